Context: an optimization exercise on an open-source flow, tuned for small area. The choices shown serve that exercise and are no tape-out recipe.
At most, simulation tests tie the RTL to the original design; equivalence was not proved.
Runs are listed by start time; runs that overlapped did not see each other's results, and the first one shown may already differ from the original design.
Some runs may be left out. An edit can pass the tests and still lose a function that they never use.
Only the layout flow was run in runs 4 and 5; the RTL was not checked for function there.
Power is estimated from default activity; no workload was simulated.

## run.sh

```bash
#!/bin/bash
# synth_recipe.tcl (not shown) runs the flow's synth.tcl, then flattens the netlist and writes it again
# the make line also repeats each setting of config.mk as NAME=value (left out here)
make -C /OpenROAD-flow-scripts/flow DESIGN_CONFIG=/design/flow/config.mk WORK_HOME=/design/flow/orfs CLKGATE_MAP_FILE= SYNTH_SCRIPT=/design/flow/synth_recipe.tcl finish
```

## design.v

```verilog
module mbfs #(
    parameter [31:0] T_SETTLE1_MS    = 32'd50,
    parameter [9:0]  PREAMBLE_LEN    = 10'd528,
    parameter [31:0] T_WAKE_PAUSE_MS = 32'd350,
    parameter [31:0] T_SETTLE2_MS    = 32'd10,
    parameter [8:0]  APP_HDR_SKIP    = 9'd12
) (
    input             clk,
    input             rst,
    input             start,
    input      [31:0] timeout_ms,
    input             req_en,
    input      [6:0]  sink_mask,
    input             tick_1ms,
    output            busy,
    output reg        done,
    output reg [3:0]  result,
    output     [3:0]  flags,
    output reg [31:0] frame_hdr,
    output reg [7:0]  vf_cs,
    output reg        cfg_strobe,
    output reg [1:0]  cfg_parity,
    output            flush_req,
    input             flush_done,
    output            tx_valid,
    output     [7:0]  tx_data,
    input             tx_ready,
    input             rx_valid,
    input      [7:0]  rx_data,
    output            rx_pop,
    output reg        meas_valid,
    output reg [2:0]  meas_kind,
    output reg [63:0] meas_raw,
    output reg [2:0]  meas_exp
);
    localparam [3:0] R_OK        = 4'd0,
                     R_NOSTART   = 4'd1,
                     R_SUSPLEN   = 4'd2,
                     R_TOOLONG   = 4'd3,
                     R_TIMEOUT   = 4'd4,
                     R_OVERRUN   = 4'd5,
                     R_BADHDR    = 4'd6,
                     R_CSIDX     = 4'd7,
                     R_BADPAYLEN = 4'd8,
                     R_BADLCODE  = 4'd9;
    localparam [4:0] P_IDLE      = 5'd0,
                     P_W1_FLUSH  = 5'd1,
                     P_W2_SETTLE = 5'd2,
                     P_W3_PREAMB = 5'd3,
                     P_W4_FLUSH  = 5'd4,
                     P_W4_PAUSE  = 5'd5,
                     P_W5_SETTLE = 5'd6,
                     P_REQ_SEND  = 5'd7,
                     P_REQ_FLUSH = 5'd8,
                     P_RX_START  = 5'd9,
                     P_RX_LEN    = 5'd10,
                     P_RX_BODY   = 5'd11,
                     P_VALIDATE  = 5'd12,
                     P_D_DIF     = 5'd13,
                     P_D_VIF     = 5'd14,
                     P_D_VAL     = 5'd15,
                     P_D_PUB     = 5'd16;
    localparam [7:0] START_BYTE    = 8'h68;
    localparam [7:0] PREAMBLE_BYTE = 8'h55;
    localparam [7:0] FILLER        = 8'h2F;
    localparam [8:0] BUF_CAP       = 9'd256;
    localparam [8:0] PAY_OFF       = 9'd7;
    reg [4:0]  phase;
    reg [31:0] to_ms;
    reg        req_en_r;
    reg [6:0]  mask_r;
    reg        checksum_ok;
    reg        w_cs;
    reg        w_bcd;
    reg [31:0] dly;
    reg [9:0]  txcnt;
    reg [7:0]  rbuf [0:255];
    reg [31:0] elapsed;
    reg [8:0]  pos;
    reg [8:0]  total;
    reg [7:0]  len;
    reg [7:0]  sum;
    reg [8:0]  cur;
    reg [8:0]  pay_len;
    reg [3:0]  lcode;
    reg [3:0]  vlen;
    reg [3:0]  vcnt;
    reg [7:0]  vif;
    reg [63:0] val;
    assign busy      = (phase != P_IDLE);
    assign flags     = {w_bcd, w_cs, checksum_ok, busy};
    assign flush_req = (phase == P_W1_FLUSH) || (phase == P_W4_FLUSH) || (phase == P_REQ_FLUSH);
    assign tx_valid  = (phase == P_W3_PREAMB) || (phase == P_REQ_SEND);
    assign rx_pop    = (phase == P_RX_START) || (phase == P_RX_LEN) || (phase == P_RX_BODY);
    reg [7:0] req_byte;
    always @(*) begin
        case (txcnt[2:0])
            3'd5:    req_byte = 8'h10;
            3'd4:    req_byte = 8'h5B;
            3'd3:    req_byte = 8'hFE;
            3'd2:    req_byte = 8'h59;
            default: req_byte = 8'h16;
        endcase
    end
    assign tx_data = (phase == P_W3_PREAMB) ? PREAMBLE_BYTE : req_byte;
    wire [8:0] rd_addr = PAY_OFF + cur;
    wire [7:0] rd_byte = rbuf[rd_addr[7:0]];
    function [3:0] vlen_of;
        input [3:0] lc;
        case (lc)
            4'd0:  vlen_of = 4'd0;
            4'd1:  vlen_of = 4'd1;
            4'd2:  vlen_of = 4'd2;
            4'd3:  vlen_of = 4'd3;
            4'd4:  vlen_of = 4'd4;
            4'd5:  vlen_of = 4'd4;
            4'd6:  vlen_of = 4'd6;
            4'd7:  vlen_of = 4'd8;
            4'd9:  vlen_of = 4'd1;
            4'd10: vlen_of = 4'd2;
            4'd11: vlen_of = 4'd3;
            4'd12: vlen_of = 4'd4;
            4'd14: vlen_of = 4'd6;
            4'd15: vlen_of = 4'd8;
            default: vlen_of = 4'd0;
        endcase
    endfunction
    wire [3:0] dif_lc   = rd_byte[3:0];
    wire [3:0] dif_vlen = vlen_of(dif_lc);
    wire is_bcd = (lcode == 4'd9) || (lcode == 4'd10) || (lcode == 4'd11) ||
                  (lcode == 4'd12) || (lcode == 4'd14);
    reg        bcd_ok;
    reg [63:0] bcd_raw;
    integer i;
    always @(*) begin
        bcd_ok  = 1'b1;
        bcd_raw = 64'd0;
        for (i = 7; i >= 0; i = i - 1) begin
            if (val[8*i+4 +: 4] > 4'd9 || val[8*i +: 4] > 4'd9)
                bcd_ok = 1'b0;
            bcd_raw = bcd_raw * 64'd100 + {60'd0, val[8*i+4 +: 4]} * 64'd10 + {60'd0, val[8*i +: 4]};
        end
    end
    reg       vif_known;
    reg [2:0] vif_kind;
    reg [2:0] vif_exp;
    always @(*) begin
        vif_known = 1'b1;
        vif_kind  = 3'd0;
        vif_exp   = 3'd0;
        case (vif)
            8'h06: begin vif_kind = 3'd0; vif_exp = 3'd0;  end  
            8'h14: begin vif_kind = 3'd1; vif_exp = -3'd2; end  
            8'h2D: begin vif_kind = 3'd2; vif_exp = 3'd2;  end  
            8'h3B: begin vif_kind = 3'd3; vif_exp = -3'd3; end  
            8'h5A: begin vif_kind = 3'd4; vif_exp = -3'd1; end  
            8'h5E: begin vif_kind = 3'd5; vif_exp = -3'd1; end  
            8'h61: begin vif_kind = 3'd6; vif_exp = -3'd2; end  
            default: vif_known = 1'b0;
        endcase
    end
    wire       expire   = tick_1ms && (elapsed + 32'd1 >= to_ms);
    wire       take     = rx_valid && !expire;
    wire [8:0] len_tot  = {1'b0, rx_data} + 9'd5;
    wire [8:0] cs_index = 9'd4 + {1'b0, len};
    wire store = take && ((phase == P_RX_START && rx_data == START_BYTE) ||
                          (phase == P_RX_LEN) ||
                          (phase == P_RX_BODY && pos < BUF_CAP));
    always @(posedge clk) begin
        if (store)
            rbuf[pos[7:0]] <= rx_data;
    end
    always @(posedge clk) begin
        if (rst) begin
            phase       <= P_IDLE;
            done        <= 1'b0;
            result      <= R_OK;
            checksum_ok <= 1'b0;
            w_cs        <= 1'b0;
            w_bcd       <= 1'b0;
            cfg_strobe  <= 1'b0;
            cfg_parity  <= 2'd1;
            meas_valid  <= 1'b0;
            dly         <= 32'd0;
            txcnt       <= 10'd0;
            elapsed     <= 32'd0;
            pos         <= 9'd0;
            cur         <= 9'd0;
        end else begin
            done       <= 1'b0;
            cfg_strobe <= 1'b0;
            meas_valid <= 1'b0;
            case (phase)
                P_IDLE: begin
                    if (start) begin
                        to_ms       <= timeout_ms;
                        req_en_r    <= req_en;
                        mask_r      <= sink_mask;
                        checksum_ok <= 1'b0;
                        w_cs        <= 1'b0;
                        w_bcd       <= 1'b0;
                        phase       <= P_W1_FLUSH;
                    end
                end
                P_W1_FLUSH: begin
                    if (flush_done) begin
                        cfg_strobe <= 1'b1;
                        cfg_parity <= 2'd0;            
                        dly        <= T_SETTLE1_MS;
                        phase      <= P_W2_SETTLE;
                    end
                end
                P_W2_SETTLE: begin
                    if (tick_1ms) begin
                        dly <= dly - 32'd1;
                        if (dly == 32'd1) begin
                            txcnt <= PREAMBLE_LEN;
                            phase <= P_W3_PREAMB;
                        end
                    end
                end
                P_W3_PREAMB: begin
                    if (tx_ready) begin
                        txcnt <= txcnt - 10'd1;
                        if (txcnt == 10'd1)
                            phase <= P_W4_FLUSH;
                    end
                end
                P_W4_FLUSH: begin
                    if (flush_done) begin
                        dly   <= T_WAKE_PAUSE_MS;
                        phase <= P_W4_PAUSE;
                    end
                end
                P_W4_PAUSE: begin
                    if (tick_1ms) begin
                        dly <= dly - 32'd1;
                        if (dly == 32'd1) begin
                            cfg_strobe <= 1'b1;
                            cfg_parity <= 2'd1;        
                            dly        <= T_SETTLE2_MS;
                            phase      <= P_W5_SETTLE;
                        end
                    end
                end
                P_W5_SETTLE: begin
                    if (tick_1ms) begin
                        dly <= dly - 32'd1;
                        if (dly == 32'd1) begin
                            if (req_en_r) begin
                                txcnt <= 10'd5;
                                phase <= P_REQ_SEND;
                            end else begin
                                pos     <= 9'd0;
                                elapsed <= 32'd0;
                                phase   <= P_RX_START;
                            end
                        end
                    end
                end
                P_REQ_SEND: begin
                    if (tx_ready) begin
                        txcnt <= txcnt - 10'd1;
                        if (txcnt == 10'd1)
                            phase <= P_REQ_FLUSH;
                    end
                end
                P_REQ_FLUSH: begin
                    if (flush_done) begin
                        pos     <= 9'd0;
                        elapsed <= 32'd0;
                        phase   <= P_RX_START;
                    end
                end
                P_RX_START, P_RX_LEN, P_RX_BODY: begin
                    if (tick_1ms)
                        elapsed <= elapsed + 32'd1;
                    if (expire) begin
                        result <= (phase == P_RX_START) ? R_NOSTART : R_TIMEOUT;
                        done   <= 1'b1;
                        phase  <= P_IDLE;
                    end else if (take) begin
                        case (phase)
                            P_RX_START: begin
                                if (rx_data == START_BYTE) begin
                                    pos   <= 9'd1;
                                    phase <= P_RX_LEN;
                                end
                            end
                            P_RX_LEN: begin
                                pos <= 9'd2;
                                len <= rx_data;
                                sum <= 8'd0;
                                if (rx_data < 8'd1 || rx_data > 8'd250) begin
                                    result <= R_SUSPLEN;
                                    done   <= 1'b1;
                                    phase  <= P_IDLE;
                                end else if (len_tot > BUF_CAP) begin
                                    result <= R_TOOLONG;
                                    done   <= 1'b1;
                                    phase  <= P_IDLE;
                                end else begin
                                    total <= len_tot;
                                    phase <= P_RX_BODY;
                                end
                            end
                            default: begin  
                                if (pos >= BUF_CAP) begin
                                    result <= R_OVERRUN;
                                    done   <= 1'b1;
                                    phase  <= P_IDLE;
                                end else begin
                                    pos <= pos + 9'd1;
                                    if (pos >= 9'd4 && pos < cs_index)
                                        sum <= sum + rx_data;
                                    if (pos == cs_index)
                                        vf_cs <= rx_data;
                                    if (pos + 9'd1 >= total)
                                        phase <= P_VALIDATE;
                                end
                            end
                        endcase
                    end
                end
                P_VALIDATE: begin
                    if (rbuf[0] != START_BYTE || rbuf[3] != START_BYTE) begin
                        result <= R_BADHDR;
                        done   <= 1'b1;
                        phase  <= P_IDLE;
                    end else if (cs_index >= total) begin
                        result <= R_CSIDX;
                        done   <= 1'b1;
                        phase  <= P_IDLE;
                    end else begin
                        if (sum == rbuf[cs_index[7:0]]) begin
                            checksum_ok <= 1'b1;
                        end else begin
                            checksum_ok <= 1'b0;
                            w_cs        <= 1'b1;
                        end
                        if (cs_index <= PAY_OFF || cs_index - PAY_OFF > 9'd254) begin
                            result <= R_BADPAYLEN;
                            done   <= 1'b1;
                            phase  <= P_IDLE;
                        end else begin
                            frame_hdr <= {rbuf[6], rbuf[5], rbuf[4], len};
                            pay_len   <= cs_index - PAY_OFF;
                            cur       <= APP_HDR_SKIP;
                            phase     <= P_D_DIF;
                        end
                    end
                end
                P_D_DIF: begin
                    if (cur + 9'd2 > pay_len) begin
                        result <= R_OK;
                        done   <= 1'b1;
                        phase  <= P_IDLE;
                    end else if (rd_byte == FILLER) begin
                        cur <= cur + 9'd1;
                    end else if (dif_lc == 4'd8 || dif_lc == 4'd13) begin
                        result <= R_BADLCODE;
                        done   <= 1'b1;
                        phase  <= P_IDLE;
                    end else if (cur + 9'd2 + {5'd0, dif_vlen} > pay_len) begin
                        result <= R_OK;                     
                        done   <= 1'b1;
                        phase  <= P_IDLE;
                    end else begin
                        lcode <= dif_lc;
                        vlen  <= dif_vlen;
                        cur   <= cur + 9'd1;
                        phase <= P_D_VIF;
                    end
                end
                P_D_VIF: begin
                    vif   <= rd_byte;
                    val   <= 64'd0;
                    vcnt  <= 4'd0;
                    cur   <= cur + 9'd1;
                    phase <= (vlen == 4'd0) ? P_D_PUB : P_D_VAL;
                end
                P_D_VAL: begin
                    val[8*vcnt[2:0] +: 8] <= rd_byte;
                    vcnt <= vcnt + 4'd1;
                    cur  <= cur + 9'd1;
                    if (vcnt + 4'd1 == vlen)
                        phase <= P_D_PUB;
                end
                P_D_PUB: begin
                    if (is_bcd && !bcd_ok) begin
                        w_bcd <= 1'b1;                      
                    end else if (vif_known && mask_r[vif_kind]) begin
                        meas_valid <= 1'b1;
                        meas_kind  <= vif_kind;
                        meas_exp   <= vif_exp;
                        meas_raw   <= is_bcd ? bcd_raw : val;
                    end
                    phase <= P_D_DIF;
                end
                default: phase <= P_IDLE;
            endcase
        end
    end
endmodule
```

## constraint.sdc

```tcl
create_clock -name core_clock -period 30.0 [get_ports {clk}]
set_input_delay 6.0000 -clock core_clock [delete_from_list [all_inputs] [get_ports {clk}]]
set_output_delay 6.0000 -clock core_clock [all_outputs]
set_load 0.01 [all_outputs]
```

## config.mk

```make
export PLATFORM = sky130hd
export DESIGN_NAME = mbfs
export DESIGN_NICKNAME = mbfs
export VERILOG_FILES = /design/flow/design.v
export SDC_FILE = /design/flow/constraint.sdc
export NUM_CORES = 4
export LEC_CHECK = 0
export CAP_MARGIN = 20
export CORE_MARGIN = 2
export CORE_UTILIZATION = 40
export SLEW_MARGIN = 20
```

==> results of run 1 <==
[layer usage]
layer  vias to the layer above  part of all wire  global-route usage  wire [um]
li1                      41300                 -                   -          -
met1                     50100              0.39               0.307     174000
met4                         8             0.043              0.0887      19500
met2                      4964              0.48               0.381     215000
met5                         -           0.00012                   0         53
met3                       888             0.094              0.0479      42100
[stage by stage]
stage	hold slack (ns)	util	setup slack [ns]	std cells
5_1_grt	0.484	0.445	0.787	15700
4_1_cts	0.462	0.444	2.74	15700
6_report	0.470	0.445	2.76	15700
2_1_floorplan	0.427	-	6.13	10400
3_5_place_dp	0.464	0.421	2.82	15200
3_3_place_gp	0.457	0.421	3.10	15200
[cells in the mapped netlist, drive strengths merged (183+ instances only)]
library cell / instances / area, sq um
a21oi: 412 / 2060
nand3: 183 / 916
nand2: 546 / 2050
clkbuf: 357 / 1340
xor2: 200 / 1750
fa: 242 / 4840
xnor2: 394 / 3450
o21ai: 295 / 1480
mux4: 1305 / 29400
ha: 992 / 12400
edfxtp: 2316 / 69500
inv: 489 / 1840
nor2: 733 / 2750
[worst min-delay path by stage]
stage	to
global route	frame_hdr[11]$_DFFE_PP_
CTS	frame_hdr[11]$_DFFE_PP_
global placement	dly[27]$_SDFFE_PP0P_
floorplan	meas_raw[0]$_DFFE_PP_
finish	frame_hdr[11]$_DFFE_PP_
detailed placement	frame_hdr[11]$_DFFE_PP_
[cells by family after synthesis]
family / after synthesis / synth area share
flops: 2424 / 0.481
simple gates: 2320 / 0.0754
compound gates: 1420 / 0.0610
mux: 1403 / 0.204
fa+ha+maj: 1234 / 0.116
buf+inv: 1023 / 0.0276
xor+xnor: 594 / 0.0349
other cells: 2 / 0.0000504
[critical path, delay by kind of cell (launching register included)]
family          cells  cell delay, ns
fa+ha+maj          26           10.03
simple gates       24            5.95
compound gates     19            5.24
xor+xnor           17            4.21
buf+inv            17            1.05
flops               1            0.49
[flip-flops by register name (all words and copies together), names as in the netlist, 10 cells and up]
register / count
frame_hdr: 32
meas_raw: 64
val: 64
rbuf: 2048
elapsed: 32
txcnt: 10
to_ms: 32
dly: 32
[area by class of cell]
cell class	instances	area (sq um)
Tap cell	4972	6220
Antenna cell	3	7.51
Sequential cell	2424	71700
Inverter	491	1850
Clock buffer	339	7220
Timing Repair Buffer	356	3380
Multi-Input combinational cell	6973	73500
Fill cell	32700	206000
Clock inverter	128	1360
==> flow_summary.ini, run 1 <==
[run_status]
status = complete, no violations

[synthesis]
yosysWarnings = 1
synth_seq_area_share = 0.481
synth_edf_count = 2316
netlist_instances = 10400
ys.flop_type = edfxtp_1
syn_area_sq_um = 149000
syn_avg_cell_area_sq_um = 14.3
ys_ff_latch = 2424
async_flop_share = 0
ys_types = 89
syn_nets = 11700

[global_routing]
grt_max_degree = 209
antenna_found_initial = 23
grt_pass1_vias = 97800
grt_use_total = 0.233
grt_pass1_wl_um = 662000
gr-total-overflow = 0

[critical_path]
r2r-start = val[61]$_SDFFCE_PP0P_
r2r_cells = 103
slowest_stage = a311oi_1
startpoint_type = register
startpoint = val[61]$_SDFFCE_PP0P_
crit_required_ns = 30.59
r2r_end = meas_raw[63]$_DFFE_PP_
worst-setup-path-type = register to register
critPathMostFrequentCell = ha_1
r2r_slack_ns = 2.76
critPathMaxStageDelay_ns = 0.69
endpoint = meas_raw[63]$_DFFE_PP_
arrival_ns = 27.84
endpoint_kind = register
crit_fanout = 12

[clock_tree]
cts_max_path_buffers = 4
htreeDepth = 5
postCtsSetupBuffers = 0
path_clk_slew_ns = 0.07
cts.sinks = 2424
numCtsBuffers = 270
tritoncts = built
clk_latency_ns = 0.89
ctsHoldBuffers = 0
cts_resized = 0
root_buffer = clkbuf_16

[final_layout]
nets = 11800
stdcell_area_sq_um = 165000
area_growth_pct = 10.9
mostFrequentLayoutCell = edfxtp_1
drive_above_1_share = 0.185
layout_common_cells = 2316 x edfxtp_1, 1305 x mux4_2, 991 x ha_1

[route]
firstDrtPassIters = 8
drt-initial-drc-count = 11100
wl_per_cell_um = 28.7
drc = 0
routed_wl_um = 450000
postRouteAntennaNets = 0
vias = 97200
via_per_inst = 6.20

[min_path]
hold_path.class = register to register
hold_depth = 0
hp-start = rbuf[4][3]$_DFFE_PP_

[timing]
fmax_mhz = 36.7
max_slew_margin = 0.177
grt_setup_unrepaired = no
finalHoldViolations = 0
setup_viol = 0
period_needed_ns = 27.24
skew_ns = 0.0800
period_share = 0.908
setup_tns_ns = 0
tightest_slew_ns = 1.23
slew_viol_final = 0

[placed_design]
place.gp.congestion = 0.906
dpl_cell_area_sq_um = 157000
numPortBuffers = 187
dp_hpwl_um = 313000

[floorplan]
placementRows = 224
core-area_sq_um = 372000
die_h_um = 614
io_pins = 190
start_util = 0.401
die_w_um = 614
die_area_sq_um = 377000

[run]
maxCapViolations = 0
Power of run 1 is left out: the tool's default activity adds up to more than one toggle a clock period on the data nets, which glitch-free logic cannot reach.
==> inputs of run 2 (changes only) <==
==> design.v (replaced) <==
module mbfs (
    input             clk,
    input             rst,
    input             start,
    input      [31:0] timeout_ms,
    input             req_en,
    input      [6:0]  sink_mask,
    input             tick_1ms,
    output            busy,
    output reg        done,
    output reg [3:0]  result,
    output     [3:0]  flags,
    output reg [31:0] frame_hdr,
    output reg [7:0]  vf_cs,
    output reg        cfg_strobe,
    output     [1:0]  cfg_parity,
    output            flush_req,
    input             flush_done,
    output            tx_valid,
    output     [7:0]  tx_data,
    input             tx_ready,
    input             rx_valid,
    input      [7:0]  rx_data,
    output            rx_pop,
    output reg        meas_valid,
    output reg [2:0]  meas_kind,
    output reg [63:0] meas_raw,
    output     [2:0]  meas_exp
);
    localparam [3:0] R_OK        = 4'd0,
                     R_NOSTART   = 4'd1,
                     R_SUSPLEN   = 4'd2,
                     R_TIMEOUT   = 4'd4,
                     R_BADHDR    = 4'd6,
                     R_BADPAYLEN = 4'd8,
                     R_BADLCODE  = 4'd9;
    localparam [4:0] P_IDLE      = 5'd0,
                     P_W1_FLUSH  = 5'd1,
                     P_W2_SETTLE = 5'd2,
                     P_W3_PREAMB = 5'd3,
                     P_W4_FLUSH  = 5'd4,
                     P_W4_PAUSE  = 5'd5,
                     P_W5_SETTLE = 5'd6,
                     P_REQ_SEND  = 5'd7,
                     P_REQ_FLUSH = 5'd8,
                     P_RX_START  = 5'd9,
                     P_RX_LEN    = 5'd10,
                     P_RX_BODY   = 5'd11,
                     P_D_ALIGN   = 5'd12,
                     P_D_TOKEN   = 5'd13,
                     P_D_LOAD    = 5'd14,
                     P_D_CONV    = 5'd15;
    localparam [2:0] S_HDR = 3'd0,
                     S_DIF = 3'd1,
                     S_VIF = 3'd2,
                     S_VAL = 3'd3,
                     S_END = 3'd4;
    localparam [7:0] START_BYTE = 8'h68;
    localparam [7:0] FILLER     = 8'h2F;
    localparam [7:0] END_TOKEN  = 8'hE0;    
    localparam integer DEPTH    = 211;      
    reg [4:0]  phase;
    reg [2:0]  ps;
    reg [31:0] budget;         
    reg        req_en_r;
    reg [6:0]  mask_r;
    reg        checksum_ok;
    reg        w_cs;
    reg        w_bcd;
    reg [9:0]  cnt;            
    reg [4:0]  k;              
    reg [7:0]  nw;             
    reg [7:0]  sum;
    reg        hdr_ok;
    reg        abort9;
    reg        rec_pub;
    reg        rec_bcd;
    reg [3:0]  rec_vlen;
    reg        bad;
    reg [8*DEPTH-1:0] fifo;
    wire [7:0] head = fifo[8*DEPTH-1 -: 8];
    assign busy       = (phase != P_IDLE);
    assign flags      = {w_bcd, w_cs, checksum_ok, busy};
    assign flush_req  = (phase == P_W1_FLUSH) || (phase == P_W4_FLUSH) || (phase == P_REQ_FLUSH);
    assign tx_valid   = (phase == P_W3_PREAMB) || (phase == P_REQ_SEND);
    assign rx_pop     = (phase == P_RX_START) || (phase == P_RX_LEN) || (phase == P_RX_BODY);
    assign cfg_parity = {1'b0, phase == P_W5_SETTLE};
    reg [7:0] req_byte;
    always @(*) begin
        case (cnt[2:0])
            3'd5:    req_byte = 8'h10;
            3'd4:    req_byte = 8'h5B;
            3'd3:    req_byte = 8'hFE;
            3'd2:    req_byte = 8'h59;
            default: req_byte = 8'h16;
        endcase
    end
    assign tx_data = (phase == P_W3_PREAMB) ? 8'h55 : req_byte;
    reg [2:0] exp_of;
    always @(*) begin
        case (meas_kind)
            3'd0:    exp_of = 3'd0;
            3'd1:    exp_of = -3'd2;
            3'd2:    exp_of = 3'd2;
            3'd3:    exp_of = -3'd3;
            3'd4:    exp_of = -3'd1;
            3'd5:    exp_of = -3'd1;
            default: exp_of = -3'd2;
        endcase
    end
    assign meas_exp = exp_of;
    wire [3:0] lc = rx_data[3:0];
    reg  [3:0] lc_vlen;
    always @(*) begin
        case (lc)
            4'd0:  lc_vlen = 4'd0;
            4'd1:  lc_vlen = 4'd1;
            4'd2:  lc_vlen = 4'd2;
            4'd3:  lc_vlen = 4'd3;
            4'd4:  lc_vlen = 4'd4;
            4'd5:  lc_vlen = 4'd4;
            4'd6:  lc_vlen = 4'd6;
            4'd7:  lc_vlen = 4'd8;
            4'd9:  lc_vlen = 4'd1;
            4'd10: lc_vlen = 4'd2;
            4'd11: lc_vlen = 4'd3;
            4'd12: lc_vlen = 4'd4;
            4'd14: lc_vlen = 4'd6;
            4'd15: lc_vlen = 4'd8;
            default: lc_vlen = 4'd0;
        endcase
    end
    wire lc_bcd = (lc == 4'd9) || (lc == 4'd10) || (lc == 4'd11) ||
                  (lc == 4'd12) || (lc == 4'd14);
    reg       vif_known;
    reg [2:0] vif_kind;
    always @(*) begin
        vif_known = 1'b1;
        vif_kind  = 3'd0;
        case (rx_data)
            8'h06: vif_kind = 3'd0;
            8'h14: vif_kind = 3'd1;
            8'h2D: vif_kind = 3'd2;
            8'h3B: vif_kind = 3'd3;
            8'h5A: vif_kind = 3'd4;
            8'h5E: vif_kind = 3'd5;
            8'h61: vif_kind = 3'd6;
            default: vif_known = 1'b0;
        endcase
    end
    wire vif_pub = vif_known && mask_r[vif_kind];
    function bcd_bad;
        input [7:0] b;
        bcd_bad = (b[7] && (b[6] || b[5])) || (b[3] && (b[2] || b[1]));
    endfunction
    wire expire = tick_1ms && (budget[31:1] == 31'd0);
    wire take   = rx_valid && !expire;
    wire last   = (cnt[7:0] == 8'd1);
    wire push_tok = (phase == P_RX_BODY) && take && !last && (ps == S_VIF) && vif_pub;
    wire push_val = (phase == P_RX_BODY) && take && !last && (ps == S_VAL) && rec_pub;
    wire head_end  = (head[7:5] == 3'b111);
    wire ld_take   = ({1'b0, k[2:0]} < rec_vlen);
    wire [7:0] ld_byte = ld_take ? head : 8'h00;
    wire align_sh  = (phase == P_D_ALIGN) && (nw != DEPTH[7:0]);
    wire pop       = ((phase == P_D_TOKEN) && !head_end) || ((phase == P_D_LOAD) && ld_take);
    wire fifo_sh   = push_tok || push_val || align_sh || pop;
    wire [7:0] fifo_in = push_tok ? {vif_kind, rec_bcd, rec_vlen} :
                         push_val ? rx_data : END_TOKEN;
    always @(posedge clk) begin
        if (fifo_sh)
            fifo <= {fifo[8*DEPTH-9:0], fifo_in};
    end
    wire [63:0] rot = {meas_raw[0], meas_raw[63:1]};
    reg  [63:0] conv;
    integer i;
    always @(*) begin
        conv = rot;
        for (i = 0; i < 12; i = i + 1) begin
            if (rot[4*i+3] && ({4'd0, cnt[5:0]} <= 10'd59 - 10'd4 * i))
                conv[4*i +: 4] = rot[4*i +: 4] - 4'd3;
        end
    end
    always @(posedge clk) begin
        if (rst) begin
            phase       <= P_IDLE;
            done        <= 1'b0;
            result      <= R_OK;
            checksum_ok <= 1'b0;
            w_cs        <= 1'b0;
            w_bcd       <= 1'b0;
            cfg_strobe  <= 1'b0;
            meas_valid  <= 1'b0;
        end else begin
            done       <= 1'b0;
            cfg_strobe <= 1'b0;
            meas_valid <= 1'b0;
            case (phase)
                P_IDLE: begin
                    if (start) begin
                        budget      <= timeout_ms;
                        req_en_r    <= req_en;
                        mask_r      <= sink_mask;
                        checksum_ok <= 1'b0;
                        w_cs        <= 1'b0;
                        w_bcd       <= 1'b0;
                        phase       <= P_W1_FLUSH;
                    end
                end
                P_W1_FLUSH: begin
                    if (flush_done) begin
                        cfg_strobe <= 1'b1;
                        cnt        <= 10'd50;
                        phase      <= P_W2_SETTLE;
                    end
                end
                P_W2_SETTLE: begin
                    if (tick_1ms) begin
                        cnt <= cnt - 10'd1;
                        if (cnt == 10'd1) begin
                            cnt   <= 10'd528;
                            phase <= P_W3_PREAMB;
                        end
                    end
                end
                P_W3_PREAMB: begin
                    if (tx_ready) begin
                        cnt <= cnt - 10'd1;
                        if (cnt == 10'd1)
                            phase <= P_W4_FLUSH;
                    end
                end
                P_W4_FLUSH: begin
                    if (flush_done) begin
                        cnt   <= 10'd350;
                        phase <= P_W4_PAUSE;
                    end
                end
                P_W4_PAUSE: begin
                    if (tick_1ms) begin
                        cnt <= cnt - 10'd1;
                        if (cnt == 10'd1) begin
                            cfg_strobe <= 1'b1;
                            cnt        <= 10'd10;
                            phase      <= P_W5_SETTLE;
                        end
                    end
                end
                P_W5_SETTLE: begin
                    if (tick_1ms) begin
                        cnt <= cnt - 10'd1;
                        if (cnt == 10'd1) begin
                            if (req_en_r) begin
                                cnt   <= 10'd5;
                                phase <= P_REQ_SEND;
                            end else begin
                                phase <= P_RX_START;
                            end
                        end
                    end
                end
                P_REQ_SEND: begin
                    if (tx_ready) begin
                        cnt <= cnt - 10'd1;
                        if (cnt == 10'd1)
                            phase <= P_REQ_FLUSH;
                    end
                end
                P_REQ_FLUSH: begin
                    if (flush_done)
                        phase <= P_RX_START;
                end
                P_RX_START, P_RX_LEN, P_RX_BODY: begin
                    if (tick_1ms)
                        budget <= budget - 32'd1;
                    if (expire) begin
                        result <= (phase == P_RX_START) ? R_NOSTART : R_TIMEOUT;
                        w_bcd  <= 1'b0;
                        done   <= 1'b1;
                        phase  <= P_IDLE;
                    end else if (take) begin
                        case (phase)
                            P_RX_START: begin
                                if (rx_data == START_BYTE)
                                    phase <= P_RX_LEN;
                            end
                            P_RX_LEN: begin
                                frame_hdr[7:0] <= rx_data;
                                cnt    <= {2'd0, rx_data} + 10'd3;
                                k      <= 5'd0;
                                ps     <= S_HDR;
                                sum    <= 8'd0;
                                nw     <= 8'd0;
                                abort9 <= 1'b0;
                                if (rx_data == 8'd0 || rx_data > 8'd250) begin
                                    result <= R_SUSPLEN;
                                    done   <= 1'b1;
                                    phase  <= P_IDLE;
                                end else begin
                                    phase <= P_RX_BODY;
                                end
                            end
                            default: begin  
                                cnt <= cnt - 10'd1;
                                if (fifo_sh)
                                    nw <= nw + 8'd1;
                                if (!last && !(ps == S_HDR && k < 5'd2))
                                    sum <= sum + rx_data;
                                if (last) begin
                                    vf_cs <= rx_data;
                                    if (!hdr_ok) begin
                                        result <= R_BADHDR;
                                        w_bcd  <= 1'b0;
                                        done   <= 1'b1;
                                        phase  <= P_IDLE;
                                    end else begin
                                        checksum_ok <= (sum == rx_data);
                                        w_cs        <= (sum != rx_data);
                                        if (frame_hdr[7:2] == 6'd0) begin
                                            result <= R_BADPAYLEN;
                                            done   <= 1'b1;
                                            phase  <= P_IDLE;
                                        end else begin
                                            phase <= P_D_ALIGN;
                                        end
                                    end
                                end
                                case (ps)
                                    S_HDR: begin
                                        k <= k + 5'd1;
                                        if (k == 5'd1)
                                            hdr_ok <= (rx_data == START_BYTE);
                                        if (k == 5'd2)
                                            frame_hdr[15:8] <= rx_data;
                                        if (k == 5'd3)
                                            frame_hdr[23:16] <= rx_data;
                                        if (k == 5'd4)
                                            frame_hdr[31:24] <= rx_data;
                                        if (k == 5'd16)
                                            ps <= S_DIF;
                                    end
                                    S_DIF: begin
                                        if (cnt[7:0] < 8'd3) begin
                                            ps <= S_END;
                                        end else if (rx_data == FILLER) begin
                                            ps <= S_DIF;
                                        end else if (lc == 4'd8 || lc == 4'd13) begin
                                            abort9 <= 1'b1;
                                            ps     <= S_END;
                                        end else if (cnt[7:0] < {4'd0, lc_vlen} + 8'd3) begin
                                            ps <= S_END;
                                        end else begin
                                            rec_bcd  <= lc_bcd;
                                            rec_vlen <= lc_vlen;
                                            ps       <= S_VIF;
                                        end
                                    end
                                    S_VIF: begin
                                        rec_pub <= vif_pub;
                                        k       <= {1'b0, rec_vlen};
                                        ps      <= (rec_vlen == 4'd0) ? S_DIF : S_VAL;
                                    end
                                    S_VAL: begin
                                        if (rec_bcd && bcd_bad(rx_data))
                                            w_bcd <= 1'b1;
                                        k <= k - 5'd1;
                                        if (k == 5'd1)
                                            ps <= S_DIF;
                                    end
                                    default: ;
                                endcase
                            end
                        endcase
                    end
                end
                P_D_ALIGN: begin
                    if (nw == DEPTH[7:0])
                        phase <= P_D_TOKEN;
                    else
                        nw <= nw + 8'd1;
                end
                P_D_TOKEN: begin
                    meas_kind <= head[7:5];
                    rec_bcd   <= head[4];
                    rec_vlen  <= head[3:0];
                    k         <= 5'd0;
                    bad       <= 1'b0;
                    if (head_end) begin
                        result <= abort9 ? R_BADLCODE : R_OK;
                        done   <= 1'b1;
                        phase  <= P_IDLE;
                    end else begin
                        phase <= P_D_LOAD;
                    end
                end
                P_D_LOAD: begin
                    meas_raw <= {ld_byte, meas_raw[63:8]};
                    k        <= k + 5'd1;
                    if (bcd_bad(ld_byte))
                        bad <= 1'b1;
                    if (k[2:0] == 3'd7) begin
                        cnt <= 10'd0;
                        if (!rec_bcd) begin
                            meas_valid <= 1'b1;
                            phase      <= P_D_TOKEN;
                        end else if (bad || bcd_bad(ld_byte)) begin
                            phase <= P_D_TOKEN;             
                        end else begin
                            phase <= P_D_CONV;
                        end
                    end
                end
                P_D_CONV: begin
                    meas_raw <= conv;
                    cnt      <= cnt + 10'd1;
                    if (cnt[5:0] == 6'd63) begin
                        meas_valid <= 1'b1;
                        phase      <= P_D_TOKEN;
                    end
                end
                default: phase <= P_IDLE;
            endcase
        end
    end
endmodule
==> run 2 against run 1 <==
  * Still clean
  * Die area fell by 58%
  * Via count fell by 73%
  * Cell area fell by 56%
  * Global-route usage fell by 11 points
  * First-iteration DRC count fell by 74%
  * Worst hold slack got worse by 0.093 ns
  * Sequential cell count fell by 532
  * Final cell count fell by 65%
  * Maximum frequency rose by 130%
==> flow_summary.ini, run 2 <==
[synthesis]
synth_top_area_frac = 0.898
ys_types = 85
synth_seq_area_share = 0.902
synth_area_leaders = edfxtp_1 90%, nand2_1 1.3%, ha_1 0.96%
async_flop_share = 0
syn_avg_cell_area_sq_um = 21.4
netlist_top_cells_count = 1878 x edfxtp_1, 219 x nand2_1, 109 x nor2_1, 109 x o21ai_0, 54 x clkbuf_1
yosys.area.top_type = edfxtp_1
syn_nets = 3041
ys_ff_latch = 1892
synth_edf_count = 1878
syn_area_sq_um = 62800
yosysWarnings = 1
ys.flop_type = edfxtp_1
synth.most_common_cell = edfxtp_1
netlist_instances = 2937

[route]
drt-initial-drc-count = 2839
wl_per_cell_um = 18.8
routed_wl_um = 103000
via_per_inst = 4.83
firstDrtPassIters = 5
vias = 26500
drc = 0
postRouteAntennaNets = 0

[placed_design]
dp_hpwl_um = 57800
dpl.cell_count = 5148
place.gp.congestion = 0.861
numPortBuffers = 187

[floorplan]
die_w_um = 400
placementRows = 145
core-area_sq_um = 156000
die_h_um = 400
die_area_sq_um = 160000
start_util = 0.403
io_pins = 190

[clock_tree]
root_buffer = clkbuf_16
tritoncts = built
htreeDepth = 4
cts.sinks = 1892
cts_resized = 0
numCtsBuffers = 182
path_clk_slew_ns = 0.06
clk_latency_ns = 0.79
ctsHoldBuffers = 0
cts_max_path_buffers = 3
postCtsSetupBuffers = 0

[global_routing]
antenna_found_initial = 7
grt_pass1_wl_um = 156000
gr-total-overflow = 0
grt_pass1_vias = 25100
grt_use_total = 0.126
grt_max_degree = 207

[pwr]
ir_drop_mv = 0.0544
leakage_nw = 18.9
powerDensity_nw_per_um2 = 76.0

[final_layout]
area_growth_pct = 16.7
layout_common_cells = 1878 x edfxtp_1, 218 x nand2_1, 187 x clkdlybuf4s50_1
drive_above_1_share = 0.0957
fin_cells = 5487
n_antenna_cell = 0
utilization = 0.470
largest_register_ffs = 1688
fillers = 12900
nets = 3381
mostFrequentLayoutCell = edfxtp_1

[critical_path]
critPathMaxStageDelay_ns = 0.93
endpoint_kind = register
arrival_ns = 12.48
crit_fanout = 206
slowest_stage = buf_4
r2r_slack_ns = 23.33
r2r_cells = 10
crit_chain = clkdlybuf4s50_1 -> inv_1 -> ha_1 -> nand2_1 -> nor4_1 -> a211o_1 -> nand3_1 -> o221ai_1 -> nand3_2 -> nand2_8 -> buf_12 -> buf_4 -> buf_4
worst-setup-path-type = input pin to register
crit_required_ns = 30.40
startpoint_type = input pin
critPathMostFrequentCell = buf_4

[min_path]
hold_depth = 0
hold_path.class = register to register

[timing]
period_needed_ns = 12.08
setup_viol = 0
setup_tns_ns = 0
finalHoldViolations = 0
max_slew_margin = 0.247
grt_setup_unrepaired = no
slew_viol_final = 0
period_share = 0.403
skew_ns = 0.0465
fmax_mhz = 82.8
tightest_slew_ns = 1.13

[run]
maxCapViolations = 0

[run_status]
status = complete, no violations
==> run 2: final timing paths <==
kind,start,to
setup / recovery,rx_data[0],fifo[567]$_DFFE_PP_
hold / removal,fifo[582]$_DFFE_PP_,fifo[590]$_DFFE_PP_
setup reg to reg,phase[1]$_SDFFE_PP0P_,fifo[567]$_DFFE_PP_
hold reg to reg,fifo[582]$_DFFE_PP_,fifo[590]$_DFFE_PP_
==> run 2: final cells by class <==
class / count / area, sq um / area share
Sequential cell: 1892 / 56700 / 0.773
Multi-Input combinational cell: 945 / 5800 / 0.0791
Clock buffer: 232 / 4780 / 0.0653
Tap cell: 2058 / 2570 / 0.0351
Timing Repair Buffer: 228 / 2280 / 0.0311
Clock inverter: 104 / 1070 / 0.0145
Inverter: 28 / 105 / 0.00143
==> run 2: kinds of logic after synthesis <==
logic type	share of synthesized area
AO/OA/AOI/OAI	0.0263
XOR/XNOR	0.0117
adder cells (fa/ha/maj)	0.00988
buffers and inverters	0.00653
flip-flops	0.902
multiplexers	0.00337
other	0.000120
AND/OR/NAND/NOR	0.0399
==> run 2: per-layer routing <==
metal,share of wire,vias up,track usage
met5,0,-,0
met4,0.024,0,0.0433
met3,0.076,177,0.0382
met2,0.39,787,0.156
met1,0.51,13400,0.205
li1,-,12100,-
==> run 2: where the power goes <==
group / switching (W) / total (W) / internal, W / leakage (nW)
Sequential: 0.0000307 / 0.00301 / 0.00298 / 12.7
Combinational: 0.000243 / 0.000339 / 0.0000964 / 3.40
Clock: 0.000958 / 0.00222 / 0.00126 / 2.83
==> run 2: stage by stage <==
step	setup slack, ns	total power [W]	instance area (sq um)	hold WS [ns]
after floorplan	1.11	0.00348	62800	0.400
after global placement	17.25	0.00340	67300	0.400
after detailed placement	17.11	0.00341	67300	0.405
after CTS	18.01	0.00565	73200	0.377
after global routing	17.44	0.00578	73300	0.390
final	17.92	0.00557	73300	0.377
==> run 2: worst max-delay path: cells and delay by family <==
family	cells	cell delay, ns
AND/OR/NAND/NOR	5	1.84
AO/OA/AOI/OAI	2	0.42
buffers and inverters	5	3.60
adder cells (fa/ha/maj)	1	0.32
==> inputs of run 3 (changes only) <==
--- a/design.v
+++ b/design.v
@@ -60,3 +60,6 @@
     localparam [7:0] END_TOKEN  = 8'hE0;    
-    localparam integer DEPTH    = 211;      
+    localparam integer C        = 8;        
+    localparam integer NINS     = 27;
+    localparam integer RING     = C * NINS;
+    localparam [7:0]   LASTPOS  = RING - 1;
     reg [4:0]  phase;
@@ -66,8 +69,9 @@
     reg [6:0]  mask_r;
-    reg        checksum_ok;
-    reg        w_cs;
+    reg        cs_valid;       
     reg        w_bcd;
+    wire       cs_match    = (sum == vf_cs);
+    wire       checksum_ok = cs_valid && cs_match;
+    wire       w_cs        = cs_valid && !cs_match;
     reg [9:0]  cnt;            
     reg [4:0]  k;              
-    reg [7:0]  nw;             
     reg [7:0]  sum;
@@ -79,4 +83,9 @@
     reg        bad;
-    reg [8*DEPTH-1:0] fifo;
-    wire [7:0] head = fifo[8*DEPTH-1 -: 8];
+    reg [8*RING-1:0] ring;
+    wire [7:0] head = ring[8*RING-1 -: 8];
+    reg [7:0]  wpos;           
+    reg [7:0]  rpos;           
+    reg [7:0]  buff [0:7];
+    reg [2:0]  bw, br;
+    reg [3:0]  bn;
     assign busy       = (phase != P_IDLE);
@@ -160,14 +169,20 @@
     wire push_val = (phase == P_RX_BODY) && take && !last && (ps == S_VAL) && rec_pub;
-    wire head_end  = (head[7:5] == 3'b111);
-    wire ld_take   = ({1'b0, k[2:0]} < rec_vlen);
-    wire [7:0] ld_byte = ld_take ? head : 8'h00;
-    wire align_sh  = (phase == P_D_ALIGN) && (nw != DEPTH[7:0]);
-    wire pop       = ((phase == P_D_TOKEN) && !head_end) || ((phase == P_D_LOAD) && ld_take);
-    wire fifo_sh   = push_tok || push_val || align_sh || pop;
-    wire [7:0] fifo_in = push_tok ? {vif_kind, rec_bcd, rec_vlen} :
-                         push_val ? rx_data : END_TOKEN;
+    wire push_end = (phase == P_RX_BODY) && take && last;
+    wire push     = push_tok || push_val || push_end;
+    wire [7:0] push_data = push_tok ? {vif_kind, rec_bcd, rec_vlen} :
+                           push_val ? rx_data : END_TOKEN;
+    wire       wr    = (bn != 4'd0) && (wpos[2:0] == 3'd0);
+    wire [7:0] wdata = buff[br];
+    integer j;
     always @(posedge clk) begin
-        if (fifo_sh)
-            fifo <= {fifo[8*DEPTH-9:0], fifo_in};
+        ring <= {ring[8*RING-9:0], head};
+        for (j = 0; j < NINS; j = j + 1)
+            if (wr && wpos[7:3] == j)
+                ring[8*C*j +: 8] <= wdata;
+        if (push)
+            buff[bw] <= push_data;
     end
+    wire head_end = (head[7:5] == 3'b111);
+    wire at_head  = (rpos == LASTPOS);
+    wire consume  = at_head && ((phase == P_D_TOKEN) || (phase == P_D_LOAD));
     wire [63:0] rot = {meas_raw[0], meas_raw[63:1]};
@@ -183,2 +198,20 @@
     always @(posedge clk) begin
+        if (!wr)
+            wpos <= (wpos == LASTPOS) ? 8'd0 : wpos + 8'd1;
+        if (!consume)
+            rpos <= (rpos == LASTPOS) ? 8'd0 : rpos + 8'd1;
+        if (wr)
+            br <= br + 3'd1;
+        if (push)
+            bw <= bw + 3'd1;
+        bn <= bn + {3'd0, push} - {3'd0, wr};
+        if (phase == P_RX_LEN) begin
+            wpos <= 8'd0;
+            rpos <= LASTPOS;
+            br   <= 3'd0;
+            bw   <= 3'd0;
+            bn   <= 4'd0;
+        end
+    end
+    always @(posedge clk) begin
         if (rst) begin
@@ -187,4 +220,3 @@
             result      <= R_OK;
-            checksum_ok <= 1'b0;
-            w_cs        <= 1'b0;
+            cs_valid    <= 1'b0;
             w_bcd       <= 1'b0;
@@ -202,4 +234,3 @@
                         mask_r      <= sink_mask;
-                        checksum_ok <= 1'b0;
-                        w_cs        <= 1'b0;
+                        cs_valid    <= 1'b0;
                         w_bcd       <= 1'b0;
@@ -291,3 +322,2 @@
                                 sum    <= 8'd0;
-                                nw     <= 8'd0;
                                 abort9 <= 1'b0;
@@ -303,4 +333,2 @@
                                 cnt <= cnt - 10'd1;
-                                if (fifo_sh)
-                                    nw <= nw + 8'd1;
                                 if (!last && !(ps == S_HDR && k < 5'd2))
@@ -315,4 +343,3 @@
                                     end else begin
-                                        checksum_ok <= (sum == rx_data);
-                                        w_cs        <= (sum != rx_data);
+                                        cs_valid <= 1'b1;
                                         if (frame_hdr[7:2] == 6'd0) begin
@@ -374,20 +401,23 @@
                 end
-                P_D_ALIGN: begin
-                    if (nw == DEPTH[7:0])
+                P_D_ALIGN: begin                            
+                    if (bn == 4'd0)
                         phase <= P_D_TOKEN;
-                    else
-                        nw <= nw + 8'd1;
                 end
                 P_D_TOKEN: begin
-                    meas_kind <= head[7:5];
-                    rec_bcd   <= head[4];
-                    rec_vlen  <= head[3:0];
-                    k         <= 5'd0;
-                    bad       <= 1'b0;
-                    if (head_end) begin
-                        result <= abort9 ? R_BADLCODE : R_OK;
-                        done   <= 1'b1;
-                        phase  <= P_IDLE;
-                    end else begin
-                        phase <= P_D_LOAD;
+                    if (at_head) begin
+                        meas_kind <= head[7:5];
+                        rec_bcd   <= head[4];
+                        rec_vlen  <= head[3:0];
+                        meas_raw  <= 64'd0;
+                        k         <= 5'd0;
+                        bad       <= 1'b0;
+                        if (head_end) begin
+                            result <= abort9 ? R_BADLCODE : R_OK;
+                            done   <= 1'b1;
+                            phase  <= P_IDLE;
+                        end else if (head[3:0] == 4'd0) begin
+                            meas_valid <= 1'b1;
+                        end else begin
+                            phase <= P_D_LOAD;
+                        end
                     end
@@ -395,7 +425,7 @@
                 P_D_LOAD: begin
-                    meas_raw <= {ld_byte, meas_raw[63:8]};
-                    k        <= k + 5'd1;
-                    if (bcd_bad(ld_byte))
+                    meas_raw[8*k[2:0] +: 8] <= head;
+                    k <= k + 5'd1;
+                    if (bcd_bad(head))
                         bad <= 1'b1;
-                    if (k[2:0] == 3'd7) begin
+                    if ({1'b0, k[2:0]} + 4'd1 == rec_vlen) begin
                         cnt <= 10'd0;
@@ -404,3 +434,3 @@
                             phase      <= P_D_TOKEN;
-                        end else if (bad || bcd_bad(ld_byte)) begin
+                        end else if (bad || bcd_bad(head)) begin
                             phase <= P_D_TOKEN;             
==> run 3 against run 2 <==
  * Critical path depth grew 2
  * Die area shrank 16%
  * Cell area shrank 14%
  * Total power grew 2.0%
  * Final cell count grew 8.2%
  * First-iteration DRC count shrank 30%
  * Utilization grew 0.95 points
  * Combinational power grew 22%
  * Global-route usage grew 2.0 points
  * Register-to-register slack gained 2.7 ns
  * Routed wire length shrank 3.1%
  * Clock power grew 3%
==> flow_summary.ini, run 3 <==
[pwr]
ir_drop_mv = 0.0556
powerDensity_nw_per_um2 = 90.2
leakage_nw = 24.1

[route]
wl_per_cell_um = 16.8
postRouteAntennaNets = 0
routed_wl_um = 100000
drt-initial-drc-count = 2000
vias = 27500
firstDrtPassIters = 5
drc = 0
via_per_inst = 4.63

[floorplan]
core-area_sq_um = 131000
placementRows = 133
io_pins = 190
start_util = 0.403
die_w_um = 368
die_h_um = 368
die_area_sq_um = 135000

[final_layout]
drive_above_1_share = 0.0957
fillers = 11500
layout_common_cells = 1769 x dfxtp_1, 314 x nand2_1, 246 x edfxtp_1
mostFrequentLayoutCell = dfxtp_1
area_growth_pct = 19.0
nets = 4148
largest_register_ffs = 1728

[min_path]
holdPathEnd = ring[790]$_DFF_P_
hold_depth = 0
hp-start = ring[782]$_DFF_P_
hold_path.class = register to register

[critical_path]
crit_fanout = 16
r2r-start = budget[14]$_DFFE_PP_
arrival_ns = 10.50
endpoint_kind = register
r2r_slack_ns = 25.99
worst-setup-path-type = input pin to register
crit_required_ns = 30.66
startpoint_type = input pin
r2r_cells = 12
r2r_end = bn[1]$_SDFF_PP0_

[synthesis]
synth.area.mux_share = 0.0118
synth_top_area_frac = 0.670
synth_area_leaders = dfxtp_1 67%, edfxtp_1 14%, o21ai_0 2.3%
synth_xor_area_frac = 0.0179
synth_seq_area_share = 0.809
synth_edf_count = 246
syn_avg_cell_area_sq_um = 14.1
netlist_top_cells_count = 1770 x dfxtp_1, 315 x nand2_1, 246 x edfxtp_1
yosys.area.top_type = dfxtp_1
syn_nets = 3882
synthAdderAreaFrac = 0.0147
ys.flop_type = dfxtp_1
yosysWarnings = 1
yosys.area_share.simple = 0.0660
synth.most_common_cell = dfxtp_1
netlist_instances = 3766
ys_types = 79
syn_area_sq_um = 52900
synth_compound_area_frac = 0.0672
synth_comb_area_leader = compound AO/OA/AOI/OAI gates
async_flop_share = 0
ys_ff_latch = 2016

[clock_tree]
cts.sinks = 2016
clk_latency_ns = 0.78
htreeDepth = 4
ctsHoldBuffers = 0
cts_max_path_buffers = 3
numCtsBuffers = 178
cts_resized = 0
path_clk_slew_ns = 0.07
tritoncts = built
postCtsSetupBuffers = 0
root_buffer = clkbuf_16

[global_routing]
gr-total-overflow = 0
grt_pass1_vias = 26900
grt_pass1_wl_um = 155000
grt_use_total = 0.146
antenna_found_initial = 3
grt_max_degree = 65

[placed_design]
numPortBuffers = 187
dp_hpwl_um = 60000
place.gp.congestion = 0.872
place_ws_ns = 19.28

[timing]
fmax_mhz = 102
timing.final.ws_setup_ns = 20.17
period_needed_ns = 9.84
setup_tns_ns = 0
slew_viol_final = 0
period_share = 0.328
tightest_slew_ns = 1.09
max_slew_margin = 0.263
setup_viol = 0
grt_setup_unrepaired = no
finalHoldViolations = 0
skew_ns = 0.0360

[run]
maxCapViolations = 0

[run_status]
status = complete, no violations
-- run 3: worst max-delay path by stage --
stage          slack, ns  depth (start not counted)               endpoint        from
2_1_floorplan      18.68                          3  meas_raw[0]$_DFFE_PP_         rst
3_3_place_gp       19.47                         17       bn[3]$_SDFF_PP0_  rx_data[1]
3_5_place_dp       19.28                         11   buff[5][0]$_DFFE_PP_  rx_data[1]
4_1_cts            20.12                         11   buff[5][6]$_DFFE_PP_  rx_data[1]
5_1_grt            19.86                         17       bn[3]$_SDFF_PP0_  rx_data[1]
6_report           20.17                         15       bn[1]$_SDFF_PP0_  rx_data[1]
-- run 3: cells by family after synthesis --
group | count (synthesis)
AOI/OAI and AO/OA | 600
xor gates and xnor gates | 108
adders and majority gates | 61
buffers and inverters | 177
DFF | 2016
muxes | 41
other | 2
and+or+nand+nor | 761
-- run 3: report_power, final --
part           leakage [nW]  switching [W]  internal, W  total, W
clock network          3.02       0.000990      0.00130   0.00229
registers              16.7      0.0000893      0.00290   0.00298
logic                  4.39       0.000259     0.000156  0.000414
total                  24.1        0.00134      0.00435   0.00568
-- run 3: worst max-delay path: stages --
cell	delay, ns
clkdlybuf4s50_1	0.97
inv_1	0.33
ha_1	0.34
and4bb_2	0.28
a22oi_1	0.30
nand3_1	0.15
o32ai_1	0.43
nor4_2	0.10
buf_4	0.19
nor2_2	0.30
ha_1	0.29
inv_1	0.05
ha_1	0.18
fa_1	0.43
and2_1	0.14
-- run 3: layout make-up --
type / instances / area (sq um) / share of cell area
inverters: 39 / 146 / 0.00232
repair buffers: 224 / 2150 / 0.0341
clock buffers: 252 / 5310 / 0.0844
well taps: 1755 / 2200 / 0.0349
flip-flops and latches: 2016 / 42800 / 0.680
multi-input cells: 1573 / 9590 / 0.152
clock inverters: 76 / 776 / 0.0123
diodes: 1 / 2.50 / 0.0000397
-- run 3: routing by layer --
metal / part of all wire / global-route usage / wire length (um) / vias up
li1: - / - / - / 13300
met1: 0.49 / 0.208 / 48800 / 13300
met2: 0.43 / 0.216 / 42800 / 699
met3: 0.053 / 0.0303 / 5260 / 205
met4: 0.032 / 0.0637 / 3160 / 4
met5: 0.00027 / 0 / 27 / -
-- run 3: through the flow --
| stage | instances | utilization | power [W] | area (sq um) | hold WS (ns) |
|---|---|---|---|---|---|
| 3_5_place_dp | 5607 | 0.433 | 0.00346 | 56900 | 0.312 |
| 5_1_grt | 5935 | 0.479 | 0.00591 | 63000 | 0.310 |
| 4_1_cts | 5935 | 0.479 | 0.00575 | 63000 | 0.306 |
| 6_report | 5936 | 0.479 | 0.00568 | 63000 | 0.294 |
| 2_1_floorplan | 3766 | - | 0.00327 | 52900 | 0.310 |
| 3_3_place_gp | 5606 | 0.432 | 0.00345 | 56900 | 0.310 |
==> inputs of run 4 (changes only) <==
--- a/design.v
+++ b/design.v
@@ -61,4 +61,4 @@
     localparam integer C        = 8;        
-    localparam integer NINS     = 27;
-    localparam integer RING     = C * NINS;
+    localparam integer NINS     = 27;       
+    localparam integer RING     = 212;
     localparam [7:0]   LASTPOS  = RING - 1;
--- a/config.mk
+++ b/config.mk
@@ -9,3 +9,6 @@
 export CORE_MARGIN = 2
-export CORE_UTILIZATION = 40
+export CORE_UTILIZATION = 65
+export CTS_BUF_LIST = sky130_fd_sc_hd__clkbuf_8
+export CTS_CLUSTER_SIZE = 25
+export PLACE_DENSITY = 0.75
 export SLEW_MARGIN = 20
==> run 4 against run 3 <==
  * Still clean
  * First-iteration DRC count decreased by 3.3%
  * Register-to-register slack got worse by 0.38 ns
  * Sequential share of layout area increased by 1.0 points
  * Cell area decreased by 2.9%
  * Routed wire length increased by 4.5%
  * Non-clock buffer count increased by 13
  * Global-route usage increased by 11 points
  * Count of clock-buffer cells in the layout increased by 107
  * Clock skew increased by 0.034 ns
==> flow_summary.ini, run 4 <==
[run_status]
status = complete, no violations

[pwr]
totalPowerFinal_w = 0.00526
p_int_w = 0.00405
swShare = 0.231
leakage_nw = 23.9
clockPowerShare = 0.392
comb_power_share = 0.063
powerDensity_nw_per_um2 = 86.1
seqPwrFrac = 0.545
ir_drop_mv = 0.0544
p_switching_w = 0.00122

[route]
drt-initial-drc-count = 1935
wl_per_cell_um = 19.5
postRouteAntennaNets = 0
drc = 0
routed_wl_um = 105000
firstDrtPassIters = 9
via_per_inst = 5.29
vias = 28400

[min_path]
holdPathEnd = ring[1033]$_DFF_P_
hold_depth = 0
hold_path.class = register to register
hp-start = ring[1025]$_DFF_P_

[final_layout]
drive_above_1_share = 0.119
area_growth_pct = 16.7
nets = 4238
largest_register_ffs = 1696
stdcell_area_sq_um = 61100
layout_common_cells = 1738 x dfxtp_1, 359 x clkbuf_8, 289 x nand2_1
mostFrequentLayoutCell = dfxtp_1
fin_cells = 5374
fillers = 4690

[floorplan]
start_util = 0.654
io_pins = 190
die_h_um = 288
placementRows = 104
die_area_sq_um = 82900
core-area_sq_um = 80200
die_w_um = 288

[critical_path]
startpoint_type = register
r2r-start = phase[3]$_SDFFE_PP0P_
r2r_cells = 9
r2r_end = frame_hdr[16]$_DFFE_PP_
endpoint_kind = output port
arrival_ns = 4.34
worst-setup-path-type = register to output port
r2r_slack_ns = 25.61
crit_required_ns = 24.00
crit_fanout = 53

[global_routing]
grt_use_total = 0.255
grt_max_degree = 65
antenna_found_initial = 1
grt_pass1_vias = 29100
grt_pass1_wl_um = 163000
gr-total-overflow = 0

[clock_tree]
clk_latency_ns = 0.92
numCtsBuffers = 294
ctsHoldBuffers = 0
tritoncts = built
cts_max_path_buffers = 4
root_buffer = clkbuf_8
path_clk_slew_ns = 0.07
cts_resized = 0
cts.sinks = 1984
postCtsSetupBuffers = 0
htreeDepth = 5

[synthesis]
syn_avg_cell_area_sq_um = 14.0
synth_top_area_frac = 0.664
syn_area_sq_um = 52400
syn_nets = 3846
ys_types = 89
synth_edf_count = 246
netlist_top_cells_count = 1738 x dfxtp_1, 290 x nand2_1, 246 x edfxtp_1
yosysWarnings = 1
netlist_instances = 3731
synth_area_leaders = dfxtp_1 66%, edfxtp_1 14%, o21ai_0 2.2%
ys.flop_type = dfxtp_1
async_flop_share = 0
synth_seq_area_share = 0.805
ys_ff_latch = 1984
synth.most_common_cell = dfxtp_1
yosys.area.top_type = dfxtp_1

[timing]
timing.final.ws_setup_ns = 19.66
finalHoldViolations = 0
slew_viol_final = 0
grt_setup_unrepaired = no
fmax_mhz = 96.7
setup_tns_ns = 0
period_share = 0.345
max_slew_margin = 0.212
skew_ns = 0.0703
setup_viol = 0
tightest_slew_ns = 1.15
period_needed_ns = 10.34

[placed_design]
dpl.cell_count = 4886
place_ws_ns = 19.79
dpl_cell_area_sq_um = 55500
place.gp.congestion = 0.929
numPortBuffers = 187
dp_hpwl_um = 58900

[run]
maxCapViolations = 0
## run 4: worst max path at each step
stage / startpoint / end / slack (ns) / cells after the start
2_1_floorplan: rst / meas_raw[0]$_DFFE_PP_ / 18.85 / 2
3_3_place_gp: rx_data[0] / buff[7][6]$_DFFE_PP_ / 19.86 / 12
3_5_place_dp: rx_data[0] / buff[7][1]$_DFFE_PP_ / 19.79 / 12
4_1_cts: phase[3]$_SDFFE_PP0P_ / rx_pop / 19.69 / 6
5_1_grt: phase[3]$_SDFFE_PP0P_ / rx_pop / 19.45 / 6
6_report: phase[3]$_SDFFE_PP0P_ / rx_pop / 19.66 / 6
## run 4: per-stage QoR
stage | hold slack, ns | utilization
after global routing | 0.292 | 0.763
after CTS | 0.280 | 0.763
after global placement | 0.310 | 0.693
after detailed placement | 0.312 | 0.693
final | 0.283 | 0.763
after floorplan | 0.310 | -
## run 4: area by class of cell
class                   count  area [sq um]  share of cell area
flip-flops and latches   1984         42200               0.690
clock inverters           127           651              0.0106
inverters                  43           161             0.00264
clock buffers             359          4940              0.0808
repair buffers            237          2240              0.0367
diodes                      1          2.50           0.0000409
well taps                1060          1330              0.0217
multi-input cells        1563          9640               0.158
## run 4: layer usage
layer / up-vias / GRT usage / wire (um)
met3: 227 / 0.0552 / 6220
met5: - / 0 / 0
met2: 947 / 0.405 / 49500
met1: 13700 / 0.347 / 46000
li1: 13500 / - / -
met4: 0 / 0.0986 / 2800
## run 4: cells by family after synthesis
kind of cell / synth area share
DFF: 0.805
buffers and inverters: 0.0142
AOI/OAI and AO/OA: 0.0670
muxes: 0.0131
adders and majority gates: 0.0146
other: 0.000143
and+or+nand+nor: 0.0673
xor gates and xnor gates: 0.0186
## run 4: power by group through the flow
stage / Combinational (W) / Sequential, W / Clock, W
after floorplan: 0.000240 / 0.00289 / 0
after global placement: 0.000323 / 0.00292 / 0
after detailed placement: 0.000328 / 0.00292 / 0
after CTS: 0.000332 / 0.00287 / 0.00211
after global routing: 0.000369 / 0.00288 / 0.00222
final: 0.000333 / 0.00287 / 0.00206
## run 4: critical path, stage by stage (launching register included)
cell and delay, ns:
dfxtp_1 0.81, clkinv_1 0.51, nor2_1 0.47, o21ai_4 0.09, buf_4 0.29, inv_1 0.56, clkdlybuf4s50_1 0.68
==> inputs of run 5 (changes only) <==
--- a/design.v
+++ b/design.v
@@ -175,8 +175,13 @@
     wire [7:0] wdata = buff[br];
+    wire       clear = (phase == P_W3_PREAMB);
+    reg [8*RING-1:0] ring_nx;
     integer j;
-    always @(posedge clk) begin
-        ring <= {ring[8*RING-9:0], head};
+    always @(*) begin
+        ring_nx = {ring[8*RING-9:0], head & {8{!clear}}};
         for (j = 0; j < NINS; j = j + 1)
             if (wr && wpos[7:3] == j)
-                ring[8*C*j +: 8] <= wdata;
+                ring_nx[8*C*j +: 8] = ring_nx[8*C*j +: 8] | wdata;
+    end
+    always @(posedge clk) begin
+        ring <= ring_nx;
         if (push)
--- a/config.mk
+++ b/config.mk
@@ -10,4 +10,4 @@
 export CORE_UTILIZATION = 65
-export CTS_BUF_LIST = sky130_fd_sc_hd__clkbuf_8
-export CTS_CLUSTER_SIZE = 25
+export CTS_CLUSTER_DIAMETER = 60
+export CTS_CLUSTER_SIZE = 30
 export PLACE_DENSITY = 0.75
==> run 5 against run 4 <==
  * Via count fell by 7.1%
  * Worst hold slack gained 0.033 ns
  * Clock power shrank 26%
  * First-iteration DRC count rose by 24%
  * Register-to-register slack improved by 0.16 ns
  * Combinational power is 12% higher
  * Final cell count decreased by 11%
  * Critical endpoint is now bn[3]$_SDFF_PP0_
  * Highest routed layer unchanged
==> flow_summary.ini, run 5 <==
[run_status]
status = complete, no violations

[synthesis]
syn_avg_cell_area_sq_um = 14.9
synth_seq_area_share = 0.808
synth_top_area_frac = 0.666
synth_area_leaders = dfxtp_1 67%, edfxtp_1 14%, o21bai_1 2.1%
yosysWarnings = 1
async_flop_share = 0
yosys.area_share.simple = 0.0536
yosys.area.top_type = dfxtp_1
synth_xor_area_frac = 0.0181
ys.flop_type = dfxtp_1
synth_edf_count = 246
syn_nets = 3607
synth_comb_area_leader = compound AO/OA/AOI/OAI gates
synth.most_common_cell = dfxtp_1
ys_types = 98
synthAdderAreaFrac = 0.0137
ys_ff_latch = 1984
synth_compound_area_frac = 0.0789
synth.area.mux_share = 0.0155
netlist_instances = 3496
netlist_top_cells_count = 1738 x dfxtp_1, 246 x edfxtp_1, 174 x nand2_1
syn_area_sq_um = 52200

[final_layout]
largest_register_ffs = 1696
nets = 3811
drive_above_1_share = 0.0693
mostFrequentLayoutCell = dfxtp_1
area_growth_pct = 12.1
n_antenna_cell = 0
layout_common_cells = 1737 x dfxtp_1, 246 x edfxtp_1, 187 x clkdlybuf4s50_1
fillers = 4767

[clock_tree]
root_buffer = clkbuf_16
postCtsSetupBuffers = 0
cts_max_path_buffers = 3
cts.sinks = 1984
numCtsBuffers = 93
clk_latency_ns = 0.69
tritoncts = built
ctsHoldBuffers = 0
cts_resized = 0
path_clk_slew_ns = 0.11
htreeDepth = 3

[critical_path]
startpoint_type = input pin
critPathMaxStageDelay_ns = 0.95
crit_fanout = 16
r2r_end = bn[2]$_SDFF_PP0_
endpoint_kind = register
worst-setup-path-type = input pin to register
arrival_ns = 10.39
r2r-start = cnt[1]$_DFFE_PP_
cp.buffers_inverters = 4
slowest_stage = clkdlybuf4s50_1
crit_chain = clkdlybuf4s50_1 -> inv_1 -> ha_1 -> nor3b_1 -> o21ai_0 -> mux2_2 -> a221o_1 -> a41oi_4 -> nor2_4 -> inv_1 -> ha_1 -> inv_1 -> ha_1 -> a21o_1 -> a21oi_1 -> xnor2_1 -> nor2_1
crit_required_ns = 30.55
r2r_cells = 14
critPathTopFamily = buffers and inverters
r2r_slack_ns = 25.77

[route]
firstDrtPassIters = 6
via_per_inst = 5.49
drt-initial-drc-count = 2390
routed_wl_um = 107000
drc = 0
wl_per_cell_um = 22.2
vias = 26400
postRouteAntennaNets = 0

[floorplan]
die_w_um = 287
core-area_sq_um = 79300
io_pins = 190
die_h_um = 287
placementRows = 103
start_util = 0.659
die_area_sq_um = 82600

[timing]
max_slew_margin = 0.306
finalHoldViolations = 0
setup_tns_ns = 0
slew_viol_final = 0
period_share = 0.328
skew_ns = 0.0492
fmax_mhz = 102
tightest_slew_ns = 1.03
grt_setup_unrepaired = no
setup_viol = 0
period_needed_ns = 9.85

[pwr]
leakage_nw = 22.7
totalPowerFinal_w = 0.00480
powerDensity_nw_per_um2 = 81.9
ir_drop_mv = 0.0657

[run]
maxCapViolations = 0

[global_routing]
grt_pass1_wl_um = 163000
antenna_found_initial = 1
grt_use_total = 0.259
grt_pass1_vias = 27000
gr-total-overflow = 0
grt_max_degree = 71

[placed_design]
numPortBuffers = 187
dp_hpwl_um = 63800
place.gp.congestion = 0.884

[min_path]
hold_path.class = register to register
holdPathEnd = ring[190]$_DFF_P_
hp-start = ring[182]$_DFF_P_
hold_depth = 0
==> run 5: changes by cell type after synthesis, sizes merged, moves of 23 or more <==
| cell | change |
|---|---|
| a21o | +66 |
| o21bai | +145 |
| clkbuf | -31 |
| a21oi | -95 |
| a22oi | -24 |
| nor2 | -91 |
| nand2 | -116 |
| a32oi | +23 |
| o21ai | -124 |
==> run 5: worst max-delay path by stage <==
stage | endpoint | depth (start not counted) | start | slack [ns]
finish | bn[3]$_SDFF_PP0_ | 17 | rx_data[1] | 20.15
global route | bn[3]$_SDFF_PP0_ | 17 | rx_data[1] | 19.89
CTS | bn[3]$_SDFF_PP0_ | 17 | rx_data[1] | 20.23
detailed placement | bn[3]$_SDFF_PP0_ | 17 | rx_data[1] | 19.53
global placement | bn[3]$_SDFF_PP0_ | 17 | rx_data[1] | 19.62
floorplan | meas_raw[0]$_DFFE_PP_ | 2 | rst | 12.93
==> run 5: worst reg2reg max path, stage by stage (launching register included) <==
cell and delay, ns:
edfxtp_1 0.57, inv_1 0.14, ha_1 0.23, or3b_2 0.26
or2_1 0.42, nor4b_1 0.74, a41oi_4 0.27, nor2_4 0.26
inv_1 0.08, ha_1 0.28, inv_1 0.04, ha_1 0.20
fa_1 0.39, xnor2_1 0.17, nor2_1 0.05
==> run 5: cell type report <==
cell class	count	area (sq um)	share of cell area
Tap cell	1050	1310	0.0224
Timing Repair Buffer	222	2130	0.0365
Clock inverter	48	823	0.0141
Clock buffer	101	2380	0.0406
Inverter	40	150	0.00256
Multi-Input combinational cell	1359	9570	0.163
Sequential cell	1984	42200	0.720
==> run 5: kinds of logic after synthesis <==
logic type	count (synthesis)
compound gates	583
flops	1984
fa+ha+maj	56
mux	58
xor+xnor	108
buf+inv	153
simple gates	552
other cells	2
==> run 5: metrics by stage <==
step	util	instance area, sq um	cells	setup slack (ns)	hold WS, ns
after floorplan	-	52200	3496	12.93	0.310
after global placement	0.698	55300	4655	19.62	0.310
after detailed placement	0.698	55300	4655	19.53	0.312
after CTS	0.739	58500	4804	20.23	0.313
after global routing	0.739	58500	4804	19.89	0.329
final	0.739	58500	4804	20.15	0.316
==> run 5: routing by layer <==
layer	GRT usage	up-vias	wire length [um]
met5	0	-	0
met4	0.0797	0	3330
met3	0.0415	188	6000
met2	0.425	809	51000
met1	0.357	13000	46300
li1	-	12400	-
==> run 5: report_power, final <==
part / switching [W] / total [W] / internal, W
Sequential: 0.0000830 / 0.00290 / 0.00281
Combinational: 0.000220 / 0.000373 / 0.000153
Clock: 0.000883 / 0.00153 / 0.000643
Total: 0.00119 / 0.00480 / 0.00361
==> inputs of run 6 (changes only) <==
--- a/design.v
+++ b/design.v
@@ -50,3 +50,3 @@
                      P_D_TOKEN   = 5'd13,
-                     P_D_LOAD    = 5'd14,
+                     P_D_SKIP    = 5'd14,
                      P_D_CONV    = 5'd15;
@@ -82,3 +82,3 @@
     reg [3:0]  rec_vlen;
-    reg        bad;
+    reg        cv;             
     reg [8*RING-1:0] ring;
@@ -87,5 +87,4 @@
     reg [7:0]  rpos;           
-    reg [7:0]  buff [0:7];
-    reg [2:0]  bw, br;
-    reg [3:0]  bn;
+    reg [63:0] dl;             
+    reg [7:0]  dv;             
     assign busy       = (phase != P_IDLE);
@@ -173,4 +172,13 @@
                            push_val ? rx_data : END_TOKEN;
-    wire       wr    = (bn != 4'd0) && (wpos[2:0] == 3'd0);
-    wire [7:0] wdata = buff[br];
+    reg  [2:0] ds;
+    integer d;
+    always @(*) begin
+        ds = 3'd0;
+        for (d = 0; d < 8; d = d + 1)
+            if (dv[d])
+                ds = d[2:0];
+    end
+    wire       dany  = (dv != 8'd0);
+    wire       wr    = dany && (wpos[2:0] == 3'd0);
+    wire [7:0] wdata = dl[8*ds +: 8];
     wire       clear = (phase == P_W3_PREAMB);
@@ -184,6 +192,7 @@
     end
+    always @(posedge clk)
+        meas_raw <= load ? ld_val : conv;
     always @(posedge clk) begin
         ring <= ring_nx;
-        if (push)
-            buff[bw] <= push_data;
+        dl <= {dl[55:0], push_data};
     end
@@ -191,3 +200,15 @@
     wire at_head  = (rpos == LASTPOS);
-    wire consume  = at_head && ((phase == P_D_TOKEN) || (phase == P_D_LOAD));
+    wire consume  = at_head && ((phase == P_D_TOKEN) || (phase == P_D_SKIP));
+    wire load     = at_head && (phase == P_D_TOKEN) && !head_end;
+    reg [63:0] ld_val;
+    reg        ld_bad;
+    integer b;
+    always @(*) begin
+        ld_bad = 1'b0;
+        for (b = 0; b < 8; b = b + 1) begin
+            ld_val[8*b +: 8] = ({1'b0, b[2:0]} < head[3:0]) ? ring[8*(RING-2-b) +: 8] : 8'h00;
+            if (bcd_bad(ld_val[8*b +: 8]))
+                ld_bad = 1'b1;
+        end
+    end
     wire [63:0] rot = {meas_raw[0], meas_raw[63:1]};
@@ -207,7 +228,3 @@
             rpos <= (rpos == LASTPOS) ? 8'd0 : rpos + 8'd1;
-        if (wr)
-            br <= br + 3'd1;
-        if (push)
-            bw <= bw + 3'd1;
-        bn <= bn + {3'd0, push} - {3'd0, wr};
+        dv <= {dv[6:0] & ~(wr ? (7'd1 << ds) : 7'd0), push};
         if (phase == P_RX_LEN) begin
@@ -215,5 +232,3 @@
             rpos <= LASTPOS;
-            br   <= 3'd0;
-            bw   <= 3'd0;
-            bn   <= 4'd0;
+            dv   <= 8'd0;
         end
@@ -407,3 +422,3 @@
                 P_D_ALIGN: begin                            
-                    if (bn == 4'd0)
+                    if (!dany)
                         phase <= P_D_TOKEN;
@@ -411,9 +426,9 @@
                 P_D_TOKEN: begin
+                    cnt <= cnt + 10'd1;
                     if (at_head) begin
                         meas_kind <= head[7:5];
-                        rec_bcd   <= head[4];
                         rec_vlen  <= head[3:0];
-                        meas_raw  <= 64'd0;
-                        k         <= 5'd0;
-                        bad       <= 1'b0;
+                        k         <= {1'b0, head[3:0]};
+                        cnt       <= 10'd0;
+                        cv        <= head[4] && !ld_bad;
                         if (head_end) begin
@@ -422,6 +437,7 @@
                             phase  <= P_IDLE;
-                        end else if (head[3:0] == 4'd0) begin
-                            meas_valid <= 1'b1;
                         end else begin
-                            phase <= P_D_LOAD;
+                            if (!head[4])
+                                meas_valid <= 1'b1;
+                            if (head[3:0] != 4'd0)
+                                phase <= P_D_SKIP;
                         end
@@ -429,22 +445,10 @@
                 end
-                P_D_LOAD: begin
-                    meas_raw[8*k[2:0] +: 8] <= head;
-                    k <= k + 5'd1;
-                    if (bcd_bad(head))
-                        bad <= 1'b1;
-                    if ({1'b0, k[2:0]} + 4'd1 == rec_vlen) begin
-                        cnt <= 10'd0;
-                        if (!rec_bcd) begin
-                            meas_valid <= 1'b1;
-                            phase      <= P_D_TOKEN;
-                        end else if (bad || bcd_bad(head)) begin
-                            phase <= P_D_TOKEN;             
-                        end else begin
-                            phase <= P_D_CONV;
-                        end
-                    end
+                P_D_SKIP: begin                             
+                    cnt <= cnt + 10'd1;
+                    k   <= k - 5'd1;
+                    if (k == 5'd1)
+                        phase <= cv ? P_D_CONV : P_D_TOKEN;
                 end
                 P_D_CONV: begin
-                    meas_raw <= conv;
-                    cnt      <= cnt + 10'd1;
+                    cnt <= cnt + 10'd1;
                     if (cnt[5:0] == 6'd63) begin
==> run 6 against run 5 <==
  * First-iteration DRC count up 6.5%
  * Via count grew 5.7%
  * Clock skew rose by 0.019 ns
  * Synthesized cell count grew 3.1%
  * Die area down 1.8%
  * Highest routed layer is now met5
==> flow_summary.ini, run 6 <==
[route]
via_per_inst = 5.71
drc = 0
routed_wl_um = 114000
postRouteAntennaNets = 0
wl_per_cell_um = 23.2
vias = 27900
drt-initial-drc-count = 2546
firstDrtPassIters = 5

[timing]
fmax_mhz = 104
grt_setup_unrepaired = no
setup_viol = 0
skew_ns = 0.0683
max_slew_margin = 0.254
slew_viol_final = 0
setup_tns_ns = 0
hold_ws_ns = 0.291
finalHoldViolations = 0
period_share = 0.321
period_needed_ns = 9.64
tightest_slew_ns = 1.12

[min_path]
hold_depth = 0
hp-start = dl[44]$_DFF_P_
hold_path.class = register to register
holdPathEnd = dl[52]$_DFF_P_

[synthesis]
yosys.area.top_type = dfxtp_1
netlist_instances = 3604
synth_seq_area_share = 0.796
syn_nets = 3710
ys_ff_latch = 1979
synth_edf_count = 118
synth_top_area_frac = 0.727
ys.flop_type = dfxtp_1
syn_avg_cell_area_sq_um = 14.2
ys_types = 91
async_flop_share = 0
yosysWarnings = 1
synth.most_common_cell = dfxtp_1
syn_area_sq_um = 51300
netlist_top_cells_count = 1861 x dfxtp_1, 217 x a221o_1, 174 x nand2_1
synth_area_leaders = dfxtp_1 73%, edfxtp_1 6.9%, a221o_1 4.2%

[global_routing]
grt_pass1_vias = 28300
grt_pass1_wl_um = 172000
gr-total-overflow = 0
antenna_found_initial = 1
grt_max_degree = 130
grt_use_total = 0.278

[pwr]
leakage_nw = 22.1
p_switching_w = 0.00102
seqPwrFrac = 0.616
powerDensity_nw_per_um2 = 77.1
ir_drop_mv = 0.0640
totalPowerFinal_w = 0.00442
comb_power_share = 0.054
swShare = 0.232
p_int_w = 0.00340
clockPowerShare = 0.331

[clock_tree]
cts.sinks = 1979
postCtsSetupBuffers = 0
path_clk_slew_ns = 0.10
numCtsBuffers = 90
tritoncts = built
ctsHoldBuffers = 0
root_buffer = clkbuf_16
cts_max_path_buffers = 3
cts_resized = 0
clk_latency_ns = 0.70
htreeDepth = 3

[final_layout]
layout_common_cells = 1861 x dfxtp_1, 217 x a221o_1, 187 x clkdlybuf4s50_1
drive_above_1_share = 0.0627
nets = 3897
area_growth_pct = 11.8
largest_register_ffs = 1696
mostFrequentLayoutCell = dfxtp_1
stdcell_area_sq_um = 57300
fillers = 4674
n_antenna_cell = 0

[critical_path]
r2r_slack_ns = 25.94
worst-setup-path-type = register to output port
r2r_end = k[0]$_DFFE_PP_
arrival_ns = 3.64
endpoint_kind = output port
r2r-start = phase[2]$_SDFFE_PP0P_
r2r_cells = 6
startpoint_type = register
crit_fanout = 62
crit_required_ns = 24.00

[placed_design]
numPortBuffers = 187
dp_hpwl_um = 68900
place.gp.congestion = 0.905
dpl_cell_area_sq_um = 54400

[floorplan]
start_util = 0.660
io_pins = 190
die_h_um = 285
die_area_sq_um = 81100
placementRows = 102
core-area_sq_um = 77700
die_w_um = 285

[run]
maxCapViolations = 0

[run_status]
status = complete, no violations
## run 6: cell count changes after synthesis, sizes merged, moves of 23 or more
cell	before	now
a21o	70	8
o21bai	145	2
a221o	1	217
a22oi	41	4
o22ai	52	5
a21oi	35	135
dfxtp	1738	1861
a32oi	29	5
nor2	129	152
clkbuf	73	108
edfxtp	246	118
## run 6: power by group through the flow
stage / clock network [W] / logic [W] / registers [W]
2_1_floorplan: 0 / 0.000163 / 0.00276
3_3_place_gp: 0 / 0.000227 / 0.00278
3_5_place_dp: 0 / 0.000233 / 0.00278
4_1_cts: 0.00148 / 0.000236 / 0.00272
5_1_grt: 0.00157 / 0.000260 / 0.00273
6_report: 0.00146 / 0.000238 / 0.00272
## run 6: kinds of logic after synthesis
family	share of synthesized area
DFF	0.796
AOI/OAI and AO/OA	0.0957
and+or+nand+nor	0.0590
buffers and inverters	0.0136
xor gates and xnor gates	0.0164
adders and majority gates	0.0126
muxes	0.00676
other	0.000146
## run 6: cell type report
type | count | area (sq um) | share of cell area
Clock buffer | 101 | 2330 | 0.0407
Clock inverter | 44 | 643 | 0.0112
Inverter | 39 | 146 | 0.00255
Multi-Input combinational cell | 1449 | 9900 | 0.173
Sequential cell | 1979 | 40800 | 0.711
Tap cell | 1040 | 1300 | 0.0227
Timing Repair Buffer | 232 | 2210 | 0.0386
## run 6: stage by stage
| stage | instances | utilization | setup WS (ns) |
|---|---|---|---|
| 6_report | 4884 | 0.738 | 20.36 |
| 5_1_grt | 4884 | 0.738 | 20.11 |
| 4_1_cts | 4884 | 0.738 | 20.36 |
| 3_5_place_dp | 4739 | 0.699 | 20.08 |
| 3_3_place_gp | 4739 | 0.699 | 20.10 |
| 2_1_floorplan | 3604 | - | 21.09 |
## run 6: worst max-delay path by stage
stage	from	end	slack, ns
after CTS	phase[2]$_SDFFE_PP0P_	rx_pop	20.36
after detailed placement	rx_data[1]	rec_vlen[0]$_DFFE_PP_	20.08
final	phase[2]$_SDFFE_PP0P_	rx_pop	20.36
after floorplan	rx_data[2]	rec_vlen[0]$_DFFE_PP_	21.09
after global routing	phase[2]$_SDFFE_PP0P_	rx_pop	20.11
after global placement	rx_data[1]	rec_vlen[0]$_DFFE_PP_	20.10
## run 6: per-layer routing
layer	wire length (um)	share of wire	vias up	track usage
li1	-	-	12900	-
met3	6280	0.055	224	0.0367
met5	14	0.00012	-	0
met4	3240	0.029	2	0.0895
met2	53900	0.47	947	0.452
met1	50100	0.44	13800	0.391
## run 6: worst max-delay path: stages (launching register included)
cell,delay [ns]
dfxtp_1,0.33
buf_4,0.33
nand2b_1,0.24
or2_2,0.79
clkinv_1,0.65
clkdlybuf4s50_1,0.63
==> inputs of run 7 (changes only) <==
==> flow/run.sh (new file) <==
#!/bin/bash
# The standard layout (standard.sh, with flow/config.mk's settings), with two
# changes: the port buffers use the smallest buffer cell, and clock tree
# synthesis inserts no dummy loads. The whole ORFS output goes to
# standard.log; each step's own log is under orfs/logs/.
set -euo pipefail
export BUFFER_PORTS_ARGS="-buffer_cell sky130_fd_sc_hd__buf_1"
export CTS_ARGS="-sink_clustering_enable -repair_clock_nets -sink_clustering_size 30 -sink_clustering_max_diameter 60 -dont_use_dummy_load"
bash standard.sh > standard.log 2>&1
==> standard.sh (new file) <==
#!/bin/bash
# synth_recipe.tcl (not shown) runs the flow's synth.tcl, then flattens the netlist and writes it again
# the make line also repeats each setting of config.mk as NAME=value (left out here)
make -C /OpenROAD-flow-scripts/flow DESIGN_CONFIG=/design/flow/config.mk WORK_HOME=/design/flow/orfs CLKGATE_MAP_FILE= SYNTH_SCRIPT=/design/flow/synth_recipe.tcl "${@:-finish}"
removed: run.sh
==> run 7 against run 6 <==
  * Still clean on timing, DRC and antenna
  * Cell area fell by 3.3%
  * Total power fell by 4.7%
  * Sequential share of layout area grew 2.4 points
==> flow_summary.ini, run 7 <==
[critical_path]
arrival_ns = 3.16
r2r_slack_ns = 26.21
startpoint_type = register
r2r-start = phase[1]$_SDFFE_PP0P_
r2r_cells = 5
worst-setup-path-type = register to output port
crit_required_ns = 24.00
r2r_end = k[0]$_DFFE_PP_
crit_fanout = 23
endpoint_kind = output port

[route]
via_per_inst = 5.61
firstDrtPassIters = 6
drc = 0
drt-initial-drc-count = 2434
vias = 27100
wl_per_cell_um = 21.4
routed_wl_um = 103000
postRouteAntennaNets = 0

[clock_tree]
cts.sinks = 1979
htreeDepth = 3
cts_resized = 0
numCtsBuffers = 91
postCtsSetupBuffers = 0
tritoncts = built
path_clk_slew_ns = 0.11
clk_latency_ns = 0.69
cts_max_path_buffers = 3
root_buffer = clkbuf_16
ctsHoldBuffers = 0

[placed_design]
place.gp.congestion = 0.885
dp_hpwl_um = 64300
place_ws_ns = 20.65
dpl.cell_count = 4735
numPortBuffers = 187

[pwr]
powerDensity_nw_per_um2 = 76.0
ir_drop_mv = 0.0695
leakage_nw = 21.3

[floorplan]
die_h_um = 285
placementRows = 102
io_pins = 190
die_area_sq_um = 81100
core-area_sq_um = 77700
die_w_um = 285
start_util = 0.660

[min_path]
holdPathEnd = ring[56]$_DFF_P_
hold_depth = 0
hp-start = ring[48]$_DFF_P_
hold_path.class = register to register

[synthesis]
synthAdderAreaFrac = 0.0126
yosys.area_share.simple = 0.0590
syn_area_sq_um = 51300
synth_top_area_frac = 0.727
synth_xor_area_frac = 0.0164
synth_edf_count = 118
async_flop_share = 0
netlist_top_cells_count = 1861 x dfxtp_1, 217 x a221o_1, 174 x nand2_1
synth_compound_area_frac = 0.0957
syn_nets = 3710
synth.area.mux_share = 0.00676
syn_avg_cell_area_sq_um = 14.2
synth_comb_area_leader = compound AO/OA/AOI/OAI gates
synth_seq_area_share = 0.796
yosys.area.top_type = dfxtp_1
synth.most_common_cell = dfxtp_1
synth_area_leaders = dfxtp_1 73%, edfxtp_1 6.9%, a221o_1 4.2%
ys.flop_type = dfxtp_1
yosysWarnings = 1
netlist_instances = 3604
ys_ff_latch = 1979
ys_types = 91

[run]
maxCapViolations = 0

[timing]
timing.final.ws_setup_ns = 20.84
slew_viol_final = 0
max_slew_margin = 0.250
grt_setup_unrepaired = no
finalHoldViolations = 0
setup_tns_ns = 0
period_needed_ns = 9.16
tightest_slew_ns = 1.12
skew_ns = 0.107
setup_viol = 0
period_share = 0.305
fmax_mhz = 109

[final_layout]
fin_cells = 4826
largest_register_ffs = 1696
nets = 3894
layout_common_cells = 1861 x dfxtp_1, 217 x a221o_1, 187 x buf_1
area_growth_pct = 8.15
mostFrequentLayoutCell = dfxtp_1
drive_above_1_share = 0.0504
n_antenna_cell = 0
utilization = 0.713

[global_routing]
grt_max_degree = 130
antenna_found_initial = 2
gr-total-overflow = 0
grt_pass1_vias = 26000
grt_pass1_wl_um = 156000
grt_use_total = 0.252

[run_status]
status = complete, no violations
[run 7: cell counts after synthesis]
Identical to the previous run, type by type.
[run 7: kinds of logic after synthesis]
group,Yosys count
AOI/OAI and AO/OA,652
xor gates and xnor gates,96
adders and majority gates,51
buffers and inverters,176
DFF,1979
muxes,34
other,2
and+or+nand+nor,614
[run 7: worst max path at each step]
stage                                       end                  start  slack, ns
after CTS                            tx_data[7]  phase[1]$_SDFFE_PP0P_      20.89
after detailed placement  rec_vlen[0]$_DFFE_PP_             rx_data[1]      20.65
final                                tx_data[7]  phase[1]$_SDFFE_PP0P_      20.84
after global placement    rec_vlen[0]$_DFFE_PP_             rx_data[1]      20.69
after floorplan           rec_vlen[0]$_DFFE_PP_             rx_data[2]      21.09
after global routing                 tx_data[5]  phase[1]$_SDFFE_PP0P_      20.69
[run 7: per-stage QoR]
step	instance area, sq um	hold slack [ns]	power (W)
final	55400	0.255	0.00421
after global placement	53100	0.309	0.00299
after global routing	55400	0.256	0.00435
after detailed placement	53200	0.312	0.00299
after floorplan	51300	0.310	0.00292
after CTS	55400	0.262	0.00423
[run 7: area by class of cell]
| class | count | area [sq um] |
|---|---|---|
| clock buffer | 91 | 2280 |
| fill | 5129 | 22300 |
| inverter | 39 | 146 |
| multi-input combinational | 1449 | 9900 |
| sequential | 1979 | 40800 |
| tap | 1040 | 1300 |
| timing repair buffer | 228 | 1030 |
[run 7: per-layer routing]
metal,track usage,vias to the layer above,share of wire
met4,0.0625,2,0.023
li1,-,12900,-
met5,0.00407,-,0.00044
met1,0.362,13200,0.46
met2,0.398,867,0.45
met3,0.0472,173,0.067
[run 7: where the power goes]
part	internal, W	switching [W]
clock network	0.000542	0.000732
registers	0.00268	0.0000400
logic	0.0000766	0.000137
[run 7: worst max-delay path, cell delays in order (launching register included)]
cell	delay (ns)
dfxtp_1	0.63
buf_4	0.34
nor2b_1	0.30
nand3b_1	0.69
and2_1	0.45
buf_1	0.13
==> inputs of run 8 (changes only) <==
--- a/config.mk
+++ b/config.mk
@@ -7,8 +7,6 @@
 export LEC_CHECK = 0
-export CAP_MARGIN = 20
+export CAP_MARGIN = 0
 export CORE_MARGIN = 2
 export CORE_UTILIZATION = 65
-export CTS_CLUSTER_DIAMETER = 60
-export CTS_CLUSTER_SIZE = 30
 export PLACE_DENSITY = 0.75
-export SLEW_MARGIN = 20
+export SLEW_MARGIN = 0
==> run 8 against run 7 <==
  * Die area stayed put
  * Maximum frequency shrank 0.10%
  * Register-to-register slack worse by 0.04 ns
  * First-iteration DRC count up 3.7%
  * Highest routed layer unchanged
  * Area after synthesis is the same
  * Sequential power about the same
  * Via count is 0.63% higher
  * Routed wire length grew 1.1%
  * Setup slack worse by 0.0093 ns
  * Still clean on timing, DRC and antenna
  * Synthesized cell count unchanged
==> flow_summary.ini, run 8 <==
[critical_path]
r2r_slack_ns = 26.17
startpoint_type = register
crit_required_ns = 24.00
arrival_ns = 3.17
crit_chain = buf_4 -> nor2b_1 -> nand3b_1 -> and2_1 -> buf_1
r2r_end = ring[1281]$_DFF_P_
endpoint_kind = output port
r2r_cells = 5
crit_fanout = 23
critPathMaxStageDelay_ns = 0.72
r2r-start = dv[7]$_SDFF_PP0_
slowest_stage = nand3b_1
worst-setup-path-type = register to output port

[placed_design]
dp_hpwl_um = 64000
dpl.cell_count = 4733
numPortBuffers = 187
place.gp.congestion = 0.885
place_ws_ns = 20.67
dpl_cell_area_sq_um = 53100

[min_path]
hp-start = ring[806]$_DFF_P_
hold_depth = 0
hold_path.class = register to register
holdPathEnd = ring[814]$_DFF_P_

[route]
dr_wl_met3_um = 7230
routed_wl_um = 105000
drt-initial-drc-count = 2524
wl_met1_um = 46900
wl_per_cell_um = 21.7
routed-wl-met2_um = 47200
postRouteAntennaNets = 0
vias = 27300
dr.max_layer_used = met5
firstDrtPassIters = 6
via_per_inst = 5.65
drc = 0

[timing]
tightest_slew_ns = 1.24
fmax_mhz = 109
max_slew_margin = 0.169
period_share = 0.306
finalHoldViolations = 0
setup_tns_ns = 0
timing.final.ws_setup_ns = 20.83
period_needed_ns = 9.17
grt_setup_unrepaired = no
skew_ns = 0.112
slew_viol_final = 0
setup_viol = 0

[clock_tree]
htreeDepth = 3
path_clk_slew_ns = 0.10
root_buffer = clkbuf_16
clk_latency_ns = 0.70
numCtsBuffers = 92
tritoncts = built
ctsHoldBuffers = 0
cts_resized = 0
cts.sinks = 1979
postCtsSetupBuffers = 0
cts_max_path_buffers = 3

[floorplan]
core-area_sq_um = 77700
io_pins = 190
die_h_um = 285
die_w_um = 285
die_area_sq_um = 81100
start_util = 0.660
placementRows = 102

[synthesis]
yosysWarnings = 1
ys_ff_latch = 1979
synth_area_leaders = dfxtp_1 73%, edfxtp_1 6.9%, a221o_1 4.2%
synth_edf_count = 118
netlist_instances = 3604
synthAdderAreaFrac = 0.0126
yosys.area_share.simple = 0.0590
synth_seq_area_share = 0.796
synth.most_common_cell = dfxtp_1
yosys.area.top_type = dfxtp_1
synth_top_area_frac = 0.727
ys_types = 91
async_flop_share = 0
netlist_top_cells_count = 1861 x dfxtp_1, 217 x a221o_1, 174 x nand2_1
synth_xor_area_frac = 0.0164
syn_area_sq_um = 51300
synth.area.mux_share = 0.00676
synth_compound_area_frac = 0.0957
ys.flop_type = dfxtp_1
synth_comb_area_leader = compound AO/OA/AOI/OAI gates
syn_avg_cell_area_sq_um = 14.2
syn_nets = 3710

[pwr]
powerDensity_nw_per_um2 = 76.2
leakage_nw = 21.3
ir_drop_mv = 0.0862

[global_routing]
grt_pass1_wl_um = 157000
grt_pass1_vias = 26400
grt_use_total = 0.255
grt_max_degree = 130
gr-total-overflow = 0
antenna_found_initial = 0

[final_layout]
area_growth_pct = 8.13
largest_register_ffs = 1696
nets = 3893
drive_above_1_share = 0.0502
mostFrequentLayoutCell = dfxtp_1
n_antenna_cell = 0
fillers = 5047
fin_cells = 4825
layout_common_cells = 1861 x dfxtp_1, 217 x a221o_1, 187 x buf_1
stdcell_area_sq_um = 55400

[run_status]
status = complete, no violations

[run]
maxCapViolations = 0
[run 8: cell counts after synthesis]
No cell type changed its count.
[run 8: report_power, final]
group	internal [W]	total (W)	switching (W)
sequential	0.00268	0.00272	0.0000404
combinational	0.0000764	0.000213	0.000137
clock	0.000548	0.00129	0.000738
[run 8: routing by layer]
layer,track usage,up-vias
met2,0.400,938
met5,0.0128,-
met3,0.0416,210
li1,-,12900
met1,0.363,13200
met4,0.0850,4
[run 8: worst max-delay path: cells and delay by family, from the launching register on]
kind / cells / cell delay (ns)
buffers and inverters: 2 / 0.46
DFF: 1 / 0.62
and+or+nand+nor: 3 / 1.50
[run 8: worst max path at each step]
stage | startpoint | endpoint | slack (ns)
global route | phase[1]$_SDFFE_PP0P_ | tx_data[5] | 20.73
floorplan | rx_data[2] | rec_vlen[0]$_DFFE_PP_ | 21.09
detailed placement | rx_data[1] | rec_vlen[0]$_DFFE_PP_ | 20.67
CTS | phase[1]$_SDFFE_PP0P_ | tx_data[7] | 20.93
finish | phase[1]$_SDFFE_PP0P_ | tx_data[5] | 20.83
global placement | rx_data[1] | rec_vlen[0]$_DFFE_PP_ | 20.69
[run 8: logic make-up (layout without fill, tap and decap cells)]
group                      count (synthesis)  after routing
AOI/OAI and AO/OA                        652            652
xor gates and xnor gates                  96             96
muxes                                     34             34
buffers and inverters                    176            357
adders and majority gates                 51             51
DFF                                     1979           1979
and+or+nand+nor                          614            614
other                                      2              2
[run 8: cell type report]
| cell class | instances | area, sq um | share of cell area |
|---|---|---|---|
| clock buffers | 92 | 2300 | 0.0415 |
| inverters | 39 | 146 | 0.00264 |
| multi-input cells | 1449 | 9900 | 0.178 |
| flip-flops and latches | 1979 | 40800 | 0.736 |
| well taps | 1040 | 1300 | 0.0235 |
| repair buffers | 226 | 995 | 0.0179 |
[run 8: stage by stage]
stage / power [W] / utilization / hold WS (ns)
global placement: 0.00299 / 0.684 / 0.309
detailed placement: 0.00299 / 0.684 / 0.312
global route: 0.00436 / 0.713 / 0.259
finish: 0.00422 / 0.713 / 0.257
CTS: 0.00424 / 0.713 / 0.264
floorplan: 0.00292 / - / 0.310
==> inputs of run 9 (changes only) <==
--- a/flow/run.sh
+++ b/flow/run.sh
@@ -7,3 +7,3 @@
 export BUFFER_PORTS_ARGS="-buffer_cell sky130_fd_sc_hd__buf_1"
-export CTS_ARGS="-sink_clustering_enable -repair_clock_nets -sink_clustering_size 30 -sink_clustering_max_diameter 60 -dont_use_dummy_load"
+export CTS_ARGS="-sink_clustering_enable -repair_clock_nets -sink_clustering_size 20 -sink_clustering_max_diameter 50 -sink_clustering_buffer sky130_fd_sc_hd__clkbuf_8 -dont_use_dummy_load"
 bash standard.sh > standard.log 2>&1
--- a/config.mk
+++ b/config.mk
@@ -7,3 +7,3 @@
 export LEC_CHECK = 0
-export CAP_MARGIN = 0
+export CAP_MARGIN = 20
 export CORE_MARGIN = 2
@@ -11,2 +11,2 @@
 export PLACE_DENSITY = 0.75
-export SLEW_MARGIN = 0
+export SLEW_MARGIN = 20
==> run 9 against run 8 <==
  * Largest power group unchanged
  * Utilization shrank 0.32 points
  * Worst hold slack better by 0.019 ns
  * Cell area shrank 0.44%
  * Routed wire length is 2.4% lower
  * Combinational power hardly changed
  * Still clean
  * Register-to-register slack improved by 0.11 ns
  * Global-route usage fell by 0.50 points
  * Via count decreased by 0.30%
  * Setup slack improved by 0.028 ns
  * Clock power decreased by 9%
  * Sequential power hardly changed
==> flow_summary.ini, run 9 <==
[final_layout]
largest_register_ffs = 1696
stdcell_area_sq_um = 55200
fillers = 5191
area_growth_pct = 7.65
n_antenna_cell = 0
mostFrequentLayoutCell = dfxtp_1
nets = 3936
layout_common_cells = 1861 x dfxtp_1, 217 x a221o_1, 187 x buf_1
drive_above_1_share = 0.0609
fin_cells = 4868

[pwr]
ir_drop_mv = 0.0569
p_switching_w = 0.000905
p_int_w = 0.00321
seqPwrFrac = 0.662
clockPowerShare = 0.286
swShare = 0.220
comb_power_share = 0.052
powerDensity_nw_per_um2 = 74.6
leakage_nw = 21.2

[synthesis]
syn_avg_cell_area_sq_um = 14.2
synth.most_common_cell = dfxtp_1
ys_ff_latch = 1979
synth_area_leaders = dfxtp_1 73%, edfxtp_1 6.9%, a221o_1 4.2%
syn_area_sq_um = 51300
netlist_top_cells_count = 1861 x dfxtp_1, 217 x a221o_1, 174 x nand2_1
ys_types = 91
synth_edf_count = 118
yosysWarnings = 1
synth_seq_area_share = 0.796
syn_nets = 3710
netlist_instances = 3604
ys.flop_type = dfxtp_1
async_flop_share = 0
synth_top_area_frac = 0.727
yosys.area.top_type = dfxtp_1

[clock_tree]
cts.sinks = 1979
cts_max_path_buffers = 3
numCtsBuffers = 133
tritoncts = built
cts_resized = 0
htreeDepth = 4
postCtsSetupBuffers = 0
ctsHoldBuffers = 0
root_buffer = clkbuf_16
clk_latency_ns = 0.70
path_clk_slew_ns = 0.11

[critical_path]
worst-setup-path-type = register to output port
r2r_cells = 5
r2r-start = phase[1]$_SDFFE_PP0P_
startpoint_type = register
endpoint_kind = output port
slowest_stage = nand3b_1
cp.buffers_inverters = 2
arrival_ns = 3.14
critPathTopFamily = simple AND/OR/NAND/NOR gates
crit_fanout = 23
critPathMaxStageDelay_ns = 0.66
r2r_slack_ns = 26.28
r2r_end = k[0]$_DFFE_PP_
crit_chain = buf_4 -> nor2b_1 -> nand3b_1 -> and2_1 -> buf_1
crit_required_ns = 24.00

[global_routing]
grt_pass1_wl_um = 154000
gr-total-overflow = 0
antenna_found_initial = 0
grt_use_total = 0.250
grt_max_degree = 130
grt_pass1_vias = 26100

[timing]
finalHoldViolations = 0
setup_viol = 0
setup_tns_ns = 0
tightest_slew_ns = 1.10
period_needed_ns = 9.14
skew_ns = 0.0750
fmax_mhz = 109
hold_ws_ns = 0.277
max_slew_margin = 0.262
period_share = 0.305
slew_viol_final = 0
grt_setup_unrepaired = no

[placed_design]
dp_hpwl_um = 64300
numPortBuffers = 187
dpl_cell_area_sq_um = 53200
place.gp.congestion = 0.885
dpl.cell_count = 4735

[route]
via_per_inst = 5.58
vias = 27200
drt-initial-drc-count = 2193
wl_per_cell_um = 21.0
drc = 0
firstDrtPassIters = 6
postRouteAntennaNets = 0
routed_wl_um = 102000

[run_status]
status = complete, no violations

[floorplan]
start_util = 0.660
core-area_sq_um = 77700
io_pins = 190
placementRows = 102
die_w_um = 285
die_area_sq_um = 81100
die_h_um = 285

[min_path]
hp-start = ring[856]$_DFF_P_
holdPathEnd = ring[864]$_DFF_P_
hold_depth = 0
hold_path.class = register to register

[run]
maxCapViolations = 0
[run 9: cell count changes in the layout (fill, tap and decap cells not counted), sizes merged]
| cell | delta |
|---|---|
| clkbuf | +41 |
| buf | +2 |
[run 9: worst max-delay path by stage]
stage	slack, ns	depth (start not counted)	endpoint	from
final	20.86	5	tx_data[7]	phase[1]$_SDFFE_PP0P_
after global routing	20.68	5	tx_data[5]	phase[1]$_SDFFE_PP0P_
after CTS	20.86	5	tx_data[7]	phase[1]$_SDFFE_PP0P_
after detailed placement	20.65	14	rec_vlen[0]$_DFFE_PP_	rx_data[1]
after global placement	20.69	14	rec_vlen[0]$_DFFE_PP_	rx_data[1]
after floorplan	21.09	12	rec_vlen[0]$_DFFE_PP_	rx_data[2]
[run 9: kinds of logic after synthesis]
kind of cell             synth area share
adder cells (fa/ha/maj)            0.0126
AND/OR/NAND/NOR                    0.0590
other                            0.000146
AO/OA/AOI/OAI                      0.0957
flip-flops                          0.796
buffers and inverters              0.0136
multiplexers                      0.00676
XOR/XNOR                           0.0164
[run 9: cell type report]
class | instances | area [sq um] | area share
Clock buffer | 133 | 2020 | 0.0366
Timing Repair Buffer | 228 | 1030 | 0.0186
Inverter | 39 | 146 | 0.00265
Multi-Input combinational cell | 1449 | 9900 | 0.179
Tap cell | 1040 | 1300 | 0.0236
Sequential cell | 1979 | 40800 | 0.739
[run 9: power by group through the flow]
stage               registers (W)  clock network (W)  logic (W)
finish                    0.00272            0.00118   0.000214
floorplan                 0.00276                  0   0.000163
detailed placement        0.00278                  0   0.000209
global placement          0.00278                  0   0.000207
global route              0.00273            0.00130   0.000236
CTS                       0.00272            0.00120   0.000211
[run 9: per-stage QoR]
step	power (W)	setup slack, ns	utilization
detailed placement	0.00299	20.65	0.684
global route	0.00426	20.68	0.710
finish	0.00412	20.86	0.710
global placement	0.00299	20.69	0.684
floorplan	0.00292	21.09	-
CTS	0.00414	20.86	0.710
[run 9: layer usage]
metal | share of wire | up-vias | routed length [um] | track usage
met2 | 0.45 | 878 | 45800 | 0.389
met4 | 0.025 | 2 | 2540 | 0.0771
met5 | 0.00081 | - | 83 | 0.00698
met1 | 0.46 | 13200 | 46900 | 0.357
li1 | - | 12900 | - | -
met3 | 0.067 | 183 | 6800 | 0.0482
==> inputs of run 10 (changes only) <==
--- a/design.v
+++ b/design.v
@@ -86,2 +86,5 @@
     reg [7:0]  wpos;           
+    reg        wv;             
+    reg [4:0]  wi;             
+    reg [7:0]  wd;             
     reg [7:0]  rpos;           
@@ -182,3 +185,2 @@
     wire       wr    = dany && (wpos[2:0] == 3'd0);
-    wire [7:0] wdata = dl[8*ds +: 8];
     wire       clear = (phase == P_W3_PREAMB);
@@ -189,4 +191,4 @@
         for (j = 0; j < NINS; j = j + 1)
-            if (wr && wpos[7:3] == j)
-                ring_nx[8*C*j +: 8] = ring_nx[8*C*j +: 8] | wdata;
+            if (wv && wi == j)
+                ring_nx[8*C*j +: 8] = ring_nx[8*C*j +: 8] | wd;
     end
@@ -197,2 +199,4 @@
         dl <= {dl[55:0], push_data};
+        wd <= dl[8*ds +: 8];
+        wi <= wpos[7:3];
     end
@@ -229,4 +233,6 @@
         dv <= {dv[6:0] & ~(wr ? (7'd1 << ds) : 7'd0), push};
+        wv <= wr;
         if (phase == P_RX_LEN) begin
-            wpos <= 8'd0;
+            wpos <= 8'd1;
+            wv   <= 1'b0;
             rpos <= LASTPOS;
@@ -422,3 +428,3 @@
                 P_D_ALIGN: begin                            
-                    if (!dany)
+                    if (!dany && !wv)
                         phase <= P_D_TOKEN;
@@ -429,3 +435,2 @@
                         meas_kind <= head[7:5];
-                        rec_vlen  <= head[3:0];
                         k         <= {1'b0, head[3:0]};
--- a/flow/run.sh
+++ b/flow/run.sh
@@ -7,3 +7,3 @@
 export BUFFER_PORTS_ARGS="-buffer_cell sky130_fd_sc_hd__buf_1"
-export CTS_ARGS="-sink_clustering_enable -repair_clock_nets -sink_clustering_size 20 -sink_clustering_max_diameter 50 -sink_clustering_buffer sky130_fd_sc_hd__clkbuf_8 -dont_use_dummy_load"
+export CTS_ARGS="-sink_clustering_enable -repair_clock_nets -sink_clustering_size 30 -sink_clustering_max_diameter 60 -dont_use_dummy_load"
 bash standard.sh > standard.log 2>&1
--- a/config.mk
+++ b/config.mk
@@ -10,2 +10,4 @@
 export CORE_UTILIZATION = 65
+export CTS_CLUSTER_DIAMETER = 60
+export CTS_CLUSTER_SIZE = 30
 export PLACE_DENSITY = 0.75
==> run 10 against run 9 <==
  * Cell area down 1.4%
  * Utilization down 0.44 points
  * Die area down 1.7%
  * First-iteration DRC count down 15%
  * Sequential power up 2%
  * Total power up 3.6%
  * Worst hold slack worse by 0.017 ns
  * Combinational power up 9%
  * Maximum frequency up 4.5%
  * Clock power up 7%
  * Sequential cell count up 14
==> flow_summary.ini, run 10 <==
[route]
vias = 24700
routed_wl_um = 90500
drc = 0
wl_per_cell_um = 19.1
firstDrtPassIters = 6
via_per_inst = 5.22
postRouteAntennaNets = 0
drt-initial-drc-count = 1871

[timing]
max_slew_margin = 0.193
finalHoldViolations = 0
fmax_mhz = 114
tightest_slew_ns = 1.19
grt_setup_unrepaired = no
slew_viol_final = 0
setup_viol = 0
period_needed_ns = 8.75
skew_ns = 0.0792
setup_tns_ns = 0
period_share = 0.292
timing.final.ws_setup_ns = 21.25

[final_layout]
largest_register_ffs = 1696
area_growth_pct = 8.00
drive_above_1_share = 0.0471
nets = 3792
fillers = 5126
fin_cells = 4734
mostFrequentLayoutCell = dfxtp_1
multi_input_area_sq_um = 8760
layout_common_cells = 1867 x dfxtp_1, 214 x a21o_1, 187 x buf_1
regArea_sq_um = 41100

[floorplan]
die_w_um = 282
die_h_um = 282
placementRows = 102
core-area_sq_um = 77100
io_pins = 190
start_util = 0.653
die_area_sq_um = 79700

[critical_path]
startpoint_type = register
r2r_end = phase[3]$_SDFFE_PP0P_
worst-setup-path-type = register to output port
slowest_stage = nand3_1
r2r_cells = 6
arrival_ns = 2.75
crit_fanout = 40
crit_required_ns = 24.00
endpoint = tx_data[5]
r2r-start = cnt[5]$_DFFE_PP_
r2r_slack_ns = 26.51
critPathMaxStageDelay_ns = 0.52
endpoint_kind = output port
startpoint = phase[1]$_SDFFE_PP0P_
crit_chain = buf_4 -> nor2b_1 -> nand3_1 -> and2_1 -> buf_1

[synthesis]
ys_types = 82
async_flop_share = 0
synth_edf_count = 118
netlist_instances = 3507
syn_nets = 3606
syn_avg_cell_area_sq_um = 14.4
ys.flop_type = dfxtp_1
syn_area_sq_um = 50400
yosysWarnings = 1
synth_top_area_frac = 0.745
netlist_top_cells_count = 1875 x dfxtp_1, 214 x a21o_1, 185 x nand2_1
synth_seq_area_share = 0.816
synth_area_leaders = dfxtp_1 75%, edfxtp_1 7.0%, a21o_1 3.2%
yosys.area.top_type = dfxtp_1
synth.most_common_cell = dfxtp_1
ys_ff_latch = 1993

[global_routing]
grt_pass1_wl_um = 139000
grt_use_total = 0.227
grt_pass1_vias = 24300
antenna_found_initial = 0
grt_max_degree = 129
gr-total-overflow = 0

[clock_tree]
cts.sinks = 1993
ctsHoldBuffers = 0
htreeDepth = 3
clk_latency_ns = 0.67
tritoncts = built
postCtsSetupBuffers = 0
cts_max_path_buffers = 3
root_buffer = clkbuf_16
numCtsBuffers = 88
path_clk_slew_ns = 0.10
cts_resized = 0

[min_path]
hold_depth = 0
hold_path.class = register to register

[placed_design]
place_ws_ns = 20.73
place.gp.congestion = 0.894
numPortBuffers = 187
dp_hpwl_um = 54800
dpl.cell_count = 4642

[pwr]
clockPowerShare = 0.296
comb_power_share = 0.055
swShare = 0.219
p_switching_w = 0.000935
p_int_w = 0.00333
powerDensity_nw_per_um2 = 78.4
ir_drop_mv = 0.0633
seqPwrFrac = 0.650
leakage_nw = 22.7

[run]
maxCapViolations = 0

[run_status]
status = complete, no violations
-- run 10: worst min-delay path by stage --
stage / endpoint / start
2_1_floorplan: ring[1000]$_DFF_P_ / ring[992]$_DFF_P_
5_1_grt: ring[287]$_DFF_P_ / ring[279]$_DFF_P_
4_1_cts: ring[287]$_DFF_P_ / ring[279]$_DFF_P_
3_3_place_gp: ring[1439]$_DFF_P_ / ring[1431]$_DFF_P_
6_report: ring[287]$_DFF_P_ / ring[279]$_DFF_P_
3_5_place_dp: ring[1146]$_DFF_P_ / ring[1138]$_DFF_P_
-- run 10: critical path: cells and delay by family (launching register included) --
| family | cells | cell delay (ns) |
|---|---|---|
| buffers and inverters | 2 | 0.50 |
| AND/OR/NAND/NOR | 3 | 1.28 |
| flip-flops | 1 | 0.37 |
-- run 10: area by class of cell --
cell class / count / area share
diodes: 3 / 0.000138
clock buffers: 88 / 0.0405
inverters: 33 / 0.00228
multi-input cells: 1365 / 0.161
flip-flops and latches: 1993 / 0.755
well taps: 1040 / 0.0239
repair buffers: 212 / 0.0168
-- run 10: power by group through the flow --
| stage | combinational, W | sequential [W] | clock, W |
|---|---|---|---|
| 2_1_floorplan | 0.000174 | 0.00280 | 0 |
| 3_3_place_gp | 0.000223 | 0.00283 | 0 |
| 3_5_place_dp | 0.000226 | 0.00283 | 0 |
| 4_1_cts | 0.000229 | 0.00277 | 0.00129 |
| 5_1_grt | 0.000260 | 0.00278 | 0.00137 |
| 6_report | 0.000233 | 0.00277 | 0.00126 |
-- run 10: per-stage QoR --
step | hold WS (ns) | power (W) | instance area [sq um] | util
2_1_floorplan | 0.310 | 0.00298 | 50400 | -
4_1_cts | 0.258 | 0.00428 | 54300 | 0.705
3_3_place_gp | 0.310 | 0.00305 | 52100 | 0.676
5_1_grt | 0.258 | 0.00441 | 54400 | 0.706
6_report | 0.260 | 0.00426 | 54400 | 0.706
3_5_place_dp | 0.312 | 0.00305 | 52100 | 0.676
-- run 10: per-layer routing --
metal  vias up  wire (um)  track usage
li1      12100          -            -
met5         -          0            0
met4         0       1540       0.0559
met1     11900      42500        0.323
met2       568      41800        0.370
met3       117       4620       0.0332
-- run 10: cells by family after synthesis --
family	count (synthesis)	share of synthesized area
AO/OA/AOI/OAI	611	0.0806
XOR/XNOR	99	0.0172
adder cells (fa/ha/maj)	45	0.0113
buffers and inverters	149	0.0120
flip-flops	1993	0.816
multiplexers	35	0.00743
other	2	0.000149
AND/OR/NAND/NOR	573	0.0558
==> inputs of run 11 (changes only) <==
--- a/flow/run.sh
+++ b/flow/run.sh
@@ -7,3 +7,3 @@
 export BUFFER_PORTS_ARGS="-buffer_cell sky130_fd_sc_hd__buf_1"
-export CTS_ARGS="-sink_clustering_enable -repair_clock_nets -sink_clustering_size 30 -sink_clustering_max_diameter 60 -dont_use_dummy_load"
+export CTS_ARGS="-sink_clustering_enable -repair_clock_nets -sink_clustering_size 12 -sink_clustering_max_diameter 40 -sink_clustering_buffer sky130_fd_sc_hd__clkbuf_4 -dont_use_dummy_load"
 bash standard.sh > standard.log 2>&1
==> run 11 against run 10 <==
  * Final cell count is 2.3% higher
  * Register-to-register slack worse by 0.06 ns
  * Via count rose by 2.2%
  * Sequential share of layout area up 0.58 points
  * Synthesized cell count did not move
  * First-iteration DRC count fell by 4.7%
  * Count of clock-buffer cells in the layout is 111 higher
  * Routed wire length down 2.9%
  * Maximum frequency fell by 0.57%
  * Cell area down 0.76%
  * Setup slack got worse by 0.050 ns
  * Combinational power barely moved
  * Critical path type unchanged
==> flow_summary.ini, run 11 <==
[synthesis]
ys.flop_type = dfxtp_1
netlist_top_cells_count = 1875 x dfxtp_1, 214 x a21o_1, 185 x nand2_1
syn_area_sq_um = 50400
ys_types = 82
syn_nets = 3606
synth.most_common_cell = dfxtp_1
synth_area_leaders = dfxtp_1 75%, edfxtp_1 7.0%, a21o_1 3.2%
synth_top_area_frac = 0.745
syn_avg_cell_area_sq_um = 14.4
netlist_instances = 3507
yosysWarnings = 1
ys_ff_latch = 1993
async_flop_share = 0
yosys.area.top_type = dfxtp_1
synth_seq_area_share = 0.816
synth_edf_count = 118

[pwr]
powerDensity_nw_per_um2 = 76.3
totalPowerFinal_w = 0.00412
comb_power_share = 0.056
clockPowerShare = 0.271
swShare = 0.226
p_switching_w = 0.000932
p_int_w = 0.00319
ir_drop_mv = 0.0552
leakage_nw = 22.7
seqPwrFrac = 0.673

[clock_tree]
cts.sinks = 1993
cts_max_path_buffers = 3
numCtsBuffers = 199
htreeDepth = 4
ctsHoldBuffers = 0
root_buffer = clkbuf_16
cts_resized = 0
clk_latency_ns = 0.72
path_clk_slew_ns = 0.11
tritoncts = built
postCtsSetupBuffers = 0

[floorplan]
die_area_sq_um = 79700
core-area_sq_um = 77100
io_pins = 190
die_w_um = 282
placementRows = 102
start_util = 0.653
die_h_um = 282

[global_routing]
grt_pass1_vias = 24800
gr-total-overflow = 0
grt_max_degree = 129
antenna_found_initial = 1
grt_use_total = 0.223
grt_pass1_wl_um = 137000

[timing]
finalHoldViolations = 0
skew_ns = 0.0826
period_share = 0.293
setup_viol = 0
max_slew_margin = 0.194
setup_tns_ns = 0
grt_setup_unrepaired = no
tightest_slew_ns = 1.19
slew_viol_final = 0
period_needed_ns = 8.80
fmax_mhz = 114

[min_path]
holdPathEnd = ring[959]$_DFF_P_
hp-start = ring[951]$_DFF_P_
hold_depth = 0
hold_path.class = register to register

[critical_path]
r2r_end = phase[3]$_SDFFE_PP0P_
r2r_slack_ns = 26.45
critPathMaxStageDelay_ns = 0.49
endpoint_kind = output port
arrival_ns = 2.80
cp.buffers_inverters = 2
worst-path-stages = 5
critPathTopFamily = simple AND/OR/NAND/NOR gates
crit_fanout = 40
startpoint_type = register
r2r-start = cnt[5]$_DFFE_PP_
r2r_cells = 6
slowest_stage = nand3_1
crit_required_ns = 24.00
crit_chain = buf_4 -> nor2b_1 -> nand3_1 -> and2_1 -> buf_1
worst-setup-path-type = register to output port

[placed_design]
dpl.cell_count = 4642
numPortBuffers = 187
dpl_cell_area_sq_um = 52100
place.gp.congestion = 0.894
dp_hpwl_um = 54800

[final_layout]
layout_common_cells = 1867 x dfxtp_1, 214 x a21o_1, 187 x buf_1
area_growth_pct = 7.17
fillers = 5250
mostFrequentLayoutCell = dfxtp_1
largest_register_ffs = 1696
nets = 3903
drive_above_1_share = 0.0750
stdcell_area_sq_um = 54000
fin_cells = 4843

[route]
via_per_inst = 5.22
routed_wl_um = 87800
vias = 25300
wl_per_cell_um = 18.1
postRouteAntennaNets = 0
firstDrtPassIters = 5
drt-initial-drc-count = 1783
drc = 0

[run]
maxCapViolations = 0

[run_status]
status = complete, no violations
==> run 11: worst max path at each step <==
| stage | startpoint | end | slack [ns] |
|---|---|---|---|
| floorplan | rst | budget[0]$_DFFE_PP_ | 21.80 |
| global placement | rx_data[1] | rec_vlen[1]$_DFFE_PP_ | 20.72 |
| detailed placement | rx_data[1] | rec_vlen[1]$_DFFE_PP_ | 20.73 |
| CTS | phase[0]$_SDFFE_PP0P_ | rx_pop | 21.00 |
| global route | phase[1]$_SDFFE_PP0P_ | tx_data[5] | 21.07 |
| finish | phase[1]$_SDFFE_PP0P_ | tx_data[5] | 21.20 |
==> run 11: layer usage <==
layer / routed length, um / vias to the layer above / global-route usage
li1: - / 12400 / -
met1: 41500 / 12100 / 0.317
met2: 39800 / 661 / 0.349
met3: 4830 / 162 / 0.0462
met4: 1690 / 2 / 0.0663
met5: 13 / - / 0
==> run 11: logic make-up (layout without fill, tap and decap cells) <==
| kind of cell | count (synthesis) | in the layout | share of synthesized area |
|---|---|---|---|
| compound gates | 611 | 611 | 0.0806 |
| xor+xnor | 99 | 99 | 0.0172 |
| fa+ha+maj | 45 | 45 | 0.0113 |
| buf+inv | 149 | 444 | 0.0120 |
| flops | 1993 | 1993 | 0.816 |
| mux | 35 | 35 | 0.00743 |
| other cells | 2 | 3 | 0.000149 |
| simple gates | 573 | 573 | 0.0558 |
==> run 11: power by group through the flow <==
stage	sequential (W)	clock (W)	combinational, W
finish	0.00277	0.00112	0.000232
global route	0.00278	0.00126	0.000258
CTS	0.00277	0.00115	0.000228
detailed placement	0.00283	0	0.000226
global placement	0.00283	0	0.000223
floorplan	0.00280	0	0.000174
==> run 11: layout make-up <==
cell class	count	area, sq um	share of cell area
clock buffers	199	1790	0.0332
inverters	33	124	0.00229
diodes	1	2.50	0.0000464
well taps	1040	1300	0.0241
repair buffers	212	913	0.0169
flip-flops and latches	1993	41100	0.761
multi-input cells	1365	8760	0.162
==> run 11: through the flow <==
stage | worst slack [ns] | hold WS (ns) | utilization
CTS | 21.00 | 0.270 | 0.700
global route | 21.07 | 0.273 | 0.700
finish | 21.20 | 0.263 | 0.700
global placement | 20.72 | 0.310 | 0.676
floorplan | 21.80 | 0.310 | -
detailed placement | 20.73 | 0.312 | 0.676
==> inputs of run 12 (changes only) <==
--- a/flow/run.sh
+++ b/flow/run.sh
@@ -7,3 +7,3 @@
 export BUFFER_PORTS_ARGS="-buffer_cell sky130_fd_sc_hd__buf_1"
-export CTS_ARGS="-sink_clustering_enable -repair_clock_nets -sink_clustering_size 12 -sink_clustering_max_diameter 40 -sink_clustering_buffer sky130_fd_sc_hd__clkbuf_4 -dont_use_dummy_load"
+export CTS_ARGS="-sink_clustering_enable -repair_clock_nets -sink_clustering_size 10 -sink_clustering_max_diameter 35 -sink_clustering_buffer sky130_fd_sc_hd__clkbuf_4 -dont_use_dummy_load"
 bash standard.sh > standard.log 2>&1
==> run 12 against run 11 <==
  * Cell area is 0.50% higher
  * Sequential cell count is the same
  * Setup slack worse by 0.023 ns
  * Synthesized cell count unchanged
  * Sequential power about the same
  * Largest cell class unchanged
  * Clock power rose by 6%
  * Global-route usage rose by 0.25 points
  * Count of clock-buffer cells in the layout increased by 36
  * Still clean
==> flow_summary.ini, run 12 <==
[run_status]
status = complete, no violations

[global_routing]
gr-total-overflow = 0
grt_max_degree = 129
grt_use_total = 0.226
grt_pass1_wl_um = 138000
antenna_found_initial = 0
grt_pass1_vias = 25200

[timing]
skew_ns = 0.0972
tightest_slew_ns = 1.17
slew_viol_final = 0
fmax_mhz = 113
grt_setup_unrepaired = no
period_needed_ns = 8.82
setup_tns_ns = 0
max_slew_margin = 0.210
period_share = 0.294
setup_viol = 0
finalHoldViolations = 0

[pwr]
powerDensity_nw_per_um2 = 77.2
leakage_nw = 22.8
ir_drop_mv = 0.0492

[synthesis]
syn_area_sq_um = 50400
synth_edf_count = 118
ys_types = 82
synth.most_common_cell = dfxtp_1
synth_area_leaders = dfxtp_1 75%, edfxtp_1 7.0%, a21o_1 3.2%
netlist_instances = 3507
synth_top_area_frac = 0.745
syn_nets = 3606
ys.flop_type = dfxtp_1
yosys.area.top_type = dfxtp_1
async_flop_share = 0
synth_seq_area_share = 0.816
ys_ff_latch = 1993
yosysWarnings = 1
netlist_top_cells_count = 1875 x dfxtp_1, 214 x a21o_1, 185 x nand2_1
syn_avg_cell_area_sq_um = 14.4

[final_layout]
area_growth_pct = 7.70
fillers = 5211
largest_register_ffs = 1696
nets = 3939
layout_common_cells = 1867 x dfxtp_1, 218 x clkbuf_4, 214 x a21o_1
fin_cells = 4878
multi_input_area_sq_um = 8760
n_antenna_cell = 0
mostFrequentLayoutCell = dfxtp_1
drive_above_1_share = 0.0836
regArea_sq_um = 41100

[placed_design]
dpl.cell_count = 4642
place.gp.congestion = 0.894
numPortBuffers = 187
dp_hpwl_um = 54800

[clock_tree]
cts_resized = 0
root_buffer = clkbuf_16
cts.sinks = 1993
clk_latency_ns = 0.73
tritoncts = built
numCtsBuffers = 235
ctsHoldBuffers = 0
htreeDepth = 4
path_clk_slew_ns = 0.10
postCtsSetupBuffers = 0
cts_max_path_buffers = 3

[critical_path]
crit_fanout = 40
startpoint_type = register
endpoint_kind = output port
crit_required_ns = 24.00
worst-setup-path-type = register to output port
arrival_ns = 2.82

[route]
postRouteAntennaNets = 0
firstDrtPassIters = 5
wl_per_cell_um = 18.2
routed_wl_um = 88600
drc = 0
drt-initial-drc-count = 1851
via_per_inst = 5.21
vias = 25400

[run]
maxCapViolations = 0

[min_path]
hold_path.class = register to register

[floorplan]
io_pins = 190
placementRows = 102
core-area_sq_um = 77100
die_h_um = 282
die_area_sq_um = 79700
start_util = 0.653
die_w_um = 282
[run 12: cell counts after synthesis]
No cell type changed its count.
[run 12: worst max-delay path, stage by stage (launching register included)]
cell     delay (ns)
dfxtp_1        0.38
buf_4          0.39
nor2b_1        0.39
nand3_1        0.50
and2_1         0.36
buf_1          0.12
[run 12: per-layer routing]
metal	up-vias	wire length, um	global-route usage
met4	0	2080	0.0826
met3	169	4880	0.0486
met5	-	0	0
li1	12500	-	-
met1	12100	41600	0.314
met2	654	40000	0.352
[run 12: area by class of cell]
type	instances	share of cell area
Inverter	33	0.00228
Multi-Input combinational cell	1365	0.161
Sequential cell	1993	0.757
Timing Repair Buffer	212	0.0168
Clock buffer	235	0.0380
Tap cell	1040	0.0240
[run 12: worst paths after layout]
path / from / to / slack (ns) / cells after the start
max: phase[1]$_SDFFE_PP0P_ / tx_data[5] / 21.18 / 5
min: ring[1615]$_DFF_P_ / ring[1623]$_DFF_P_ / 0.28 / 0
max reg2reg: cnt[5]$_DFFE_PP_ / phase[3]$_SDFFE_PP0P_ / 26.48 / 6
min reg2reg: ring[1615]$_DFF_P_ / ring[1623]$_DFF_P_ / 0.28 / 0
[run 12: stage by stage]
stage,util,setup WS (ns),total power [W],instance area [sq um],hold slack [ns]
floorplan,-,21.80,0.00298,50400,0.310
global placement,0.676,20.72,0.00305,52100,0.310
detailed placement,0.676,20.73,0.00305,52100,0.312
CTS,0.703,21.00,0.00422,54200,0.287
global route,0.704,21.09,0.00437,54300,0.275
finish,0.704,21.18,0.00419,54300,0.282
[run 12: report_power, final]
group	switching (W)	leakage [nW]	internal, W	total, W
sequential	0.0000552	16.2	0.00271	0.00277
clock	0.000747	1.21	0.000438	0.00119
combinational	0.000146	5.45	0.0000864	0.000232
total	0.000948	22.8	0.00324	0.00419
[run 12: logic make-up after synthesis]
kind of cell,Yosys count,share of synthesized area
other,2,0.000149
adders and majority gates,45,0.0113
muxes,35,0.00743
and+or+nand+nor,573,0.0558
buffers and inverters,149,0.0120
AOI/OAI and AO/OA,611,0.0806
DFF,1993,0.816
xor gates and xnor gates,99,0.0172
==> inputs of run 13 (changes only) <==
--- a/flow/run.sh
+++ b/flow/run.sh
@@ -7,3 +7,3 @@
 export BUFFER_PORTS_ARGS="-buffer_cell sky130_fd_sc_hd__buf_1"
-export CTS_ARGS="-sink_clustering_enable -repair_clock_nets -sink_clustering_size 10 -sink_clustering_max_diameter 35 -sink_clustering_buffer sky130_fd_sc_hd__clkbuf_4 -dont_use_dummy_load"
+export CTS_ARGS="-sink_clustering_enable -repair_clock_nets -sink_clustering_size 20 -sink_clustering_max_diameter 45 -sink_clustering_buffer sky130_fd_sc_hd__clkbuf_8 -dont_use_dummy_load"
 bash standard.sh > standard.log 2>&1
==> run 13 against run 12 <==
  * Sequential share of layout area decreased by 0.063 points
  * Maximum frequency increased by 0.47%
  * Combinational power about the same
  * Utilization increased by 0.059 points
  * Clock power about the same
  * First-iteration DRC count increased by 3.6%
  * Die area unchanged
  * Global-route usage decreased by 0.30 points
  * Critical path type unchanged
==> flow_summary.ini, run 13 <==
[synthesis]
synth_top_area_frac = 0.745
synth_seq_area_share = 0.816
ys.flop_type = dfxtp_1
syn_avg_cell_area_sq_um = 14.4
yosys.area.top_type = dfxtp_1
ys_ff_latch = 1993
synth_edf_count = 118
synth.most_common_cell = dfxtp_1
syn_area_sq_um = 50400
async_flop_share = 0
netlist_top_cells_count = 1875 x dfxtp_1, 214 x a21o_1, 185 x nand2_1
yosysWarnings = 1
synth_area_leaders = dfxtp_1 75%, edfxtp_1 7.0%, a21o_1 3.2%
netlist_instances = 3507
ys_types = 82
syn_nets = 3606

[route]
dr_wl_met3_um = 4420
drt-initial-drc-count = 1917
postRouteAntennaNets = 0
routed-wl-met2_um = 39900
vias = 25000
dr.max_layer_used = met4
drc = 0
wl_per_cell_um = 18.4
routed_wl_um = 88200
wl_met1_um = 41900
firstDrtPassIters = 7
via_per_inst = 5.23

[clock_tree]
cts_resized = 0
numCtsBuffers = 139
htreeDepth = 4
root_buffer = clkbuf_16
ctsHoldBuffers = 0
cts.sinks = 1993
path_clk_slew_ns = 0.11
postCtsSetupBuffers = 0
clk_latency_ns = 0.71
tritoncts = built
cts_max_path_buffers = 3

[floorplan]
die_area_sq_um = 79700
die_h_um = 282
placementRows = 102
die_w_um = 282
start_util = 0.653
core-area_sq_um = 77100
io_pins = 190

[global_routing]
antenna_found_initial = 0
grt_use_total = 0.223
gr-total-overflow = 0
grt_max_degree = 129
grt_pass1_vias = 24300
grt_pass1_wl_um = 136000

[final_layout]
area_growth_pct = 7.79
stdcell_area_sq_um = 54300
largest_register_ffs = 1696
mostFrequentLayoutCell = dfxtp_1
layout_common_cells = 1867 x dfxtp_1, 214 x a21o_1, 187 x buf_1
drive_above_1_share = 0.0601
fillers = 5189
nets = 3843

[timing]
max_slew_margin = 0.202
tightest_slew_ns = 1.18
fmax_mhz = 114
finalHoldViolations = 0
setup_tns_ns = 0
slew_viol_final = 0
period_share = 0.293
period_needed_ns = 8.78
skew_ns = 0.0860
grt_setup_unrepaired = no
setup_viol = 0
timing.final.ws_setup_ns = 21.22

[placed_design]
dp_hpwl_um = 54800
place.gp.congestion = 0.894
dpl_cell_area_sq_um = 52100
numPortBuffers = 187
place_ws_ns = 20.73

[pwr]
leakage_nw = 22.7
ir_drop_mv = 0.0614
powerDensity_nw_per_um2 = 77.4
totalPowerFinal_w = 0.00420

[critical_path]
crit_required_ns = 24.00
startpoint = phase[1]$_SDFFE_PP0P_
worst-setup-path-type = register to output port
arrival_ns = 2.78
crit_fanout = 40
startpoint_type = register
r2r-start = cnt[5]$_DFFE_PP_
endpoint_kind = output port

[run_status]
status = complete, no violations

[run]
maxCapViolations = 0

[min_path]
hp-start = ring[1615]$_DFF_P_
hold_path.class = register to register
[run 13: cell counts after synthesis]
Identical to the previous run, type by type.
[run 13: stage by stage]
stage | std cells | hold WS (ns) | util
2_1_floorplan | 3507 | 0.310 | -
3_3_place_gp | 4642 | 0.310 | 0.676
3_5_place_dp | 4642 | 0.312 | 0.676
4_1_cts | 4781 | 0.285 | 0.704
5_1_grt | 4782 | 0.292 | 0.704
6_report | 4783 | 0.289 | 0.704
[run 13: layout make-up]
class                           instances  area [sq um]  area share
Clock buffer                          139          2100      0.0388
Inverter                               33           124     0.00228
Tap cell                             1040          1300      0.0240
Multi-Input combinational cell       1365          8760       0.161
Timing Repair Buffer                  212           913      0.0168
Antenna cell                            1          2.50   0.0000461
Sequential cell                      1993         41100       0.757
[run 13: cell families (layout without fill, tap and decap cells)]
group                    count (synthesis)  in the layout  synth area share
flip-flops                            1993           1993             0.816
AO/OA/AOI/OAI                          611            611            0.0806
AND/OR/NAND/NOR                        573            573            0.0558
buffers and inverters                  149            384            0.0120
XOR/XNOR                                99             99            0.0172
adder cells (fa/ha/maj)                 45             45            0.0113
multiplexers                            35             35           0.00743
other                                    2              3          0.000149
[run 13: layer usage]
layer	vias to the layer above	global-route usage
met5	-	0
met4	0	0.0685
met3	137	0.0401
met2	631	0.352
met1	12000	0.317
li1	12200	-
[run 13: critical path: stages, from the launching register on]
cell	delay [ns]
dfxtp_1	0.37
buf_4	0.38
nor2b_1	0.39
nand3_1	0.51
and2_1	0.37
buf_1	0.12
[run 13: where the power goes]
group	switching [W]	internal, W
registers	0.0000551	0.00272
logic	0.000146	0.0000864
clock network	0.000730	0.000468
total	0.000930	0.00327
[run 13: path summary, 6_finish.rpt]
path | endpoint | slack [ns] | cells after the start
hold / removal | ring[1623]$_DFF_P_ | 0.29 | 0
setup / recovery | tx_data[5] | 21.22 | 5
hold reg to reg | ring[1623]$_DFF_P_ | 0.29 | 0
setup reg to reg | phase[3]$_SDFFE_PP0P_ | 26.50 | 6
==> inputs of run 14 (changes only) <==
--- a/flow/run.sh
+++ b/flow/run.sh
@@ -7,3 +7,3 @@
 export BUFFER_PORTS_ARGS="-buffer_cell sky130_fd_sc_hd__buf_1"
-export CTS_ARGS="-sink_clustering_enable -repair_clock_nets -sink_clustering_size 20 -sink_clustering_max_diameter 45 -sink_clustering_buffer sky130_fd_sc_hd__clkbuf_8 -dont_use_dummy_load"
+export CTS_ARGS="-sink_clustering_enable -repair_clock_nets -sink_clustering_size 10 -sink_clustering_max_diameter 35 -sink_clustering_buffer sky130_fd_sc_hd__clkbuf_4 -dont_use_dummy_load"
 bash standard.sh > standard.log 2>&1
--- a/config.mk
+++ b/config.mk
@@ -12,2 +12,4 @@
 export CTS_CLUSTER_SIZE = 30
+export GPL_ROUTABILITY_DRIVEN = 0
+export GPL_TIMING_DRIVEN = 0
 export PLACE_DENSITY = 0.75
==> run 14 against run 13 <==
  * Critical endpoint is now flush_req
  * Combinational power up 11%
  * Still clean
  * Final cell count up 3.9%
  * Sequential share of layout area down 0.29 points
  * Non-clock buffer count up 97
  * Worst hold slack worse by 0.0085 ns
  * Utilization up 0.25 points
  * Sequential cell count unchanged
  * Global-route usage down 0.38 points
  * Via count up 3.8%
==> flow_summary.ini, run 14 <==
[clock_tree]
cts_resized = 0
postCtsSetupBuffers = 0
tritoncts = built
htreeDepth = 4
cts.sinks = 1993
ctsHoldBuffers = 0
numCtsBuffers = 228
clk_latency_ns = 0.73
path_clk_slew_ns = 0.10
root_buffer = clkbuf_16
cts_max_path_buffers = 3

[timing]
setup_tns_ns = 0
period_needed_ns = 8.99
finalHoldViolations = 0
period_share = 0.300
skew_ns = 0.102
setup_viol = 0
grt_setup_unrepaired = no
fmax_mhz = 111
max_slew_margin = 0.332
slew_viol_final = 0
tightest_slew_ns = 0.994

[synthesis]
yosys.area.top_type = dfxtp_1
async_flop_share = 0
yosysWarnings = 1
netlist_top_cells_count = 1875 x dfxtp_1, 214 x a21o_1, 185 x nand2_1
ys_types = 82
synth_top_area_frac = 0.745
ys_ff_latch = 1993
synth.most_common_cell = dfxtp_1
syn_nets = 3606
netlist_instances = 3507
synth_seq_area_share = 0.816
synth_area_leaders = dfxtp_1 75%, edfxtp_1 7.0%, a21o_1 3.2%
synth_edf_count = 118
syn_avg_cell_area_sq_um = 14.4
syn_area_sq_um = 50400
ys.flop_type = dfxtp_1

[pwr]
powerDensity_nw_per_um2 = 76.6
p_int_w = 0.00323
swShare = 0.226
ir_drop_mv = 0.0562
clockPowerShare = 0.280
leakage_nw = 22.9
p_switching_w = 0.000944
seqPwrFrac = 0.659
comb_power_share = 0.062

[critical_path]
startpoint_type = register
crit_fanout = 10
arrival_ns = 2.99
r2r-start = phase[2]$_SDFFE_PP0P_
worst-setup-path-type = register to output port
critPathMaxStageDelay_ns = 0.47
endpoint_kind = output port
crit_chain = clkbuf_1 -> clkbuf_1 -> buf_1 -> xnor2_1 -> a211oi_1 -> buf_1
crit_required_ns = 24.00
startpoint = phase[2]$_SDFFE_PP0P_
slowest_stage = buf_1

[final_layout]
nets = 4029
fillers = 5263
multi_input_area_sq_um = 8740
fin_cells = 4968
drive_above_1_share = 0.0759
area_growth_pct = 8.18
mostFrequentLayoutCell = dfxtp_1
largest_register_ffs = 1696
layout_common_cells = 1875 x dfxtp_1, 214 x a21o_1, 212 x clkbuf_4
regArea_sq_um = 41100
n_antenna_cell = 0
utilization = 0.707

[min_path]
hp-start = ring[401]$_DFF_P_
hold_path.class = register to register

[floorplan]
core-area_sq_um = 77100
io_pins = 190
start_util = 0.653
placementRows = 102
die_w_um = 282
die_h_um = 282
die_area_sq_um = 79700

[global_routing]
grt_pass1_vias = 25700
grt_max_degree = 27
antenna_found_initial = 0
gr-total-overflow = 0
grt_use_total = 0.219
grt_pass1_wl_um = 136000

[route]
wl_per_cell_um = 17.3
vias = 26000
drc = 0
routed_wl_um = 86000
via_per_inst = 5.22
firstDrtPassIters = 6
postRouteAntennaNets = 0
drt-initial-drc-count = 1973

[placed_design]
numPortBuffers = 187
dp_hpwl_um = 55900
dpl.cell_count = 4739

[run_status]
status = complete, no violations

[run]
maxCapViolations = 0
## run 14: cell counts after synthesis
Identical to the previous run, type by type.
## run 14: power by group through the flow
stage          Combinational, W  Clock (W)  Sequential [W]
6_report               0.000257    0.00117         0.00275
5_1_grt                0.000283    0.00132         0.00276
4_1_cts                0.000251    0.00121         0.00275
3_5_place_dp           0.000249          0         0.00281
3_3_place_gp           0.000241          0         0.00281
2_1_floorplan          0.000174          0         0.00280
## run 14: cell families after synthesis
group                      count (synthesis)  share of synthesized area
xor gates and xnor gates                  99                     0.0172
muxes                                     35                    0.00743
DFF                                     1993                      0.816
other                                      2                   0.000149
buffers and inverters                    149                     0.0120
and+or+nand+nor                          573                     0.0558
adders and majority gates                 45                     0.0113
AOI/OAI and AO/OA                        611                     0.0806
## run 14: path summary, 6_finish.rpt
check / endpoint / slack, ns / depth (start not counted)
setup / recovery: flush_req / 21.01 / 6
hold / removal: ring[409]$_DFF_P_ / 0.28 / 0
setup reg to reg: result[0]$_SDFFE_PP0P_ / 26.63 / 9
hold reg to reg: ring[409]$_DFF_P_ / 0.28 / 0
## run 14: critical path, delay by kind of cell, from the launching register on
family / cells / cell delay, ns
buffers and inverters: 4 / 1.46
AO/OA/AOI/OAI: 1 / 0.35
flip-flops: 1 / 0.40
XOR/XNOR: 1 / 0.12
## run 14: through the flow
| step | cell area (sq um) | total power, W | hold WS, ns | setup slack [ns] |
|---|---|---|---|---|
| after floorplan | 50400 | 0.00298 | 0.310 | 21.80 |
| after global placement | 52400 | 0.00305 | 0.310 | 20.68 |
| after detailed placement | 52500 | 0.00306 | 0.312 | 20.68 |
| after CTS | 54500 | 0.00421 | 0.287 | 21.06 |
| after global routing | 54500 | 0.00436 | 0.286 | 20.88 |
| final | 54500 | 0.00418 | 0.281 | 21.01 |
## run 14: cell type report
| type | instances | share of cell area |
|---|---|---|
| clock buffer | 228 | 0.0369 |
| inverter | 33 | 0.00227 |
| tap | 1040 | 0.0239 |
| sequential | 1993 | 0.754 |
| timing repair buffer | 193 | 0.0138 |
| buffer | 116 | 0.00879 |
| multi-input combinational | 1365 | 0.160 |
## run 14: metal layers
metal	share of wire	GRT usage
met1	0.47	0.304
met2	0.45	0.341
met3	0.056	0.0458
met4	0.028	0.0847
met5	0	0
==> inputs of run 15 (changes only) <==
==> flow/run.sh (replaced) <==
#!/bin/bash
# The standard layout (standard.sh, with flow/config.mk's settings), with
# these changes: the port buffers use the smallest buffer cell, and clock tree
# synthesis clusters the flip-flops into groups of at most 10 within 35 um,
# each driven by a clkbuf_4, and inserts no dummy loads. The whole ORFS output
# goes to standard.log; each step's own log is under orfs/logs/.
set -euo pipefail
export BUFFER_PORTS_ARGS="-buffer_cell sky130_fd_sc_hd__buf_1"
export CTS_ARGS="-sink_clustering_enable -repair_clock_nets -sink_clustering_size 10 -sink_clustering_max_diameter 35 -sink_clustering_buffer sky130_fd_sc_hd__clkbuf_4 -dont_use_dummy_load"
bash standard.sh > standard.log 2>&1
--- a/config.mk
+++ b/config.mk
@@ -10,6 +10,2 @@
 export CORE_UTILIZATION = 65
-export CTS_CLUSTER_DIAMETER = 60
-export CTS_CLUSTER_SIZE = 30
-export GPL_ROUTABILITY_DRIVEN = 0
-export GPL_TIMING_DRIVEN = 0
 export PLACE_DENSITY = 0.75
==> run 15 against run 14 <==
  * Total power rose by 0.25%
  * Die area did not move
  * Sequential cell count did not move
  * Critical path depth fell by 1
  * Cell area fell by 0.44%
  * Sequential share of layout area rose by 0.35 points
  * Worst hold slack improved by 0.0012 ns
==> flow_summary.ini, run 15 <==
[run_status]
status = complete, no violations

[critical_path]
crit_fanout = 40
critPathMaxStageDelay_ns = 0.50
endpoint_kind = output port
cp.buffers_inverters = 2
crit_chain = buf_4 -> nor2b_1 -> nand3_1 -> and2_1 -> buf_1
worst-setup-path-type = register to output port
slowest_stage = nand3_1
crit_required_ns = 24.00
critPathTopFamily = simple AND/OR/NAND/NOR gates
arrival_ns = 2.82
startpoint_type = register

[final_layout]
area_growth_pct = 7.70
largest_register_ffs = 1696
mostFrequentLayoutCell = dfxtp_1
n_antenna_cell = 0
drive_above_1_share = 0.0836
nets = 3939
layout_common_cells = 1867 x dfxtp_1, 218 x clkbuf_4, 214 x a21o_1

[synthesis]
ys_types = 82
syn_area_sq_um = 50400
netlist_instances = 3507
syn_avg_cell_area_sq_um = 14.4
yosys.area.top_type = dfxtp_1
synth_area_leaders = dfxtp_1 75%, edfxtp_1 7.0%, a21o_1 3.2%
synth_comb_area_leader = compound AO/OA/AOI/OAI gates
async_flop_share = 0
synth_xor_area_frac = 0.0172
netlist_top_cells_count = 1875 x dfxtp_1, 214 x a21o_1, 185 x nand2_1
yosys.area_share.simple = 0.0558
ys_ff_latch = 1993
synth_edf_count = 118
synth_compound_area_frac = 0.0806
synth.most_common_cell = dfxtp_1
synth.area.mux_share = 0.00743
ys.flop_type = dfxtp_1
syn_nets = 3606
synth_seq_area_share = 0.816
yosysWarnings = 1
synthAdderAreaFrac = 0.0113
synth_top_area_frac = 0.745

[timing]
finalHoldViolations = 0
period_share = 0.294
setup_viol = 0
skew_ns = 0.0972
slew_viol_final = 0
timing.final.ws_setup_ns = 21.18
max_slew_margin = 0.210
grt_setup_unrepaired = no
period_needed_ns = 8.82
setup_tns_ns = 0
fmax_mhz = 113
tightest_slew_ns = 1.17

[clock_tree]
htreeDepth = 4
clk_latency_ns = 0.73
root_buffer = clkbuf_16
path_clk_slew_ns = 0.10
postCtsSetupBuffers = 0
ctsHoldBuffers = 0
cts_resized = 0
cts.sinks = 1993
numCtsBuffers = 235
cts_max_path_buffers = 3
tritoncts = built

[global_routing]
grt_max_degree = 129
gr-total-overflow = 0
grt_use_total = 0.226
grt_pass1_wl_um = 138000
antenna_found_initial = 0
grt_pass1_vias = 25200

[pwr]
p_switching_w = 0.000948
p_int_w = 0.00324
swShare = 0.226
clockPowerShare = 0.283
powerDensity_nw_per_um2 = 77.2
leakage_nw = 22.8
comb_power_share = 0.055
ir_drop_mv = 0.0492
seqPwrFrac = 0.661

[route]
drc = 0
vias = 25400
wl_per_cell_um = 18.2
postRouteAntennaNets = 0
routed_wl_um = 88600
firstDrtPassIters = 5
drt-initial-drc-count = 1851
via_per_inst = 5.21

[placed_design]
dp_hpwl_um = 54800
numPortBuffers = 187
place.gp.congestion = 0.894
place_ws_ns = 20.73

[floorplan]
placementRows = 102
die_area_sq_um = 79700
start_util = 0.653
die_h_um = 282
core-area_sq_um = 77100
io_pins = 190
die_w_um = 282

[min_path]
hold_path.class = register to register

[run]
maxCapViolations = 0
run 15: cell counts after synthesis:
No cell type changed its count.
run 15: final timing paths:
path / start / end / slack [ns] / cells past startpoint
worst min-delay path: ring[1615]$_DFF_P_ / ring[1623]$_DFF_P_ / 0.28 / 0
worst max register to register: cnt[5]$_DFFE_PP_ / phase[3]$_SDFFE_PP0P_ / 26.48 / 6
worst min register to register: ring[1615]$_DFF_P_ / ring[1623]$_DFF_P_ / 0.28 / 0
worst max-delay path: phase[1]$_SDFFE_PP0P_ / tx_data[5] / 21.18 / 5
run 15: worst register-to-register path: stages (launching register included):
cell and delay (ns):
edfxtp_1 0.68, nor4_2 0.73, and4_1 0.48, nor3_1 0.10, nor4bb_1 0.98, a21oi_1 0.17, a311oi_1 0.26
run 15: per-layer routing:
layer,track usage,part of all wire
met1,0.314,0.47
met2,0.352,0.45
met3,0.0486,0.055
met4,0.0826,0.023
met5,0,0
run 15: logic make-up after synthesis:
kind of cell,after synthesis
AOI/OAI and AO/OA,611
xor gates and xnor gates,99
adders and majority gates,45
buffers and inverters,149
DFF,1993
muxes,35
other,2
and+or+nand+nor,573
run 15: through the flow:
stage          utilization  hold WS, ns  cells  power, W  area (sq um)
5_1_grt              0.704        0.275   4878   0.00437         54300
3_5_place_dp         0.676        0.312   4642   0.00305         52100
6_report             0.704        0.282   4878   0.00419         54300
3_3_place_gp         0.676        0.310   4642   0.00305         52100
4_1_cts              0.703        0.287   4877   0.00422         54200
2_1_floorplan            -        0.310   3507   0.00298         50400
run 15: cell type report:
class,count,area [sq um]
Multi-Input combinational cell,1365,8760
Inverter,33,124
Fill cell,5211,22800
Tap cell,1040,1300
Timing Repair Buffer,212,913
Clock buffer,235,2060
Sequential cell,1993,41100
run 15: power by group through the flow:
stage,Combinational [W],Clock [W],Sequential [W]
finish,0.000232,0.00119,0.00277
global route,0.000259,0.00133,0.00278
CTS,0.000228,0.00123,0.00277
detailed placement,0.000226,0,0.00283
global placement,0.000223,0,0.00283
floorplan,0.000174,0,0.00280

## static timing again, ports no longer ideal
The results above use ideal ports. As a check the final layouts listed here were re-extracted and re-timed, cells and wires unchanged. Step 1 assumes that a clkbuf_16 drives the clock port and a buf_2 every other input. Step 2 also shifts input and output timing later by t, the mid clock arrival at the registers, as if the neighbouring blocks saw the same clock. Three values: ideal, step 1, step 2; two values: the first two.
run | shift t [ns] | setup WS [ns] | slew at the worst register clock pin (ns)
run 1 | 0.950 | 2.757 / 2.757 / 2.757 | 0.07 / 0.07
run 2 | 0.839 | 17.921 / 17.966 / 17.127 | 0.07 / 0.07
run 3 | 0.829 | 20.165 / 20.209 / 19.380 | 0.07 / 0.07
run 4 | 0.949 | 19.658 / 19.590 / 19.837 | 0.08 / 0.08
run 5 | 0.728 | 20.153 / 20.193 / 19.465 | 0.11 / 0.11
run 6 | 0.736 | 20.359 / 20.291 / 20.288 | 0.11 / 0.11
run 7 | 0.696 | 20.836 / 20.770 / 20.561 | 0.11 / 0.11
run 8 | 0.708 | 20.827 / 20.760 / 20.562 | 0.11 / 0.11
run 9 | 0.737 | 20.855 / 20.789 / 20.564 | 0.11 / 0.11
run 10 | 0.688 | 21.248 / 21.185 / 20.706 | 0.11 / 0.11
run 11 | 0.744 | 21.198 / 21.134 / 20.692 | 0.12 / 0.12
run 12 | 0.746 | 21.175 / 21.110 / 20.707 | 0.11 / 0.11
run 13 | 0.727 | 21.217 / 21.154 / 20.710 | 0.12 / 0.12
run 14 | 0.750 | 21.009 / 20.943 / 20.604 | 0.11 / 0.11
run 15 | 0.746 | 21.175 / 21.110 / 20.707 | 0.11 / 0.11
After both steps every run listed still meets setup and hold. For run 2, which loses most, drivers alone change the setup slack by +0.045 ns; drivers and shift together by -0.794 ns.
